This is an optimization exercise on Yosys and OpenROAD, whose aim is small area, a short achievable clock period and few clock cycles, not a production implementation. RTL that was checked went through simulation tests only; none was proved equivalent to the original. Runs are listed by start time; runs that overlapped did not see each other's results, and the first one shown may already differ from the original design. Some runs may be left out. An edit can pass the tests and still lose a function that they never use. Only the layout flow was run in run 3; the RTL was not checked for function there.

File: constraint.sdc
create_clock -name core_clock -period 24.0 [get_ports {clk}]
set_input_delay 4.8000 -clock core_clock [delete_from_list [all_inputs] [get_ports {clk}]]
set_output_delay 4.8000 -clock core_clock [all_outputs]
set_load 0.01 [all_outputs]
File: run.sh
#!/bin/bash
# synth_recipe.tcl (not shown) runs the flow's synth.tcl, then flattens the netlist and writes it again
# the make line also repeats each setting of config.mk as NAME=value (left out here)
make -C /OpenROAD-flow-scripts/flow DESIGN_CONFIG=/design/flow/config.mk WORK_HOME=/design/flow/orfs CLKGATE_MAP_FILE= SYNTH_SCRIPT=/design/flow/synth_recipe.tcl finish
File: design.v
module hash64_core (
    input  wire        clk,
    input  wire        rst,
    input  wire        start,
    input  wire [15:0] base,
    input  wire [15:0] offset,
    input  wire [6:0]  length,
    output wire        busy,
    output reg         done,
    output wire [63:0] digest,
    output wire        mem_req,
    output wire [15:0] mem_addr,
    input  wire        mem_ack,
    input  wire [63:0] mem_rdata
);
    localparam [63:0] K0 = 64'hc3a5c85c97cb3127;
    localparam [63:0] K1 = 64'hb492b66fbe98f273;
    localparam [63:0] K2 = 64'h9ae16a3b2f90404f;
    localparam [4:0] S_IDLE   = 5'd0,
                     S_FETCH  = 5'd1,
                     S_H32_A  = 5'd2,    
                     S_H32_C  = 5'd3,    
                     S_H32_D  = 5'd4,    
                     S_H32_E  = 5'd5,    
                     S_H32_F  = 5'd6,    
                     S_T1_UV  = 5'd7,    
                     S_T0_P0  = 5'd8,    
                     S_T0_P1  = 5'd9,    
                     S_T0_P4  = 5'd10,   
                     S_T0_S0  = 5'd11,   
                     S_T0_S1  = 5'd12,   
                     S_T0_S2  = 5'd13,   
                     S_T0_Z   = 5'd14,   
                     S_HL_A   = 5'd15,   
                     S_HL_B   = 5'd16,   
                     S_HL_C   = 5'd17,   
                     S_T2_F0  = 5'd18,   
                     S_T3_F0  = 5'd19,   
                     S_FIN    = 5'd20;   
    function [63:0] rotr;
        input [63:0] v;
        input integer r;
        rotr = (v >> r) | (v << (64 - r));
    endfunction
    function [63:0] shiftmix;
        input [63:0] v;
        shiftmix = v ^ (v >> 47);
    endfunction
    reg [4:0]  state;
    reg [15:0] s_addr;       
    reg [6:0]  n;            
    reg [1:0]  tier;
    reg [3:0]  fidx;         
    reg [1:0]  win;          
    reg [63:0] fb [0:11];    
    reg [63:0] mulr;         
    reg [63:0] ra, rb, rc, rd, ru, rv, h0, h1, res;
    integer i;
    wire [1:0] tier_in = (length <= 7'd16) ? 2'd0 :
                         (length <= 7'd32) ? 2'd1 :
                         (length <= 7'd64) ? 2'd2 : 2'd3;
    reg [3:0] nfetch;
    always @(*) begin
        case (tier)
            2'd0:    nfetch = (n == 7'd0) ? 4'd0 : (n < 7'd4) ? 4'd3 : 4'd2;
            2'd1:    nfetch = 4'd4;
            2'd2:    nfetch = 4'd8;
            default: nfetch = 4'd12;
        endcase
    end
    reg [6:0] foff;
    always @(*) begin
        foff = 7'd0;
        case (tier)
            2'd0: begin
                if (n >= 7'd8)
                    foff = (fidx == 4'd0) ? 7'd0 : n - 7'd8;
                else if (n >= 7'd4)
                    foff = (fidx == 4'd0) ? 7'd0 : n - 7'd4;
                else
                    foff = (fidx == 4'd0) ? 7'd0 :
                           (fidx == 4'd1) ? {1'b0, n[6:1]} : n - 7'd1;
            end
            2'd1: begin
                case (fidx[1:0])
                    2'd0: foff = 7'd0;
                    2'd1: foff = 7'd8;
                    2'd2: foff = n - 7'd8;
                    default: foff = n - 7'd16;
                endcase
            end
            default: begin
                case (fidx)
                    4'd0:  foff = 7'd0;
                    4'd1:  foff = 7'd8;
                    4'd2:  foff = 7'd24;
                    4'd3:  foff = 7'd16;
                    4'd4:  foff = (tier == 2'd2) ? n - 7'd32 : 7'd32;
                    4'd5:  foff = (tier == 2'd2) ? n - 7'd24 : 7'd40;
                    4'd6:  foff = (tier == 2'd2) ? n - 7'd8  : 7'd56;
                    4'd7:  foff = (tier == 2'd2) ? n - 7'd16 : 7'd48;
                    4'd8:  foff = n - 7'd32;
                    4'd9:  foff = n - 7'd24;
                    4'd10: foff = n - 7'd8;
                    default: foff = n - 7'd16;
                endcase
            end
        endcase
    end
    assign mem_req  = (state == S_FETCH) && (nfetch != 4'd0);
    assign mem_addr = s_addr + {9'd0, foff};
    assign busy     = (state != S_IDLE);
    assign digest   = res;
    reg [4:0] first_state;
    always @(*) begin
        case (tier)
            2'd0:    first_state = (n >= 7'd8) ? S_T0_P0 :
                                   (n >= 7'd4) ? S_T0_P4 :
                                   (n != 7'd0) ? S_T0_S0 : S_T0_Z;
            default: first_state = S_H32_A;
        endcase
    end
    wire [63:0] w0 = fb[{win, 2'b00}];
    wire [63:0] w1 = fb[{win, 2'b01}];
    wire [63:0] w2 = fb[{win, 2'b10}];
    wire [63:0] w3 = fb[{win, 2'b11}];
    wire [63:0] mul0 = (tier == 2'd2) ? K2 - 64'd30 : K2 - 64'd114;
    wire [63:0] hmul = (tier[1] && win == 2'd0) ? mul0 : mulr;
    wire        chain = (tier == 2'd3) && (win == 2'd2);
    wire [63:0] seed0 = chain ? h0 : 64'd0;
    wire [63:0] seed1 = chain ? h1 : 64'd0;
    wire [63:0] hu = rotr(ra + w1, 43) + rotr(rc, 30) + rd + seed0;
    wire [63:0] hv = ra + rotr(w1 + K2, 18) + rc + seed1;
    wire [63:0] t0_a = fb[0] + K2;
    wire [63:0] t0_y = {48'd0, fb[1][7:0], fb[0][7:0]};
    wire [63:0] t0_z = {54'd0, fb[2][7:0], 2'b00} + {57'd0, n};
    reg  [63:0] mop_a, mop_b;
    always @(*) begin
        mop_a = 64'd0;
        mop_b = 64'd0;
        case (state)
            S_H32_A: begin mop_a = w0;              mop_b = K1;   end
            S_H32_C: begin mop_a = w2;              mop_b = hmul; end
            S_H32_D: begin mop_a = w3;              mop_b = K2;   end
            S_H32_E: begin mop_a = hu ^ hv;         mop_b = hmul; end
            S_H32_F: begin mop_a = hv ^ ru;         mop_b = hmul; end
            S_T0_P0: begin mop_a = rotr(fb[1], 37); mop_b = mulr; end
            S_T0_P1: begin mop_a = rotr(t0_a, 25) + fb[1]; mop_b = mulr; end
            S_T0_S0: begin mop_a = t0_y;            mop_b = K2;   end
            S_T0_S1: begin mop_a = t0_z;            mop_b = K0;   end
            S_T0_S2: begin mop_a = shiftmix(ra ^ rb); mop_b = K2; end
            S_HL_A:  begin mop_a = ru ^ rv;         mop_b = mulr; end
            S_HL_B:  begin mop_a = rv ^ ra;         mop_b = mulr; end
            S_HL_C:  begin mop_a = rb;              mop_b = mulr; end
            S_T2_F0: begin mop_a = h1;              mop_b = mulr; end
            S_T3_F0: begin mop_a = rv;              mop_b = 64'd9; end
            S_FIN:   begin mop_a = ru;              mop_b = mulr; end
            default: ;
        endcase
    end
    wire [63:0] prod = mop_a * mop_b;
    always @(posedge clk) begin
        if (rst) begin
            state <= S_IDLE;
            done  <= 1'b0;
        end else begin
            case (state)
                S_IDLE: begin
                    if (start) begin
                        s_addr <= base + offset;
                        n      <= length;
                        tier   <= tier_in;
                        case (tier_in)
                            2'd0, 2'd1: mulr <= K2 + {56'd0, length, 1'b0};
                            2'd2:       mulr <= K2 - 64'd30 + {56'd0, length, 1'b0};
                            default:    mulr <= K2 - 64'd114 + {56'd0, length, 1'b0};
                        endcase
                        fidx  <= 4'd0;
                        win   <= 2'd0;
                        done  <= 1'b0;
                        state <= S_FETCH;
                    end
                end
                S_FETCH: begin
                    if (nfetch == 4'd0) begin
                        state <= first_state;
                    end else if (mem_ack) begin
                        fb[fidx] <= mem_rdata;
                        fidx     <= fidx + 4'd1;
                        if (fidx == nfetch - 4'd1)
                            state <= first_state;
                    end
                end
                S_H32_A: begin ra <= prod; state <= S_H32_C; end
                S_H32_C: begin rc <= prod; state <= S_H32_D; end
                S_H32_D: begin
                    rd    <= prod;
                    state <= (tier == 2'd1) ? S_T1_UV : S_H32_E;
                end
                S_H32_E: begin ru <= shiftmix(prod); state <= S_H32_F; end
                S_H32_F: begin
                    case (win)
                        2'd0: h0 <= shiftmix(prod);
                        2'd1: h1 <= shiftmix(prod);
                        default: rv <= shiftmix(prod);
                    endcase
                    if (tier == 2'd2 && win == 2'd1) begin
                        state <= S_T2_F0;
                    end else if (tier == 2'd3 && win == 2'd2) begin
                        state <= S_T3_F0;
                    end else begin
                        win   <= win + 2'd1;
                        state <= S_H32_A;
                    end
                end
                S_T1_UV: begin ru <= hu; rv <= hv; state <= S_HL_A; end
                S_T0_P0: begin ru <= prod + t0_a; state <= S_T0_P1; end
                S_T0_P1: begin rv <= prod; state <= S_HL_A; end
                S_T0_P4: begin
                    ru    <= {22'd0, fb[0][31:0], 3'b000} + {57'd0, n};
                    rv    <= {32'd0, fb[1][31:0]};
                    state <= S_HL_A;
                end
                S_T0_S0: begin ra <= prod; state <= S_T0_S1; end
                S_T0_S1: begin rb <= prod; state <= S_T0_S2; end
                S_T0_S2: begin res <= prod; done <= 1'b1; state <= S_IDLE; end
                S_T0_Z:  begin res <= K2;   done <= 1'b1; state <= S_IDLE; end
                S_HL_A: begin ra <= shiftmix(prod); state <= S_HL_B; end
                S_HL_B: begin rb <= shiftmix(prod); state <= S_HL_C; end
                S_HL_C: begin res <= prod; done <= 1'b1; state <= S_IDLE; end
                S_T2_F0: begin ru <= prod + h0; state <= S_FIN; end
                S_T3_F0: begin ru <= prod + (h0 >> 17) + (h1 >> 21); state <= S_FIN; end
                S_FIN:   begin res <= prod; done <= 1'b1; state <= S_IDLE; end
                default: state <= S_IDLE;
            endcase
        end
    end
endmodule
File: config.mk
export PLATFORM = sky130hd
export DESIGN_NAME = hash64_core
export DESIGN_NICKNAME = hash64_core
export VERILOG_FILES = /design/flow/design.v
export SDC_FILE = /design/flow/constraint.sdc
export NUM_CORES = 4
export LEC_CHECK = 0
export CAP_MARGIN = 20
export CORE_MARGIN = 2
export CORE_UTILIZATION = 30
export PLACE_DENSITY = 0.45
export SETUP_SLACK_MARGIN = 0.5
export SLEW_MARGIN = 20
==> results.toml, run 1 <==
[status]
outcome = "complete, no violations"

[clock_network]
clock_path_buffers = 4
cts.sinks = 1396
numCtsBuffers = 171
cts_hold_buf = 0
clkLatencyLatePin_ps = 960
cts_root_buffer = "clkbuf_16"
cts_max_level = 4
cts_tree = "built"
cts.reportedPaths.clkPinSlew_ps = 70

[synth]
yosys.area.top_type = "edfxtp_1"
synthArstFlopShare = 0
synth-simple-area-share = 0.0961
synthMuxAreaShare = 0.0227
synth_area_sq_um = 149000
synth_cells = 14875
yosysUniqueCellTypes = 107
yosysSeqAreaShare = 0.281
synth_warnings = 1
synth_edf_count = 1388
synthAdderAreaFrac = 0.336
ys_ff_latch = 1396
syn-mean-instance-area_sq_um = 10.0
synthXorXnorAreaFrac = 0.0500
synth_comb_area_leader = "adder cells"
synth_top_area_share = 0.280
synth-compound-area-share = 0.126
synthFlopType = "edfxtp_1"
yosys-top-cells-area = "edfxtp_1 (28%), fa_1 (26%), ha_1 (7.3%)"

[route]
drt-initial-drc-count = 15594
via_per_inst = 5.53
antenna_left = 0
drc = 0
drt_first_pass_iters = 9
wl_mm = 969
wl_per_cell_um = 42.3
vias = 126919

[grt]
grt_overflow = 0
grt_pass1_vias = 124388
grt_usage = 0.380
antenna_found_initial = 152
grt_pass1_wl_mm = 1250
grt_max_degree = 150

[sta]
layout_min_cycle_time_ps = 22730
setup-tns-final_ps = 0
holdWs_ps = 652
rsz0062_at_grt = "false"
worst_slew_pin_slew_ps = 1400
fmax_mhz = 44.0
maxSlewViolCount = 0
hold_viol_final = 0
post-route-period-util = 0.947
clock-skew-final_ps = 83.6
relSlewSlack = 0.0575
finalSetupViolations = 0

[placed_design]
dpl.hpwl_mm = 811
placed_area_sq_um = 169000
io_buffers = 189
routabilityCongestion = 1.08
dp_cells = 22516

[critical_path]
path_buf_inv = 22
endpoint_kind = "flop"
critPathRequiredTime_ps = 24640
critPathMaxFanout = 14
crit_type = "reg2reg"
crit_slowest_cell = "fa_1"
cp-start-kind = "flop"
critical-path-max-stage-delay_ps = 540
cpLargestDelayFamily = "compound AO/OA/AOI/OAI gates"
worst_ep_arrival_time_ps = 23370

[die]
dieArea_sq_um = 502000
die_y_um = 709
num_rows = 258
start_util = 0.301
core-area_sq_um = 494000
die_w_um = 709
io_pins = 190

[layout]
fin_cells = 22941
drive_gt1_frac = 0.119
fin_area_sq_um = 176000
area_delta_synth_final_pct = 17.9
nets = 19021

[job]
drv_cap = 0

[worst_hold_path]
holdCritPathClass = "reg2reg"
## repair_timing
action	in CTS	in global routing
gates resized for setup	4	66
gates cloned	0	2
endpoints found under the setup margin	27	50
setup buffers	1	18
pin swaps	1	9
## final timing paths
path,startpoint,to,slack (ps),cells after the start
min,win[0]$_DFFE_PP_,win[0]$_DFFE_PP_,650,1
max reg2reg,flop,ru[43]$_DFFE_PP_,1270,95
max,flop,ru[43]$_DFFE_PP_,1270,95
min reg2reg,win[0]$_DFFE_PP_,win[0]$_DFFE_PP_,650,1
## per-stage QoR
step                      setup slack, ps   util
after CTS                             513  0.354
after global routing                  481  0.355
final                                1270  0.355
after detailed placement             24.2  0.342
after floorplan                      3210      -
after global placement               -311  0.342
## layout by cell type, fill, tap and decap left out, types with 132 or more instances in the layout
| cell type | instances |
|---|---|
| nand3_1 | 140 |
| fa_1 | 1955 |
| clkbuf_16 | 176 |
| mux2i_1 | 307 |
| a21oi_1 | 753 |
| o21ai_0 | 513 |
| xor2_1 | 261 |
| edfxtp_1 | 1388 |
| clkdlybuf4s50_1 | 189 |
| nand2_1 | 1166 |
| a22oi_1 | 132 |
| buf_4 | 1252 |
| nor2_1 | 1039 |
| and2_1 | 164 |
| a21o_1 | 267 |
| xnor2_1 | 502 |
| inv_1 | 2827 |
| ha_1 | 871 |
## cells in the mapped netlist (all sizes together) (81+ instances only)
cell type,n
o21a,81
o21ai,579
o21bai,103
and2,169
a22oi,132
nor2,1077
clkbuf,447
a221oi,117
inv,2832
xnor2,544
a211oi,82
nand2b,124
fa,1955
o221ai,82
nand2,1173
nand4,101
nor3,104
a21o,267
a21oi,779
mux2i,311
buf,148
nand3,147
edfxtp,1388
xor2,278
ha,874
o22ai,86
## cell type report
| cell class | instances | area [sq um] |
|---|---|---|
| clock buffer | 200 | 4450 |
| multi-input combinational | 10151 | 96100 |
| antenna | 92 | 230 |
| clock inverter | 107 | 1130 |
| sequential | 1396 | 41900 |
| inverter | 2840 | 10700 |
| fill | 50746 | 319000 |
| timing repair buffer | 1525 | 12900 |
| tap | 6630 | 8300 |
## cells by family after synthesis
logic type               count (synthesis)
flip-flops                            1396
other                                    2
buffers and inverters                 3435
XOR/XNOR                               832
multiplexers                           333
AND/OR/NAND/NOR                       3202
AO/OA/AOI/OAI                         2846
adder cells (fa/ha/maj)               2829
## metal layers
metal	track usage	part of all wire
met4	0.347	0.12
met5	0	0.00037
met2	0.576	0.43
met1	0.448	0.37
met3	0.0849	0.080
## state kept, by name, summed over array words and instances (netlist names), named ones only
register	flops
fb	768
h0	64
n	7
done	1
h1	64
tier	2
rv	64
mulr	13
rd	64
rb	64
ra	64
rc	64
ru	64
res	64
fidx	4
win	2
s_addr	16
state	5
Testbench counts, summed over its fixed seeds: cycles 25,371.
Power of run 1 is not shown: default switching activity piles up to over one toggle a cycle in this logic, so the estimate is an artifact.
==> inputs of run 2 (changes only) <==
==> design.v (replaced) <==
module hash64_core (
    input  wire        clk,
    input  wire        rst,
    input  wire        start,
    input  wire [15:0] base,
    input  wire [15:0] offset,
    input  wire [6:0]  length,
    output wire        busy,
    output reg         done,
    output wire [63:0] digest,
    output reg         mem_req,
    output reg  [15:0] mem_addr,
    input  wire        mem_ack,
    input  wire [63:0] mem_rdata
);
    localparam [63:0] K0 = 64'hc3a5c85c97cb3127;
    localparam [63:0] K1 = 64'hb492b66fbe98f273;
    localparam [63:0] K2 = 64'h9ae16a3b2f90404f;
    localparam [63:0] K9 = 64'h71ecbc14ac124357;
    localparam [2:0] T_Z = 3'd0,    
                     T_S = 3'd1,    
                     T_4 = 3'd2,    
                     T_8 = 3'd3,    
                     T_1 = 3'd4,    
                     T_2 = 3'd5,    
                     T_3 = 3'd6;    
    function [63:0] rotr;
        input [63:0] v;
        input integer r;
        rotr = (v >> r) | (v << (64 - r));
    endfunction
    function [63:0] shiftmix;
        input [63:0] v;
        shiftmix = v ^ (v >> 47);
    endfunction
    reg        busy_r;
    reg [2:0]  tr;           
    reg [4:0]  st;           
    reg [15:0] s_addr;       
    reg [6:0]  n;            
    reg [7:0]  mlo;          
    reg [10:0] m9lo;         
    reg [63:0] R;            
    reg [63:0] P;            
    reg [63:0] UA, VA, UB, VB, H;
    assign busy   = busy_r;
    assign digest = P;
    reg        c_fin;
    reg        c_me;                   
    reg        c_xa, c_xb;             
    reg [6:0]  c_y;                    
    reg [5:0]  c_b;                    
    reg        c_ch, c_cv;             
    reg        c_acc, c_accb, c_init;  
    reg [1:0]  c_at;                   
    reg [2:0]  c_ua;                   
    reg [2:0]  c_va;                   
    reg [2:0]  c_ub;                   
    reg [1:0]  c_vb;                   
    reg [1:0]  c_h;                    
    reg        d_fin, d_me, d_xa, d_xb, d_ch, d_cv, d_acc, d_accb, d_init;
    reg [6:0]  d_y;
    reg [5:0]  d_b;
    reg [1:0]  d_at, d_vb, d_h;
    reg [2:0]  d_ua, d_va, d_ub;
    reg        d_req;        
    reg        d_on;         
    reg [2:0]  d_k;
    localparam [6:0] Y_ONE = 7'd1, Y_R = 7'd2, Y_ROT = 7'd4, Y_UA = 7'd8,
                     Y_UB = 7'd16, Y_P = 7'd32, Y_SMP = 7'd64;
    localparam [5:0] B_K1 = 6'd1, B_K2 = 6'd2, B_M = 6'd4, B_M0 = 6'd8,
                     B_M9 = 6'd16, B_K0 = 6'd32;
    reg [2:0] dtr;
    reg [4:0] dst;
    always @(*) begin
        d_fin = 1'b0; d_me = 1'b0; d_xa = 1'b0; d_xb = 1'b0;
        d_ch = 1'b0; d_cv = 1'b0; d_acc = 1'b0; d_accb = 1'b0; d_init = 1'b0;
        d_y = 7'd0; d_b = 6'd0; d_at = 2'd0;
        d_ua = 3'd0; d_va = 3'd0; d_ub = 3'd0; d_vb = 2'd0; d_h = 2'd0;
        d_req = 1'b0; d_on = 1'b0; d_k = 3'd0;
        case (dtr)
            T_Z: case (dst)
                5'd1: begin d_me = 1'b1; d_y = Y_ONE; d_b = B_K2; d_fin = 1'b1; end
                default: ;
            endcase
            T_S: case (dst)
                5'd1: d_req = 1'b1;
                5'd2: begin d_ua = 3'd4; d_va = 3'd5; end
                5'd3: begin d_me = 1'b1; d_y = Y_UA; d_b = B_K2; end
                5'd4: begin d_me = 1'b1; d_xa = 1'b1; d_b = B_K0; d_vb = 2'd3; end
                5'd5: d_ub = 3'd4;
                5'd6: begin d_me = 1'b1; d_y = Y_UB; d_b = B_K2; d_fin = 1'b1; end
                default: ;
            endcase
            T_4: case (dst)
                5'd1: d_req = 1'b1;
                5'd2: begin d_ua = 3'd5; d_va = 3'd4; end
                5'd3: begin d_me = 1'b1; d_xa = 1'b1; d_y = Y_UA; d_b = B_M; end
                5'd4: begin d_me = 1'b1; d_xa = 1'b1; d_y = Y_SMP; d_b = B_M; end
                5'd5: begin d_me = 1'b1; d_y = Y_SMP; d_b = B_M; d_fin = 1'b1; end
                default: ;
            endcase
            T_8: case (dst)
                5'd1: d_req = 1'b1;
                5'd2: begin d_req = 1'b1; d_on = 1'b1; d_k = 3'd1; d_vb = 2'd2; end
                5'd3: begin d_me = 1'b1; d_y = Y_ROT; d_b = B_M; d_cv = 1'b1; d_ub = 3'd3; end
                5'd4: begin d_me = 1'b1; d_y = Y_UB; d_b = B_M; d_vb = 2'd3; end
                5'd5: begin d_me = 1'b1; d_xb = 1'b1; d_y = Y_P; d_b = B_M; d_va = 3'd3; end
                5'd6: begin d_me = 1'b1; d_xa = 1'b1; d_y = Y_SMP; d_b = B_M; end
                5'd7: begin d_me = 1'b1; d_y = Y_SMP; d_b = B_M; d_fin = 1'b1; end
                default: ;
            endcase
            T_1: case (dst)
                5'd1: begin d_req = 1'b1; d_on = 1'b1; d_k = 3'd1; end
                5'd2: begin d_req = 1'b1; d_on = 1'b1; d_k = 3'd2;
                            d_me = 1'b1; d_y = Y_R; d_b = B_M; end
                5'd3: begin d_req = 1'b1; d_k = 3'd0;
                            d_me = 1'b1; d_y = Y_R; d_b = B_K2;
                            d_acc = 1'b1; d_init = 1'b1; d_at = 2'd1; end
                5'd4: begin d_req = 1'b1; d_k = 3'd1;
                            d_me = 1'b1; d_y = Y_R; d_b = B_K1;
                            d_acc = 1'b1; d_at = 2'd2; end
                5'd5: begin d_acc = 1'b1; d_at = 2'd0; end
                5'd6: begin d_me = 1'b1; d_xa = 1'b1; d_y = Y_UA; d_b = B_M; end
                5'd7: begin d_me = 1'b1; d_xa = 1'b1; d_y = Y_SMP; d_b = B_M; end
                5'd8: begin d_me = 1'b1; d_y = Y_SMP; d_b = B_M; d_fin = 1'b1; end
                default: ;
            endcase
            default: case (dst)    
                5'd1: begin d_req = 1'b1; d_k = 3'd0; end
                5'd2: begin d_req = 1'b1; d_k = 3'd1;
                            d_me = 1'b1; d_y = Y_R; d_b = B_K1; end
                5'd3: begin d_req = 1'b1; d_k = 3'd3;
                            d_acc = 1'b1; d_init = 1'b1; d_at = 2'd0; end
                5'd4: begin d_req = 1'b1; d_k = 3'd2;
                            d_me = 1'b1; d_y = Y_R; d_b = B_M0; end
                5'd5: begin d_req = 1'b1; d_on = (dtr == T_2); d_k = (dtr == T_2) ? 3'd4 : 3'd4;
                            d_me = 1'b1; d_y = Y_R; d_b = B_K2;
                            d_acc = 1'b1; d_at = 2'd1; end
                5'd6: begin d_req = 1'b1; d_on = (dtr == T_2); d_k = (dtr == T_2) ? 3'd3 : 3'd5;
                            d_me = 1'b1; d_y = Y_R; d_b = B_K1;
                            d_acc = 1'b1; d_at = 2'd2; end
                5'd7: begin d_req = 1'b1; d_on = (dtr == T_2); d_k = (dtr == T_2) ? 3'd1 : 3'd7;
                            d_me = 1'b1; d_xa = 1'b1; d_y = Y_UA; d_b = B_M0;
                            d_acc = 1'b1; d_accb = 1'b1; d_init = 1'b1; d_at = 2'd0; end
                5'd8: begin d_req = 1'b1; d_on = (dtr == T_2); d_k = (dtr == T_2) ? 3'd2 : 3'd6;
                            d_me = 1'b1; d_y = Y_R; d_b = B_M; d_ua = 3'd2; end
                5'd9: begin d_me = 1'b1; d_y = Y_R; d_b = B_K2;
                            d_acc = 1'b1; d_accb = 1'b1; d_at = 2'd1; end
                5'd10: begin d_me = 1'b1; d_y = Y_UA; d_b = B_M0;
                             d_acc = 1'b1; d_accb = 1'b1; d_at = 2'd2; end
                5'd11: begin d_me = 1'b1; d_xb = 1'b1; d_y = Y_UB; d_b = B_M;
                             d_h = 2'd1; d_ua = 3'd3; end
                5'd12: begin d_me = 1'b1; d_xb = 1'b1; d_y = Y_SMP; d_b = B_M;
                             d_req = (dtr == T_3); d_on = 1'b1; d_k = 3'd1; end
                5'd13: begin
                    d_me = 1'b1; d_y = Y_SMP; d_b = B_M;
                    if (dtr == T_2) begin
                        d_ch = 1'b1;
                    end else begin
                        d_y = Y_R; d_va = 3'd2; d_ub = 3'd2;
                        d_req = 1'b1; d_on = 1'b1; d_k = 3'd2;
                    end
                end
                5'd14: begin
                    d_me = 1'b1;
                    if (dtr == T_2) begin
                        d_y = Y_P; d_b = B_M; d_fin = 1'b1;
                    end else begin
                        d_y = Y_R; d_b = B_K2; d_acc = 1'b1; d_at = 2'd1;
                        d_req = 1'b1; d_on = 1'b1; d_k = 3'd4;
                    end
                end
                5'd15: if (dtr == T_3) begin
                    d_me = 1'b1; d_y = Y_R; d_b = B_K1; d_acc = 1'b1; d_at = 2'd2;
                    d_req = 1'b1; d_on = 1'b1; d_k = 3'd3;
                end
                5'd16: if (dtr == T_3) begin
                    d_me = 1'b1; d_y = Y_UB; d_b = B_M; d_acc = 1'b1; d_at = 2'd0;
                end
                5'd17: if (dtr == T_3) begin
                    d_me = 1'b1; d_xa = 1'b1; d_y = Y_UA; d_b = B_M; d_h = 2'd2;
                end
                5'd18: if (dtr == T_3) begin
                    d_me = 1'b1; d_xa = 1'b1; d_y = Y_SMP; d_b = B_M;
                end
                5'd19: if (dtr == T_3) begin
                    d_me = 1'b1; d_y = Y_SMP; d_b = B_M9; d_ch = 1'b1; d_fin = 1'b1;
                end
                default: ;
            endcase
        endcase
    end
    wire       go    = start && !busy_r;
    wire       stall = mem_req && !mem_ack;
    wire       adv   = busy_r && !stall;
    wire [2:0] tier_in = (length == 7'd0)  ? T_Z :
                         (length <= 7'd3)  ? T_S :
                         (length <= 7'd7)  ? T_4 :
                         (length <= 7'd16) ? T_8 :
                         (length <= 7'd32) ? T_1 :
                         (length <= 7'd64) ? T_2 : T_3;
    always @(*) begin
        dtr = go ? tier_in : tr;
        dst = go ? 5'd1 : st + 5'd1;
    end
    wire [6:0]  n_d   = go ? length : n;
    wire [6:0]  d_off = d_on ? n_d - {1'b0, d_k, 3'b000} : {1'b0, d_k, 3'b000};
    wire [15:0] s_in  = base + offset;
    wire [7:0]  adj_in  = (length > 7'd64) ? 8'd114 : (length > 7'd32) ? 8'd30 : 8'd0;
    wire [7:0]  mlo_in  = 8'h4f + {length, 1'b0} - adj_in;
    wire [10:0] m9lo_in = {3'b000, mlo_in} + {mlo_in, 3'b000};
    always @(posedge clk) begin
        if (rst) begin
            busy_r  <= 1'b0;
            done    <= 1'b0;
            mem_req <= 1'b0;
            {c_fin, c_me, c_xa, c_xb, c_ch, c_cv, c_acc, c_accb, c_init} <= 9'd0;
            c_y <= 7'd0; c_b <= 6'd0; c_at <= 2'd0;
            c_ua <= 3'd0; c_va <= 3'd0; c_ub <= 3'd0; c_vb <= 2'd0; c_h <= 2'd0;
        end else if (go || adv) begin
            if (go) begin
                busy_r <= 1'b1;
                done   <= 1'b0;
                tr     <= tier_in;
                n      <= length;
                s_addr <= s_in;
                mlo    <= mlo_in;
                m9lo   <= m9lo_in;
            end else if (c_fin) begin
                busy_r <= 1'b0;
                done   <= 1'b1;
            end
            st <= dst;
            {c_fin, c_me, c_xa, c_xb, c_ch, c_cv, c_acc, c_accb, c_init} <=
                {d_fin, d_me, d_xa, d_xb, d_ch, d_cv, d_acc, d_accb, d_init};
            c_y <= d_y; c_b <= d_b; c_at <= d_at;
            c_ua <= d_ua; c_va <= d_va; c_ub <= d_ub; c_vb <= d_vb; c_h <= d_h;
            mem_req  <= d_req && !(c_fin && !go);
            mem_addr <= (go ? s_in : s_addr) + {9'd0, d_off};
        end
    end
    wire [63:0] smp = shiftmix(P);
    wire [63:0] mM  = {K2[63:8], mlo};
    wire [63:0] mM0 = (tr == T_2) ? K2 - 64'd30 : K2 - 64'd114;
    wire [63:0] mM9 = {K9[63:11], m9lo};
    wire [63:0] xop = ({64{c_xa}} & VA) | ({64{c_xb}} & VB);
    wire [63:0] yop = ({64{c_y[0]}} & 64'd1)
                    | ({64{c_y[1]}} & R)
                    | ({64{c_y[2]}} & rotr(R, 37))
                    | ({64{c_y[3]}} & UA)
                    | ({64{c_y[4]}} & UB)
                    | ({64{c_y[5]}} & P)
                    | ({64{c_y[6]}} & smp);
    wire [63:0] mop_a = xop ^ yop;
    wire [63:0] mop_b = ({64{c_b[0]}} & K1)
                      | ({64{c_b[1]}} & K2)
                      | ({64{c_b[2]}} & mM)
                      | ({64{c_b[3]}} & mM0)
                      | ({64{c_b[4]}} & mM9)
                      | ({64{c_b[5]}} & K0);
    wire [63:0] mop_c = ({64{c_ch}} & H) | ({64{c_cv}} & VB);
    wire [63:0] prod  = mop_a * mop_b + mop_c;
    wire        t8    = (c_ub == 3'd3);
    wire [63:0] sumpr = (t8 ? rotr(VB, 25) : P) + R;
    wire [63:0] rk2   = R + K2;
    wire [63:0] u_in  = c_init ? 64'd0 : c_accb ? UB : UA;
    wire [63:0] v_in  = c_init ? 64'd0 : c_accb ? VB : VA;
    wire [63:0] u_t   = (c_at == 2'd0) ? rotr(sumpr, 43) :
                        (c_at == 2'd1) ? rotr(P, 30) : P;
    wire [63:0] v_p   = (c_at == 2'd2) ? 64'd0 : P;
    wire [63:0] v_r   = (c_at == 2'd0) ? rotr(rk2, 18) : 64'd0;
    wire [63:0] u_new = u_in + u_t;
    wire [63:0] v_new = v_in + v_p + v_r;
    wire [6:0]  nm1   = n - 7'd1;
    wire [6:0]  nh    = {1'b0, n[6:1]};
    wire [6:0]  nm4   = n - 7'd4;
    wire [7:0]  by_b  = R[{nh[2:0], 3'b000} +: 8];
    wire [7:0]  by_c  = R[{nm1[2:0], 3'b000} +: 8];
    wire [63:0] s_y   = {48'd0, by_b, R[7:0]};
    wire [63:0] s_z   = {54'd0, by_c, n[1:0]};
    wire [63:0] s_u   = {29'd0, R[31:0], 3'b000} + {57'd0, n};
    wire [63:0] s_v   = {32'd0, R[{nm4[1:0], 3'b000} +: 32]};
    wire [63:0] kk    = (H >> 17) + (smp >> 21);
    always @(posedge clk) begin
        if (mem_req && mem_ack)
            R <= mem_rdata;
        if (adv) begin
            if (c_me) P <= prod;
            case (c_ua)
                3'd1: UA <= (c_acc && !c_accb) ? u_new : UA;
                3'd2: UA <= VA ^ smp;
                3'd3: UA <= smp;
                3'd4: UA <= s_y;
                3'd5: UA <= s_u;
                default: if (c_acc && !c_accb) UA <= u_new;
            endcase
            case (c_va)
                3'd2: VA <= smp;
                3'd3: VA <= P;
                3'd4: VA <= s_v;
                3'd5: VA <= s_z;
                default: if (c_acc && !c_accb) VA <= v_new;
            endcase
            case (c_ub)
                3'd2: UB <= kk;
                3'd3: UB <= sumpr;
                3'd4: UB <= shiftmix(VB ^ P);
                default: if (c_acc && c_accb) UB <= u_new;
            endcase
            case (c_vb)
                2'd2: VB <= rk2;
                2'd3: VB <= P;
                default: if (c_acc && c_accb) VB <= v_new;
            endcase
            case (c_h)
                2'd1: H <= smp;
                2'd2: H <= P;
                default: ;
            endcase
        end
    end
endmodule
==> run 2 against run 1 <==
Against the previous run: hold slack got worse by 190 ps; via count decreased by 21%; setup slack improved by 9900 ps; routed wire length decreased by 29%; sequential share of layout area decreased by 11 points; synthesized cell count decreased by 15%; global-route usage decreased by 2.0 points; area after synthesis decreased by 25%; critical path type unchanged; critical endpoint is now P[62]$_DFFE_PP_; highest routed layer unchanged.
==> results.toml, run 2 <==
[status]
outcome = "complete, no violations"

[route]
antenna_left = 0
top_layer = "met5"
wl_met2_mm = 285
wl_mm = 684
via_per_inst = 5.64
wl_met1_mm = 268
drt-initial-drc-count = 13126
wl_per_cell_um = 38.3
met3_length_mm = 70.6
drt_first_pass_iters = 9
drc = 0
vias = 100618

[synth]
synth_top_area_share = 0.323
synth_cells = 12608
synthFlopType = "edfxtp_1"
yosysSeqAreaShare = 0.145
ys_ff_latch = 550
synth_edf_count = 510
yosys-top-cells-area = "fa_1 (32%), edfxtp_1 (14%), ha_1 (8.3%)"
yosys-top-cells-count = "inv_1 (2311), fa_1 (1796), nand2_1 (1532), nor2_1 (954), ha_1 (737)"
yosys.cell_count.top_type = "inv_1"
synth_warnings = 1
yosysUniqueCellTypes = 92
yosys.area.top_type = "fa_1"
synthArstFlopShare = 0
syn-mean-instance-area_sq_um = 8.83
synth_area_sq_um = 111000

[die]
num_rows = 223
die_y_um = 613
core-area_sq_um = 369000
die_w_um = 613
dieArea_sq_um = 376000
start_util = 0.302
io_pins = 190

[clock_network]
cts.sinks = 550
cts.reportedPaths.clkPinSlew_ps = 70
ctsResizeCount = 0
cts_hold_buf = 0
cts_setup_buffers = 0
cts_max_level = 3
clkLatencyLatePin_ps = 780
numCtsBuffers = 79
cts_root_buffer = "clkbuf_16"
cts_tree = "built"
clock_path_buffers = 3

[critical_path]
critPathMaxFanout = 10
crit_slowest_cell = "edfxtp_1"
path_buf_inv = 10
critPathRequiredTime_ps = 24470
cp-start-kind = "flop"
critical-path-max-stage-delay_ps = 1150
cpLargestDelayFamily = "adder cells"
crit_type = "reg2reg"
worst_ep_arrival_time_ps = 13330
endpoint_kind = "flop"
crit_path_frequent_cell = "fa_1"

[sta]
fmax_mhz = 77.8
rsz0062_at_grt = "false"
setup-tns-final_ps = 0
clock-skew-final_ps = 63.4
hold_viol_final = 0
maxSlewViolCount = 0
post-route-period-util = 0.536
worst_slew_pin_slew_ps = 1310
finalSetupViolations = 0
layout_min_cycle_time_ps = 12860
relSlewSlack = 0.121

[grt]
grt_overflow = 0
grt_max_degree = 61
antenna_found_initial = 95
grt_pass1_wl_mm = 908
grt_pass1_vias = 99347
grt_usage = 0.360

[job]
drv_cap = 0

[layout]
n_fill_cell = 39132
nets = 15377
final_common_cell = "inv_1"
area_delta_synth_final_pct = 11.9
drive_gt1_frac = 0.0755
final_cell_mix = "inv_1 (2309), fa_1 (1796), nand2_1 (1523)"

[placed_design]
io_buffers = 189
dpl.hpwl_mm = 562
routabilityCongestion = 1.12

[worst_hold_path]
holdCritPathClass = "reg2reg"
## run 2: changes by cell type after synthesis, sizes merged, moves of 107 or more
cell    delta
a21oi    -210
a22oi    +107
edfxtp   -878
fa       -159
ha       -137
nand2    +359
inv      -521
nor2     -122
## run 2: path summary, 6_finish.rpt
kind                            slack (ps)                 from                   to  cells past startpoint
worst max-delay path                 11140      P[15]$_DFFE_PP_      P[62]$_DFFE_PP_                     39
worst min-delay path                   470  c_h[1]$_SDFFE_PP0P_  c_h[1]$_SDFFE_PP0P_                      2
worst max register to register       11140      P[15]$_DFFE_PP_      P[62]$_DFFE_PP_                     39
worst min register to register         470  c_h[1]$_SDFFE_PP0P_  c_h[1]$_SDFFE_PP0P_                      2
## run 2: per-layer routing
layer | up-vias | global-route usage
met5 | - | 0.00581
met4 | 42 | 0.266
met3 | 1638 | 0.107
met2 | 6246 | 0.521
met1 | 51826 | 0.452
li1 | 40866 | -
## run 2: tightest hold or removal path: stages (launching register included)
cell	delay, ps
dfxtp_1	310
nand2_1	50
a21oi_1	50
## run 2: cell type report
class | count | area (sq um) | share of cell area
Antenna cell | 90 | 225 | 0.00181
Clock buffer | 99 | 2230 | 0.0179
Clock inverter | 44 | 594 | 0.00477
Inverter | 2315 | 8690 | 0.0697
Multi-Input combinational cell | 9096 | 84800 | 0.680
Sequential cell | 550 | 16200 | 0.130
Tap cell | 4950 | 6190 | 0.0497
Timing Repair Buffer | 695 | 5750 | 0.0461
## run 2: kinds of logic (layout without fill, tap and decap cells)
| kind of cell | after synthesis | in the layout | synth area share |
|---|---|---|---|
| adder cells (fa/ha/maj) | 2533 | 2533 | 0.406 |
| AND/OR/NAND/NOR | 3243 | 3243 | 0.124 |
| flip-flops | 550 | 550 | 0.145 |
| AO/OA/AOI/OAI | 2191 | 2191 | 0.127 |
| XOR/XNOR | 823 | 823 | 0.0648 |
| multiplexers | 306 | 306 | 0.0338 |
| buffers and inverters | 2962 | 3153 | 0.0999 |
| other | 0 | 90 | 0 |
## run 2: stage by stage
step	worst slack, ps	area (sq um)	util	std cells	hold WS, ps
6_report	11140	125000	0.338	17839	466
4_1_cts	11420	124000	0.337	17747	468
3_3_place_gp	11410	121000	0.329	17602	451
3_5_place_dp	11470	122000	0.329	17604	459
2_1_floorplan	13810	111000	-	12608	436
5_1_grt	11000	124000	0.337	17773	511
Testbench counts for the RTL of run 2, summed over its fixed seeds: cycles 18,038.
Power of run 2 is not shown: the default activity estimate is doubtful for this run.
--- run 3: outline of the changes from run 2 ---
design.v: 323 -> 6388 lines; modules unchanged: 0
  hash64_core: edited, 323 -> 329 lines
  hash64_mulacc: new, 6059 lines, shown in part
==> module hash64_core as of run 3 <==
module hash64_core (
    input  wire        clk,
    input  wire        rst,
    input  wire        start,
    input  wire [15:0] base,
    input  wire [15:0] offset,
    input  wire [6:0]  length,
    output wire        busy,
    output reg         done,
    output wire [63:0] digest,
    output reg         mem_req,
    output reg  [15:0] mem_addr,
    input  wire        mem_ack,
    input  wire [63:0] mem_rdata
);
    localparam [63:0] K0 = 64'hc3a5c85c97cb3127;
    localparam [63:0] K1 = 64'hb492b66fbe98f273;
    localparam [63:0] K2 = 64'h9ae16a3b2f90404f;
    localparam [63:0] K9 = 64'h71ecbc14ac124357;
    localparam [2:0] T_Z = 3'd0,    
                     T_S = 3'd1,    
                     T_4 = 3'd2,    
                     T_8 = 3'd3,    
                     T_1 = 3'd4,    
                     T_2 = 3'd5,    
                     T_3 = 3'd6;    
    function [63:0] rotr;
        input [63:0] v;
        input integer r;
        rotr = (v >> r) | (v << (64 - r));
    endfunction
    function [63:0] shiftmix;
        input [63:0] v;
        shiftmix = v ^ (v >> 47);
    endfunction
    reg        busy_r;
    reg [2:0]  tr;           
    reg [4:0]  st;           
    reg [15:0] s_addr;       
    reg [6:0]  n;            
    reg [7:0]  mlo;          
    reg [10:0] m9lo;         
    reg [63:0] breg;         
    reg [63:0] R;            
    reg [63:0] P;            
    reg [63:0] UA, VA, UB, VB;
    assign busy   = busy_r;
    assign digest = P;
    reg        c_fin;
    reg        c_me;                   
    reg        c_xa, c_xb;             
    reg [6:0]  c_y;                    
    reg [5:0]  c_b;                    
    reg        c_cua, c_cub, c_cv;     
    reg        c_acc, c_accb, c_init;  
    reg [1:0]  c_at;                   
    reg [2:0]  c_ua;                   
    reg [2:0]  c_va;                   
    reg [2:0]  c_ub;                   
    reg [1:0]  c_vb;                   
    localparam [6:0] Y_ONE = 7'd1, Y_R = 7'd2, Y_ROT = 7'd4, Y_UA = 7'd8,
                     Y_UB = 7'd16, Y_P = 7'd32, Y_SMP = 7'd64;
    localparam [5:0] B_K1 = 6'd1, B_K2 = 6'd2, B_M = 6'd4, B_M0 = 6'd8,
                     B_M9 = 6'd16, B_K0 = 6'd32;
    localparam CW = 41;
    function [CW-1:0] dec;
        input [2:0] dtr;
        input [4:0] dst;
        reg        d_fin, d_me, d_xa, d_xb, d_cua, d_cub, d_cv, d_acc, d_accb, d_init;
        reg [6:0]  d_y;
        reg [5:0]  d_b;
        reg [1:0]  d_at, d_vb;
        reg [2:0]  d_ua, d_va, d_ub;
        reg        d_req, d_on;
        reg [2:0]  d_k;
        begin
            d_fin = 1'b0; d_me = 1'b0; d_xa = 1'b0; d_xb = 1'b0;
            d_cua = 1'b0; d_cub = 1'b0; d_cv = 1'b0; d_acc = 1'b0; d_accb = 1'b0; d_init = 1'b0;
            d_y = 7'd0; d_b = 6'd0; d_at = 2'd0;
            d_ua = 3'd0; d_va = 3'd0; d_ub = 3'd0; d_vb = 2'd0;
            d_req = 1'b0; d_on = 1'b0; d_k = 3'd0;
            case (dtr)
                T_Z: case (dst)
                    5'd1: begin d_me = 1'b1; d_y = Y_ONE; d_b = B_K2; d_fin = 1'b1; end
                    default: ;
                endcase
                T_S: case (dst)
                    5'd1: d_req = 1'b1;
                    5'd2: begin d_ua = 3'd4; d_va = 3'd5; end
                    5'd3: begin d_me = 1'b1; d_y = Y_UA; d_b = B_K2; end
                    5'd4: begin d_me = 1'b1; d_xa = 1'b1; d_b = B_K0; d_vb = 2'd3; end
                    5'd5: d_ub = 3'd4;
                    5'd6: begin d_me = 1'b1; d_y = Y_UB; d_b = B_K2; d_fin = 1'b1; end
                    default: ;
                endcase
                T_4: case (dst)
                    5'd1: d_req = 1'b1;
                    5'd2: begin d_ua = 3'd5; d_va = 3'd4; end
                    5'd3: begin d_me = 1'b1; d_xa = 1'b1; d_y = Y_UA; d_b = B_M; end
                    5'd4: begin d_me = 1'b1; d_xa = 1'b1; d_y = Y_SMP; d_b = B_M; end
                    5'd5: begin d_me = 1'b1; d_y = Y_SMP; d_b = B_M; d_fin = 1'b1; end
                    default: ;
                endcase
                T_8: case (dst)
                    5'd1: d_req = 1'b1;
                    5'd2: begin d_req = 1'b1; d_on = 1'b1; d_k = 3'd1; d_vb = 2'd2; end
                    5'd3: begin d_me = 1'b1; d_y = Y_ROT; d_b = B_M; d_cv = 1'b1; d_ub = 3'd3; end
                    5'd4: begin d_me = 1'b1; d_y = Y_UB; d_b = B_M; d_vb = 2'd3; end
                    5'd5: begin d_me = 1'b1; d_xb = 1'b1; d_y = Y_P; d_b = B_M; d_va = 3'd3; end
                    5'd6: begin d_me = 1'b1; d_xa = 1'b1; d_y = Y_SMP; d_b = B_M; end
                    5'd7: begin d_me = 1'b1; d_y = Y_SMP; d_b = B_M; d_fin = 1'b1; end
                    default: ;
                endcase
                T_1: case (dst)
                    5'd1: begin d_req = 1'b1; d_on = 1'b1; d_k = 3'd1; end
                    5'd2: begin d_req = 1'b1; d_on = 1'b1; d_k = 3'd2;
                                d_me = 1'b1; d_y = Y_R; d_b = B_M; end
                    5'd3: begin d_req = 1'b1; d_k = 3'd0;
                                d_me = 1'b1; d_y = Y_R; d_b = B_K2;
                                d_acc = 1'b1; d_init = 1'b1; d_at = 2'd1; end
                    5'd4: begin d_req = 1'b1; d_k = 3'd1;
                                d_me = 1'b1; d_y = Y_R; d_b = B_K1;
                                d_acc = 1'b1; d_at = 2'd2; end
                    5'd5: begin d_acc = 1'b1; d_at = 2'd0; end
                    5'd6: begin d_me = 1'b1; d_xa = 1'b1; d_y = Y_UA; d_b = B_M; end
                    5'd7: begin d_me = 1'b1; d_xa = 1'b1; d_y = Y_SMP; d_b = B_M; end
                    5'd8: begin d_me = 1'b1; d_y = Y_SMP; d_b = B_M; d_fin = 1'b1; end
                    default: ;
                endcase
                default: case (dst)    
                    5'd1: begin d_req = 1'b1; d_k = 3'd0; end
                    5'd2: begin d_req = 1'b1; d_k = 3'd1;
                                d_me = 1'b1; d_y = Y_R; d_b = B_K1; end
                    5'd3: begin d_req = 1'b1; d_k = 3'd3;
                                d_acc = 1'b1; d_init = 1'b1; d_at = 2'd0; end
                    5'd4: begin d_req = 1'b1; d_k = 3'd2;
                                d_me = 1'b1; d_y = Y_R; d_b = B_M0; end
                    5'd5: begin d_req = 1'b1; d_on = (dtr == T_2); d_k = (dtr == T_2) ? 3'd4 : 3'd4;
                                d_me = 1'b1; d_y = Y_R; d_b = B_K2;
                                d_acc = 1'b1; d_at = 2'd1; end
                    5'd6: begin d_req = 1'b1; d_on = (dtr == T_2); d_k = (dtr == T_2) ? 3'd3 : 3'd5;
                                d_me = 1'b1; d_y = Y_R; d_b = B_K1;
                                d_acc = 1'b1; d_at = 2'd2; end
                    5'd7: begin d_req = 1'b1; d_on = (dtr == T_2); d_k = (dtr == T_2) ? 3'd1 : 3'd7;
                                d_me = 1'b1; d_xa = 1'b1; d_y = Y_UA; d_b = B_M0;
                                d_acc = 1'b1; d_accb = 1'b1; d_init = 1'b1; d_at = 2'd0; end
                    5'd8: begin d_req = 1'b1; d_on = (dtr == T_2); d_k = (dtr == T_2) ? 3'd2 : 3'd6;
                                d_me = 1'b1; d_y = Y_R; d_b = B_M; d_ua = 3'd2; end
                    5'd9: begin d_me = 1'b1; d_y = Y_R; d_b = B_K2;
                                d_acc = 1'b1; d_accb = 1'b1; d_at = 2'd1; end
                    5'd10: begin d_me = 1'b1; d_y = Y_UA; d_b = B_M0;
                                 d_acc = 1'b1; d_accb = 1'b1; d_at = 2'd2; end
                    5'd11: begin d_me = 1'b1; d_xb = 1'b1; d_y = Y_UB; d_b = B_M;
                                 d_ua = 3'd3; end
                    5'd12: begin d_me = 1'b1; d_xb = 1'b1; d_y = Y_SMP; d_b = B_M;
                                 d_req = (dtr == T_3); d_on = 1'b1; d_k = 3'd1; end
                    5'd13: begin
                        d_me = 1'b1; d_y = Y_SMP; d_b = B_M;
                        if (dtr == T_2) begin
                            d_cua = 1'b1;
                        end else begin
                            d_y = Y_R; d_va = 3'd2; d_ub = 3'd2;
                            d_req = 1'b1; d_on = 1'b1; d_k = 3'd2;
                        end
                    end
                    5'd14: begin
                        d_me = 1'b1;
                        if (dtr == T_2) begin
                            d_y = Y_P; d_b = B_M; d_fin = 1'b1;
                        end else begin
                            d_y = Y_R; d_b = B_K2; d_acc = 1'b1; d_at = 2'd1;
                            d_req = 1'b1; d_on = 1'b1; d_k = 3'd4;
                        end
                    end
                    5'd15: if (dtr == T_3) begin
                        d_me = 1'b1; d_y = Y_R; d_b = B_K1; d_acc = 1'b1; d_at = 2'd2;
                        d_req = 1'b1; d_on = 1'b1; d_k = 3'd3;
                    end
                    5'd16: if (dtr == T_3) begin
                        d_me = 1'b1; d_y = Y_UB; d_b = B_M; d_acc = 1'b1; d_at = 2'd0;
                    end
                    5'd17: if (dtr == T_3) begin
                        d_me = 1'b1; d_xa = 1'b1; d_y = Y_UA; d_b = B_M; d_ub = 3'd5;
                    end
                    5'd18: if (dtr == T_3) begin
                        d_me = 1'b1; d_xa = 1'b1; d_y = Y_SMP; d_b = B_M;
                    end
                    5'd19: if (dtr == T_3) begin
                        d_me = 1'b1; d_y = Y_SMP; d_b = B_M9; d_cub = 1'b1; d_fin = 1'b1;
                    end
                    default: ;
                endcase
            endcase
            dec = {d_fin, d_me, d_xa, d_xb, d_cua, d_cub, d_cv, d_acc, d_accb, d_init,
                   d_y, d_b, d_at, d_ua, d_va, d_ub, d_vb, d_req, d_on, d_k};
        end
    endfunction
    wire       go    = start && !busy_r;
    wire       stall = mem_req && !mem_ack;
    wire       adv   = busy_r && !stall;
    wire [2:0] tier_in = (length == 7'd0)  ? T_Z :
                         (length <= 7'd3)  ? T_S :
                         (length <= 7'd7)  ? T_4 :
                         (length <= 7'd16) ? T_8 :
                         (length <= 7'd32) ? T_1 :
                         (length <= 7'd64) ? T_2 : T_3;
    wire [CW-1:0] dw_go = dec(tier_in, 5'd1);
    wire [CW-1:0] dw_nx = dec(tr, st + 5'd1);
    wire [CW-1:0] dw    = go ? dw_go : dw_nx;
    wire [6:0]  off_go  = dw_go[3] ? length - {1'b0, dw_go[2:0], 3'b000} : {1'b0, dw_go[2:0], 3'b000};
    wire [6:0]  off_nx  = dw_nx[3] ? n - {1'b0, dw_nx[2:0], 3'b000} : {1'b0, dw_nx[2:0], 3'b000};
    wire [15:0] s_in  = base + offset;
    wire [7:0]  adj_in  = (length > 7'd64) ? 8'd114 : (length > 7'd32) ? 8'd30 : 8'd0;
    wire [7:0]  mlo_in  = 8'h4f + {length, 1'b0} - adj_in;
    wire [10:0] m9lo_in = {3'b000, mlo_in} + {mlo_in, 3'b000};
    wire [5:0]  b_nx   = dw[23:18];
    wire [7:0]  mlo_n  = go ? mlo_in : mlo;
    wire [10:0] m9lo_n = go ? m9lo_in : m9lo;
    wire        t2_n   = go ? (tier_in == T_2) : (tr == T_2);
    wire [63:0] mM     = {K2[63:8], mlo_n};
    wire [63:0] mM0    = t2_n ? K2 - 64'd30 : K2 - 64'd114;
    wire [63:0] mM9    = {K9[63:11], m9lo_n};
    wire [63:0] b_next = ({64{b_nx[0]}} & K1)
                       | ({64{b_nx[1]}} & K2)
                       | ({64{b_nx[2]}} & mM)
                       | ({64{b_nx[3]}} & mM0)
                       | ({64{b_nx[4]}} & mM9)
                       | ({64{b_nx[5]}} & K0);
    always @(posedge clk) begin
        if (go || adv)
            breg <= b_next;
    end
    always @(posedge clk) begin
        if (rst) begin
            busy_r  <= 1'b0;
            done    <= 1'b0;
            mem_req <= 1'b0;
            {c_fin, c_me, c_xa, c_xb, c_cua, c_cub, c_cv, c_acc, c_accb, c_init} <= 10'd0;
            c_y <= 7'd0; c_b <= 6'd0; c_at <= 2'd0;
            c_ua <= 3'd0; c_va <= 3'd0; c_ub <= 3'd0; c_vb <= 2'd0;
        end else if (go || adv) begin
            if (go) begin
                busy_r <= 1'b1;
                done   <= 1'b0;
                tr     <= tier_in;
                n      <= length;
                s_addr <= s_in;
                mlo    <= mlo_in;
                m9lo   <= m9lo_in;
            end else if (c_fin) begin
                busy_r <= 1'b0;
                done   <= 1'b1;
            end
            st <= go ? 5'd1 : st + 5'd1;
            {c_fin, c_me, c_xa, c_xb, c_cua, c_cub, c_cv, c_acc, c_accb, c_init,
             c_y, c_b, c_at, c_ua, c_va, c_ub, c_vb, mem_req} <= dw[CW-1:4];
            mem_addr <= go ? s_in + {9'd0, off_go} : s_addr + {9'd0, off_nx};
        end
    end
    wire [63:0] smp = shiftmix(P);
    wire [63:0] xop = ({64{c_xa}} & VA) | ({64{c_xb}} & VB);
    wire [63:0] yop = ({64{c_y[0]}} & 64'd1)
                    | ({64{c_y[1]}} & R)
                    | ({64{c_y[2]}} & rotr(R, 37))
                    | ({64{c_y[3]}} & UA)
                    | ({64{c_y[4]}} & UB)
                    | ({64{c_y[5]}} & P)
                    | ({64{c_y[6]}} & smp);
    wire [63:0] mop_a = xop ^ yop;
    wire [63:0] mop_b = breg;
    wire [63:0] mop_c = ({64{c_cua}} & UA) | ({64{c_cub}} & UB) | ({64{c_cv}} & VB);
    wire [63:0] prod;
    hash64_mulacc mul (.a(mop_a), .b(mop_b), .c(mop_c), .p(prod));
    wire        t8    = (c_ub == 3'd3);
    wire [63:0] sumpr = (t8 ? rotr(VB, 25) : P) + R;
    wire [63:0] rk2   = R + K2;
    wire [63:0] u_in  = c_init ? 64'd0 : c_accb ? UB : UA;
    wire [63:0] v_in  = c_init ? 64'd0 : c_accb ? VB : VA;
    wire [63:0] u_t   = (c_at == 2'd0) ? rotr(sumpr, 43) :
                        (c_at == 2'd1) ? rotr(P, 30) : P;
    wire [63:0] v_p   = (c_at == 2'd2) ? 64'd0 : P;
    wire [63:0] v_r   = (c_at == 2'd0) ? rotr(rk2, 18) : 64'd0;
    wire [63:0] u_new = u_in + u_t;
    wire [63:0] v_new = v_in + v_p + v_r;
    wire [6:0]  nm1   = n - 7'd1;
    wire [6:0]  nh    = {1'b0, n[6:1]};
    wire [6:0]  nm4   = n - 7'd4;
    wire [7:0]  by_b  = R[{nh[2:0], 3'b000} +: 8];
    wire [7:0]  by_c  = R[{nm1[2:0], 3'b000} +: 8];
    wire [63:0] s_y   = {48'd0, by_b, R[7:0]};
    wire [63:0] s_z   = {54'd0, by_c, n[1:0]};
    wire [63:0] s_u   = {29'd0, R[31:0], 3'b000} + {57'd0, n};
    wire [63:0] s_v   = {32'd0, R[{nm4[1:0], 3'b000} +: 32]};
    wire [63:0] kk    = (UA >> 17) + (smp >> 21);
    always @(posedge clk) begin
        if (mem_req && mem_ack)
            R <= mem_rdata;
        if (adv) begin
            if (c_me) P <= prod;
            case (c_ua)
                3'd1: UA <= (c_acc && !c_accb) ? u_new : UA;
                3'd2: UA <= VA ^ smp;
                3'd3: UA <= smp;
                3'd4: UA <= s_y;
                3'd5: UA <= s_u;
                default: if (c_acc && !c_accb) UA <= u_new;
            endcase
            case (c_va)
                3'd2: VA <= smp;
                3'd3: VA <= P;
                3'd4: VA <= s_v;
                3'd5: VA <= s_z;
                default: if (c_acc && !c_accb) VA <= v_new;
            endcase
            case (c_ub)
                3'd2: UB <= kk;
                3'd3: UB <= sumpr;
                3'd4: UB <= shiftmix(VB ^ P);
                3'd5: UB <= P;
                default: if (c_acc && c_accb) UB <= u_new;
            endcase
            case (c_vb)
                2'd2: VB <= rk2;
                2'd3: VB <= P;
                default: if (c_acc && c_accb) VB <= v_new;
            endcase
        end
    end
endmodule
==> module hash64_mulacc as of run 3, first 58 of 6059 lines <==
module hash64_mulacc (
    input  wire [63:0] a,
    input  wire [63:0] b,
    input  wire [63:0] c,
    output wire [63:0] p
);
    wire pp0_0 = a[0] & b[0];
    wire pp0_1 = a[1] & b[0];
    wire pp0_2 = a[2] & b[0];
    wire pp0_3 = a[3] & b[0];
    wire pp0_4 = a[4] & b[0];
    wire pp0_5 = a[5] & b[0];
    wire pp0_6 = a[6] & b[0];
    wire pp0_7 = a[7] & b[0];
    wire pp0_8 = a[8] & b[0];
    wire pp0_9 = a[9] & b[0];
    wire pp0_10 = a[10] & b[0];
    wire pp0_11 = a[11] & b[0];
    wire pp0_12 = a[12] & b[0];
    wire pp0_13 = a[13] & b[0];
    wire pp0_14 = a[14] & b[0];
    wire pp0_15 = a[15] & b[0];
    wire pp0_16 = a[16] & b[0];
    wire pp0_17 = a[17] & b[0];
    wire pp0_18 = a[18] & b[0];
    wire pp0_19 = a[19] & b[0];
    wire pp0_20 = a[20] & b[0];
    wire pp0_21 = a[21] & b[0];
    wire pp0_22 = a[22] & b[0];
    wire pp0_23 = a[23] & b[0];
    wire pp0_24 = a[24] & b[0];
    wire pp0_25 = a[25] & b[0];
    wire pp0_26 = a[26] & b[0];
    wire pp0_27 = a[27] & b[0];
    wire pp0_28 = a[28] & b[0];
    wire pp0_29 = a[29] & b[0];
    wire pp0_30 = a[30] & b[0];
    wire pp0_31 = a[31] & b[0];
    wire pp0_32 = a[32] & b[0];
    wire pp0_33 = a[33] & b[0];
    wire pp0_34 = a[34] & b[0];
    wire pp0_35 = a[35] & b[0];
    wire pp0_36 = a[36] & b[0];
    wire pp0_37 = a[37] & b[0];
    wire pp0_38 = a[38] & b[0];
    wire pp0_39 = a[39] & b[0];
    wire pp0_40 = a[40] & b[0];
    wire pp0_41 = a[41] & b[0];
    wire pp0_42 = a[42] & b[0];
    wire pp0_43 = a[43] & b[0];
    wire pp0_44 = a[44] & b[0];
    wire pp0_45 = a[45] & b[0];
    wire pp0_46 = a[46] & b[0];
    wire pp0_47 = a[47] & b[0];
    wire pp0_48 = a[48] & b[0];
    wire pp0_49 = a[49] & b[0];
    wire pp0_50 = a[50] & b[0];
    wire pp0_51 = a[51] & b[0];
removed: run.sh
==> flow/run.sh (new file) <==
#!/bin/bash
set -euo pipefail
MARGIN=${MARGIN:-14}
sed -E "s/SETUP_SLACK_MARGIN=[^ ]+/SETUP_SLACK_MARGIN=${MARGIN}/" standard.sh > standard_margin.sh
grep -q "SETUP_SLACK_MARGIN=${MARGIN}" standard_margin.sh
bash standard_margin.sh > flow_make.log 2>&1
==> standard.sh (new file) <==
#!/bin/bash
# synth_recipe.tcl (not shown) runs the flow's synth.tcl, then flattens the netlist and writes it again
# the make line also repeats each setting of config.mk as NAME=value (left out here)
make -C /OpenROAD-flow-scripts/flow DESIGN_CONFIG=/design/flow/config.mk WORK_HOME=/design/flow/orfs CLKGATE_MAP_FILE= SYNTH_SCRIPT=/design/flow/synth_recipe.tcl "${@:-finish}"
==> run 3 against run 2 <==
Against the previous run: still clean; register-to-register slack better by 2600 ps; area after synthesis down 0.23%; hold slack better by 26 ps; sequential share of layout area fell by 1.1 points; critical path depth fell by 7.
==> results.toml, run 3 <==
[status]
outcome = "complete, no violations"

[layout]
nets = 15172
final_cell_mix = "inv_1 (2190), fa_1 (1762), nand2_1 (1535)"
utilization = 0.344
area_delta_synth_final_pct = 14.4
multi_input_area_sq_um = 86800
drive_gt1_frac = 0.100
fin_cells = 17816
area.sequential_sq_um = 15100
final_common_cell = "inv_1"
n_fill_cell = 38869

[grt]
antenna_found_initial = 117
grt_pass1_vias = 100672
grt_max_degree = 86
grt_usage = 0.374
grt_overflow = 0
grt_pass1_wl_mm = 939

[placed_design]
dp_cells = 17456
dpl.hpwl_mm = 551
routabilityCongestion = 1.13
io_buffers = 189

[route]
antenna_left = 0
vias = 105487
wl_per_cell_um = 40.2
drt_first_pass_iters = 10
wl_mm = 716
drc = 0
drt-initial-drc-count = 17559
via_per_inst = 5.92

[synth]
syn-mean-instance-area_sq_um = 8.80
ys_ff_latch = 512
synth_area_sq_um = 111000
synthFlopType = "edfxtp_1"
yosysUniqueCellTypes = 119
yosys.area.top_type = "fa_1"
synth_warnings = 1
yosysSeqAreaShare = 0.135
yosys-top-cells-area = "fa_1 (32%), edfxtp_1 (13%), inv_1 (7.4%)"
yosys.cell_count.top_type = "inv_1"
synth_top_area_share = 0.321
yosys-top-cells-count = "inv_1 (2204), fa_1 (1784), nand2_1 (1557), clkbuf_1 (643), and2_1 (630)"
synth_edf_count = 479
synth_cells = 12632
synthArstFlopShare = 0

[critical_path]
worst_ep_arrival_time_ps = 11000
crit_slowest_cell = "a311o_2"
endpoint_kind = "flop"
crit_type = "reg2reg"
cp-start-kind = "flop"
critPathMaxFanout = 33
critical-path-max-stage-delay_ps = 600
critPathRequiredTime_ps = 24700
crit_path_frequent_cell = "nand2_1"

[clock_network]
cts.sinks = 512
cts.reportedPaths.clkPinSlew_ps = 70
cts_root_buffer = "clkbuf_16"
cts_hold_buf = 0
numCtsBuffers = 85
clkLatencyLatePin_ps = 950
clock_path_buffers = 4
cts_max_level = 3
cts_tree = "built"

[die]
die_y_um = 613
num_rows = 223
start_util = 0.301
io_pins = 190
dieArea_sq_um = 375000
die_w_um = 613
core-area_sq_um = 369000

[sta]
hold_viol_final = 0
worst_slew_pin_slew_ps = 1390
clock-skew-final_ps = 161
fmax_mhz = 97.1
layout_min_cycle_time_ps = 10300
finalSetupViolations = 0
post-route-period-util = 0.429
rsz0062_at_grt = "true"
setup-tns-final_ps = 0
maxSlewViolCount = 0
relSlewSlack = 0.0679
holdWs_ps = 492

[worst_hold_path]
holdCritPathClass = "reg2reg"

[job]
drv_cap = 0
## run 3: cell count changes after synthesis, moves of 84 or more
cell and change:
and2_1 +564, clkbuf_1 +95, ha_1 -166, inv_1 -107, nor2_1 -471, nor2b_1 +84
## run 3: final timing paths
kind	cells past startpoint	start	slack, ps	endpoint
setup / recovery	32	c_ub[2]$_SDFFE_PP0P_	13700	UA[55]$_DFFE_PP_
hold / removal	2	c_me$_SDFFE_PP0P_	490	c_me$_SDFFE_PP0P_
setup reg to reg	32	c_ub[2]$_SDFFE_PP0P_	13700	UA[55]$_DFFE_PP_
hold reg to reg	2	c_me$_SDFFE_PP0P_	490	c_me$_SDFFE_PP0P_
## run 3: cells by family (layout without fill, tap and decap cells)
group           Yosys count  after routing  share of synthesized area
simple gates           3481           3484                      0.149
buf+inv                2979           3118                      0.102
fa+ha+maj              2355           2355                      0.386
compound gates         2218           2218                      0.131
xor+xnor                772            772                     0.0628
flops                   512            512                      0.135
mux                     314            314                     0.0345
other cells               1             93                  0.0000338
## run 3: final cells by class
type	instances	area share
clock inverter	59	0.00506
multi-input combinational	9144	0.683
clock buffer	92	0.0174
antenna	92	0.00181
inverter	2209	0.0656
tap	4950	0.0487
sequential	512	0.119
timing repair buffer	758	0.0592
## run 3: critical path, delay by kind of cell (launching register included)
kind	cells	cell delay, ps
compound gates	12	3840
xor+xnor	2	1090
fa+ha+maj	2	700
buf+inv	4	1050
flops	1	320
mux	1	360
simple gates	11	2570
## run 3: metrics by stage
step	setup WS [ps]	cell area, sq um
3_3_place_gp	11570	120000
3_5_place_dp	11550	121000
5_1_grt	13730	127000
2_1_floorplan	15060	111000
4_1_cts	13890	126000
6_report	13700	127000
## run 3: timing repair
item,4_1_cts,5_1_grt
setup buffers,73,26
endpoints found under the setup margin,103,68
pin swaps,37,39
gates resized for setup,306,126
gates cloned,12,4
## run 3: metal layers
layer	global-route usage	vias up	routed length, um
li1	-	40896	-
met1	0.474	53806	272000
met2	0.510	8545	280000
met3	0.158	2180	102000
met4	0.254	60	61400
met5	0.00439	-	636
Power of run 3 is not shown: the default activity estimate is doubtful for this run.
--- run 4: outline of the changes from run 3 ---
design.v: 6388 -> 3584 lines; modules unchanged: 0
  hash64_core: edited, 329 -> 340 lines
  hash64_mulacc: edited, 6059 -> 3244 lines, shown in part
==> module hash64_core, changes in run 4 <==
@@ -41,5 +41,5 @@
     reg [7:0]  mlo;          
     reg [10:0] m9lo;         
-    reg [63:0] breg;         
+    reg [31:0] b_one, b_two, b_neg;   
     reg [63:0] R;            
     reg [63:0] P;            
@@ -89,7 +89,7 @@
                     5'd2: begin d_ua = 3'd4; d_va = 3'd5; end
                     5'd3: begin d_me = 1'b1; d_y = Y_UA; d_b = B_K2; end
-                    5'd4: begin d_me = 1'b1; d_xa = 1'b1; d_b = B_K0; d_vb = 2'd3; end
-                    5'd5: d_ub = 3'd4;
-                    5'd6: begin d_me = 1'b1; d_y = Y_UB; d_b = B_K2; d_fin = 1'b1; end
+                    5'd4: begin d_me = 1'b1; d_xa = 1'b1; d_b = B_K0; d_va = 3'd2; end
+                    5'd5: d_ua = 3'd2;
+                    5'd6: begin d_me = 1'b1; d_y = Y_UA; d_b = B_K2; d_fin = 1'b1; end
                     default: ;
                 endcase
@@ -160,5 +160,6 @@
                             d_cua = 1'b1;
                         end else begin
-                            d_y = Y_R; d_va = 3'd2; d_ub = 3'd2;
+                            d_y = Y_R; d_va = 3'd2;
+                                d_acc = 1'b1; d_accb = 1'b1; d_at = 2'd3;
                             d_req = 1'b1; d_on = 1'b1; d_k = 3'd2;
                         end
@@ -213,13 +214,9 @@
     wire [7:0]  adj_in  = (length > 7'd64) ? 8'd114 : (length > 7'd32) ? 8'd30 : 8'd0;
     wire [7:0]  mlo_in  = 8'h4f + {length, 1'b0} - adj_in;
-    wire [10:0] m9lo_in = {3'b000, mlo_in} + {mlo_in, 3'b000};
-    wire [5:0]  b_nx   = dw[23:18];
-    wire [7:0]  mlo_n  = go ? mlo_in : mlo;
-    wire [10:0] m9lo_n = go ? m9lo_in : m9lo;
-    wire        t2_n   = go ? (tier_in == T_2) : (tr == T_2);
-    wire [63:0] mM     = {K2[63:8], mlo_n};
-    wire [63:0] mM0    = t2_n ? K2 - 64'd30 : K2 - 64'd114;
-    wire [63:0] mM9    = {K9[63:11], m9lo_n};
-    wire [63:0] b_next = ({64{b_nx[0]}} & K1)
+    wire [5:0]  b_nx   = dw_nx[23:18];
+    wire [63:0] mM     = {K2[63:8], mlo};
+    wire [63:0] mM0    = (tr == T_2) ? K2 - 64'd30 : K2 - 64'd114;
+    wire [63:0] mM9    = {K9[63:11], m9lo};
+    wire [63:0] b_nxt  = ({64{b_nx[0]}} & K1)
                        | ({64{b_nx[1]}} & K2)
                        | ({64{b_nx[2]}} & mM)
@@ -227,7 +224,23 @@
                        | ({64{b_nx[4]}} & mM9)
                        | ({64{b_nx[5]}} & K0);
+    wire [63:0] b_next = go ? K2 : b_nxt;
+    function [95:0] booth;
+        input [63:0] b;
+        reg [64:0] bx;
+        reg [31:0] o, t, g;
+        integer i;
+        begin
+            bx = {b, 1'b0};
+            for (i = 0; i < 32; i = i + 1) begin
+                o[i] = bx[2*i+1] ^ bx[2*i];
+                t[i] = (bx[2*i+2] & ~bx[2*i+1] & ~bx[2*i]) | (~bx[2*i+2] & bx[2*i+1] & bx[2*i]);
+                g[i] = bx[2*i+2];
+            end
+            booth = {o, t, g};
+        end
+    endfunction
     always @(posedge clk) begin
         if (go || adv)
-            breg <= b_next;
+            {b_one, b_two, b_neg} <= booth(b_next);
     end
     always @(posedge clk) begin
@@ -247,9 +260,10 @@
                 s_addr <= s_in;
                 mlo    <= mlo_in;
-                m9lo   <= m9lo_in;
             end else if (c_fin) begin
                 busy_r <= 1'b0;
                 done   <= 1'b1;
             end
+            if (!go)
+                m9lo <= {3'b000, mlo} + {mlo, 3'b000};    
             st <= go ? 5'd1 : st + 5'd1;
             {c_fin, c_me, c_xa, c_xb, c_cua, c_cub, c_cv, c_acc, c_accb, c_init,
@@ -268,15 +282,15 @@
                     | ({64{c_y[6]}} & smp);
     wire [63:0] mop_a = xop ^ yop;
-    wire [63:0] mop_b = breg;
     wire [63:0] mop_c = ({64{c_cua}} & UA) | ({64{c_cub}} & UB) | ({64{c_cv}} & VB);
     wire [63:0] prod;
-    hash64_mulacc mul (.a(mop_a), .b(mop_b), .c(mop_c), .p(prod));
+    hash64_mulacc mul (.a(mop_a), .bo(b_one), .bt(b_two), .bn(b_neg), .c(mop_c), .p(prod));
     wire        t8    = (c_ub == 3'd3);
     wire [63:0] sumpr = (t8 ? rotr(VB, 25) : P) + R;
     wire [63:0] rk2   = R + K2;
-    wire [63:0] u_in  = c_init ? 64'd0 : c_accb ? UB : UA;
+    wire [63:0] u_in  = c_init ? 64'd0 : (c_at == 2'd3) ? (UA >> 17) : c_accb ? UB : UA;
     wire [63:0] v_in  = c_init ? 64'd0 : c_accb ? VB : VA;
     wire [63:0] u_t   = (c_at == 2'd0) ? rotr(sumpr, 43) :
-                        (c_at == 2'd1) ? rotr(P, 30) : P;
+                        (c_at == 2'd1) ? rotr(P, 30) :
+                                            (c_at == 2'd2) ? P : (smp >> 21);
     wire [63:0] v_p   = (c_at == 2'd2) ? 64'd0 : P;
     wire [63:0] v_r   = (c_at == 2'd0) ? rotr(rk2, 18) : 64'd0;
@@ -292,5 +306,4 @@
     wire [63:0] s_u   = {29'd0, R[31:0], 3'b000} + {57'd0, n};
     wire [63:0] s_v   = {32'd0, R[{nm4[1:0], 3'b000} +: 32]};
-    wire [63:0] kk    = (UA >> 17) + (smp >> 21);
     always @(posedge clk) begin
         if (mem_req && mem_ack)
@@ -314,7 +327,5 @@
             endcase
             case (c_ub)
-                3'd2: UB <= kk;
                 3'd3: UB <= sumpr;
-                3'd4: UB <= shiftmix(VB ^ P);
                 3'd5: UB <= P;
                 default: if (c_acc && c_accb) UB <= u_new;
==> module hash64_mulacc as of run 4, first 77 of 3244 lines <==
module hash64_mulacc (
    input  wire [63:0] a,
    input  wire [31:0] bo,     
    input  wire [31:0] bt,     
    input  wire [31:0] bn,     
    input  wire [63:0] c,
    output wire [63:0] p
);
    wire bo0 = bo[0];
    wire bt0 = bt[0];
    wire bn0 = bn[0];
    wire bo1 = bo[1];
    wire bt1 = bt[1];
    wire bn1 = bn[1];
    wire bo2 = bo[2];
    wire bt2 = bt[2];
    wire bn2 = bn[2];
    wire bo3 = bo[3];
    wire bt3 = bt[3];
    wire bn3 = bn[3];
    wire bo4 = bo[4];
    wire bt4 = bt[4];
    wire bn4 = bn[4];
    wire bo5 = bo[5];
    wire bt5 = bt[5];
    wire bn5 = bn[5];
    wire bo6 = bo[6];
    wire bt6 = bt[6];
    wire bn6 = bn[6];
    wire bo7 = bo[7];
    wire bt7 = bt[7];
    wire bn7 = bn[7];
    wire bo8 = bo[8];
    wire bt8 = bt[8];
    wire bn8 = bn[8];
    wire bo9 = bo[9];
    wire bt9 = bt[9];
    wire bn9 = bn[9];
    wire bo10 = bo[10];
    wire bt10 = bt[10];
    wire bn10 = bn[10];
    wire bo11 = bo[11];
    wire bt11 = bt[11];
    wire bn11 = bn[11];
    wire bo12 = bo[12];
    wire bt12 = bt[12];
    wire bn12 = bn[12];
    wire bo13 = bo[13];
    wire bt13 = bt[13];
    wire bn13 = bn[13];
    wire bo14 = bo[14];
    wire bt14 = bt[14];
    wire bn14 = bn[14];
    wire bo15 = bo[15];
    wire bt15 = bt[15];
    wire bn15 = bn[15];
    wire bo16 = bo[16];
    wire bt16 = bt[16];
    wire bn16 = bn[16];
    wire bo17 = bo[17];
    wire bt17 = bt[17];
    wire bn17 = bn[17];
    wire bo18 = bo[18];
    wire bt18 = bt[18];
    wire bn18 = bn[18];
    wire bo19 = bo[19];
    wire bt19 = bt[19];
    wire bn19 = bn[19];
    wire bo20 = bo[20];
    wire bt20 = bt[20];
    wire bn20 = bn[20];
    wire bo21 = bo[21];
    wire bt21 = bt[21];
    wire bn21 = bn[21];
    wire bo22 = bo[22];
    wire bt22 = bt[22];
    wire bn22 = bn[22];
==> run 4 against run 3 <==
Against the previous run: final area shrank 14%; setup slack improved by 420 ps; register-to-register slack improved by 420 ps; the layout now fails its checks (antenna violations); sequential share of layout area rose by 3.0 points; critical path depth unchanged; critical path type unchanged; highest routed layer unchanged; fmax increased by 4.3%; die area decreased by 12%.
==> results.toml, run 4 <==
[status]
outcome = "finished with violations"
violations = "antenna violations"

[clock_network]
clock_path_buffers = 4
numCtsBuffers = 90
cts.reportedPaths.clkPinSlew_ps = 60
cts.sinks = 555
cts_tree = "built"
cts_max_level = 3
cts_root_buffer = "clkbuf_16"
clkLatencyLatePin_ps = 900

[synth]
synthFlopType = "edfxtp_1"
synth_top_area_share = 0.211
ys_ff_latch = 555
yosys-top-cells-count = "xnor2_1 (1286), inv_1 (1132), a22oi_1 (1112), fa_1 (1033), nand2_1 (997)"
synth_edf_count = 523
yosysUniqueCellTypes = 96
yosys.cell_count.top_type = "xnor2_1"
synth_area_sq_um = 97800
yosysSeqAreaShare = 0.167
yosys.area.top_type = "fa_1"
synth_warnings = 1
synth_cells = 11138
yosys-top-cells-area = "fa_1 (21%), edfxtp_1 (16%), xnor2_1 (12%)"
synthArstFlopShare = 0
syn-mean-instance-area_sq_um = 8.78

[grt]
grt_pass1_vias = 93323
grt_usage = 0.390
grt_max_degree = 86
grt_pass1_wl_mm = 877
top_usage_layer = "met2"
use_met2 = 0.522
antenna_found_initial = 128
met1_usage = 0.505
grt_overflow = 0
met3_usage = 0.173

[sta]
clock-skew-final_ps = 101
relSlewSlack = 0.0685
post-route-period-util = 0.412
layout_setup_ws_ps = 14120
worst_slew_pin_slew_ps = 1400
rsz0062_at_grt = "true"
fmax_mhz = 101
setup-tns-final_ps = 0
maxSlewViolCount = 0
layout_min_cycle_time_ps = 9880
hold_viol_final = 0
finalSetupViolations = 0

[critical_path]
critPathRequiredTime_ps = 24570
crit_slowest_cell = "dfxtp_2"
crit_type = "reg2reg"
crit_path_frequent_cell = "fa_1"
critical-path-max-stage-delay_ps = 610
path_buf_inv = 7
endpoint_kind = "flop"
worst_ep_arrival_time_ps = 10450
critPathMaxFanout = 52
cpLargestDelayFamily = "adder cells"
cp-start-kind = "flop"

[worst_hold_path]
holdCritPathClass = "reg2reg"

[route]
drt_first_pass_iters = 14
wl_per_cell_um = 43.0
vias = 99503
drt-initial-drc-count = 17996
via_per_inst = 6.43
drc = 0
wl_mm = 665
antenna_left = 2

[die]
die_w_um = 575
core-area_sq_um = 324000
start_util = 0.302
io_pins = 190
dieArea_sq_um = 331000
die_y_um = 575
num_rows = 209

[placed_design]
routabilityCongestion = 1.14
io_buffers = 189
dp_slack_ps = 13210
dpl.hpwl_mm = 490
placed_area_sq_um = 106000

[layout]
drive_gt1_frac = 0.0937
area_delta_synth_final_pct = 12.2
nets = 12490
final_cell_mix = "xnor2_1 (1228), inv_1 (1130), a22oi_1 (1108)"
final_common_cell = "xnor2_1"
fin_area_sq_um = 110000

[job]
drv_cap = 0
run 4: changes by cell type after synthesis, moves of 53 or more:
cell,delta
a21oi_1,-69
a22oi_1,+901
and2_1,-580
buf_1,+98
clkbuf_1,+168
fa_1,-751
ha_1,-183
inv_1,-1072
nand2_1,-560
nor2b_1,-94
o21ai_0,-69
xnor2_1,+758
xor2_1,+53
run 4: worst paths after layout:
kind                       startpoint                   to  slack, ps  cells after the start
hold / removal    c_init$_SDFFE_PP0P_  c_init$_SDFFE_PP0P_        460                      2
hold reg to reg   c_init$_SDFFE_PP0P_  c_init$_SDFFE_PP0P_        460                      2
setup / recovery    c_xa$_SDFFE_PP0P_      P[63]$_DFFE_PP_      14120                     32
setup reg to reg    c_xa$_SDFFE_PP0P_      P[63]$_DFFE_PP_      14120                     32
run 4: timing repair:
action	CTS	global route
setup endpoints to repair	27	48
gates resized for setup	30	55
hold buffers	0	0
pin swaps	1	1
setup buffers	4	6
run 4: cell families after synthesis:
| family | share of synthesized area |
|---|---|
| AOI/OAI and AO/OA | 0.204 |
| and+or+nand+nor | 0.103 |
| buffers and inverters | 0.0827 |
| xor gates and xnor gates | 0.139 |
| adders and majority gates | 0.261 |
| DFF | 0.167 |
| muxes | 0.0428 |
| other | 0.0000383 |
run 4: routing by layer:
layer	up-vias	share of wire
met2	9014	0.39
met3	1928	0.15
met4	60	0.075
met5	-	0.0011
li1	38158	-
met1	50343	0.38
run 4: cell type report:
class / count / area (sq um)
diodes: 112 / 280
clock buffers: 108 / 2370
clock inverters: 50 / 472
fillers: 33681 / 214000
inverters: 1154 / 4330
multi-input cells: 8437 / 74200
flip-flops and latches: 555 / 16400
well taps: 4325 / 5410
repair buffers: 724 / 6260
run 4: worst reg2reg max path: cells and delay by family, from the launching register on:
kind	cells	cell delay, ps
AO/OA/AOI/OAI	13	2920
adder cells (fa/ha/maj)	9	3860
flip-flops	1	610
buffers and inverters	7	1620
XOR/XNOR	3	630
run 4: through the flow:
step | util | std cells | hold WS [ps]
2_1_floorplan | - | 11143 | 437
6_report | 0.339 | 15465 | 459
3_3_place_gp | 0.327 | 15174 | 453
3_5_place_dp | 0.327 | 15181 | 453
4_1_cts | 0.337 | 15343 | 461
5_1_grt | 0.338 | 15367 | 490
Testbench counts for the RTL of run 4, summed over its fixed seeds: cycles 18,038.
Power of run 4 is left out: the tool's default activity adds up to more than one toggle a clock period on the data nets, which glitch-free logic cannot reach.
==> inputs of run 5 (changes only) <==
--- a/design.v
+++ b/design.v
@@ -54,4 +54,5 @@
     reg        c_cua, c_cub, c_cv;     
     reg        c_acc, c_accb, c_init;  
+    reg        c_t8;                   
     reg [1:0]  c_at;                   
     reg [2:0]  c_ua;                   
@@ -63,9 +64,9 @@
     localparam [5:0] B_K1 = 6'd1, B_K2 = 6'd2, B_M = 6'd4, B_M0 = 6'd8,
                      B_M9 = 6'd16, B_K0 = 6'd32;
-    localparam CW = 41;
+    localparam CW = 42;
     function [CW-1:0] dec;
         input [2:0] dtr;
         input [4:0] dst;
-        reg        d_fin, d_me, d_xa, d_xb, d_cua, d_cub, d_cv, d_acc, d_accb, d_init;
+        reg        d_fin, d_me, d_xa, d_xb, d_cua, d_cub, d_cv, d_acc, d_accb, d_init, d_t8;
         reg [6:0]  d_y;
         reg [5:0]  d_b;
@@ -76,5 +77,5 @@
         begin
             d_fin = 1'b0; d_me = 1'b0; d_xa = 1'b0; d_xb = 1'b0;
-            d_cua = 1'b0; d_cub = 1'b0; d_cv = 1'b0; d_acc = 1'b0; d_accb = 1'b0; d_init = 1'b0;
+            d_cua = 1'b0; d_cub = 1'b0; d_cv = 1'b0; d_t8 = 1'b0; d_acc = 1'b0; d_accb = 1'b0; d_init = 1'b0;
             d_y = 7'd0; d_b = 6'd0; d_at = 2'd0;
             d_ua = 3'd0; d_va = 3'd0; d_ub = 3'd0; d_vb = 2'd0;
@@ -105,6 +106,7 @@
                     5'd1: d_req = 1'b1;
                     5'd2: begin d_req = 1'b1; d_on = 1'b1; d_k = 3'd1; d_vb = 2'd2; end
-                    5'd3: begin d_me = 1'b1; d_y = Y_ROT; d_b = B_M; d_cv = 1'b1; d_ub = 3'd3; end
-                    5'd4: begin d_me = 1'b1; d_y = Y_UB; d_b = B_M; d_vb = 2'd3; end
+                    5'd3: begin d_me = 1'b1; d_y = Y_ROT; d_b = B_M; d_cv = 1'b1;
+                                d_acc = 1'b1; d_accb = 1'b1; d_t8 = 1'b1; end
+                    5'd4: begin d_me = 1'b1; d_xb = 1'b1; d_b = B_M; d_vb = 2'd3; end
                     5'd5: begin d_me = 1'b1; d_xb = 1'b1; d_y = Y_P; d_b = B_M; d_va = 3'd3; end
                     5'd6: begin d_me = 1'b1; d_xa = 1'b1; d_y = Y_SMP; d_b = B_M; end
@@ -193,5 +195,5 @@
                 endcase
             endcase
-            dec = {d_fin, d_me, d_xa, d_xb, d_cua, d_cub, d_cv, d_acc, d_accb, d_init,
+            dec = {d_fin, d_me, d_xa, d_xb, d_cua, d_cub, d_cv, d_acc, d_accb, d_init, d_t8,
                    d_y, d_b, d_at, d_ua, d_va, d_ub, d_vb, d_req, d_on, d_k};
         end
@@ -200,4 +202,5 @@
     wire       stall = mem_req && !mem_ack;
     wire       adv   = busy_r && !stall;
+    wire       hold  = busy_r && stall;
     wire [2:0] tier_in = (length == 7'd0)  ? T_Z :
                          (length <= 7'd3)  ? T_S :
@@ -208,6 +211,7 @@
     wire [CW-1:0] dw_go = dec(tier_in, 5'd1);
     wire [CW-1:0] dw_nx = dec(tr, st + 5'd1);
-    wire [CW-1:0] dw    = go ? dw_go : dw_nx;
-    wire [6:0]  off_go  = dw_go[3] ? length - {1'b0, dw_go[2:0], 3'b000} : {1'b0, dw_go[2:0], 3'b000};
+    wire [CW-1:0] dw    = busy_r ? dw_nx : dw_go;
+    wire        t1_in   = (tier_in == T_1);
+    wire [15:0] addr_go = base + offset + ({16{t1_in}} & ({9'd0, length} + 16'hfff8));
     wire [6:0]  off_nx  = dw_nx[3] ? n - {1'b0, dw_nx[2:0], 3'b000} : {1'b0, dw_nx[2:0], 3'b000};
     wire [15:0] s_in  = base + offset;
@@ -224,5 +228,5 @@
                        | ({64{b_nx[4]}} & mM9)
                        | ({64{b_nx[5]}} & K0);
-    wire [63:0] b_next = go ? K2 : b_nxt;
+    wire [63:0] b_next = busy_r ? b_nxt : K2;
     function [95:0] booth;
         input [63:0] b;
@@ -241,33 +245,38 @@
     endfunction
     always @(posedge clk) begin
-        if (go || adv)
+        if (!hold)
             {b_one, b_two, b_neg} <= booth(b_next);
     end
     always @(posedge clk) begin
+        if (!busy_r) begin
+            tr     <= tier_in;
+            n      <= length;
+            s_addr <= s_in;
+            mlo    <= mlo_in;
+        end else if (!stall) begin
+            m9lo   <= {3'b000, mlo} + {mlo, 3'b000};    
+        end
+        if (!hold) begin
+            st <= busy_r ? st + 5'd1 : 5'd1;
+            {c_fin, c_me, c_xa, c_xb, c_cua, c_cub, c_cv, c_acc, c_accb, c_init, c_t8,
+             c_y, c_b, c_at, c_ua, c_va, c_ub, c_vb} <= dw[CW-1:5];
+            mem_addr <= busy_r ? s_addr + {9'd0, off_nx} : addr_go;
+        end
+    end
+    always @(posedge clk) begin
         if (rst) begin
             busy_r  <= 1'b0;
             done    <= 1'b0;
             mem_req <= 1'b0;
-            {c_fin, c_me, c_xa, c_xb, c_cua, c_cub, c_cv, c_acc, c_accb, c_init} <= 10'd0;
-            c_y <= 7'd0; c_b <= 6'd0; c_at <= 2'd0;
-            c_ua <= 3'd0; c_va <= 3'd0; c_ub <= 3'd0; c_vb <= 2'd0;
-        end else if (go || adv) begin
-            if (go) begin
-                busy_r <= 1'b1;
-                done   <= 1'b0;
-                tr     <= tier_in;
-                n      <= length;
-                s_addr <= s_in;
-                mlo    <= mlo_in;
-            end else if (c_fin) begin
+        end else if (go) begin
+            busy_r  <= 1'b1;
+            done    <= 1'b0;
+            mem_req <= dw_go[4];
+        end else if (adv) begin
+            mem_req <= dw_nx[4];
+            if (c_fin) begin
                 busy_r <= 1'b0;
                 done   <= 1'b1;
             end
-            if (!go)
-                m9lo <= {3'b000, mlo} + {mlo, 3'b000};    
-            st <= go ? 5'd1 : st + 5'd1;
-            {c_fin, c_me, c_xa, c_xb, c_cua, c_cub, c_cv, c_acc, c_accb, c_init,
-             c_y, c_b, c_at, c_ua, c_va, c_ub, c_vb, mem_req} <= dw[CW-1:4];
-            mem_addr <= go ? s_in + {9'd0, off_go} : s_addr + {9'd0, off_nx};
         end
     end
@@ -285,14 +294,13 @@
     wire [63:0] prod;
     hash64_mulacc mul (.a(mop_a), .bo(b_one), .bt(b_two), .bn(b_neg), .c(mop_c), .p(prod));
-    wire        t8    = (c_ub == 3'd3);
-    wire [63:0] sumpr = (t8 ? rotr(VB, 25) : P) + R;
+    wire [63:0] sumpr = P + R;
     wire [63:0] rk2   = R + K2;
     wire [63:0] u_in  = c_init ? 64'd0 : (c_at == 2'd3) ? (UA >> 17) : c_accb ? UB : UA;
-    wire [63:0] v_in  = c_init ? 64'd0 : c_accb ? VB : VA;
+    wire [63:0] v_in  = c_init ? 64'd0 : c_t8 ? rotr(VB, 25) : c_accb ? VB : VA;
     wire [63:0] u_t   = (c_at == 2'd0) ? rotr(sumpr, 43) :
                         (c_at == 2'd1) ? rotr(P, 30) :
                                             (c_at == 2'd2) ? P : (smp >> 21);
-    wire [63:0] v_p   = (c_at == 2'd2) ? 64'd0 : P;
-    wire [63:0] v_r   = (c_at == 2'd0) ? rotr(rk2, 18) : 64'd0;
+    wire [63:0] v_p   = (c_at == 2'd2 || c_t8) ? 64'd0 : P;
+    wire [63:0] v_r   = c_t8 ? R : (c_at == 2'd0) ? rotr(rk2, 18) : 64'd0;
     wire [63:0] u_new = u_in + u_t;
     wire [63:0] v_new = v_in + v_p + v_r;
@@ -327,5 +335,4 @@
             endcase
             case (c_ub)
-                3'd3: UB <= sumpr;
                 3'd5: UB <= P;
                 default: if (c_acc && c_accb) UB <= u_new;
@@ -3547,38 +3554,70 @@
     wire s2047 = k1982 ^ s2045;
     wire k2048 = k1982 & s2045;
-    wire s2049 = c[63] ^ pp0_63 ^ pp1_61;
-    wire s2051 = pp2_59 ^ pp3_57 ^ pp4_55;
-    wire s2053 = pp5_53 ^ pp6_51 ^ pp7_49;
-    wire s2055 = pp8_47 ^ pp9_45 ^ pp10_43;
-    wire s2057 = pp11_41 ^ pp12_39 ^ pp13_37;
-    wire s2059 = pp14_35 ^ pp15_33 ^ pp16_31;
-    wire s2061 = pp17_29 ^ pp18_27 ^ pp19_25;
-    wire s2063 = pp20_23 ^ pp21_21 ^ pp22_19;
-    wire s2065 = pp23_17 ^ pp24_15 ^ pp25_13;
-    wire s2067 = pp26_11 ^ pp27_9 ^ pp28_7;
-    wire s2069 = pp29_5 ^ pp30_3 ^ pp31_1;
-    wire s2071 = k1986 ^ k1988 ^ k1990;
-    wire s2073 = k1992 ^ k1994 ^ k1996;
-    wire s2075 = k1998 ^ k2000 ^ k2002;
-    wire s2077 = k2004 ^ k2006 ^ s2049;
-    wire s2079 = s2051 ^ s2053 ^ s2055;
-    wire s2081 = s2057 ^ s2059 ^ s2061;
-    wire s2083 = s2063 ^ s2065 ^ s2067;
-    wire s2085 = s2069 ^ k2008 ^ k2010;
-    wire s2087 = k2012 ^ k2014 ^ k2016;
-    wire s2089 = k2018 ^ k2020 ^ s2071;
-    wire s2091 = s2073 ^ s2075 ^ s2077;
-    wire s2093 = s2079 ^ s2081 ^ s2083;
-    wire s2095 = k2022 ^ k2024 ^ k2026;
-    wire s2097 = s2085 ^ k2028 ^ k2030;
-    wire s2099 = s2087 ^ s2089 ^ s2091;
-    wire s2101 = s2093 ^ k2032 ^ k2034;
-    wire s2103 = s2095 ^ k2036 ^ s2097;
-    wire s2105 = s2099 ^ k2038 ^ k2040;
-    wire s2107 = s2101 ^ s2103 ^ k2042;
-    wire s2109 = s2105 ^ k2044 ^ s2107;
-    wire s2111 = k2046 ^ s2109;
-    wire [63:0] r0 = {k2048, k1984, k1922, k1860, k1800, k1740, k1682, k1624, k1568, k1512, k1458, k1404, k1352, k1300, k1250, k1200, k1152, k1104, k1058, k1012, k968, k924, k882, k840, s837, k760, k722, k684, k648, k612, k578, k544, k512, k480, k450, k420, k392, s389, k338, k312, k288, k264, k242, k220, k200, k180, k162, k144, k128, k112, k98, k84, s81, k60, k50, k40, s37, k24, s21, s15, s9, s5, pp0_1, pp0_0};
-    wire [63:0] r1 = {s2111, s2047, s1983, s1921, s1859, s1799, s1739, s1681, s1623, s1567, s1511, s1457, s1403, s1351, s1299, s1249, s1199, s1151, s1103, s1057, s1011, s967, s923, s881, s839, s799, s759, s721, s683, s647, s611, s577, s543, s511, s479, s449, s419, s391, s363, s337, s311, s287, s263, s241, s219, s199, s179, s161, s143, s127, s111, s97, s83, s71, s59, s49, s39, s31, s23, s17, s11, s7, s3, s1};
+    wire s2049 = c[63] ^ pp0_63;
+    wire s2050 = pp1_61 ^ pp2_59;
+    wire s2051 = pp3_57 ^ pp4_55;
+    wire s2052 = pp5_53 ^ pp6_51;
+    wire s2053 = pp7_49 ^ pp8_47;
+    wire s2054 = pp9_45 ^ pp10_43;
+    wire s2055 = pp11_41 ^ pp12_39;
+    wire s2056 = pp13_37 ^ pp14_35;
+    wire s2057 = pp15_33 ^ pp16_31;
+    wire s2058 = pp17_29 ^ pp18_27;
+    wire s2059 = pp19_25 ^ pp20_23;
+    wire s2060 = pp21_21 ^ pp22_19;
+    wire s2061 = pp23_17 ^ pp24_15;
+    wire s2062 = pp25_13 ^ pp26_11;
+    wire s2063 = pp27_9 ^ pp28_7;
+    wire s2064 = pp29_5 ^ pp30_3;
+    wire s2065 = pp31_1 ^ s2049;
+    wire s2066 = s2050 ^ s2051;
+    wire s2067 = s2052 ^ s2053;
+    wire s2068 = s2054 ^ s2055;
+    wire s2069 = s2056 ^ s2057;
+    wire s2070 = s2058 ^ s2059;
+    wire s2071 = s2060 ^ s2061;
+    wire s2072 = s2062 ^ s2063;
+    wire s2073 = s2064 ^ k1986;
+    wire s2074 = k1988 ^ k1990;
+    wire s2075 = k1992 ^ k1994;
+    wire s2076 = k1996 ^ k1998;
+    wire s2077 = k2000 ^ k2002;
+    wire s2078 = k2004 ^ k2006;
+    wire s2079 = s2065 ^ s2066;
+    wire s2080 = s2067 ^ s2068;
+    wire s2081 = s2069 ^ s2070;
+    wire s2082 = s2071 ^ s2072;
+    wire s2083 = s2073 ^ s2074;
+    wire s2084 = s2075 ^ s2076;
+    wire s2085 = s2077 ^ s2078;
+    wire s2086 = s2079 ^ s2080;
+    wire s2087 = s2081 ^ s2082;
+    wire s2088 = k2008 ^ k2010;
+    wire s2089 = k2012 ^ s2083;
+    wire s2090 = s2084 ^ s2085;
+    wire s2091 = s2086 ^ s2087;
+    wire s2092 = k2014 ^ k2016;
+    wire s2093 = k2018 ^ k2020;
+    wire s2094 = s2088 ^ s2089;
+    wire s2095 = s2090 ^ s2091;
+    wire s2096 = s2092 ^ s2093;
+    wire s2097 = k2022 ^ s2094;
+    wire s2098 = s2095 ^ k2024;
+    wire s2099 = k2026 ^ s2096;
+    wire s2100 = s2097 ^ k2028;
+    wire s2101 = k2030 ^ s2098;
+    wire s2102 = s2099 ^ s2100;
+    wire s2103 = k2032 ^ s2101;
+    wire s2104 = k2034 ^ s2102;
+    wire s2105 = k2036 ^ s2103;
+    wire s2106 = s2104 ^ s2105;
+    wire s2107 = k2038 ^ k2040;
+    wire s2108 = s2106 ^ s2107;
+    wire s2109 = k2042 ^ s2108;
+    wire s2110 = s2109 ^ k2044;
+    wire s2111 = s2110 ^ k2046;
+    wire s2112 = s2111 ^ k2048;
+    wire [63:0] r0 = {s2112, k1984, k1922, k1860, k1800, k1740, k1682, k1624, k1568, k1512, k1458, k1404, k1352, k1300, k1250, k1200, k1152, k1104, k1058, k1012, k968, k924, k882, k840, s837, k760, k722, k684, k648, k612, k578, k544, k512, k480, k450, k420, k392, s389, k338, k312, k288, k264, k242, k220, k200, k180, k162, k144, k128, k112, k98, k84, s81, k60, k50, k40, s37, k24, s21, s15, s9, s5, pp0_1, pp0_0};
+    wire [63:0] r1 = {1'b0, s2047, s1983, s1921, s1859, s1799, s1739, s1681, s1623, s1567, s1511, s1457, s1403, s1351, s1299, s1249, s1199, s1151, s1103, s1057, s1011, s967, s923, s881, s839, s799, s759, s721, s683, s647, s611, s577, s543, s511, s479, s449, s419, s391, s363, s337, s311, s287, s263, s241, s219, s199, s179, s161, s143, s127, s111, s97, s83, s71, s59, s49, s39, s31, s23, s17, s11, s7, s3, s1};
     assign p = r0 + r1;
 endmodule
==> run 5 against run 4 <==
Against the previous run: now clean on timing, DRC and antenna; die area increased by 0.29%; global-route usage fell by 1.9 points; fmax shrank 1.3%; critical path depth fell by 2; cell count fell by 0.88%; setup slack worse by 130 ps; via count is 2.1% lower; hold slack better by 27 ps.
==> results.toml, run 5 <==
[route]
via_per_inst = 6.35
wl_per_cell_um = 41.5
wl_met1_mm = 244
vias = 97374
met3_length_mm = 93.1
antenna_left = 0
drt_first_pass_iters = 7
wl_mm = 637
drc = 0
top_layer = "met5"
wl_met2_mm = 251
drt-initial-drc-count = 17236

[placed_design]
routabilityCongestion = 1.08
io_buffers = 189
dpl.hpwl_mm = 462

[worst_hold_path]
hold_depth = 1
hold_start = "c_fin$_DFFE_PN_"
holdCritPathClass = "reg2reg"
whs_endpoint = "busy_r$_SDFFE_PP0P_"

[grt]
grt_max_degree = 101
antenna_found_initial = 100
grt_usage = 0.371
grt_pass1_wl_mm = 842
grt_pass1_vias = 92537
grt_overflow = 0

[critical_path]
r2r_cells = 30
crit_slowest_cell = "edfxtp_1"
cp-start-kind = "flop"
worst_ep_arrival_time_ps = 10540
critical-path-max-stage-delay_ps = 1110
endpoint_kind = "flop"
r2r_slack_ps = 13990
regToRegEndpoint = "P[62]$_DFFE_PP_"
crit_type = "reg2reg"
r2r-start = "P[5]$_DFFE_PP_"
critPathMaxFanout = 38
critPathRequiredTime_ps = 24530
crit_path_frequent_cell = "fa_1"

[sta]
rsz0062_at_grt = "true"
setup-tns-final_ps = 0
layout_min_cycle_time_ps = 10010
post-route-period-util = 0.417
worst_slew_pin_slew_ps = 1330
relSlewSlack = 0.0865
holdWs_ps = 486
fmax_mhz = 99.9
clock-skew-final_ps = 108
maxSlewViolCount = 0
finalSetupViolations = 0
hold_viol_final = 0

[die]
io_pins = 190
die_w_um = 576
num_rows = 209
dieArea_sq_um = 332000
die_y_um = 576
start_util = 0.302
core-area_sq_um = 325000

[synth]
syn-mean-instance-area_sq_um = 8.86
synth_top_area_share = 0.211
synth_area_sq_um = 98100
yosysUniqueCellTypes = 103
yosys-top-cells-area = "fa_1 (21%), edfxtp_1 (17%), xnor2_1 (11%)"
synth_edf_count = 551
yosysSeqAreaShare = 0.169
synthFlopType = "edfxtp_1"
ys_ff_latch = 554
synth_warnings = 1
yosys.cell_count.top_type = "xnor2_1"
yosys.area.top_type = "fa_1"
synth_cells = 11077
synthArstFlopShare = 0
yosys-top-cells-count = "xnor2_1 (1274), a22oi_1 (1126), inv_1 (1104), fa_1 (1033), nand2_1 (864)"

[clock_network]
clkLatencyLatePin_ps = 800
cts_root_buffer = "clkbuf_16"
cts.sinks = 554
cts_tree = "built"
cts.reportedPaths.clkPinSlew_ps = 70
numCtsBuffers = 81
cts_max_level = 3
clock_path_buffers = 3

[layout]
multi_input_area_sq_um = 74400
n_fill_cell = 33766
drive_gt1_frac = 0.0862
final_cell_mix = "xnor2_1 (1229), a22oi_1 (1124), inv_1 (1099)"
area.sequential_sq_um = 16600
area_delta_synth_final_pct = 12.0
nets = 12403
final_common_cell = "xnor2_1"

[job]
drv_cap = 0

[status]
outcome = "complete, no violations"
[run 5: cell count changes after synthesis, moves of 45 or more]
| cell | before | now |
|---|---|---|
| o21ai_0 | 411 | 541 |
| nand2_1 | 997 | 864 |
| nor2_1 | 478 | 433 |
| o21ai_1 | 61 | 16 |
| a222oi_1 | 82 | 32 |
| or2_2 | 86 | 26 |
| a21oi_1 | 495 | 548 |
[run 5: repair_timing]
action                                  CTS  global route
gates resized for setup                  68            65
cloned                                    2             4
setup buffers                            16             5
endpoints found under the setup margin   13            11
hold endpoints to repair                  0             0
hold buffers                              0             0
pin swaps                                 6             5
[run 5: worst max-delay path, delay by kind of cell, from the launching register on]
| kind | cells | cell delay (ps) |
|---|---|---|
| adders and majority gates | 8 | 3410 |
| xor gates and xnor gates | 3 | 960 |
| DFF | 1 | 1110 |
| buffers and inverters | 6 | 1170 |
| and+or+nand+nor | 9 | 2020 |
| AOI/OAI and AO/OA | 4 | 980 |
[run 5: area by class of cell]
| cell class | count | area share |
|---|---|---|
| clock buffer | 93 | 0.0189 |
| multi-input combinational | 8416 | 0.677 |
| timing repair buffer | 690 | 0.0567 |
| antenna | 72 | 0.00164 |
| sequential | 554 | 0.151 |
| clock inverter | 56 | 0.00661 |
| inverter | 1123 | 0.0384 |
| tap | 4325 | 0.0493 |
[run 5: kinds of logic after synthesis]
logic type,after synthesis,synth area share
xor+xnor,1552,0.139
other cells,1,0.0000382
simple gates,2084,0.0978
fa+ha+maj,1430,0.261
flops,554,0.169
buf+inv,2121,0.0815
compound gates,3024,0.207
mux,311,0.0443
[run 5: routing by layer]
| layer | global-route usage | vias up |
|---|---|---|
| li1 | - | 37862 |
| met1 | 0.474 | 49292 |
| met2 | 0.510 | 8275 |
| met3 | 0.161 | 1891 |
| met4 | 0.222 | 54 |
| met5 | 0.0110 | - |
[run 5: stage by stage]
step,util,setup WS [ps],area [sq um],cells
floorplan,-,15020,98200,11089
global placement,0.326,12770,106000,15076
detailed placement,0.326,12820,106000,15077
CTS,0.336,13890,109000,15244
global route,0.338,13830,110000,15267
finish,0.338,13990,110000,15329
[run 5: how the worst max path moves through the flow]
stage                     slack, ps            startpoint  cells after the start                     end
after detailed placement      12820  c_y[6]$_SDFFCE_PN0N_                     32         P[62]$_DFFE_PP_
final                         13990        P[5]$_DFFE_PP_                     30         P[62]$_DFFE_PP_
after global placement        12770  c_y[6]$_SDFFCE_PN0N_                     32         P[62]$_DFFE_PP_
after floorplan               15020             length[6]                     23  mem_addr[14]$_DFFE_PN_
after global routing          13830  c_y[2]$_SDFFCE_PN0N_                     33         P[62]$_DFFE_PP_
after CTS                     13890  c_y[6]$_SDFFCE_PN0N_                     33         P[62]$_DFFE_PP_
Testbench counts for the RTL of run 5, summed over its fixed seeds: cycles 18,038.
Power of run 5 is left out for the same reason.
## Run 6: large edit since run 5, in outline
design.v: 3623 -> 3660 lines; modules unchanged: 0
  hash64_core: edited, 347 -> 382 lines
  hash64_mulacc: edited, 3276 -> 3278 lines, shown in part
==> module hash64_core as of run 6 <==
module hash64_core (
    input  wire        clk,
    input  wire        rst,
    input  wire        start,
    input  wire [15:0] base,
    input  wire [15:0] offset,
    input  wire [6:0]  length,
    output wire        busy,
    output reg         done,
    output wire [63:0] digest,
    output reg         mem_req,
    output reg  [15:0] mem_addr,
    input  wire        mem_ack,
    input  wire [63:0] mem_rdata
);
    localparam [63:0] K0 = 64'hc3a5c85c97cb3127;
    localparam [63:0] K1 = 64'hb492b66fbe98f273;
    localparam [63:0] K2 = 64'h9ae16a3b2f90404f;
    localparam [63:0] K9 = 64'h71ecbc14ac124357;
    localparam [2:0] T_Z = 3'd0,    
                     T_S = 3'd1,    
                     T_4 = 3'd2,    
                     T_8 = 3'd3,    
                     T_1 = 3'd4,    
                     T_2 = 3'd5,    
                     T_3 = 3'd6;    
    function [63:0] rotr;
        input [63:0] v;
        input integer r;
        rotr = (v >> r) | (v << (64 - r));
    endfunction
    function [63:0] shiftmix;
        input [63:0] v;
        shiftmix = v ^ (v >> 47);
    endfunction
    reg        busy_r;
    reg [2:0]  tr;           
    reg [4:0]  st;           
    reg [15:0] s_addr;       
    reg [6:0]  n;            
    reg [10:0] m9lo;         
    reg [31:0] b_one, b_two, b_neg;   
    reg [63:0] R;            
    reg [63:0] P;            
    reg [63:0] UA, VA, UB, VB;
    assign busy   = busy_r;
    assign digest = P;
    reg        c_fin;        
    reg        c_me;         
    reg        c_xa, c_xb;   
    reg [6:0]  c_y;          
    reg [5:0]  c_b;          
    reg        c_c1;         
    reg        c_c2u, c_c2v; 
    reg [1:0]  c_uin;        
    reg [1:0]  c_ut;         
    reg [2:0]  c_vin;        
    reg        c_spu;        
    reg        c_vp;         
    reg [1:0]  c_vr;         
    reg [2:0]  c_ua;         
    reg [2:0]  c_va;         
    reg [2:0]  c_ub;         
    reg [2:0]  c_vb;         
    localparam [6:0] Y_ONE = 7'd1, Y_R = 7'd2, Y_ROT = 7'd4, Y_UA = 7'd8,
                     Y_UB = 7'd16, Y_P = 7'd32, Y_SMP = 7'd64;
    localparam [5:0] B_K1 = 6'd1, B_K2 = 6'd2, B_M = 6'd4, B_M0 = 6'd8,
                     B_M9 = 6'd16, B_K0 = 6'd32;
    localparam CW = 48;
    function [CW-1:0] dec;
        input [2:0] dtr;
        input [4:0] dst;
        reg        fin, me, xa, xb, c1, c2u, c2v, vp, spu, req, on;
        reg [6:0]  y;
        reg [5:0]  b;
        reg [1:0]  uin, ut, vr;
        reg [2:0]  vin;
        reg [2:0]  ua, va, ub, vb, k;
        begin
            fin = 1'b0; me = 1'b0; xa = 1'b0; xb = 1'b0;
            c1 = 1'b0; c2u = 1'b0; c2v = 1'b0; vp = 1'b0; spu = 1'b0;
            req = 1'b0; on = 1'b0; k = 3'd0;
            y = 7'd0; b = 6'd0; uin = 2'd0; ut = 2'd0; vin = 3'd0; vr = 2'd0;
            ua = 3'd0; va = 3'd0; ub = 3'd0; vb = 3'd0;
            case (dtr)
                T_Z: case (dst)
                    5'd1: begin me = 1'b1; y = Y_ONE; b = B_K2; fin = 1'b1; end
                    default: ;
                endcase
                T_S: case (dst)
                    5'd1: req = 1'b1;
                    5'd2: begin ua = 3'd4; va = 3'd5; end
                    5'd3: begin me = 1'b1; y = Y_UA; b = B_K2; end
                    5'd4: begin me = 1'b1; xa = 1'b1; b = B_K0; va = 3'd2; end
                    5'd5: ua = 3'd2;
                    5'd6: begin me = 1'b1; y = Y_UA; b = B_K2; fin = 1'b1; end
                    default: ;
                endcase
                T_4: case (dst)
                    5'd1: req = 1'b1;
                    5'd2: begin ua = 3'd5; va = 3'd4; end
                    5'd3: begin me = 1'b1; xa = 1'b1; y = Y_UA; b = B_M; end
                    5'd4: begin me = 1'b1; xa = 1'b1; y = Y_SMP; b = B_M; end
                    5'd5: begin me = 1'b1; y = Y_SMP; b = B_M; fin = 1'b1; end
                    default: ;
                endcase
                T_8: case (dst)
                    5'd1: req = 1'b1;
                    5'd2: begin req = 1'b1; on = 1'b1; k = 3'd1; vb = 3'd2; end
                    5'd3: begin me = 1'b1; y = Y_ROT; b = B_M; c2v = 1'b1;
                                vin = 3'd3; vr = 2'd2; vb = 3'd1; end
                    5'd4: begin me = 1'b1; xb = 1'b1; b = B_M; vb = 3'd3; end
                    5'd5: begin me = 1'b1; xb = 1'b1; y = Y_P; b = B_M; va = 3'd3; end
                    5'd6: begin me = 1'b1; xa = 1'b1; y = Y_SMP; b = B_M; end
                    5'd7: begin me = 1'b1; y = Y_SMP; b = B_M; fin = 1'b1; end
                    default: ;
                endcase
                T_1: case (dst)
                    5'd1: begin req = 1'b1; k = 3'd0; end
                    5'd2: begin req = 1'b1; on = 1'b1; k = 3'd1;
                                me = 1'b1; y = Y_R; b = B_K1; end
                    5'd3: begin req = 1'b1; k = 3'd1;
                                me = 1'b1; y = Y_R; b = B_M; ub = 3'd5; end
                    5'd4: begin req = 1'b1; on = 1'b1; k = 3'd2;
                                uin = 2'd0; ut = 2'd0; ua = 3'd1;
                                vin = 3'd4; vp = 1'b1; vr = 2'd1; va = 3'd1;
                                spu = 1'b1; vb = 3'd6; end
                    5'd5: begin me = 1'b1; y = Y_R; b = B_K2; c1 = 1'b1; c2v = 1'b1; end
                    5'd6: begin me = 1'b1; xa = 1'b1; y = Y_P; b = B_M; end
                    5'd7: begin me = 1'b1; xa = 1'b1; y = Y_SMP; b = B_M; end
                    5'd8: begin me = 1'b1; y = Y_SMP; b = B_M; fin = 1'b1; end
                    default: ;
                endcase
                default: case (dst)
                    5'd1: begin req = 1'b1; k = 3'd0; end
                    5'd2: begin req = 1'b1; k = 3'd1;
                                me = 1'b1; y = Y_R; b = B_K1; end
                    5'd3: begin req = 1'b1; k = 3'd3;
                                ua = 3'd6;
                                vin = 3'd0; vp = 1'b1; vr = 2'd1; va = 3'd1; end
                    5'd4: begin req = 1'b1; k = 3'd2;
                                me = 1'b1; y = Y_R; b = B_M0; end
                    5'd5: begin req = 1'b1; on = (dtr == T_2); k = 3'd4;
                                me = 1'b1; y = Y_R; b = B_K2;
                                uin = 2'd1; ut = 2'd0; ua = 3'd1;
                                vin = 3'd1; vp = 1'b1; va = 3'd1; end
                    5'd6: begin req = 1'b1; on = (dtr == T_2); k = (dtr == T_2) ? 3'd3 : 3'd5;
                                me = 1'b1; y = Y_R; b = B_K1;
                                uin = 2'd1; ut = 2'd1; ua = 3'd1; end
                    5'd7: begin req = 1'b1; on = (dtr == T_2); k = (dtr == T_2) ? 3'd1 : 3'd7;
                                me = 1'b1; xa = 1'b1; y = Y_UA; b = B_M0;
                                ub = 3'd6;
                                vin = 3'd0; vp = 1'b1; vr = 2'd1; vb = 3'd1; end
                    5'd8: begin req = 1'b1; on = (dtr == T_2); k = (dtr == T_2) ? 3'd2 : 3'd6;
                                me = 1'b1; y = Y_R; b = B_M; ua = 3'd2; end
                    5'd9: begin me = 1'b1; y = Y_R; b = B_K2;
                                uin = 2'd2; ut = 2'd0; ub = 3'd1;
                                vin = 3'd2; vp = 1'b1; vb = 3'd1; end
                    5'd10: begin me = 1'b1; y = Y_UA; b = B_M0;
                                 uin = 2'd2; ut = 2'd1; ub = 3'd1; end
                    5'd11: begin me = 1'b1; xb = 1'b1; y = Y_UB; b = B_M; ua = 3'd3; end
                    5'd12: begin me = 1'b1; xb = 1'b1; y = Y_SMP; b = B_M;
                                 req = (dtr == T_3); on = 1'b1; k = 3'd1; end
                    5'd13: begin
                        me = 1'b1;
                        if (dtr == T_2) begin
                            y = Y_SMP; b = B_M; c1 = 1'b1;
                        end else begin
                            y = Y_R; b = B_M; va = 3'd2;
                            uin = 2'd3; ut = 2'd2; ub = 3'd1;
                            req = 1'b1; on = 1'b1; k = 3'd4;
                        end
                    end
                    5'd14: begin
                        me = 1'b1;
                        if (dtr == T_2) begin
                            y = Y_P; b = B_M; fin = 1'b1;
                        end else begin
                            y = Y_R; b = B_K1;
                            uin = 2'd1; ut = 2'd0; ua = 3'd1;
                            vin = 3'd1; vp = 1'b1; va = 3'd1;
                            req = 1'b1; on = 1'b1; k = 3'd3;
                        end
                    end
                    5'd15: if (dtr == T_3) begin
                        me = 1'b1; y = Y_UB; b = B_M;
                        vb = 3'd6;
                        vin = 3'd1; vp = 1'b1; vr = 2'd1; va = 3'd1;
                        req = 1'b1; on = 1'b1; k = 3'd2;
                    end
                    5'd16: if (dtr == T_3) begin
                        me = 1'b1; y = Y_R; b = B_K2; c1 = 1'b1; c2v = 1'b1; ub = 3'd5;
                    end
                    5'd17: if (dtr == T_3) begin
                        me = 1'b1; xa = 1'b1; y = Y_P; b = B_M;
                    end
                    5'd18: if (dtr == T_3) begin
                        me = 1'b1; xa = 1'b1; y = Y_SMP; b = B_M;
                    end
                    5'd19: if (dtr == T_3) begin
                        me = 1'b1; y = Y_SMP; b = B_M9; c2u = 1'b1; fin = 1'b1;
                    end
                    default: ;
                endcase
            endcase
            dec = {fin, me, xa, xb, y, b, c1, c2u, c2v, uin, ut, vin, vp, spu, vr,
                   ua, va, ub, vb, req, on, k};
        end
    endfunction
    wire       go    = start && !busy_r;
    wire       stall = mem_req && !mem_ack;
    wire       adv   = busy_r && !stall;
    wire       hold  = busy_r && stall;
    wire [2:0] tier_in = (length == 7'd0)  ? T_Z :
                         (length <= 7'd3)  ? T_S :
                         (length <= 7'd7)  ? T_4 :
                         (length <= 7'd16) ? T_8 :
                         (length <= 7'd32) ? T_1 :
                         (length <= 7'd64) ? T_2 : T_3;
    wire [CW-1:0] dw_go = dec(tier_in, 5'd1);
    wire [CW-1:0] dw_nx = dec(tr, st + 5'd1);
    wire [CW-1:0] dw    = busy_r ? dw_nx : dw_go;
    wire [6:0]  off_nx  = dw_nx[3] ? n - {1'b0, dw_nx[2:0], 3'b000} : {1'b0, dw_nx[2:0], 3'b000};
    wire [15:0] s_in    = base + offset;
    wire [7:0]  adj     = (tr == T_3) ? 8'd114 : (tr == T_2) ? 8'd30 : 8'd0;
    wire [7:0]  mlo     = 8'h4f + {n, 1'b0} - adj;
    wire [5:0]  b_nx   = dw_nx[36:31];
    wire [63:0] mM     = {K2[63:8], mlo};
    wire [63:0] mM0    = (tr == T_2) ? K2 - 64'd30 : K2 - 64'd114;
    wire [63:0] mM9    = {K9[63:11], m9lo};
    wire [63:0] b_nxt  = ({64{b_nx[0]}} & K1)
                       | ({64{b_nx[1]}} & K2)
                       | ({64{b_nx[2]}} & mM)
                       | ({64{b_nx[3]}} & mM0)
                       | ({64{b_nx[4]}} & mM9)
                       | ({64{b_nx[5]}} & K0);
    wire [63:0] b_next = busy_r ? b_nxt : K2;
    function [95:0] booth;
        input [63:0] b;
        reg [64:0] bx;
        reg [31:0] o, t, g;
        integer i;
        begin
            bx = {b, 1'b0};
            for (i = 0; i < 32; i = i + 1) begin
                o[i] = bx[2*i+1] ^ bx[2*i];
                t[i] = (bx[2*i+2] & ~bx[2*i+1] & ~bx[2*i]) | (~bx[2*i+2] & bx[2*i+1] & bx[2*i]);
                g[i] = bx[2*i+2];
            end
            booth = {o, t, g};
        end
    endfunction
    localparam [95:0] BK1 = booth(K1), BK2 = booth(K2), BK9 = booth(K9), BK0 = booth(K0);
    reg  [3:0]  b_fam;                   
    reg  [7:0]  bo_lo, bt_lo, bn_lo;     
    wire [95:0] b_enc = booth(b_next);
    wire [3:0]  fam_next = busy_r ? {b_nx[5], b_nx[4], |b_nx[3:1], b_nx[0]} : 4'b0010;
    always @(posedge clk) begin
        if (!hold) begin
            b_fam <= fam_next;
            bo_lo <= b_enc[71:64];
            bt_lo <= b_enc[39:32];
            bn_lo <= b_enc[7:0];
        end
    end
    function [23:0] fam_digits;    
        input [3:0]  fam;
        input [23:0] d1, d2, d9, d0;
        fam_digits = ({24{fam[0]}} & d1) | ({24{fam[1]}} & d2)
                   | ({24{fam[2]}} & d9) | ({24{fam[3]}} & d0);
    endfunction
    always @(*) begin
        b_one = {fam_digits(b_fam, BK1[95:72], BK2[95:72], BK9[95:72], BK0[95:72]), bo_lo};
        b_two = {fam_digits(b_fam, BK1[63:40], BK2[63:40], BK9[63:40], BK0[63:40]), bt_lo};
        b_neg = {fam_digits(b_fam, BK1[31:8],  BK2[31:8],  BK9[31:8],  BK0[31:8]),  bn_lo};
    end
    always @(posedge clk) begin
        if (!busy_r) begin
            tr     <= tier_in;
            n      <= length;
            s_addr <= s_in;
        end else if (!stall) begin
            m9lo   <= {3'b000, mlo} + {mlo, 3'b000};    
        end
        if (!hold) begin
            st <= busy_r ? st + 5'd1 : 5'd1;
            {c_fin, c_me, c_xa, c_xb, c_y, c_b, c_c1, c_c2u, c_c2v,
             c_uin, c_ut, c_vin, c_vp, c_spu, c_vr, c_ua, c_va, c_ub, c_vb} <= dw[CW-1:5];
            mem_addr <= busy_r ? s_addr + {9'd0, off_nx} : s_in;    
        end
    end
    always @(posedge clk) begin
        if (rst) begin
            busy_r  <= 1'b0;
            done    <= 1'b0;
            mem_req <= 1'b0;
        end else if (go) begin
            busy_r  <= 1'b1;
            done    <= 1'b0;
            mem_req <= dw_go[4];
        end else if (adv) begin
            mem_req <= dw_nx[4];
            if (c_fin) begin
                busy_r <= 1'b0;
                done   <= 1'b1;
            end
        end
    end
    wire [63:0] smp = shiftmix(P);
    wire [63:0] xop = ({64{c_xa}} & VA) | ({64{c_xb}} & VB)
                    | ({64{c_y[0]}} & 64'd1)
                    | ({64{c_y[1]}} & R)
                    | ({64{c_y[2]}} & rotr(R, 37));
    wire [63:0] yop = ({64{c_y[3]}} & UA)
                    | ({64{c_y[4]}} & UB)
                    | ({64{c_y[5]}} & P)
                    | ({64{c_y[6]}} & smp);
    wire [63:0] mop_a = xop ^ yop;
    wire [63:0] mop_c = {64{c_c1}} & UA;
    wire [63:0] mop_d = ({64{c_c2u}} & UB) | ({64{c_c2v}} & VB);
    wire [63:0] prod;
    hash64_mulacc mul (.a(mop_a), .bo(b_one), .bt(b_two), .bn(b_neg),
                       .c(mop_c), .d(mop_d), .p(prod));
    wire [63:0] sumpr = (c_spu ? UB : P) + R;
    wire [63:0] rk2   = R + K2;
    wire [63:0] rot43 = rotr(sumpr, 43);
    wire [63:0] u_in  = (c_uin == 2'd1) ? UA : (c_uin == 2'd2) ? UB :
                        (c_uin == 2'd3) ? (UA >> 17) : 64'd0;
    wire [63:0] u_t   = (c_ut == 2'd0) ? rotr(P, 30) : (c_ut == 2'd1) ? P : (smp >> 21);
    wire [63:0] v_in  = (c_vin == 3'd1) ? VA : (c_vin == 3'd2) ? VB :
                        (c_vin == 3'd3) ? rotr(VB, 25) : (c_vin == 3'd4) ? UB : 64'd0;
    wire [63:0] v_p   = c_vp ? P : 64'd0;
    wire [63:0] v_r   = (c_vr == 2'd1) ? rotr(rk2, 18) : (c_vr == 2'd2) ? R : 64'd0;
    wire [63:0] u_new = u_in + u_t;
    wire [63:0] v_new = v_in + v_p + v_r;
    wire [6:0]  nm1   = n - 7'd1;
    wire [6:0]  nh    = {1'b0, n[6:1]};
    wire [6:0]  nm4   = n - 7'd4;
    wire [7:0]  by_b  = R[{nh[2:0], 3'b000} +: 8];
    wire [7:0]  by_c  = R[{nm1[2:0], 3'b000} +: 8];
    wire [63:0] s_y   = {48'd0, by_b, R[7:0]};
    wire [63:0] s_z   = {54'd0, by_c, n[1:0]};
    wire [63:0] s_u   = {29'd0, R[31:0], 3'b000} + {57'd0, n};
    wire [63:0] s_v   = {32'd0, R[{nm4[1:0], 3'b000} +: 32]};
    always @(posedge clk) begin
        if (!stall)
            R <= mem_rdata;
        if (adv) begin
            if (c_me) P <= prod;
            case (c_ua)
                3'd1: UA <= u_new;
                3'd2: UA <= VA ^ smp;
                3'd3: UA <= smp;
                3'd4: UA <= s_y;
                3'd5: UA <= s_u;
                3'd6: UA <= rot43;
                default: ;
            endcase
            case (c_va)
                3'd1: VA <= v_new;
                3'd2: VA <= smp;
                3'd3: VA <= P;
                3'd4: VA <= s_v;
                3'd5: VA <= s_z;
                default: ;
            endcase
            case (c_ub)
                3'd1: UB <= u_new;
                3'd5: UB <= P;
                3'd6: UB <= rot43;
                default: ;
            endcase
            case (c_vb)
                3'd1: VB <= v_new;
                3'd2: VB <= rk2;
                3'd3: VB <= P;
                3'd6: VB <= rot43;
                default: ;
            endcase
        end
    end
endmodule
==> module hash64_mulacc as of run 6, first 77 of 3278 lines <==
module hash64_mulacc (
    input  wire [63:0] a,
    input  wire [31:0] bo,     
    input  wire [31:0] bt,     
    input  wire [31:0] bn,     
    input  wire [63:0] c,
    input  wire [63:0] d,
    output wire [63:0] p
);
    wire bo0 = bo[0];
    wire bt0 = bt[0];
    wire bn0 = bn[0];
    wire bo1 = bo[1];
    wire bt1 = bt[1];
    wire bn1 = bn[1];
    wire bo2 = bo[2];
    wire bt2 = bt[2];
    wire bn2 = bn[2];
    wire bo3 = bo[3];
    wire bt3 = bt[3];
    wire bn3 = bn[3];
    wire bo4 = bo[4];
    wire bt4 = bt[4];
    wire bn4 = bn[4];
    wire bo5 = bo[5];
    wire bt5 = bt[5];
    wire bn5 = bn[5];
    wire bo6 = bo[6];
    wire bt6 = bt[6];
    wire bn6 = bn[6];
    wire bo7 = bo[7];
    wire bt7 = bt[7];
    wire bn7 = bn[7];
    wire bo8 = bo[8];
    wire bt8 = bt[8];
    wire bn8 = bn[8];
    wire bo9 = bo[9];
    wire bt9 = bt[9];
    wire bn9 = bn[9];
    wire bo10 = bo[10];
    wire bt10 = bt[10];
    wire bn10 = bn[10];
    wire bo11 = bo[11];
    wire bt11 = bt[11];
    wire bn11 = bn[11];
    wire bo12 = bo[12];
    wire bt12 = bt[12];
    wire bn12 = bn[12];
    wire bo13 = bo[13];
    wire bt13 = bt[13];
    wire bn13 = bn[13];
    wire bo14 = bo[14];
    wire bt14 = bt[14];
    wire bn14 = bn[14];
    wire bo15 = bo[15];
    wire bt15 = bt[15];
    wire bn15 = bn[15];
    wire bo16 = bo[16];
    wire bt16 = bt[16];
    wire bn16 = bn[16];
    wire bo17 = bo[17];
    wire bt17 = bt[17];
    wire bn17 = bn[17];
    wire bo18 = bo[18];
    wire bt18 = bt[18];
    wire bn18 = bn[18];
    wire bo19 = bo[19];
    wire bt19 = bt[19];
    wire bn19 = bn[19];
    wire bo20 = bo[20];
    wire bt20 = bt[20];
    wire bn20 = bn[20];
    wire bo21 = bo[21];
    wire bt21 = bt[21];
    wire bn21 = bn[21];
    wire bo22 = bo[22];
    wire bt22 = bt[22];
==> flow/run.sh (replaced) <==
#!/bin/bash
set -euo pipefail
MARGIN=${MARGIN:-16}
sed -E "s/SETUP_SLACK_MARGIN=[^ ]+/SETUP_SLACK_MARGIN=${MARGIN} MAX_REPAIR_ANTENNAS_ITER_DRT=10/" standard.sh > standard_margin.sh
grep -q "SETUP_SLACK_MARGIN=${MARGIN}" standard_margin.sh
bash standard_margin.sh > flow_make.log 2>&1
--- a/config.mk
+++ b/config.mk
@@ -8,6 +8,6 @@
 export CAP_MARGIN = 20
 export CORE_MARGIN = 2
-export CORE_UTILIZATION = 30
-export PLACE_DENSITY = 0.45
+export CORE_UTILIZATION = 35
+export PLACE_DENSITY = 0.5
 export SETUP_SLACK_MARGIN = 0.5
 export SLEW_MARGIN = 20
==> run 6 against run 5 <==
Against the previous run: utilization is 6.9 points higher; non-clock buffer count is 220 higher; die area is 14% lower; critical endpoint is now P[58]$_DFFE_PP_; largest cell class unchanged.
==> results.toml, run 6 <==
[synth]
synth_area_sq_um = 97800
synth_edf_count = 505
yosys-top-cells-count = "inv_1 (1168), fa_1 (1094), nand2_1 (1007), a21oi_1 (956), clkbuf_1 (870)"
synthArstFlopShare = 0
syn-mean-instance-area_sq_um = 8.41
synth_cells = 11620
yosys-top-cells-area = "fa_1 (22%), edfxtp_1 (16%), xnor2_1 (7.0%)"
yosysSeqAreaShare = 0.156
synthFlopType = "edfxtp_1"
ys_ff_latch = 508
synth_warnings = 1
yosys.area.top_type = "fa_1"
yosysUniqueCellTypes = 90
synth_top_area_share = 0.224
yosys.cell_count.top_type = "inv_1"

[route]
wl_per_cell_um = 48.9
vias = 107749
via_per_inst = 6.97
drc = 0
drt-initial-drc-count = 18873
drt_first_pass_iters = 9
antenna_left = 0
wl_mm = 755

[die]
dieArea_sq_um = 284000
die_w_um = 533
core-area_sq_um = 279000
io_pins = 190
num_rows = 194
die_y_um = 533
start_util = 0.351

[clock_network]
cts_hold_buf = 0
clkLatencyLatePin_ps = 900
clock_path_buffers = 4
cts_max_level = 3
cts.sinks = 508
numCtsBuffers = 82
cts.reportedPaths.clkPinSlew_ps = 60
cts_tree = "built"
cts_root_buffer = "clkbuf_16"

[critical_path]
critPathMaxFanout = 17
r2r_cells = 20
crit_type = "reg2reg"
critPathRequiredTime_ps = 24520
r2r_slack_ps = 15020
endpoint_kind = "flop"
worst_ep_arrival_time_ps = 9510
cp-start-kind = "flop"

[sta]
clock-skew-final_ps = 102
layout_min_cycle_time_ps = 8980
setup-tns-final_ps = 0
post-route-period-util = 0.374
rsz0062_at_grt = "true"
worst_slew_pin_slew_ps = 1440
finalSetupViolations = 0
maxSlewViolCount = 0
hold_viol_final = 0
fmax_mhz = 111
relSlewSlack = 0.0286

[grt]
grt_usage = 0.517
grt_pass1_vias = 102609
grt_pass1_wl_mm = 989
grt_overflow = 0
antenna_found_initial = 106
grt_max_degree = 104

[job]
drv_cap = 0

[placed_design]
io_buffers = 189
routabilityCongestion = 1.13
dpl.hpwl_mm = 563

[status]
outcome = "complete, no violations"

[worst_hold_path]
hold_depth = 2
holdCritPathClass = "reg2reg"

[layout]
final_cell_mix = "inv_1 (1159), fa_1 (1057), nand2_1 (960)"
nets = 13082
drive_gt1_frac = 0.137
area_delta_synth_final_pct = 16.1
final_common_cell = "inv_1"
## run 6: cell count changes in the layout (fill, tap and decap cells not counted), sizes merged, moves of 66 or more
| cell | previous run | this run |
|---|---|---|
| o21ai | 557 | 663 |
| a21oi | 550 | 956 |
| o22ai | 49 | 158 |
| nand2b | 137 | 43 |
| buf | 493 | 704 |
| ha | 397 | 304 |
| nor2 | 439 | 730 |
| mux2i | 176 | 110 |
| a22oi | 1126 | 770 |
| xnor2 | 1274 | 783 |
| mux2 | 40 | 190 |
| a22o | 46 | 146 |
| nand2 | 867 | 1008 |
## run 6: cell type report
cell class                 count  area [sq um]
fill                       28350        165000
multi-input combinational   8893         77100
sequential                   508         15200
timing repair buffer         910          9220
tap                         3724          4660
inverter                    1182          4490
clock buffer                  93          2090
clock inverter                48           490
antenna                       99           248
## run 6: final timing paths
check	startpoint	to
worst max-delay path	R[0]$_DFFE_PN_	P[58]$_DFFE_PP_
worst max register to register	R[0]$_DFFE_PN_	P[58]$_DFFE_PP_
worst min-delay path	done$_SDFFE_PP0P_	done$_SDFFE_PP0P_
worst min register to register	done$_SDFFE_PP0P_	done$_SDFFE_PP0P_
## run 6: kinds of logic after synthesis
family                     share of synthesized area
buffers and inverters                         0.0856
DFF                                            0.156
adders and majority gates                      0.263
and+or+nand+nor                                0.107
other                                      0.0000384
AOI/OAI and AO/OA                              0.243
xor gates and xnor gates                      0.0982
muxes                                         0.0477
## run 6: metal layers
layer	vias up	routed length, um	GRT usage
met5	-	292	0.00759
met3	3240	97000	0.196
met4	44	92100	0.509
li1	40484	-	-
met2	10239	306000	0.726
met1	53742	260000	0.593
## run 6: metrics by stage
stage                     hold slack [ps]  utilization  cells  worst slack [ps]  cell area [sq um]
after floorplan                       496            -  11620             16000              97900
after global placement                469        0.379  15046             11710             106000
after detailed placement              488        0.379  15049             13000             106000
after CTS                             494        0.403  15322             15440             112000
after global routing                  531        0.407  15382             15020             113000
final                                 496        0.407  15457             15020             114000
## run 6: critical path, cell delays in order (launching register included)
cell      delay [ps]
edfxtp_1         350
buf_4            250
a222oi_1         560
nand2_2          270
xnor2_2          310
buf_4            460
nand2_1          330
o211ai_1         840
fa_1             570
inv_1            270
fa_1             500
fa_1             470
fa_1             450
fa_1             550
inv_1             60
fa_1             540
ha_4             340
nand3_1          140
o41ai_4          310
buf_4            200
xor2_4           710
## run 6: timing repair
action,CTS,global route
setup buffers,114,30
endpoints found under the setup margin,107,83
pin swaps,86,47
cloned,18,3
gates resized for setup,589,126
Testbench counts for the RTL of run 6, summed over its fixed seeds: cycles 18,038.
Power of run 6 is left out for the same reason.
==> inputs of run 7 (changes only) <==
--- a/design.v
+++ b/design.v
@@ -44,4 +44,6 @@
     reg [63:0] P;            
     reg [63:0] UA, VA, UB, VB;
+    wire [63:0] r_d;                  
+    reg  [63:0] ua_d, va_d, ub_d, vb_d;
     assign busy   = busy_r;
     assign digest = P;
@@ -308,13 +310,22 @@
     end
     wire [63:0] smp = shiftmix(P);
-    wire [63:0] xop = ({64{c_xa}} & VA) | ({64{c_xb}} & VB)
-                    | ({64{c_y[0]}} & 64'd1)
-                    | ({64{c_y[1]}} & R)
-                    | ({64{c_y[2]}} & rotr(R, 37));
-    wire [63:0] yop = ({64{c_y[3]}} & UA)
-                    | ({64{c_y[4]}} & UB)
-                    | ({64{c_y[5]}} & P)
-                    | ({64{c_y[6]}} & smp);
-    wire [63:0] mop_a = xop ^ yop;
+    wire [6:0]  n_y  = dw[43:37];
+    wire        n_xb = dw[44];
+    wire        n_xa = dw[45];
+    wire [63:0] xpre = ({64{n_xa}} & va_d) | ({64{n_xb}} & vb_d)
+                     | ({64{n_y[0]}} & 64'd1)
+                     | ({64{n_y[1]}} & r_d)
+                     | ({64{n_y[2]}} & rotr(r_d, 37));
+    wire [63:0] ypre = ({64{n_y[3]}} & ua_d) | ({64{n_y[4]}} & ub_d);
+    reg  [63:0] A_pre;
+    reg         c_yp;        
+    always @(posedge clk) begin
+        if (!hold) begin
+            A_pre <= xpre ^ ypre;
+            c_yp  <= n_y[5] | n_y[6];
+        end
+    end
+    wire [63:0] mop_a = A_pre ^ ({64{c_yp}} & P)
+                              ^ {47'd0, {17{c_y[6]}} & P[63:47]};
     wire [63:0] mop_c = {64{c_c1}} & UA;
     wire [63:0] mop_d = ({64{c_c2u}} & UB) | ({64{c_c2v}} & VB);
@@ -343,41 +354,49 @@
     wire [63:0] s_u   = {29'd0, R[31:0], 3'b000} + {57'd0, n};
     wire [63:0] s_v   = {32'd0, R[{nm4[1:0], 3'b000} +: 32]};
-    always @(posedge clk) begin
-        if (!stall)
-            R <= mem_rdata;
+    assign r_d = stall ? R : mem_rdata;
+    always @(*) begin
+        ua_d = UA; va_d = VA; ub_d = UB; vb_d = VB;
         if (adv) begin
-            if (c_me) P <= prod;
             case (c_ua)
-                3'd1: UA <= u_new;
-                3'd2: UA <= VA ^ smp;
-                3'd3: UA <= smp;
-                3'd4: UA <= s_y;
-                3'd5: UA <= s_u;
-                3'd6: UA <= rot43;
+                3'd1: ua_d = u_new;
+                3'd2: ua_d = VA ^ smp;
+                3'd3: ua_d = smp;
+                3'd4: ua_d = s_y;
+                3'd5: ua_d = s_u;
+                3'd6: ua_d = rot43;
                 default: ;
             endcase
             case (c_va)
-                3'd1: VA <= v_new;
-                3'd2: VA <= smp;
-                3'd3: VA <= P;
-                3'd4: VA <= s_v;
-                3'd5: VA <= s_z;
+                3'd1: va_d = v_new;
+                3'd2: va_d = smp;
+                3'd3: va_d = P;
+                3'd4: va_d = s_v;
+                3'd5: va_d = s_z;
                 default: ;
             endcase
             case (c_ub)
-                3'd1: UB <= u_new;
-                3'd5: UB <= P;
-                3'd6: UB <= rot43;
+                3'd1: ub_d = u_new;
+                3'd5: ub_d = P;
+                3'd6: ub_d = rot43;
                 default: ;
             endcase
             case (c_vb)
-                3'd1: VB <= v_new;
-                3'd2: VB <= rk2;
-                3'd3: VB <= P;
-                3'd6: VB <= rot43;
+                3'd1: vb_d = v_new;
+                3'd2: vb_d = rk2;
+                3'd3: vb_d = P;
+                3'd6: vb_d = rot43;
                 default: ;
             endcase
         end
     end
+    always @(posedge clk) begin
+        R  <= r_d;
+        UA <= ua_d;
+        VA <= va_d;
+        UB <= ub_d;
+        VB <= vb_d;
+        if (adv && c_me)
+            P <= prod;
+    end
 endmodule
 module hash64_mulacc (
==> run 7 against run 6 <==
Against the previous run: now fails the layout checks on max-capacitance violations, max-slew violations; routed wire length increased by 2.5%; utilization increased by 1.1 points; synthesized cell count increased by 6.4%; die area increased by 3.0%; count of clock-buffer cells in the layout increased by 29; fmax increased by 7.7%; register-to-register slack improved by 650 ps; largest cell class unchanged.
==> results.toml, run 7 <==
[die]
die_y_um = 541
dieArea_sq_um = 292000
core-area_sq_um = 286000
num_rows = 196
io_pins = 190
die_w_um = 541
start_util = 0.353

[critical_path]
path_buf_inv = 4
critical-path-max-stage-delay_ps = 620
crit_slowest_cell = "fa_1"
critPathLaunch = "c_yp$_DFFE_PN_"
worst_ep_arrival_time_ps = 8950
crit_path_frequent_cell = "fa_1"
endpoint_kind = "flop"
cpLargestDelayFamily = "adder cells"
crit_type = "reg2reg"
critPathRequiredTime_ps = 24610
r2r-start = "c_yp$_DFFE_PN_"
critPathMaxFanout = 15
cp-start-kind = "flop"

[worst_hold_path]
holdCritPathClass = "reg2reg"
hold_start = "c_fin$_DFFE_PN_"

[synth]
yosys-top-cells-count = "inv_1 (1249), fa_1 (1094), nand2_1 (1062), a21oi_1 (965), clkbuf_1 (891)"
yosys.cell_count.top_type = "inv_1"
synth_top_area_share = 0.217
yosys-top-cells-area = "fa_1 (22%), xnor2_1 (7.5%), edfxtp_1 (7.2%)"
yosysSeqAreaShare = 0.136
synth_warnings = 1
yosys.area.top_type = "fa_1"
synth_cells = 12360
synth_area_sq_um = 101000
syn-mean-instance-area_sq_um = 8.15
ys_ff_latch = 565
synth_edf_count = 242
synthFlopType = "dfxtp_1"
yosysUniqueCellTypes = 109
synthArstFlopShare = 0

[layout]
drive_gt1_frac = 0.150
final_common_cell = "inv_1"
area_delta_synth_final_pct = 18.8
nets = 13901
n_fill_cell = 28955
final_cell_mix = "inv_1 (1238), fa_1 (1026), nand2_1 (1017)"

[clock_network]
cts.reportedPaths.clkPinSlew_ps = 60
cts_hold_buf = 0
clkLatencyLatePin_ps = 920
cts_tree = "built"
cts_root_buffer = "clkbuf_16"
numCtsBuffers = 89
cts_max_level = 3
cts.sinks = 565
clock_path_buffers = 4

[placed_design]
io_buffers = 189
routabilityCongestion = 1.11
dpl.hpwl_mm = 583

[route]
wl_per_cell_um = 47.4
drt_first_pass_iters = 10
vias = 112280
drc = 0
antenna_left = 0
drt-initial-drc-count = 18307
via_per_inst = 6.88
wl_mm = 774

[sta]
post-route-period-util = 0.347
maxSlewViolCount = 2
rsz0062_at_grt = "true"
layout_min_cycle_time_ps = 8340
hold_viol_final = 0
clock-skew-final_ps = 77.2
finalSetupViolations = 0
fmax_mhz = 120
setup-tns-final_ps = 0
worst_slew_pin_slew_ps = 2180
relSlewSlack = -0.471

[grt]
grt_usage = 0.515
antenna_found_initial = 103
grt_overflow = 0
grt_max_degree = 107
grt_pass1_wl_mm = 1010
grt_pass1_vias = 107884

[status]
outcome = "finished with violations"
violations = "max-capacitance violations, max-slew violations"

[job]
drv_cap = 1
## run 7: cell count changes after synthesis, moves of 81 or more
cell | previous run | this run
xnor2_1 | 782 | 866
edfxtp_1 | 505 | 242
a221oi_1 | 60 | 190
a22oi_1 | 770 | 650
dfxtp_1 | 3 | 323
inv_1 | 1168 | 1249
nor2_1 | 729 | 834
## run 7: path summary, 6_finish.rpt
check | to | slack [ps] | cells past startpoint
worst min register to register | busy_r$_SDFFE_PP0P_ | 490 | 1
worst max register to register | P[63]$_DFFE_PP_ | 15660 | 28
worst max-delay path | P[63]$_DFFE_PP_ | 15660 | 28
worst min-delay path | busy_r$_SDFFE_PP0P_ | 490 | 1
## run 7: layout make-up
class / instances / area [sq um] / share of cell area
Timing Repair inverter: 1 / 8.76 / 0.0000732
Timing Repair Buffer: 1003 / 11000 / 0.0923
Clock buffer: 122 / 2510 / 0.0210
Sequential cell: 565 / 13700 / 0.115
Multi-Input combinational cell: 9471 / 82200 / 0.687
Antenna cell: 97 / 243 / 0.00203
Inverter: 1265 / 4830 / 0.0404
Clock inverter: 35 / 357 / 0.00298
Tap cell: 3762 / 4710 / 0.0393
## run 7: worst reg2reg max path: cells and delay by family, from the launching register on
kind,cells,cell delay (ps)
flip-flops,1,440
XOR/XNOR,3,680
adder cells (fa/ha/maj),8,3990
buffers and inverters,4,670
AND/OR/NAND/NOR,7,1040
AO/OA/AOI/OAI,6,1240
## run 7: stage by stage
step	hold WS [ps]	instance area, sq um	setup slack (ps)	instances	util
after CTS	489	118000	15830	16169	0.412
after global placement	465	109000	12800	15782	0.380
final	487	120000	15660	16321	0.419
after floorplan	444	101000	16010	12360	-
after global routing	521	119000	15590	16235	0.418
after detailed placement	478	109000	12690	15784	0.381
## run 7: cells by family after synthesis
| logic type | after synthesis | synth area share |
|---|---|---|
| buffers and inverters | 2328 | 0.0870 |
| xor gates and xnor gates | 1243 | 0.108 |
| muxes | 417 | 0.0514 |
| adders and majority gates | 1398 | 0.255 |
| and+or+nand+nor | 2673 | 0.117 |
| AOI/OAI and AO/OA | 3735 | 0.245 |
| other | 1 | 0.0000372 |
| DFF | 565 | 0.136 |
## run 7: repair_timing
action                                  in CTS  in global routing
endpoints found under the setup margin     172                 71
pin swaps                                   88                 68
endpoints found under the hold margin        0                  0
cloned                                      51                  4
setup buffers                              177                 50
gates resized for setup                    641                217
## run 7: layer usage
layer,vias up,part of all wire,routed length [um],track usage
li1,42959,-,-,-
met1,56088,0.35,269000,0.589
met2,9960,0.41,316000,0.740
met3,3245,0.12,94200,0.177
met4,28,0.12,94600,0.500
met5,-,0.00031,240,0
Testbench counts for the RTL of run 7, summed over its fixed seeds: cycles 18,038.
Power of run 7 is left out for the same reason.
==> inputs of run 8 (changes only) <==
--- a/config.mk
+++ b/config.mk
@@ -8,6 +8,6 @@
 export CAP_MARGIN = 20
 export CORE_MARGIN = 2
-export CORE_UTILIZATION = 35
-export PLACE_DENSITY = 0.5
+export CORE_UTILIZATION = 38
+export PLACE_DENSITY = 0.6
 export SETUP_SLACK_MARGIN = 0.5
 export SLEW_MARGIN = 20
==> run 8 against run 7 <==
Against the previous run: the layout still fails its checks (max-capacitance violations, max-slew violations); sequential cell count stayed put; area after synthesis stayed put; clock skew is 6.1 ps higher; count of clock-buffer cells in the layout is 20 lower; setup slack worse by 280 ps; die area is 7.8% lower; largest cell class unchanged.
==> results.toml, run 8 <==
[route]
drt-initial-drc-count = 22439
antenna_left = 0
drc = 0
drt_first_pass_iters = 22
vias = 113817
wl_per_cell_um = 43.4
wl_mm = 697
via_per_inst = 7.09

[job]
drv_cap = 1

[synth]
yosysUniqueCellTypes = 109
synth_top_area_share = 0.217
yosys-top-cells-area = "fa_1 (22%), xnor2_1 (7.5%), edfxtp_1 (7.2%)"
ys_ff_latch = 565
syn-mean-instance-area_sq_um = 8.15
synth_cells = 12360
synthFlopType = "dfxtp_1"
synth_warnings = 1
yosys-top-cells-count = "inv_1 (1249), fa_1 (1094), nand2_1 (1062), a21oi_1 (965), clkbuf_1 (891)"
synth_edf_count = 242
synth_area_sq_um = 101000
yosys.area.top_type = "fa_1"
yosysSeqAreaShare = 0.136
synthArstFlopShare = 0
yosys.cell_count.top_type = "inv_1"

[sta]
holdWs_ps = 493
relSlewSlack = -0.328
maxSlewViolCount = 2
post-route-period-util = 0.359
setup-tns-final_ps = 0
layout_min_cycle_time_ps = 8620
hold_viol_final = 0
fmax_mhz = 116
worst_slew_pin_slew_ps = 1990
clock-skew-final_ps = 83.3
finalSetupViolations = 0
rsz0062_at_grt = "true"

[placed_design]
io_buffers = 189
routabilityCongestion = 1.16
dp_cells = 15485
dpl.hpwl_mm = 507

[grt]
grt_max_degree = 134
grt_pass1_vias = 105508
antenna_found_initial = 83
grt_pass1_wl_mm = 931
grt_usage = 0.497
grt_overflow = 0

[die]
dieArea_sq_um = 269000
core-area_sq_um = 264000
num_rows = 189
io_pins = 190
die_y_um = 519
die_w_um = 519
start_util = 0.381

[worst_hold_path]
hold_start = "c_fin$_DFFE_PN_"
holdCritPathClass = "reg2reg"

[clock_network]
cts_max_level = 3
cts.sinks = 565
cts_tree = "built"
cts_hold_buf = 0
numCtsBuffers = 83
clkLatencyLatePin_ps = 830
cts.reportedPaths.clkPinSlew_ps = 70
clock_path_buffers = 3
cts_root_buffer = "clkbuf_16"

[critical_path]
endpoint_kind = "flop"
critPathRequiredTime_ps = 24460
worst_ep_arrival_time_ps = 9080
critPathLaunch = "mem_ack"
r2r-start = "R[42]$_DFF_P_"
cp-start-kind = "primary input"
critPathMaxFanout = 35
crit_type = "in2reg"

[layout]
area_delta_synth_final_pct = 18.6
drive_gt1_frac = 0.152
fin_cells = 16061
nets = 13878
n_fill_cell = 26408
final_cell_mix = "inv_1 (1233), fa_1 (1007), nand2_1 (992)"
final_common_cell = "inv_1"

[status]
outcome = "finished with violations"
violations = "max-capacitance violations, max-slew violations"
==> run 8: changes by cell type in the layout (fill, tap and decap cells not counted), moves of 15 or more <==
cell / before / now
fa_2: 68 / 87
buf_4: 578 / 542
a21oi_2: 48 / 33
nand2_2: 35 / 51
fa_1: 1026 / 1007
xnor2_2: 56 / 33
nand2_1: 1017 / 992
==> run 8: worst max-delay path: stages <==
cell	delay, ps
clkdlybuf4s50_1	450
nand2b_4	250
buf_4	570
mux2i_1	1090
o22ai_1	990
a221oi_2	630
xnor2_1	210
==> run 8: path summary, 6_finish.rpt <==
kind | to | slack [ps] | depth (start not counted)
worst max-delay path | A_pre[47]$_DFFE_PN_ | 15380 | 7
worst min-delay path | busy_r$_SDFFE_PP0P_ | 490 | 1
worst max register to register | A_pre[53]$_DFFE_PN_ | 15830 | 22
worst min register to register | busy_r$_SDFFE_PP0P_ | 490 | 1
==> run 8: timing repair <==
item / CTS / global route
cloned: 45 / 16
pin swaps: 66 / 157
setup buffers: 164 / 109
endpoints found under the setup margin: 119 / 79
gates resized for setup: 564 / 451
==> run 8: area by class of cell <==
cell class	count	area (sq um)	area share
clock inverters	53	629	0.00527
repair inverters	1	8.76	0.0000733
well taps	3533	4420	0.0370
inverters	1265	4820	0.0404
repair buffers	986	11000	0.0918
clock buffers	102	2260	0.0189
flip-flops and latches	565	13700	0.115
multi-input cells	9471	82400	0.690
diodes	85	213	0.00178
==> run 8: cell families after synthesis <==
family                   share of synthesized area
AND/OR/NAND/NOR                              0.117
multiplexers                                0.0514
adder cells (fa/ha/maj)                      0.255
flip-flops                                   0.136
buffers and inverters                       0.0870
XOR/XNOR                                     0.108
AO/OA/AOI/OAI                                0.245
other                                    0.0000372
==> run 8: metal layers <==
layer,up-vias,GRT usage,wire [um]
li1,42930,-,-
met1,54955,0.569,232000
met2,11812,0.674,266000
met3,4068,0.246,112000
met4,52,0.447,87200
met5,-,0.0231,1140
==> run 8: through the flow <==
step | setup slack [ps] | util | cell area (sq um)
2_1_floorplan | 16010 | - | 101000
3_3_place_gp | 13200 | 0.407 | 108000
3_5_place_dp | 13490 | 0.407 | 108000
4_1_cts | 15870 | 0.439 | 116000
5_1_grt | 15750 | 0.451 | 119000
6_report | 15380 | 0.452 | 119000
Power of run 8 is left out for the same reason.
==> inputs of run 9 (changes only) <==
--- a/config.mk
+++ b/config.mk
@@ -6,8 +6,8 @@
 export NUM_CORES = 4
 export LEC_CHECK = 0
-export CAP_MARGIN = 20
+export CAP_MARGIN = 35
 export CORE_MARGIN = 2
-export CORE_UTILIZATION = 38
-export PLACE_DENSITY = 0.6
+export CORE_UTILIZATION = 35
+export PLACE_DENSITY = 0.5
 export SETUP_SLACK_MARGIN = 0.5
-export SLEW_MARGIN = 20
+export SLEW_MARGIN = 35
==> run 9 against run 8 <==
Against the previous run: the run now finishes clean; register-to-register slack worse by 300 ps; non-clock buffer count up 17; cell count up 1.6%; sequential cell count unchanged; clock skew up 2.9 ps; die area up 8.5%; count of clock-buffer cells in the layout up 9.
==> results.toml, run 9 <==
[route]
wl_mm = 777
vias = 112496
drt_first_pass_iters = 14
drc = 0
via_per_inst = 6.90
wl_per_cell_um = 47.6
antenna_left = 0
drt-initial-drc-count = 18215

[synth]
yosys-top-cells-area = "fa_1 (22%), xnor2_1 (7.5%), edfxtp_1 (7.2%)"
yosys-top-cells-count = "inv_1 (1249), fa_1 (1094), nand2_1 (1062), a21oi_1 (965), clkbuf_1 (891)"
syn-mean-instance-area_sq_um = 8.15
synth_area_sq_um = 101000
synth_edf_count = 242
yosysUniqueCellTypes = 109
yosys.area.top_type = "fa_1"
yosysSeqAreaShare = 0.136
synthFlopType = "dfxtp_1"
synthArstFlopShare = 0
synth_top_area_share = 0.217
synth_cells = 12360
yosys.cell_count.top_type = "inv_1"
synth_warnings = 1
ys_ff_latch = 565

[die]
start_util = 0.353
num_rows = 196
io_pins = 190
dieArea_sq_um = 292000
core-area_sq_um = 286000
die_y_um = 541
die_w_um = 541

[sta]
hold_viol_final = 0
setup-tns-final_ps = 0
relSlewSlack = 0.265
rsz0062_at_grt = "true"
post-route-period-util = 0.353
holdWs_ps = 473
fmax_mhz = 118
maxSlewViolCount = 0
layout_min_cycle_time_ps = 8470
worst_slew_pin_slew_ps = 1070
finalSetupViolations = 0
clock-skew-final_ps = 86.2

[critical_path]
crit_slowest_cell = "nor2_2"
critPathRequiredTime_ps = 24610
crit_path_frequent_cell = "fa_1"
crit_type = "reg2reg"
cp-start-kind = "flop"
critPathMaxFanout = 11
endpoint_kind = "flop"
critical-path-max-stage-delay_ps = 600
worst_ep_arrival_time_ps = 9080

[clock_network]
cts_tree = "built"
cts_max_level = 3
numCtsBuffers = 91
cts.sinks = 565
clkLatencyLatePin_ps = 900
cts_root_buffer = "clkbuf_16"
clock_path_buffers = 4
cts.reportedPaths.clkPinSlew_ps = 80

[worst_hold_path]
holdCritPathClass = "reg2reg"

[grt]
grt_overflow = 0
grt_usage = 0.515
grt_pass1_vias = 107424
grt_max_degree = 107
grt_pass1_wl_mm = 1020
antenna_found_initial = 84

[placed_design]
routabilityCongestion = 1.11
dpl.hpwl_mm = 584
io_buffers = 189

[layout]
n_fill_cell = 28856
area_delta_synth_final_pct = 19.3
final_common_cell = "inv_1"
nets = 13902
utilization = 0.421
area.sequential_sq_um = 13700
multi_input_area_sq_um = 82400
final_cell_mix = "inv_1 (1238), fa_1 (1045), nand2_1 (1008)"
drive_gt1_frac = 0.150

[job]
drv_cap = 0

[status]
outcome = "complete, no violations"
-- run 9: cell counts after synthesis --
Identical to the previous run, type by type.
-- run 9: metal layers --
metal  track usage  vias to the layer above  wire length (um)
met1         0.588                    56202            270000
met5      0.000658                        -               255
met3         0.181                     3310             93800
met2         0.739                    10027            315000
met4         0.505                       38             97500
li1              -                    42919                 -
-- run 9: area by class of cell --
type	instances	share of cell area
Multi-Input combinational cell	9470	0.685
Sequential cell	565	0.114
Timing Repair Buffer	1003	0.0927
Tap cell	3762	0.0392
Clock inverter	51	0.00604
Antenna cell	84	0.00175
Timing Repair inverter	1	0.0000729
Clock buffer	111	0.0202
Inverter	1265	0.0402
-- run 9: cell families after synthesis --
group / share of synthesized area
flops: 0.136
mux: 0.0514
other cells: 0.0000372
compound gates: 0.245
xor+xnor: 0.108
fa+ha+maj: 0.255
buf+inv: 0.0870
simple gates: 0.117
-- run 9: timing repair --
| item | in CTS | in global routing |
|---|---|---|
| setup buffers | 164 | 49 |
| pin swaps | 77 | 65 |
| hold buffers | 0 | 0 |
| gates resized for setup | 651 | 177 |
| gates cloned | 54 | 4 |
| endpoints found under the setup margin | 179 | 67 |
-- run 9: path summary, 6_finish.rpt --
kind	start	end	slack [ps]	cells past startpoint
hold reg to reg	c_fin$_DFFE_PN_	busy_r$_SDFFE_PP0P_	470	1
setup / recovery	c_y[6]$_DFFE_PN_	P[63]$_DFFE_PP_	15530	30
setup reg to reg	c_y[6]$_DFFE_PN_	P[63]$_DFFE_PP_	15530	30
hold / removal	c_fin$_DFFE_PN_	busy_r$_SDFFE_PP0P_	470	1
-- run 9: worst max-delay path: cells and delay by family (launching register included) --
| family | cells | cell delay, ps |
|---|---|---|
| fa+ha+maj | 8 | 3930 |
| buf+inv | 6 | 960 |
| compound gates | 6 | 940 |
| simple gates | 7 | 1450 |
| flops | 1 | 470 |
| xor+xnor | 3 | 450 |
-- run 9: per-stage QoR --
step / instances / worst slack (ps) / cell area, sq um
2_1_floorplan: 12360 / 16010 / 101000
3_3_place_gp: 15782 / 12800 / 109000
3_5_place_dp: 15795 / 12970 / 109000
4_1_cts: 16175 / 15790 / 119000
5_1_grt: 16241 / 15550 / 120000
6_report: 16312 / 15530 / 120000
Power of run 9 is left out for the same reason.

==> static timing again, ports no longer ideal <==
How much do the figures lean on ideal ports? The routed layouts below were timed once more, with nothing changed but the port constraints. Step 1 assumes that a clkbuf_16 drives the clock port and a buf_2 every other input. Step 2 adds t to the input delays and takes it off the output delays; t is the mean of the earliest and latest rising clock arrival at the registers after step 1. Input paths then give back, and output paths get back, about the clock's delay inside the block. Slacks: ideal / step 1 / step 2; pairs: ideal / step 1.
run | t, ns | setup WS [ns] | clock arrival spread, ns | worst register clock-pin slew, ns
run 1 | 1.036 | 1.267 / 1.267 / 1.267 | 0.083 / 0.084 | 0.07 / 0.07
run 2 | 0.853 | 11.139 / 11.139 / 11.139 | 0.070 / 0.069 | 0.07 / 0.07
run 3 | 0.972 | 13.696 / 13.696 / 13.644 | 0.161 / 0.161 | 0.07 / 0.07
run 4 | 0.966 | 14.118 / 14.118 / 14.118 | 0.101 / 0.101 | 0.08 / 0.08
run 5 | 0.841 | 13.988 / 13.988 / 13.780 | 0.108 / 0.108 | 0.08 / 0.08
run 6 | 0.968 | 15.015 / 15.015 / 15.015 | 0.104 / 0.104 | 0.07 / 0.07
run 7 | 0.984 | 15.661 / 15.661 / 14.844 | 0.078 / 0.078 | 0.07 / 0.07
run 8 | 0.893 | 15.381 / 15.467 / 14.574 | 0.083 / 0.084 | 0.09 / 0.09
run 9 | 0.981 | 15.530 / 15.530 / 14.878 | 0.086 / 0.087 | 0.08 / 0.08
The setup slack of run 7, which loses most, moves by 0.000 ns with the drivers and by -0.817 ns with both steps.
